What follows belongs to an exercise in optimizing a design on an open flow for small area, a short achievable clock period and few clock cycles; a production flow would make more cautious choices. At most, simulation tests tie the RTL to the original design; equivalence was not proved. Runs are listed by start time; runs that overlapped did not see each other's results, and the first one shown may already differ from the original design. Some runs may be left out. An edit can pass the tests and still lose a function that they never use. The RTL of runs 3 to 7 was laid out without a check of its function.

==> flow/design.v <==
module qrl_rs_engine (
    input             clk,
    input             rst_n,        
    input             req_valid,
    input             req_write,
    input      [11:0] req_addr,
    input      [31:0] req_wdata,
    output            req_ready,
    output reg        rsp_valid,
    output reg [31:0] rsp_rdata,
    output reg        rsp_buserr
);
    localparam [7:0] OP_NOP       = 8'h00;
    localparam [7:0] OP_GF_MUL    = 8'h01;
    localparam [7:0] OP_GF_EXP    = 8'h02;
    localparam [7:0] OP_GF_LOG    = 8'h03;
    localparam [7:0] OP_ECC_COUNT = 8'h10;
    localparam [7:0] OP_RS_GEN    = 8'h11;
    localparam [7:0] OP_RS_REM    = 8'h12;
    localparam [7:0] OP_RS_ENCODE = 8'h13;
    localparam [7:0] OP_RS_SYND   = 8'h14;
    localparam [7:0] E_OK            = 8'h00;
    localparam [7:0] E_ILLEGAL_OP    = 8'h01;
    localparam [7:0] E_RESERVED_BITS = 8'h02;
    localparam [7:0] E_LOG_OF_ZERO   = 8'h03;
    localparam [7:0] E_BAD_ECC_COUNT = 8'h04;
    localparam [7:0] E_NO_GENERATOR  = 8'h05;
    localparam [7:0] E_EMPTY_MESSAGE = 8'h06;
    localparam [7:0] E_INVALID_SYM   = 8'h0B;
    localparam [7:0] E_BAD_LENGTH    = 8'h0C;
    localparam [7:0] E_READ_ONLY     = 8'h0E;
    localparam [1:0] S_IDLE = 2'd0;
    localparam [1:0] S_GEN  = 2'd1;
    localparam [1:0] S_REM  = 2'd2;
    localparam [1:0] S_SYN  = 2'd3;
    function automatic [7:0] exp_tab(input [8:0] i);
        case (i)
            9'd0: exp_tab = 8'h01;
            9'd1: exp_tab = 8'h02;
            9'd2: exp_tab = 8'h04;
            9'd3: exp_tab = 8'h08;
            9'd4: exp_tab = 8'h10;
            9'd5: exp_tab = 8'h20;
            9'd6: exp_tab = 8'h40;
            9'd7: exp_tab = 8'h80;
            9'd8: exp_tab = 8'h1d;
            9'd9: exp_tab = 8'h3a;
            9'd10: exp_tab = 8'h74;
            9'd11: exp_tab = 8'he8;
            9'd12: exp_tab = 8'hcd;
            9'd13: exp_tab = 8'h87;
            9'd14: exp_tab = 8'h13;
            9'd15: exp_tab = 8'h26;
            9'd16: exp_tab = 8'h4c;
            9'd17: exp_tab = 8'h98;
            9'd18: exp_tab = 8'h2d;
            9'd19: exp_tab = 8'h5a;
            9'd20: exp_tab = 8'hb4;
            9'd21: exp_tab = 8'h75;
            9'd22: exp_tab = 8'hea;
            9'd23: exp_tab = 8'hc9;
            9'd24: exp_tab = 8'h8f;
            9'd25: exp_tab = 8'h03;
            9'd26: exp_tab = 8'h06;
            9'd27: exp_tab = 8'h0c;
            9'd28: exp_tab = 8'h18;
            9'd29: exp_tab = 8'h30;
            9'd30: exp_tab = 8'h60;
            9'd31: exp_tab = 8'hc0;
            9'd32: exp_tab = 8'h9d;
            9'd33: exp_tab = 8'h27;
            9'd34: exp_tab = 8'h4e;
            9'd35: exp_tab = 8'h9c;
            9'd36: exp_tab = 8'h25;
            9'd37: exp_tab = 8'h4a;
            9'd38: exp_tab = 8'h94;
            9'd39: exp_tab = 8'h35;
            9'd40: exp_tab = 8'h6a;
            9'd41: exp_tab = 8'hd4;
            9'd42: exp_tab = 8'hb5;
            9'd43: exp_tab = 8'h77;
            9'd44: exp_tab = 8'hee;
            9'd45: exp_tab = 8'hc1;
            9'd46: exp_tab = 8'h9f;
            9'd47: exp_tab = 8'h23;
            9'd48: exp_tab = 8'h46;
            9'd49: exp_tab = 8'h8c;
            9'd50: exp_tab = 8'h05;
            9'd51: exp_tab = 8'h0a;
            9'd52: exp_tab = 8'h14;
            9'd53: exp_tab = 8'h28;
            9'd54: exp_tab = 8'h50;
            9'd55: exp_tab = 8'ha0;
            9'd56: exp_tab = 8'h5d;
            9'd57: exp_tab = 8'hba;
            9'd58: exp_tab = 8'h69;
            9'd59: exp_tab = 8'hd2;
            9'd60: exp_tab = 8'hb9;
            9'd61: exp_tab = 8'h6f;
            9'd62: exp_tab = 8'hde;
            9'd63: exp_tab = 8'ha1;
            9'd64: exp_tab = 8'h5f;
            9'd65: exp_tab = 8'hbe;
            9'd66: exp_tab = 8'h61;
            9'd67: exp_tab = 8'hc2;
            9'd68: exp_tab = 8'h99;
            9'd69: exp_tab = 8'h2f;
            9'd70: exp_tab = 8'h5e;
            9'd71: exp_tab = 8'hbc;
            9'd72: exp_tab = 8'h65;
            9'd73: exp_tab = 8'hca;
            9'd74: exp_tab = 8'h89;
            9'd75: exp_tab = 8'h0f;
            9'd76: exp_tab = 8'h1e;
            9'd77: exp_tab = 8'h3c;
            9'd78: exp_tab = 8'h78;
            9'd79: exp_tab = 8'hf0;
            9'd80: exp_tab = 8'hfd;
            9'd81: exp_tab = 8'he7;
            9'd82: exp_tab = 8'hd3;
            9'd83: exp_tab = 8'hbb;
            9'd84: exp_tab = 8'h6b;
            9'd85: exp_tab = 8'hd6;
            9'd86: exp_tab = 8'hb1;
            9'd87: exp_tab = 8'h7f;
            9'd88: exp_tab = 8'hfe;
            9'd89: exp_tab = 8'he1;
            9'd90: exp_tab = 8'hdf;
            9'd91: exp_tab = 8'ha3;
            9'd92: exp_tab = 8'h5b;
            9'd93: exp_tab = 8'hb6;
            9'd94: exp_tab = 8'h71;
            9'd95: exp_tab = 8'he2;
            9'd96: exp_tab = 8'hd9;
            9'd97: exp_tab = 8'haf;
            9'd98: exp_tab = 8'h43;
            9'd99: exp_tab = 8'h86;
            9'd100: exp_tab = 8'h11;
            9'd101: exp_tab = 8'h22;
            9'd102: exp_tab = 8'h44;
            9'd103: exp_tab = 8'h88;
            9'd104: exp_tab = 8'h0d;
            9'd105: exp_tab = 8'h1a;
            9'd106: exp_tab = 8'h34;
            9'd107: exp_tab = 8'h68;
            9'd108: exp_tab = 8'hd0;
            9'd109: exp_tab = 8'hbd;
            9'd110: exp_tab = 8'h67;
            9'd111: exp_tab = 8'hce;
            9'd112: exp_tab = 8'h81;
            9'd113: exp_tab = 8'h1f;
            9'd114: exp_tab = 8'h3e;
            9'd115: exp_tab = 8'h7c;
            9'd116: exp_tab = 8'hf8;
            9'd117: exp_tab = 8'hed;
            9'd118: exp_tab = 8'hc7;
            9'd119: exp_tab = 8'h93;
            9'd120: exp_tab = 8'h3b;
            9'd121: exp_tab = 8'h76;
            9'd122: exp_tab = 8'hec;
            9'd123: exp_tab = 8'hc5;
            9'd124: exp_tab = 8'h97;
            9'd125: exp_tab = 8'h33;
            9'd126: exp_tab = 8'h66;
            9'd127: exp_tab = 8'hcc;
            9'd128: exp_tab = 8'h85;
            9'd129: exp_tab = 8'h17;
            9'd130: exp_tab = 8'h2e;
            9'd131: exp_tab = 8'h5c;
            9'd132: exp_tab = 8'hb8;
            9'd133: exp_tab = 8'h6d;
            9'd134: exp_tab = 8'hda;
            9'd135: exp_tab = 8'ha9;
            9'd136: exp_tab = 8'h4f;
            9'd137: exp_tab = 8'h9e;
            9'd138: exp_tab = 8'h21;
            9'd139: exp_tab = 8'h42;
            9'd140: exp_tab = 8'h84;
            9'd141: exp_tab = 8'h15;
            9'd142: exp_tab = 8'h2a;
            9'd143: exp_tab = 8'h54;
            9'd144: exp_tab = 8'ha8;
            9'd145: exp_tab = 8'h4d;
            9'd146: exp_tab = 8'h9a;
            9'd147: exp_tab = 8'h29;
            9'd148: exp_tab = 8'h52;
            9'd149: exp_tab = 8'ha4;
            9'd150: exp_tab = 8'h55;
            9'd151: exp_tab = 8'haa;
            9'd152: exp_tab = 8'h49;
            9'd153: exp_tab = 8'h92;
            9'd154: exp_tab = 8'h39;
            9'd155: exp_tab = 8'h72;
            9'd156: exp_tab = 8'he4;
            9'd157: exp_tab = 8'hd5;
            9'd158: exp_tab = 8'hb7;
            9'd159: exp_tab = 8'h73;
            9'd160: exp_tab = 8'he6;
            9'd161: exp_tab = 8'hd1;
            9'd162: exp_tab = 8'hbf;
            9'd163: exp_tab = 8'h63;
            9'd164: exp_tab = 8'hc6;
            9'd165: exp_tab = 8'h91;
            9'd166: exp_tab = 8'h3f;
            9'd167: exp_tab = 8'h7e;
            9'd168: exp_tab = 8'hfc;
            9'd169: exp_tab = 8'he5;
            9'd170: exp_tab = 8'hd7;
            9'd171: exp_tab = 8'hb3;
            9'd172: exp_tab = 8'h7b;
            9'd173: exp_tab = 8'hf6;
            9'd174: exp_tab = 8'hf1;
            9'd175: exp_tab = 8'hff;
            9'd176: exp_tab = 8'he3;
            9'd177: exp_tab = 8'hdb;
            9'd178: exp_tab = 8'hab;
            9'd179: exp_tab = 8'h4b;
            9'd180: exp_tab = 8'h96;
            9'd181: exp_tab = 8'h31;
            9'd182: exp_tab = 8'h62;
            9'd183: exp_tab = 8'hc4;
            9'd184: exp_tab = 8'h95;
            9'd185: exp_tab = 8'h37;
            9'd186: exp_tab = 8'h6e;
            9'd187: exp_tab = 8'hdc;
            9'd188: exp_tab = 8'ha5;
            9'd189: exp_tab = 8'h57;
            9'd190: exp_tab = 8'hae;
            9'd191: exp_tab = 8'h41;
            9'd192: exp_tab = 8'h82;
            9'd193: exp_tab = 8'h19;
            9'd194: exp_tab = 8'h32;
            9'd195: exp_tab = 8'h64;
            9'd196: exp_tab = 8'hc8;
            9'd197: exp_tab = 8'h8d;
            9'd198: exp_tab = 8'h07;
            9'd199: exp_tab = 8'h0e;
            9'd200: exp_tab = 8'h1c;
            9'd201: exp_tab = 8'h38;
            9'd202: exp_tab = 8'h70;
            9'd203: exp_tab = 8'he0;
            9'd204: exp_tab = 8'hdd;
            9'd205: exp_tab = 8'ha7;
            9'd206: exp_tab = 8'h53;
            9'd207: exp_tab = 8'ha6;
            9'd208: exp_tab = 8'h51;
            9'd209: exp_tab = 8'ha2;
            9'd210: exp_tab = 8'h59;
            9'd211: exp_tab = 8'hb2;
            9'd212: exp_tab = 8'h79;
            9'd213: exp_tab = 8'hf2;
            9'd214: exp_tab = 8'hf9;
            9'd215: exp_tab = 8'hef;
            9'd216: exp_tab = 8'hc3;
            9'd217: exp_tab = 8'h9b;
            9'd218: exp_tab = 8'h2b;
            9'd219: exp_tab = 8'h56;
            9'd220: exp_tab = 8'hac;
            9'd221: exp_tab = 8'h45;
            9'd222: exp_tab = 8'h8a;
            9'd223: exp_tab = 8'h09;
            9'd224: exp_tab = 8'h12;
            9'd225: exp_tab = 8'h24;
            9'd226: exp_tab = 8'h48;
            9'd227: exp_tab = 8'h90;
            9'd228: exp_tab = 8'h3d;
            9'd229: exp_tab = 8'h7a;
            9'd230: exp_tab = 8'hf4;
            9'd231: exp_tab = 8'hf5;
            9'd232: exp_tab = 8'hf7;
            9'd233: exp_tab = 8'hf3;
            9'd234: exp_tab = 8'hfb;
            9'd235: exp_tab = 8'heb;
            9'd236: exp_tab = 8'hcb;
            9'd237: exp_tab = 8'h8b;
            9'd238: exp_tab = 8'h0b;
            9'd239: exp_tab = 8'h16;
            9'd240: exp_tab = 8'h2c;
            9'd241: exp_tab = 8'h58;
            9'd242: exp_tab = 8'hb0;
            9'd243: exp_tab = 8'h7d;
            9'd244: exp_tab = 8'hfa;
            9'd245: exp_tab = 8'he9;
            9'd246: exp_tab = 8'hcf;
            9'd247: exp_tab = 8'h83;
            9'd248: exp_tab = 8'h1b;
            9'd249: exp_tab = 8'h36;
            9'd250: exp_tab = 8'h6c;
            9'd251: exp_tab = 8'hd8;
            9'd252: exp_tab = 8'had;
            9'd253: exp_tab = 8'h47;
            9'd254: exp_tab = 8'h8e;
            9'd255: exp_tab = 8'h01;
            9'd256: exp_tab = 8'h02;
            9'd257: exp_tab = 8'h04;
            9'd258: exp_tab = 8'h08;
            9'd259: exp_tab = 8'h10;
            9'd260: exp_tab = 8'h20;
            9'd261: exp_tab = 8'h40;
            9'd262: exp_tab = 8'h80;
            9'd263: exp_tab = 8'h1d;
            9'd264: exp_tab = 8'h3a;
            9'd265: exp_tab = 8'h74;
            9'd266: exp_tab = 8'he8;
            9'd267: exp_tab = 8'hcd;
            9'd268: exp_tab = 8'h87;
            9'd269: exp_tab = 8'h13;
            9'd270: exp_tab = 8'h26;
            9'd271: exp_tab = 8'h4c;
            9'd272: exp_tab = 8'h98;
            9'd273: exp_tab = 8'h2d;
            9'd274: exp_tab = 8'h5a;
            9'd275: exp_tab = 8'hb4;
            9'd276: exp_tab = 8'h75;
            9'd277: exp_tab = 8'hea;
            9'd278: exp_tab = 8'hc9;
            9'd279: exp_tab = 8'h8f;
            9'd280: exp_tab = 8'h03;
            9'd281: exp_tab = 8'h06;
            9'd282: exp_tab = 8'h0c;
            9'd283: exp_tab = 8'h18;
            9'd284: exp_tab = 8'h30;
            9'd285: exp_tab = 8'h60;
            9'd286: exp_tab = 8'hc0;
            9'd287: exp_tab = 8'h9d;
            9'd288: exp_tab = 8'h27;
            9'd289: exp_tab = 8'h4e;
            9'd290: exp_tab = 8'h9c;
            9'd291: exp_tab = 8'h25;
            9'd292: exp_tab = 8'h4a;
            9'd293: exp_tab = 8'h94;
            9'd294: exp_tab = 8'h35;
            9'd295: exp_tab = 8'h6a;
            9'd296: exp_tab = 8'hd4;
            9'd297: exp_tab = 8'hb5;
            9'd298: exp_tab = 8'h77;
            9'd299: exp_tab = 8'hee;
            9'd300: exp_tab = 8'hc1;
            9'd301: exp_tab = 8'h9f;
            9'd302: exp_tab = 8'h23;
            9'd303: exp_tab = 8'h46;
            9'd304: exp_tab = 8'h8c;
            9'd305: exp_tab = 8'h05;
            9'd306: exp_tab = 8'h0a;
            9'd307: exp_tab = 8'h14;
            9'd308: exp_tab = 8'h28;
            9'd309: exp_tab = 8'h50;
            9'd310: exp_tab = 8'ha0;
            9'd311: exp_tab = 8'h5d;
            9'd312: exp_tab = 8'hba;
            9'd313: exp_tab = 8'h69;
            9'd314: exp_tab = 8'hd2;
            9'd315: exp_tab = 8'hb9;
            9'd316: exp_tab = 8'h6f;
            9'd317: exp_tab = 8'hde;
            9'd318: exp_tab = 8'ha1;
            9'd319: exp_tab = 8'h5f;
            9'd320: exp_tab = 8'hbe;
            9'd321: exp_tab = 8'h61;
            9'd322: exp_tab = 8'hc2;
            9'd323: exp_tab = 8'h99;
            9'd324: exp_tab = 8'h2f;
            9'd325: exp_tab = 8'h5e;
            9'd326: exp_tab = 8'hbc;
            9'd327: exp_tab = 8'h65;
            9'd328: exp_tab = 8'hca;
            9'd329: exp_tab = 8'h89;
            9'd330: exp_tab = 8'h0f;
            9'd331: exp_tab = 8'h1e;
            9'd332: exp_tab = 8'h3c;
            9'd333: exp_tab = 8'h78;
            9'd334: exp_tab = 8'hf0;
            9'd335: exp_tab = 8'hfd;
            9'd336: exp_tab = 8'he7;
            9'd337: exp_tab = 8'hd3;
            9'd338: exp_tab = 8'hbb;
            9'd339: exp_tab = 8'h6b;
            9'd340: exp_tab = 8'hd6;
            9'd341: exp_tab = 8'hb1;
            9'd342: exp_tab = 8'h7f;
            9'd343: exp_tab = 8'hfe;
            9'd344: exp_tab = 8'he1;
            9'd345: exp_tab = 8'hdf;
            9'd346: exp_tab = 8'ha3;
            9'd347: exp_tab = 8'h5b;
            9'd348: exp_tab = 8'hb6;
            9'd349: exp_tab = 8'h71;
            9'd350: exp_tab = 8'he2;
            9'd351: exp_tab = 8'hd9;
            9'd352: exp_tab = 8'haf;
            9'd353: exp_tab = 8'h43;
            9'd354: exp_tab = 8'h86;
            9'd355: exp_tab = 8'h11;
            9'd356: exp_tab = 8'h22;
            9'd357: exp_tab = 8'h44;
            9'd358: exp_tab = 8'h88;
            9'd359: exp_tab = 8'h0d;
            9'd360: exp_tab = 8'h1a;
            9'd361: exp_tab = 8'h34;
            9'd362: exp_tab = 8'h68;
            9'd363: exp_tab = 8'hd0;
            9'd364: exp_tab = 8'hbd;
            9'd365: exp_tab = 8'h67;
            9'd366: exp_tab = 8'hce;
            9'd367: exp_tab = 8'h81;
            9'd368: exp_tab = 8'h1f;
            9'd369: exp_tab = 8'h3e;
            9'd370: exp_tab = 8'h7c;
            9'd371: exp_tab = 8'hf8;
            9'd372: exp_tab = 8'hed;
            9'd373: exp_tab = 8'hc7;
            9'd374: exp_tab = 8'h93;
            9'd375: exp_tab = 8'h3b;
            9'd376: exp_tab = 8'h76;
            9'd377: exp_tab = 8'hec;
            9'd378: exp_tab = 8'hc5;
            9'd379: exp_tab = 8'h97;
            9'd380: exp_tab = 8'h33;
            9'd381: exp_tab = 8'h66;
            9'd382: exp_tab = 8'hcc;
            9'd383: exp_tab = 8'h85;
            9'd384: exp_tab = 8'h17;
            9'd385: exp_tab = 8'h2e;
            9'd386: exp_tab = 8'h5c;
            9'd387: exp_tab = 8'hb8;
            9'd388: exp_tab = 8'h6d;
            9'd389: exp_tab = 8'hda;
            9'd390: exp_tab = 8'ha9;
            9'd391: exp_tab = 8'h4f;
            9'd392: exp_tab = 8'h9e;
            9'd393: exp_tab = 8'h21;
            9'd394: exp_tab = 8'h42;
            9'd395: exp_tab = 8'h84;
            9'd396: exp_tab = 8'h15;
            9'd397: exp_tab = 8'h2a;
            9'd398: exp_tab = 8'h54;
            9'd399: exp_tab = 8'ha8;
            9'd400: exp_tab = 8'h4d;
            9'd401: exp_tab = 8'h9a;
            9'd402: exp_tab = 8'h29;
            9'd403: exp_tab = 8'h52;
            9'd404: exp_tab = 8'ha4;
            9'd405: exp_tab = 8'h55;
            9'd406: exp_tab = 8'haa;
            9'd407: exp_tab = 8'h49;
            9'd408: exp_tab = 8'h92;
            9'd409: exp_tab = 8'h39;
            9'd410: exp_tab = 8'h72;
            9'd411: exp_tab = 8'he4;
            9'd412: exp_tab = 8'hd5;
            9'd413: exp_tab = 8'hb7;
            9'd414: exp_tab = 8'h73;
            9'd415: exp_tab = 8'he6;
            9'd416: exp_tab = 8'hd1;
            9'd417: exp_tab = 8'hbf;
            9'd418: exp_tab = 8'h63;
            9'd419: exp_tab = 8'hc6;
            9'd420: exp_tab = 8'h91;
            9'd421: exp_tab = 8'h3f;
            9'd422: exp_tab = 8'h7e;
            9'd423: exp_tab = 8'hfc;
            9'd424: exp_tab = 8'he5;
            9'd425: exp_tab = 8'hd7;
            9'd426: exp_tab = 8'hb3;
            9'd427: exp_tab = 8'h7b;
            9'd428: exp_tab = 8'hf6;
            9'd429: exp_tab = 8'hf1;
            9'd430: exp_tab = 8'hff;
            9'd431: exp_tab = 8'he3;
            9'd432: exp_tab = 8'hdb;
            9'd433: exp_tab = 8'hab;
            9'd434: exp_tab = 8'h4b;
            9'd435: exp_tab = 8'h96;
            9'd436: exp_tab = 8'h31;
            9'd437: exp_tab = 8'h62;
            9'd438: exp_tab = 8'hc4;
            9'd439: exp_tab = 8'h95;
            9'd440: exp_tab = 8'h37;
            9'd441: exp_tab = 8'h6e;
            9'd442: exp_tab = 8'hdc;
            9'd443: exp_tab = 8'ha5;
            9'd444: exp_tab = 8'h57;
            9'd445: exp_tab = 8'hae;
            9'd446: exp_tab = 8'h41;
            9'd447: exp_tab = 8'h82;
            9'd448: exp_tab = 8'h19;
            9'd449: exp_tab = 8'h32;
            9'd450: exp_tab = 8'h64;
            9'd451: exp_tab = 8'hc8;
            9'd452: exp_tab = 8'h8d;
            9'd453: exp_tab = 8'h07;
            9'd454: exp_tab = 8'h0e;
            9'd455: exp_tab = 8'h1c;
            9'd456: exp_tab = 8'h38;
            9'd457: exp_tab = 8'h70;
            9'd458: exp_tab = 8'he0;
            9'd459: exp_tab = 8'hdd;
            9'd460: exp_tab = 8'ha7;
            9'd461: exp_tab = 8'h53;
            9'd462: exp_tab = 8'ha6;
            9'd463: exp_tab = 8'h51;
            9'd464: exp_tab = 8'ha2;
            9'd465: exp_tab = 8'h59;
            9'd466: exp_tab = 8'hb2;
            9'd467: exp_tab = 8'h79;
            9'd468: exp_tab = 8'hf2;
            9'd469: exp_tab = 8'hf9;
            9'd470: exp_tab = 8'hef;
            9'd471: exp_tab = 8'hc3;
            9'd472: exp_tab = 8'h9b;
            9'd473: exp_tab = 8'h2b;
            9'd474: exp_tab = 8'h56;
            9'd475: exp_tab = 8'hac;
            9'd476: exp_tab = 8'h45;
            9'd477: exp_tab = 8'h8a;
            9'd478: exp_tab = 8'h09;
            9'd479: exp_tab = 8'h12;
            9'd480: exp_tab = 8'h24;
            9'd481: exp_tab = 8'h48;
            9'd482: exp_tab = 8'h90;
            9'd483: exp_tab = 8'h3d;
            9'd484: exp_tab = 8'h7a;
            9'd485: exp_tab = 8'hf4;
            9'd486: exp_tab = 8'hf5;
            9'd487: exp_tab = 8'hf7;
            9'd488: exp_tab = 8'hf3;
            9'd489: exp_tab = 8'hfb;
            9'd490: exp_tab = 8'heb;
            9'd491: exp_tab = 8'hcb;
            9'd492: exp_tab = 8'h8b;
            9'd493: exp_tab = 8'h0b;
            9'd494: exp_tab = 8'h16;
            9'd495: exp_tab = 8'h2c;
            9'd496: exp_tab = 8'h58;
            9'd497: exp_tab = 8'hb0;
            9'd498: exp_tab = 8'h7d;
            9'd499: exp_tab = 8'hfa;
            9'd500: exp_tab = 8'he9;
            9'd501: exp_tab = 8'hcf;
            9'd502: exp_tab = 8'h83;
            9'd503: exp_tab = 8'h1b;
            9'd504: exp_tab = 8'h36;
            9'd505: exp_tab = 8'h6c;
            9'd506: exp_tab = 8'hd8;
            9'd507: exp_tab = 8'had;
            9'd508: exp_tab = 8'h47;
            9'd509: exp_tab = 8'h8e;
            9'd510: exp_tab = 8'h01;
            9'd511: exp_tab = 8'h02;
            default: exp_tab = 8'h00;
        endcase
    endfunction
    function automatic [7:0] log_tab(input [7:0] a);
        case (a)
            8'd0: log_tab = 8'd0;
            8'd1: log_tab = 8'd0;
            8'd2: log_tab = 8'd1;
            8'd3: log_tab = 8'd25;
            8'd4: log_tab = 8'd2;
            8'd5: log_tab = 8'd50;
            8'd6: log_tab = 8'd26;
            8'd7: log_tab = 8'd198;
            8'd8: log_tab = 8'd3;
            8'd9: log_tab = 8'd223;
            8'd10: log_tab = 8'd51;
            8'd11: log_tab = 8'd238;
            8'd12: log_tab = 8'd27;
            8'd13: log_tab = 8'd104;
            8'd14: log_tab = 8'd199;
            8'd15: log_tab = 8'd75;
            8'd16: log_tab = 8'd4;
            8'd17: log_tab = 8'd100;
            8'd18: log_tab = 8'd224;
            8'd19: log_tab = 8'd14;
            8'd20: log_tab = 8'd52;
            8'd21: log_tab = 8'd141;
            8'd22: log_tab = 8'd239;
            8'd23: log_tab = 8'd129;
            8'd24: log_tab = 8'd28;
            8'd25: log_tab = 8'd193;
            8'd26: log_tab = 8'd105;
            8'd27: log_tab = 8'd248;
            8'd28: log_tab = 8'd200;
            8'd29: log_tab = 8'd8;
            8'd30: log_tab = 8'd76;
            8'd31: log_tab = 8'd113;
            8'd32: log_tab = 8'd5;
            8'd33: log_tab = 8'd138;
            8'd34: log_tab = 8'd101;
            8'd35: log_tab = 8'd47;
            8'd36: log_tab = 8'd225;
            8'd37: log_tab = 8'd36;
            8'd38: log_tab = 8'd15;
            8'd39: log_tab = 8'd33;
            8'd40: log_tab = 8'd53;
            8'd41: log_tab = 8'd147;
            8'd42: log_tab = 8'd142;
            8'd43: log_tab = 8'd218;
            8'd44: log_tab = 8'd240;
            8'd45: log_tab = 8'd18;
            8'd46: log_tab = 8'd130;
            8'd47: log_tab = 8'd69;
            8'd48: log_tab = 8'd29;
            8'd49: log_tab = 8'd181;
            8'd50: log_tab = 8'd194;
            8'd51: log_tab = 8'd125;
            8'd52: log_tab = 8'd106;
            8'd53: log_tab = 8'd39;
            8'd54: log_tab = 8'd249;
            8'd55: log_tab = 8'd185;
            8'd56: log_tab = 8'd201;
            8'd57: log_tab = 8'd154;
            8'd58: log_tab = 8'd9;
            8'd59: log_tab = 8'd120;
            8'd60: log_tab = 8'd77;
            8'd61: log_tab = 8'd228;
            8'd62: log_tab = 8'd114;
            8'd63: log_tab = 8'd166;
            8'd64: log_tab = 8'd6;
            8'd65: log_tab = 8'd191;
            8'd66: log_tab = 8'd139;
            8'd67: log_tab = 8'd98;
            8'd68: log_tab = 8'd102;
            8'd69: log_tab = 8'd221;
            8'd70: log_tab = 8'd48;
            8'd71: log_tab = 8'd253;
            8'd72: log_tab = 8'd226;
            8'd73: log_tab = 8'd152;
            8'd74: log_tab = 8'd37;
            8'd75: log_tab = 8'd179;
            8'd76: log_tab = 8'd16;
            8'd77: log_tab = 8'd145;
            8'd78: log_tab = 8'd34;
            8'd79: log_tab = 8'd136;
            8'd80: log_tab = 8'd54;
            8'd81: log_tab = 8'd208;
            8'd82: log_tab = 8'd148;
            8'd83: log_tab = 8'd206;
            8'd84: log_tab = 8'd143;
            8'd85: log_tab = 8'd150;
            8'd86: log_tab = 8'd219;
            8'd87: log_tab = 8'd189;
            8'd88: log_tab = 8'd241;
            8'd89: log_tab = 8'd210;
            8'd90: log_tab = 8'd19;
            8'd91: log_tab = 8'd92;
            8'd92: log_tab = 8'd131;
            8'd93: log_tab = 8'd56;
            8'd94: log_tab = 8'd70;
            8'd95: log_tab = 8'd64;
            8'd96: log_tab = 8'd30;
            8'd97: log_tab = 8'd66;
            8'd98: log_tab = 8'd182;
            8'd99: log_tab = 8'd163;
            8'd100: log_tab = 8'd195;
            8'd101: log_tab = 8'd72;
            8'd102: log_tab = 8'd126;
            8'd103: log_tab = 8'd110;
            8'd104: log_tab = 8'd107;
            8'd105: log_tab = 8'd58;
            8'd106: log_tab = 8'd40;
            8'd107: log_tab = 8'd84;
            8'd108: log_tab = 8'd250;
            8'd109: log_tab = 8'd133;
            8'd110: log_tab = 8'd186;
            8'd111: log_tab = 8'd61;
            8'd112: log_tab = 8'd202;
            8'd113: log_tab = 8'd94;
            8'd114: log_tab = 8'd155;
            8'd115: log_tab = 8'd159;
            8'd116: log_tab = 8'd10;
            8'd117: log_tab = 8'd21;
            8'd118: log_tab = 8'd121;
            8'd119: log_tab = 8'd43;
            8'd120: log_tab = 8'd78;
            8'd121: log_tab = 8'd212;
            8'd122: log_tab = 8'd229;
            8'd123: log_tab = 8'd172;
            8'd124: log_tab = 8'd115;
            8'd125: log_tab = 8'd243;
            8'd126: log_tab = 8'd167;
            8'd127: log_tab = 8'd87;
            8'd128: log_tab = 8'd7;
            8'd129: log_tab = 8'd112;
            8'd130: log_tab = 8'd192;
            8'd131: log_tab = 8'd247;
            8'd132: log_tab = 8'd140;
            8'd133: log_tab = 8'd128;
            8'd134: log_tab = 8'd99;
            8'd135: log_tab = 8'd13;
            8'd136: log_tab = 8'd103;
            8'd137: log_tab = 8'd74;
            8'd138: log_tab = 8'd222;
            8'd139: log_tab = 8'd237;
            8'd140: log_tab = 8'd49;
            8'd141: log_tab = 8'd197;
            8'd142: log_tab = 8'd254;
            8'd143: log_tab = 8'd24;
            8'd144: log_tab = 8'd227;
            8'd145: log_tab = 8'd165;
            8'd146: log_tab = 8'd153;
            8'd147: log_tab = 8'd119;
            8'd148: log_tab = 8'd38;
            8'd149: log_tab = 8'd184;
            8'd150: log_tab = 8'd180;
            8'd151: log_tab = 8'd124;
            8'd152: log_tab = 8'd17;
            8'd153: log_tab = 8'd68;
            8'd154: log_tab = 8'd146;
            8'd155: log_tab = 8'd217;
            8'd156: log_tab = 8'd35;
            8'd157: log_tab = 8'd32;
            8'd158: log_tab = 8'd137;
            8'd159: log_tab = 8'd46;
            8'd160: log_tab = 8'd55;
            8'd161: log_tab = 8'd63;
            8'd162: log_tab = 8'd209;
            8'd163: log_tab = 8'd91;
            8'd164: log_tab = 8'd149;
            8'd165: log_tab = 8'd188;
            8'd166: log_tab = 8'd207;
            8'd167: log_tab = 8'd205;
            8'd168: log_tab = 8'd144;
            8'd169: log_tab = 8'd135;
            8'd170: log_tab = 8'd151;
            8'd171: log_tab = 8'd178;
            8'd172: log_tab = 8'd220;
            8'd173: log_tab = 8'd252;
            8'd174: log_tab = 8'd190;
            8'd175: log_tab = 8'd97;
            8'd176: log_tab = 8'd242;
            8'd177: log_tab = 8'd86;
            8'd178: log_tab = 8'd211;
            8'd179: log_tab = 8'd171;
            8'd180: log_tab = 8'd20;
            8'd181: log_tab = 8'd42;
            8'd182: log_tab = 8'd93;
            8'd183: log_tab = 8'd158;
            8'd184: log_tab = 8'd132;
            8'd185: log_tab = 8'd60;
            8'd186: log_tab = 8'd57;
            8'd187: log_tab = 8'd83;
            8'd188: log_tab = 8'd71;
            8'd189: log_tab = 8'd109;
            8'd190: log_tab = 8'd65;
            8'd191: log_tab = 8'd162;
            8'd192: log_tab = 8'd31;
            8'd193: log_tab = 8'd45;
            8'd194: log_tab = 8'd67;
            8'd195: log_tab = 8'd216;
            8'd196: log_tab = 8'd183;
            8'd197: log_tab = 8'd123;
            8'd198: log_tab = 8'd164;
            8'd199: log_tab = 8'd118;
            8'd200: log_tab = 8'd196;
            8'd201: log_tab = 8'd23;
            8'd202: log_tab = 8'd73;
            8'd203: log_tab = 8'd236;
            8'd204: log_tab = 8'd127;
            8'd205: log_tab = 8'd12;
            8'd206: log_tab = 8'd111;
            8'd207: log_tab = 8'd246;
            8'd208: log_tab = 8'd108;
            8'd209: log_tab = 8'd161;
            8'd210: log_tab = 8'd59;
            8'd211: log_tab = 8'd82;
            8'd212: log_tab = 8'd41;
            8'd213: log_tab = 8'd157;
            8'd214: log_tab = 8'd85;
            8'd215: log_tab = 8'd170;
            8'd216: log_tab = 8'd251;
            8'd217: log_tab = 8'd96;
            8'd218: log_tab = 8'd134;
            8'd219: log_tab = 8'd177;
            8'd220: log_tab = 8'd187;
            8'd221: log_tab = 8'd204;
            8'd222: log_tab = 8'd62;
            8'd223: log_tab = 8'd90;
            8'd224: log_tab = 8'd203;
            8'd225: log_tab = 8'd89;
            8'd226: log_tab = 8'd95;
            8'd227: log_tab = 8'd176;
            8'd228: log_tab = 8'd156;
            8'd229: log_tab = 8'd169;
            8'd230: log_tab = 8'd160;
            8'd231: log_tab = 8'd81;
            8'd232: log_tab = 8'd11;
            8'd233: log_tab = 8'd245;
            8'd234: log_tab = 8'd22;
            8'd235: log_tab = 8'd235;
            8'd236: log_tab = 8'd122;
            8'd237: log_tab = 8'd117;
            8'd238: log_tab = 8'd44;
            8'd239: log_tab = 8'd215;
            8'd240: log_tab = 8'd79;
            8'd241: log_tab = 8'd174;
            8'd242: log_tab = 8'd213;
            8'd243: log_tab = 8'd233;
            8'd244: log_tab = 8'd230;
            8'd245: log_tab = 8'd231;
            8'd246: log_tab = 8'd173;
            8'd247: log_tab = 8'd232;
            8'd248: log_tab = 8'd116;
            8'd249: log_tab = 8'd214;
            8'd250: log_tab = 8'd244;
            8'd251: log_tab = 8'd234;
            8'd252: log_tab = 8'd168;
            8'd253: log_tab = 8'd80;
            8'd254: log_tab = 8'd88;
            8'd255: log_tab = 8'd175;
            default: log_tab = 8'd0;
        endcase
    endfunction
    function automatic [7:0] xtime(input [7:0] a);
        xtime = a[7] ? ((a << 1) ^ 8'h1d) : (a << 1);
    endfunction
    reg [7:0]  msg [0:39];
    reg [5:0]  msg_len;
    reg [7:0]  gen [0:9];
    reg [3:0]  gen_n;
    reg [7:0]  ecc [0:9];
    reg [7:0]  syn [0:9];
    reg [15:0] result;
    reg [7:0]  err;
    reg        sticky;
    reg [1:0]  state;
    reg [3:0]  cnt_i;       
    reg [3:0]  cnt_j;       
    reg [5:0]  cnt_t;       
    reg [7:0]  alpha;       
    reg [7:0]  fb;          
    reg [7:0]  acc;         
    reg        syn_nz;      
    reg        then_rem;    
    assign req_ready = (state == S_IDLE);
    wire accept = req_valid && req_ready;
    wire        aligned  = (req_addr[1:0] == 2'b00);
    wire [5:0]  a_word   = req_addr[7:2];
    wire [3:0]  a_small  = req_addr[5:2];
    wire        a_cmd    = aligned && req_addr == 12'h000;
    wire        a_status = aligned && req_addr == 12'h004;
    wire        a_result = aligned && req_addr == 12'h008;
    wire        a_msglen = aligned && req_addr == 12'h014;
    wire        a_genn   = aligned && req_addr == 12'h024;
    wire        a_msg    = aligned && req_addr[11:8] == 4'h1 && a_word < 6'd40;
    wire        a_gen    = aligned && req_addr[11:6] == 6'h08 && a_small < 4'd10;
    wire        a_ecc    = aligned && req_addr[11:6] == 6'h09 && a_small < 4'd10;
    wire        a_syn    = aligned && req_addr[11:6] == 6'h0a && a_small < 4'd10;
    wire        mapped   = a_cmd | a_status | a_result | a_msglen | a_genn |
                           a_msg | a_gen | a_ecc | a_syn;
    wire [7:0]  op    = req_wdata[7:0];
    wire [7:0]  fld_a = req_wdata[15:8];
    wire [7:0]  fld_b = req_wdata[23:16];
    wire [8:0]  fld_i = req_wdata[16:8];
    reg         op_known;
    reg [31:0]  rsv_mask;
    always @(*) begin
        op_known = 1'b1;
        rsv_mask = 32'hFFFFFF00;
        case (op)
            OP_NOP:       rsv_mask = 32'hFFFFFF00;
            OP_GF_MUL:    rsv_mask = 32'hFF000000;
            OP_GF_EXP:    rsv_mask = 32'hFFFE0000;
            OP_GF_LOG:    rsv_mask = 32'hFFFF0000;
            OP_ECC_COUNT: rsv_mask = 32'hFFFF0000;
            OP_RS_GEN:    rsv_mask = 32'hFFFF0000;
            OP_RS_REM:    rsv_mask = 32'hFFFFFF00;
            OP_RS_ENCODE: rsv_mask = 32'hFFFF0000;
            OP_RS_SYND:   rsv_mask = 32'hFFFF0000;
            default:      op_known = 1'b0;
        endcase
    end
    wire rsv_bad = |(req_wdata & rsv_mask);
    wire n_bad   = (fld_a == 8'd0) || (fld_a > 8'd10);
    wire [8:0] ecc_q   = ({1'b0, fld_a} + 9'd3) >> 2;
    wire [8:0] ecc_cnt = (ecc_q < 9'd4) ? 9'd4 : ecc_q;
    reg  [7:0] mul_a, mul_b;
    wire [7:0] log_a   = log_tab(mul_a);
    wire [7:0] log_b   = log_tab(mul_b);
    wire [8:0] log_sum = {1'b0, log_a} + {1'b0, log_b};
    wire       use_i   = (state == S_IDLE) && (op == OP_GF_EXP);
    wire [7:0] exp_out = exp_tab(use_i ? fld_i : log_sum);
    wire [7:0] mul_out = (mul_a == 8'd0 || mul_b == 8'd0) ? 8'd0 : exp_out;
    wire [7:0] gen_j   = gen[cnt_j];
    wire [7:0] fb_now  = (cnt_j == 4'd0) ? (msg[cnt_t] ^ ecc[0]) : fb;
    wire [5:0] ecc_t   = cnt_t - msg_len;
    wire [7:0] cw_t    = (cnt_t < msg_len) ? msg[cnt_t] : ecc[ecc_t[3:0]];
    always @(*) begin
        case (state)
            S_GEN:   begin mul_a = gen_j;  mul_b = alpha;  end
            S_REM:   begin mul_a = fb_now; mul_b = gen_j;  end
            S_SYN:   begin mul_a = acc;    mul_b = alpha;  end
            default: begin mul_a = fld_a;  mul_b = fld_b;  end
        endcase
    end
    wire [3:0] n_last = gen_n - 4'd1;
    wire [7:0] gen_next_j = (cnt_j < n_last) ? gen[cnt_j + 4'd1] : 8'd0;
    wire [7:0] ecc_next_j = (cnt_j < n_last) ? ecc[cnt_j + 4'd1] : 8'd0;
    wire [7:0] acc_new    = mul_out ^ cw_t;
    reg [31:0] rd_data;
    always @(*) begin
        rd_data = 32'd0;
        if (a_status)      rd_data = {23'd0, sticky, err};
        else if (a_result) rd_data = {16'd0, result};
        else if (a_msglen) rd_data = {26'd0, msg_len};
        else if (a_genn)   rd_data = {28'd0, gen_n};
        else if (a_msg)    rd_data = {24'd0, msg[a_word]};
        else if (a_gen)    rd_data = {24'd0, gen[a_small]};
        else if (a_ecc)    rd_data = {24'd0, ecc[a_small]};
        else if (a_syn)    rd_data = {24'd0, syn[a_small]};
    end
    integer k;
    always @(posedge clk) begin
        if (!rst_n) begin
            for (k = 0; k < 40; k = k + 1) msg[k] <= 8'd0;
            for (k = 0; k < 10; k = k + 1) begin
                gen[k] <= 8'd0;
                ecc[k] <= 8'd0;
                syn[k] <= 8'd0;
            end
            msg_len    <= 6'd0;
            gen_n      <= 4'd0;
            result     <= 16'd0;
            err        <= E_OK;
            sticky     <= 1'b0;
            state      <= S_IDLE;
            cnt_i      <= 4'd0;
            cnt_j      <= 4'd0;
            cnt_t      <= 6'd0;
            alpha      <= 8'd1;
            fb         <= 8'd0;
            acc        <= 8'd0;
            syn_nz     <= 1'b0;
            then_rem   <= 1'b0;
            rsp_valid  <= 1'b0;
            rsp_rdata  <= 32'd0;
            rsp_buserr <= 1'b0;
        end else begin
            rsp_valid <= 1'b0;
            case (state)
            S_IDLE: if (accept) begin
                rsp_rdata  <= 32'd0;
                rsp_buserr <= 1'b0;
                if (!mapped) begin
                    rsp_buserr <= 1'b1;
                    rsp_valid  <= 1'b1;
                end else if (!req_write) begin
                    rsp_rdata <= rd_data;
                    rsp_valid <= 1'b1;
                end else if (a_status) begin
                    if (req_wdata[8]) sticky <= 1'b0;
                    rsp_valid <= 1'b1;
                end else if (a_msglen) begin
                    if (req_wdata > 32'd40) begin
                        err <= E_BAD_LENGTH; sticky <= 1'b1;
                    end else begin
                        msg_len <= req_wdata[5:0]; err <= E_OK;
                    end
                    rsp_valid <= 1'b1;
                end else if (a_msg || a_ecc) begin
                    if (req_wdata > 32'd255) begin
                        err <= E_INVALID_SYM; sticky <= 1'b1;
                    end else begin
                        if (a_msg) msg[a_word] <= req_wdata[7:0];
                        else       ecc[a_small] <= req_wdata[7:0];
                        err <= E_OK;
                    end
                    rsp_valid <= 1'b1;
                end else if (!a_cmd) begin
                    err <= E_READ_ONLY; sticky <= 1'b1;
                    rsp_valid <= 1'b1;
                end else if (!op_known) begin
                    err <= E_ILLEGAL_OP; sticky <= 1'b1;
                    rsp_valid <= 1'b1;
                end else if (rsv_bad) begin
                    err <= E_RESERVED_BITS; sticky <= 1'b1;
                    rsp_valid <= 1'b1;
                end else begin
                    case (op)
                    OP_GF_MUL, OP_GF_EXP: begin
                        result <= {8'd0, (op == OP_GF_EXP) ? exp_out : mul_out};
                        err <= E_OK;
                        rsp_valid <= 1'b1;
                    end
                    OP_GF_LOG: begin
                        if (fld_a == 8'd0) begin
                            err <= E_LOG_OF_ZERO; sticky <= 1'b1;
                        end else begin
                            result <= {8'd0, log_a}; err <= E_OK;
                        end
                        rsp_valid <= 1'b1;
                    end
                    OP_ECC_COUNT: begin
                        result <= {7'd0, ecc_cnt};
                        err <= E_OK;
                        rsp_valid <= 1'b1;
                    end
                    OP_RS_GEN, OP_RS_ENCODE: begin
                        if (n_bad) begin
                            err <= E_BAD_ECC_COUNT; sticky <= 1'b1;
                            rsp_valid <= 1'b1;
                        end else if (op == OP_RS_ENCODE && msg_len == 6'd0) begin
                            err <= E_EMPTY_MESSAGE; sticky <= 1'b1;
                            rsp_valid <= 1'b1;
                        end else begin
                            for (k = 0; k < 10; k = k + 1)
                                gen[k] <= (k == {24'd0, fld_a} - 32'd1) ? 8'd1 : 8'd0;
                            gen_n    <= fld_a[3:0];
                            then_rem <= (op == OP_RS_ENCODE);
                            cnt_i    <= 4'd0;
                            cnt_j    <= 4'd0;
                            alpha    <= 8'd1;
                            state    <= S_GEN;
                        end
                    end
                    OP_RS_REM: begin
                        if (gen_n == 4'd0) begin
                            err <= E_NO_GENERATOR; sticky <= 1'b1;
                            rsp_valid <= 1'b1;
                        end else if (msg_len == 6'd0) begin
                            err <= E_EMPTY_MESSAGE; sticky <= 1'b1;
                            rsp_valid <= 1'b1;
                        end else begin
                            for (k = 0; k < 10; k = k + 1) ecc[k] <= 8'd0;
                            cnt_j <= 4'd0;
                            cnt_t <= 6'd0;
                            state <= S_REM;
                        end
                    end
                    OP_RS_SYND: begin
                        if (n_bad) begin
                            err <= E_BAD_ECC_COUNT; sticky <= 1'b1;
                            rsp_valid <= 1'b1;
                        end else if (msg_len == 6'd0) begin
                            err <= E_EMPTY_MESSAGE; sticky <= 1'b1;
                            rsp_valid <= 1'b1;
                        end else begin
                            for (k = 0; k < 10; k = k + 1) syn[k] <= 8'd0;
                            cnt_j  <= fld_a[3:0] - 4'd1;
                            cnt_i  <= 4'd0;
                            cnt_t  <= 6'd0;
                            alpha  <= 8'd1;
                            acc    <= 8'd0;
                            syn_nz <= 1'b0;
                            state  <= S_SYN;
                        end
                    end
                    default: begin  
                        err <= E_OK;
                        rsp_valid <= 1'b1;
                    end
                    endcase
                end
            end
            S_GEN: begin
                gen[cnt_j] <= mul_out ^ gen_next_j;
                if (cnt_j == n_last) begin
                    cnt_j <= 4'd0;
                    alpha <= xtime(alpha);
                    cnt_i <= cnt_i + 4'd1;
                    if (cnt_i == n_last) begin
                        if (then_rem) begin
                            for (k = 0; k < 10; k = k + 1) ecc[k] <= 8'd0;
                            cnt_t <= 6'd0;
                            state <= S_REM;
                        end else begin
                            err       <= E_OK;
                            rsp_valid <= 1'b1;
                            state     <= S_IDLE;
                        end
                    end
                end else begin
                    cnt_j <= cnt_j + 4'd1;
                end
            end
            S_REM: begin
                if (cnt_j == 4'd0) fb <= fb_now;
                ecc[cnt_j] <= ecc_next_j ^ mul_out;
                if (cnt_j == n_last) begin
                    cnt_j <= 4'd0;
                    cnt_t <= cnt_t + 6'd1;
                    if (cnt_t == msg_len - 6'd1) begin
                        err       <= E_OK;
                        rsp_valid <= 1'b1;
                        state     <= S_IDLE;
                    end
                end else begin
                    cnt_j <= cnt_j + 4'd1;
                end
            end
            S_SYN: begin
                if (cnt_t == msg_len + {2'b00, cnt_j}) begin
                    syn[cnt_i] <= acc_new;
                    acc   <= 8'd0;
                    cnt_t <= 6'd0;
                    alpha <= xtime(alpha);
                    cnt_i <= cnt_i + 4'd1;
                    if (acc_new != 8'd0) syn_nz <= 1'b1;
                    if (cnt_i == cnt_j) begin
                        result    <= {15'd0, ~(syn_nz | (acc_new != 8'd0))};
                        err       <= E_OK;
                        rsp_valid <= 1'b1;
                        state     <= S_IDLE;
                    end
                end else begin
                    acc   <= acc_new;
                    cnt_t <= cnt_t + 6'd1;
                end
            end
            endcase
        end
    end
endmodule
==> flow/run.sh <==
#!/bin/bash
# synth_recipe.tcl (not shown) runs the flow's synth.tcl, then flattens the netlist and writes it again
# the make line also repeats each setting of config.mk as NAME=value (left out here)
make -C /OpenROAD-flow-scripts/flow DESIGN_CONFIG=/design/flow/config.mk WORK_HOME=/design/flow/orfs CLKGATE_MAP_FILE= SYNTH_SCRIPT=/design/flow/synth_recipe.tcl finish
==> flow/config.mk <==
export PLATFORM = sky130hd
export DESIGN_NAME = qrl_rs_engine
export DESIGN_NICKNAME = qrl_rs_engine
export VERILOG_FILES = /design/flow/design.v
export SDC_FILE = /design/flow/constraint.sdc
export NUM_CORES = 4
export LEC_CHECK = 0
export CAP_MARGIN = 20
export CORE_MARGIN = 2
export CORE_UTILIZATION = 40
export SLEW_MARGIN = 20
==> flow/constraint.sdc <==
create_clock -name core_clock -period 12.0 [get_ports {clk}]
set_input_delay 2.4000 -clock core_clock [delete_from_list [all_inputs] [get_ports {clk}]]
set_output_delay 2.4000 -clock core_clock [all_outputs]
set_load 0.01 [all_outputs]
==> impl_metrics.json, run 1 <==
{
  "outcome": "complete, no violations",
  "path_clk_slew_ps": 60,
  "drv_cap": 0,
  "grt_max_degree": 85,
  "antenna_found_initial": 19,
  "grt_pass1_wl_um": 378000,
  "fmax_mhz": 88.1,
  "post-route-cell-area_um2": 70800,
  "endpoint_kind": "register",
  "slowest_delay_ps": 810,
  "fp.dieH_um": 398,
  "syn_inst": 5702,
  "grt_overflow": 0,
  "areaGrowthSynthToFinish_pct": 14.3,
  "hold_class": "register to register",
  "grt_use_total_pct": 32.8,
  "final_cell_mix": "edfxtp_1 (848), nor2_1 (639), buf_4 (452), nand2_1 (449), mux4_2 (439)",
  "drcViolationCount": 0,
  "cts_resized": 0,
  "syn_area_um2": 62000,
  "insertion_delay_ps": 750,
  "fin_crit_sh_pct": 94.6,
  "dieArea_um2": 158000,
  "num_vias": 54196,
  "synth_edf_count": 848,
  "path_max_fanout": 18,
  "yosys.area.top_type_share_pct": 41.1,
  "yosys.cell_types.count": 112,
  "worstSetupPathType": "register to register",
  "synthFlopType": "edfxtp_1",
  "core_um2": 154000,
  "setup_tns_ps": 0,
  "numCtsBuffers": 100,
  "crit_family": "compound AO/OA/AOI/OAI gates",
  "initial_utilization_pct": 40.3,
  "yosysWarnings": 1,
  "place.gp.congestion": 1.01,
  "ys_ff_latch": 938,
  "ant_nets": 0,
  "wl_per_cell_um": 32.5,
  "postCtsSetupRepairBufs": 0,
  "final_nets": 6151,
  "synthArstFlopShare_pct": 0,
  "critPathSlowestCell": "dfxtp_2",
  "required_ps": 12460,
  "layout_commonest_cell": "edfxtp_1",
  "post_drt_via_cell_ratio": 6.66,
  "hold_buffers": 0,
  "dr.pass1.iters": 7,
  "period_needed_ps": 11350,
  "reg2regPathDepth": 36,
  "rr_endpoint": "syn[0][7]",
  "cp.arrival_ps": 11810,
  "rows": 144,
  "cts_tree": "built",
  "rsz0062_at_grt": "false",
  "start_kind": "register",
  "postPlaceCellArea_um2": 67500,
  "ios": 83,
  "htreeDepth": 3,
  "slew_violations": 0,
  "crit_end": "syn[0][7]",
  "root_buffer": "clkbuf_16",
  "hold_viol_final": 0,
  "avgSynthCellArea_um2": 10.9,
  "drt_iter0_markers": 8895,
  "numClockSinks": 938,
  "port_buffers": 59,
  "ys_seq_area_share_pct": 44.0,
  "dp_hpwl_um": 191000,
  "slew_headroom_pct": 22.1,
  "netlist_top_cells_area": "edfxtp_1 (41%), mux4_2 (16%), nor2_1 (3.9%)",
  "drive_above_1_share_pct": 19.7,
  "clk_path_buf_depth": 3,
  "tightest_slew_ps": 1170,
  "finalSetupViolCount": 0,
  "skew_ps": 44.2,
  "grt_pass1_vias": 51447,
  "die_x_um": 398,
  "yosysTopAreaCell": "edfxtp_1",
  "routed_wl_um": 265000,
  "r2r_setup_slack_ps": 650,
  "crit_buf_inv": 8,
  "path_depth": 36
}
## cells by family (layout without fill, tap and decap cells)
family / count (synthesis) / count (layout) / synth area share [%]
simple gates: 1923 / 1923 / 14.5
fa+ha+maj: 95 / 95 / 1.95
compound gates: 1431 / 1431 / 15.4
mux: 590 / 590 / 18.5
xor+xnor: 83 / 83 / 1.20
flops: 938 / 938 / 44.0
buf+inv: 641 / 816 / 4.45
other cells: 1 / 222 / 0.00605
## state kept, by name, summed over array words and instances (netlist names), 2 cells and up, named ones only
name and cells:
gen 128, alpha 8, msg 512, msg_len 6, result 8, cnt_i 4
gen_n 4, err 8, rsp_rdata 9, syn 80, cnt_t 6, ecc 128
cnt_j 4, acc 8, state 2, fb 8
## Yosys cell counts (27+ instances only)
master / count
nand2b_1: 39
a211oi_1: 130
a22oi_1: 60
nand3_1: 146
ha_1: 90
edfxtp_1: 848
mux4_2: 439
o221ai_1: 29
o211ai_1: 80
buf_1: 67
a221oi_1: 38
buf_4: 39
buf_2: 73
clkbuf_1: 343
xor2_1: 37
a31oi_1: 77
a311oi_1: 27
and2_1: 269
nor2_1: 642
mux2i_1: 125
o21ai_0: 286
inv_1: 92
nand2_1: 449
nor2b_1: 46
nor3_1: 176
dfxtp_1: 90
o22ai_1: 76
xnor2_1: 45
a21oi_1: 331
## routing by layer
metal	routed length (um)	global-route usage [%]	part of all wire, %
met1	107000	47.0	40
met2	114000	47.9	43
met3	34200	9.08	13
met4	10300	11.0	3.9
met5	79	0	0.030
## worst reg2reg max path, delay by kind of cell, from the launching register on
family	cells	cell delay, ps
AOI/OAI and AO/OA	10	3470
DFF	1	810
adders and majority gates	4	1800
and+or+nand+nor	8	1320
muxes	5	1280
buffers and inverters	8	1960
xor gates and xnor gates	1	450
## area by class of cell
cell class / instances / area (um^2)
Tap cell: 2044 / 2560
Clock buffer: 132 / 2750
Clock inverter: 51 / 566
Inverter: 106 / 398
Sequential cell: 938 / 27300
Antenna cell: 7 / 17.5
Multi-Input combinational cell: 4337 / 33000
Timing Repair Buffer: 527 / 4280
Fill cell: 14483 / 83000
## worst min-delay path by stage
stage / startpoint / to / slack, ps / depth (start not counted)
3_5_place_dp: err[6] / err[6] / 420 / 2
5_1_grt: err[6] / err[6] / 460 / 2
3_3_place_gp: err[6] / err[6] / 410 / 2
6_report: err[6] / err[6] / 430 / 2
4_1_cts: err[6] / err[6] / 430 / 2
2_1_floorplan: err[7] / err[7] / 410 / 2
## metrics by stage
| step | cells | setup WS, ps | hold slack [ps] | utilization, % |
|---|---|---|---|---|
| 2_1_floorplan | 5916 | 1550 | 408 | - |
| 3_3_place_gp | 7951 | 288 | 415 | 43.9 |
| 3_5_place_dp | 7951 | 394 | 421 | 43.9 |
| 4_1_cts | 8134 | 794 | 429 | 46.0 |
| 5_1_grt | 8139 | 157 | 459 | 46.0 |
| 6_report | 8142 | 650 | 433 | 46.0 |
Testbench counts, summed over its fixed seeds: cycles 110,624.
Power of run 1 is not shown: the default activity estimate is doubtful for this run.
==> inputs of run 2 (changes only) <==
==> flow/design.v (replaced) <==
module qrl_rs_engine (
    input             clk,
    input             rst_n,        
    input             req_valid,
    input             req_write,
    input      [11:0] req_addr,
    input      [31:0] req_wdata,
    output            req_ready,
    output reg        rsp_valid,
    output reg [31:0] rsp_rdata,
    output reg        rsp_buserr
);
    localparam [7:0] OP_NOP       = 8'h00;
    localparam [7:0] OP_GF_MUL    = 8'h01;
    localparam [7:0] OP_GF_EXP    = 8'h02;
    localparam [7:0] OP_GF_LOG    = 8'h03;
    localparam [7:0] OP_ECC_COUNT = 8'h10;
    localparam [7:0] OP_RS_GEN    = 8'h11;
    localparam [7:0] OP_RS_REM    = 8'h12;
    localparam [7:0] OP_RS_ENCODE = 8'h13;
    localparam [7:0] OP_RS_SYND   = 8'h14;
    localparam [3:0] E_OK            = 4'h0;
    localparam [3:0] E_ILLEGAL_OP    = 4'h1;
    localparam [3:0] E_RESERVED_BITS = 4'h2;
    localparam [3:0] E_LOG_OF_ZERO   = 4'h3;
    localparam [3:0] E_BAD_ECC_COUNT = 4'h4;
    localparam [3:0] E_NO_GENERATOR  = 4'h5;
    localparam [3:0] E_EMPTY_MESSAGE = 4'h6;
    localparam [3:0] E_INVALID_SYM   = 4'hB;
    localparam [3:0] E_BAD_LENGTH    = 4'hC;
    localparam [3:0] E_READ_ONLY     = 4'hE;
    localparam [2:0] S_IDLE = 3'd0;
    localparam [2:0] S_REM  = 3'd1;
    localparam [2:0] S_SYN  = 3'd2;
    localparam [2:0] S_EXP  = 3'd3;
    localparam [2:0] S_LOG  = 3'd4;
    function automatic [7:0] xtime(input [7:0] a);
        xtime = a[7] ? ((a << 1) ^ 8'h1d) : (a << 1);
    endfunction
    function automatic [7:0] gf_mul(input [7:0] a, input [7:0] b);
        integer i;
        begin
            gf_mul = 8'd0;
            for (i = 7; i >= 0; i = i - 1)
                gf_mul = xtime(gf_mul) ^ (b[i] ? a : 8'd0);
        end
    endfunction
    function automatic [7:0] apow(input integer i);
        integer k;
        begin
            apow = 8'd1;
            for (k = 0; k < i; k = k + 1) apow = xtime(apow);
        end
    endfunction
    function automatic [79:0] gen_rom(input [3:0] n);
        case (n)
            4'd1: gen_rom = 80'h00_00_00_00_00_00_00_00_00_01;
            4'd2: gen_rom = 80'h00_00_00_00_00_00_00_00_02_03;
            4'd3: gen_rom = 80'h00_00_00_00_00_00_00_08_0e_07;
            4'd4: gen_rom = 80'h00_00_00_00_00_00_40_78_36_0f;
            4'd5: gen_rom = 80'h00_00_00_00_00_74_93_3f_c6_1f;
            4'd6: gen_rom = 80'h00_00_00_00_26_e3_20_da_01_3f;
            4'd7: gen_rom = 80'h00_00_00_75_44_0b_a4_9a_7a_7f;
            4'd8: gen_rom = 80'h00_00_18_c8_ad_ef_36_51_0b_ff;
            4'd9: gen_rom = 80'h00_25_c5_e8_a4_eb_f5_9e_cf_e2;
            4'd10: gen_rom = 80'hc1_9d_71_5f_5e_c7_6f_9f_c2_d8;
            default: gen_rom = 80'h0;
        endcase
    endfunction
    reg [7:0]  msg [0:39];
    reg [5:0]  msg_len;
    reg [3:0]  gen_n;
    reg [7:0]  ecc [0:9];
    reg [7:0]  syn [0:9];
    reg [7:0]  result;
    reg        res_syn;     
    reg [3:0]  err;
    reg        sticky;
    reg        ready_q;
    reg        bv;
    reg        b_write;
    reg [5:0]  b_word;
    reg [31:0] b_wdata;
    reg        b_cmd, b_status, b_result, b_msglen, b_genn, b_msg, b_gen, b_ecc, b_syn;
    reg        b_nc;        
    reg        b_big;       
    reg        b_len_bad;   
    assign req_ready = ready_q;
    wire accept = req_valid && ready_q;
    wire        i_aligned = (req_addr[1:0] == 2'b00);
    wire [5:0]  i_word    = req_addr[7:2];
    wire [3:0]  i_small   = req_addr[5:2];
    wire        i_cmd     = i_aligned && req_addr == 12'h000;
    wire        i_status  = i_aligned && req_addr == 12'h004;
    wire        i_result  = i_aligned && req_addr == 12'h008;
    wire        i_msglen  = i_aligned && req_addr == 12'h014;
    wire        i_genn    = i_aligned && req_addr == 12'h024;
    wire        i_msg     = i_aligned && req_addr[11:8] == 4'h1 && i_word < 6'd40;
    wire        i_gen     = i_aligned && req_addr[11:6] == 6'h08 && i_small < 4'd10;
    wire        i_ecc     = i_aligned && req_addr[11:6] == 6'h09 && i_small < 4'd10;
    wire        i_syn     = i_aligned && req_addr[11:6] == 6'h0a && i_small < 4'd10;
    wire        i_mapped  = i_cmd | i_status | i_result | i_msglen | i_genn |
                            i_msg | i_gen | i_ecc | i_syn;
    wire        i_nc      = !i_mapped || i_status ||
                            (!req_write && (i_genn || i_gen || i_msglen));
    wire [7:0]  op    = b_wdata[7:0];
    wire [7:0]  fld_a = b_wdata[15:8];
    wire [7:0]  fld_b = b_wdata[23:16];
    wire [8:0]  fld_i = b_wdata[16:8];
    reg         op_known;
    reg [23:0]  rsv_mask;
    always @(*) begin
        op_known = 1'b1;
        rsv_mask = 24'hFFFFFF;
        case (op)
            OP_NOP:       rsv_mask = 24'hFFFFFF;
            OP_GF_MUL:    rsv_mask = 24'hFF0000;
            OP_GF_EXP:    rsv_mask = 24'hFFFE00;
            OP_GF_LOG:    rsv_mask = 24'hFFFF00;
            OP_ECC_COUNT: rsv_mask = 24'hFFFF00;
            OP_RS_GEN:    rsv_mask = 24'hFFFF00;
            OP_RS_REM:    rsv_mask = 24'hFFFFFF;
            OP_RS_ENCODE: rsv_mask = 24'hFFFF00;
            OP_RS_SYND:   rsv_mask = 24'hFFFF00;
            default:      op_known = 1'b0;
        endcase
    end
    wire rsv_bad = |(b_wdata[31:8] & rsv_mask);
    wire n_bad   = (fld_a == 8'd0) || (fld_a > 8'd10);
    wire [6:0] ecc_q   = ({1'b0, fld_a} + 9'd3) >> 2;
    wire [6:0] ecc_cnt = (ecc_q < 7'd4) ? 7'd4 : ecc_q;
    reg [2:0]  state;
    reg [5:0]  cnt_t;       
    reg [3:0]  cnt_e;       
    reg        ph_ecc;      
    reg [3:0]  syn_n;       
    reg [7:0]  sym;         
    reg [8:0]  lc;          
    wire idle = (state == S_IDLE);
    wire exec = bv && (idle || b_nc);
    wire [5:0] m_addr  = idle ? b_word : cnt_t + 6'd1;
    wire [7:0] msg_rd  = msg[m_addr];
    wire [3:0] e_addr  = idle ? b_word[3:0] : (ph_ecc ? cnt_e + 4'd1 : 4'd0);
    wire [7:0] ecc_rd  = ecc[e_addr];
    wire [79:0] g_all  = gen_rom(gen_n);
    wire [7:0]  gen_rd = g_all[8*b_word[3:0] +: 8];
    wire [7:0] fb     = sym ^ ecc[0];
    wire [7:0] m0_x   = idle ? fld_a : fb;
    wire [7:0] m0_y   = idle ? fld_b : g_all[7:0];
    wire [7:0] m0_out = gf_mul(m0_x, m0_y);
    wire       syn_zero = ~|{syn[0], syn[1], syn[2], syn[3], syn[4],
                             syn[5], syn[6], syn[7], syn[8], syn[9]};
    reg [31:0] rd_data;
    always @(*) begin
        rd_data = 32'd0;
        if (b_status)      rd_data = {23'd0, sticky, 4'd0, err};
        else if (b_result) rd_data = {24'd0, res_syn ? {7'd0, syn_zero} : result};
        else if (b_msglen) rd_data = {26'd0, msg_len};
        else if (b_genn)   rd_data = {28'd0, gen_n};
        else if (b_msg)    rd_data = {24'd0, msg_rd};
        else if (b_gen)    rd_data = {24'd0, gen_rd};
        else if (b_ecc)    rd_data = {24'd0, ecc_rd};
        else if (b_syn)    rd_data = {24'd0, syn[b_word[3:0]]};
    end
    wire do_cmd   = exec && b_write && b_cmd && op_known && !rsv_bad;
    wire start_rem = do_cmd && ((op == OP_RS_ENCODE && !n_bad && msg_len != 6'd0) ||
                                (op == OP_RS_REM && gen_n != 4'd0 && msg_len != 6'd0));
    wire start_syn = do_cmd && op == OP_RS_SYND && !n_bad && msg_len != 6'd0;
    wire start_exp = do_cmd && op == OP_GF_EXP;
    wire start_log = do_cmd && op == OP_GF_LOG && fld_a != 8'd0;
    wire rem_last = (cnt_t == msg_len - 6'd1);
    wire syn_last = ph_ecc && (cnt_e == syn_n - 4'd1);
    wire exp_last = (lc == 9'd0);
    wire log_last = (sym == lc[7:0]);
    reg  [2:0] state_nx;
    always @(*) begin
        state_nx = state;
        case (state)
            S_IDLE: begin
                if (start_rem)      state_nx = S_REM;
                else if (start_syn) state_nx = S_SYN;
                else if (start_exp) state_nx = S_EXP;
                else if (start_log) state_nx = S_LOG;
            end
            S_REM: if (rem_last) state_nx = S_IDLE;
            S_SYN: if (syn_last) state_nx = S_IDLE;
            S_EXP: if (exp_last) state_nx = S_IDLE;
            S_LOG: if (log_last) state_nx = S_IDLE;
            default: state_nx = S_IDLE;
        endcase
    end
    wire bv_nx = accept || (bv && !exec);
    wire nc_nx = accept ? i_nc : b_nc;
    integer k;
    always @(posedge clk) begin
        if (accept) begin
            b_write   <= req_write;
            b_word    <= i_word;
            b_wdata   <= req_wdata;
            b_cmd     <= i_cmd;
            b_status  <= i_status;
            b_result  <= i_result;
            b_msglen  <= i_msglen;
            b_genn    <= i_genn;
            b_msg     <= i_msg;
            b_gen     <= i_gen;
            b_ecc     <= i_ecc;
            b_syn     <= i_syn;
            b_nc      <= i_nc;
            b_big     <= |req_wdata[31:8];
            b_len_bad <= (req_wdata > 32'd40);
        end
        rsp_rdata  <= (b_write || !i_mapped_b) ? 32'd0 : rd_data;
        rsp_buserr <= !i_mapped_b;
        if (!rst_n) begin
            ready_q   <= 1'b1;
            bv        <= 1'b0;
            rsp_valid <= 1'b0;
        end else begin
            ready_q   <= !bv_nx || state_nx == S_IDLE || nc_nx;
            bv        <= bv_nx;
            rsp_valid <= exec;
        end
    end
    wire i_mapped_b = b_cmd | b_status | b_result | b_msglen | b_genn |
                      b_msg | b_gen | b_ecc | b_syn;
    always @(posedge clk) begin
        if (!rst_n) begin
            for (k = 0; k < 40; k = k + 1) msg[k] <= 8'd0;
            for (k = 0; k < 10; k = k + 1) begin
                ecc[k] <= 8'd0;
                syn[k] <= 8'd0;
            end
            msg_len <= 6'd0;
            gen_n   <= 4'd0;
            result  <= 8'd0;
            res_syn <= 1'b0;
            err     <= E_OK;
            sticky  <= 1'b0;
            state   <= S_IDLE;
        end else begin
            state <= state_nx;
            if (exec && b_write) begin
                if (!i_mapped_b) begin
                end else if (b_status) begin
                    if (b_wdata[8]) sticky <= 1'b0;
                end else if (b_msglen) begin
                    if (b_len_bad) begin
                        err <= E_BAD_LENGTH; sticky <= 1'b1;
                    end else begin
                        msg_len <= b_wdata[5:0]; err <= E_OK;
                    end
                end else if (b_msg || b_ecc) begin
                    if (b_big) begin
                        err <= E_INVALID_SYM; sticky <= 1'b1;
                    end else begin
                        if (b_msg) msg[b_word] <= b_wdata[7:0];
                        else       ecc[b_word[3:0]] <= b_wdata[7:0];
                        err <= E_OK;
                    end
                end else if (!b_cmd) begin
                    err <= E_READ_ONLY; sticky <= 1'b1;
                end else if (!op_known) begin
                    err <= E_ILLEGAL_OP; sticky <= 1'b1;
                end else if (rsv_bad) begin
                    err <= E_RESERVED_BITS; sticky <= 1'b1;
                end else begin
                    case (op)
                    OP_GF_MUL: begin
                        result <= m0_out; res_syn <= 1'b0; err <= E_OK;
                    end
                    OP_GF_EXP: begin
                        result <= 8'h01; res_syn <= 1'b0; err <= E_OK;
                        lc <= fld_i;
                    end
                    OP_GF_LOG: begin
                        if (fld_a == 8'd0) begin
                            err <= E_LOG_OF_ZERO; sticky <= 1'b1;
                        end else begin
                            result <= 8'd0; res_syn <= 1'b0; err <= E_OK;
                            sym <= 8'h01;
                            lc  <= {1'b0, fld_a};
                        end
                    end
                    OP_ECC_COUNT: begin
                        result <= {1'b0, ecc_cnt}; res_syn <= 1'b0; err <= E_OK;
                    end
                    OP_RS_GEN, OP_RS_ENCODE: begin
                        if (n_bad) begin
                            err <= E_BAD_ECC_COUNT; sticky <= 1'b1;
                        end else if (op == OP_RS_ENCODE && msg_len == 6'd0) begin
                            err <= E_EMPTY_MESSAGE; sticky <= 1'b1;
                        end else begin
                            gen_n <= fld_a[3:0];
                            err   <= E_OK;
                            if (op == OP_RS_ENCODE) begin
                                for (k = 0; k < 10; k = k + 1) ecc[k] <= 8'd0;
                                cnt_t <= 6'd0;
                                sym   <= msg_rd;
                            end
                        end
                    end
                    OP_RS_REM: begin
                        if (gen_n == 4'd0) begin
                            err <= E_NO_GENERATOR; sticky <= 1'b1;
                        end else if (msg_len == 6'd0) begin
                            err <= E_EMPTY_MESSAGE; sticky <= 1'b1;
                        end else begin
                            for (k = 0; k < 10; k = k + 1) ecc[k] <= 8'd0;
                            cnt_t <= 6'd0;
                            sym   <= msg_rd;
                            err   <= E_OK;
                        end
                    end
                    OP_RS_SYND: begin
                        if (n_bad) begin
                            err <= E_BAD_ECC_COUNT; sticky <= 1'b1;
                        end else if (msg_len == 6'd0) begin
                            err <= E_EMPTY_MESSAGE; sticky <= 1'b1;
                        end else begin
                            for (k = 0; k < 10; k = k + 1) syn[k] <= 8'd0;
                            res_syn <= 1'b1;
                            err     <= E_OK;
                            syn_n   <= fld_a[3:0];
                            cnt_t   <= 6'd0;
                            cnt_e   <= 4'd0;
                            ph_ecc  <= 1'b0;
                            sym     <= msg_rd;
                        end
                    end
                    default: err <= E_OK;  
                    endcase
                end
            end
            case (state)
            S_REM: begin
                ecc[0] <= ecc[1] ^ m0_out;
                for (k = 1; k < 9; k = k + 1)
                    ecc[k] <= ecc[k + 1] ^ gf_mul(fb, g_all[8*k +: 8]);
                ecc[9] <= gf_mul(fb, g_all[79:72]);
                cnt_t <= cnt_t + 6'd1;
                sym   <= msg_rd;
            end
            S_SYN: begin
                for (k = 0; k < 10; k = k + 1)
                    if (k < syn_n) syn[k] <= gf_mul(syn[k], apow(k)) ^ sym;
                if (!ph_ecc) begin
                    if (cnt_t == msg_len - 6'd1) begin
                        ph_ecc <= 1'b1;
                        sym    <= ecc_rd;
                    end else begin
                        cnt_t <= cnt_t + 6'd1;
                        sym   <= msg_rd;
                    end
                end else begin
                    cnt_e <= cnt_e + 4'd1;
                    sym   <= ecc_rd;
                end
            end
            S_EXP: begin
                if (!exp_last) begin
                    result <= xtime(result);
                    lc     <= lc - 9'd1;
                end
            end
            S_LOG: begin
                if (!log_last) begin
                    sym    <= xtime(sym);
                    result <= result + 8'd1;
                end
            end
            default: ;
            endcase
        end
    end
endmodule
==> run 2 against run 1 <==
Final area shrank 18%. Cell count shrank 13%. Worst hold slack gained 71 ps. Sequential share of layout area grew 4.5 points. Area after synthesis shrank 15%. Critical path depth shrank 23. Clock skew grew 3.6 ps. Die area shrank 15%. Via count shrank 24%. Maximum frequency grew 110%. Critical path type unchanged. Largest cell class unchanged.
==> impl_metrics.json, run 2 <==
{
  "outcome": "complete, no violations",
  "hold_end": "rsp_rdata[8]",
  "critPathSlowestCell": "and2_4",
  "fmax_mhz": 186,
  "grt_pass1_wl_um": 261000,
  "dr.pass1.iters": 6,
  "rows": 133,
  "syn_area_um2": 52700,
  "ant_nets": 0,
  "fp.dieH_um": 367,
  "drcViolationCount": 0,
  "grt_max_degree": 91,
  "cts_tree": "built",
  "min_delay_path_depth": 1,
  "rsz0062_at_grt": "false",
  "avgSynthCellArea_um2": 9.71,
  "hold_viol_final": 0,
  "skew_ps": 47.8,
  "layout_commonest_cell": "nand2_1",
  "r2r-start": "cnt_t[0]",
  "top_register": "msg",
  "port_buffers": 59,
  "numClockSinks": 887,
  "grt_pass1_vias": 38882,
  "crit_buf_inv": 2,
  "yosys.cell_types.count": 98,
  "setup_tns_ps": 0,
  "start_kind": "register",
  "drive_above_1_share_pct": 6.52,
  "grt_use_total_pct": 25.6,
  "synth_common_cells": "nand2_1 (871), edfxtp_1 (722), xnor2_1 (675), nor2_1 (383), and2_1 (335)",
  "finalSetupViolCount": 0,
  "dp_hpwl_um": 117000,
  "grt_overflow": 0,
  "largest_reg_flops": 512,
  "drt_iter0_markers": 4859,
  "r2r_setup_slack_ps": 6620,
  "tightest_slew_ps": 1230,
  "slowest_delay_ps": 930,
  "nFillCells": 12566,
  "place.gp.congestion": 0.973,
  "areaGrowthSynthToFinish_pct": 10.2,
  "hold_class": "register to register",
  "final_cell_mix": "nand2_1 (867), edfxtp_1 (722), xnor2_1 (673), nor2_1 (383), and2_1 (333)",
  "crit_family": "compound AO/OA/AOI/OAI gates",
  "die_x_um": 367,
  "numCtsBuffers": 99,
  "path_cells": "ha_1, o31ai_4, buf_4, and2_4, buf_4, nand2_1, a311oi_1, o21ai_0, a21oi_1, a21oi_1, a21o_1, o311a_1, o22ai_1",
  "slew_headroom_pct": 17.8,
  "required_ps": 12610,
  "path_max_fanout": 86,
  "drv_cap": 0,
  "num_antenna_cells": 0,
  "ios": 83,
  "dieArea_um2": 135000,
  "root_buffer": "clkbuf_16",
  "synthArstFlopShare_pct": 0,
  "endpoint_kind": "register",
  "insertion_delay_ps": 710,
  "routed_wl_um": 176000,
  "synth_edf_count": 722,
  "wl_per_cell_um": 24.8,
  "htreeDepth": 3,
  "netlist_top_cells_area": "edfxtp_1 (41%), xnor2_1 (11%), dfxtp_1 (6.3%)",
  "fin_crit_sh_pct": 44.9,
  "path_clk_slew_ps": 70,
  "hold_buffers": 0,
  "syn_inst": 5427,
  "synthFlopType": "edfxtp_1",
  "postCtsSetupRepairBufs": 0,
  "final_nets": 5336,
  "yosys.area.top_type_share_pct": 41.1,
  "rr_endpoint": "rsp_rdata[0]",
  "yosysMostFrequentCell": "nand2_1",
  "clk_path_buf_depth": 3,
  "antenna_found_initial": 4,
  "reg2regPathDepth": 13,
  "core_um2": 131000,
  "slew_violations": 0,
  "yosysWarnings": 2,
  "yosysTopAreaCell": "edfxtp_1",
  "hold_path_startpoint": "sticky",
  "num_vias": 41438,
  "post_drt_via_cell_ratio": 5.83,
  "top_regs": "msg x512, ecc x128, syn x80",
  "ys_seq_area_share_pct": 47.4,
  "ys_ff_latch": 887,
  "initial_utilization_pct": 40.2,
  "worstSetupPathType": "register to register",
  "cts_resized": 0,
  "cp.arrival_ps": 5990,
  "period_needed_ps": 5380
}
-- run 2: cell type report --
class	count	area (um^2)	area share, %
clock buffers	124	2680	4.61
clock inverters	59	652	1.12
inverters	53	200	0.345
multi-input cells	4058	26000	44.7
flip-flops and latches	887	25000	43.0
well taps	1755	2200	3.78
repair buffers	168	1400	2.40
-- run 2: per-stage QoR --
step	hold slack [ps]	setup slack, ps	instance area (um^2)	std cells	utilization [%]
detailed placement	488	6400	54700	6916	41.7
CTS	501	6710	58000	7099	44.3
floorplan	424	7360	52800	5449	-
finish	504	6620	58100	7104	44.3
global placement	483	6520	54700	6916	41.7
global route	513	6260	58100	7104	44.3
-- run 2: routing by layer --
layer,global-route usage [%],wire length [um],part of all wire [%]
met1,36.1,74200,42
met5,0,9,0.0051
met3,4.60,16500,9.4
met2,38.9,78500,44
met4,9.81,7340,4.2
-- run 2: worst max path at each step --
stage,cells past startpoint,to,start
after floorplan,6,register,req_valid
after global placement,6,msg[14][3],rst_n
after detailed placement,6,msg[11][3],rst_n
after CTS,13,rsp_rdata[0],cnt_t[0]
after global routing,13,sym[6],cnt_t[0]
final,13,rsp_rdata[0],cnt_t[0]
-- run 2: logic make-up after synthesis --
logic type	count (synthesis)	synth area share, %
AO/OA/AOI/OAI	1037	13.3
XOR/XNOR	881	15.0
adder cells (fa/ha/maj)	22	0.517
buffers and inverters	504	3.97
flip-flops	887	47.4
multiplexers	78	1.83
other	1	0.00711
AND/OR/NAND/NOR	2017	18.0
Testbench counts for the RTL of run 2, summed over its fixed seeds: cycles 21,702.
Power of run 2 is not shown: the default activity estimate is doubtful for this run.
==> inputs of run 3 (changes only) <==
==> flow/design.v (replaced) <==
module qrl_rs_engine (
    input             clk,
    input             rst_n,        
    input             req_valid,
    input             req_write,
    input      [11:0] req_addr,
    input      [31:0] req_wdata,
    output            req_ready,
    output reg        rsp_valid,
    output reg [31:0] rsp_rdata,
    output reg        rsp_buserr
);
    localparam [7:0] OP_NOP       = 8'h00;
    localparam [7:0] OP_GF_MUL    = 8'h01;
    localparam [7:0] OP_GF_EXP    = 8'h02;
    localparam [7:0] OP_GF_LOG    = 8'h03;
    localparam [7:0] OP_ECC_COUNT = 8'h10;
    localparam [7:0] OP_RS_GEN    = 8'h11;
    localparam [7:0] OP_RS_REM    = 8'h12;
    localparam [7:0] OP_RS_ENCODE = 8'h13;
    localparam [7:0] OP_RS_SYND   = 8'h14;
    localparam [3:0] E_OK            = 4'h0;
    localparam [3:0] E_ILLEGAL_OP    = 4'h1;
    localparam [3:0] E_RESERVED_BITS = 4'h2;
    localparam [3:0] E_LOG_OF_ZERO   = 4'h3;
    localparam [3:0] E_BAD_ECC_COUNT = 4'h4;
    localparam [3:0] E_NO_GENERATOR  = 4'h5;
    localparam [3:0] E_EMPTY_MESSAGE = 4'h6;
    localparam [3:0] E_INVALID_SYM   = 4'hB;
    localparam [3:0] E_BAD_LENGTH    = 4'hC;
    localparam [3:0] E_READ_ONLY     = 4'hE;
    localparam [2:0] S_IDLE = 3'd0;
    localparam [2:0] S_REM  = 3'd1;
    localparam [2:0] S_SYN  = 3'd2;
    localparam [2:0] S_EXP  = 3'd3;
    localparam [2:0] S_LOG  = 3'd4;
    function automatic [7:0] xtime(input [7:0] a);
        xtime = a[7] ? ((a << 1) ^ 8'h1d) : (a << 1);
    endfunction
    function automatic [7:0] gf_mul(input [7:0] a, input [7:0] b);
        integer i;
        begin
            gf_mul = 8'd0;
            for (i = 7; i >= 0; i = i - 1)
                gf_mul = xtime(gf_mul) ^ (b[i] ? a : 8'd0);
        end
    endfunction
    function automatic [7:0] apow(input integer i);
        integer k;
        begin
            apow = 8'd1;
            for (k = 0; k < i; k = k + 1) apow = xtime(apow);
        end
    endfunction
    function automatic [79:0] gen_rom(input [3:0] n);
        begin
            gen_rom = 80'h0;
            gen_rom = gen_rom | ({80{n == 4'd1}} & 80'h00_00_00_00_00_00_00_00_00_01);
            gen_rom = gen_rom | ({80{n == 4'd2}} & 80'h00_00_00_00_00_00_00_00_02_03);
            gen_rom = gen_rom | ({80{n == 4'd3}} & 80'h00_00_00_00_00_00_00_08_0e_07);
            gen_rom = gen_rom | ({80{n == 4'd4}} & 80'h00_00_00_00_00_00_40_78_36_0f);
            gen_rom = gen_rom | ({80{n == 4'd5}} & 80'h00_00_00_00_00_74_93_3f_c6_1f);
            gen_rom = gen_rom | ({80{n == 4'd6}} & 80'h00_00_00_00_26_e3_20_da_01_3f);
            gen_rom = gen_rom | ({80{n == 4'd7}} & 80'h00_00_00_75_44_0b_a4_9a_7a_7f);
            gen_rom = gen_rom | ({80{n == 4'd8}} & 80'h00_00_18_c8_ad_ef_36_51_0b_ff);
            gen_rom = gen_rom | ({80{n == 4'd9}} & 80'h00_25_c5_e8_a4_eb_f5_9e_cf_e2);
            gen_rom = gen_rom | ({80{n == 4'd10}} & 80'hc1_9d_71_5f_5e_c7_6f_9f_c2_d8);
        end
    endfunction
    function automatic [7:0] gen_byte(input [3:0] n, input [3:0] j);
        begin
            gen_byte = 8'h0;
            gen_byte = gen_byte | ({8{n == 4'd1 && j == 4'd0}} & 8'h01);
            gen_byte = gen_byte | ({8{n == 4'd2 && j == 4'd0}} & 8'h03);
            gen_byte = gen_byte | ({8{n == 4'd2 && j == 4'd1}} & 8'h02);
            gen_byte = gen_byte | ({8{n == 4'd3 && j == 4'd0}} & 8'h07);
            gen_byte = gen_byte | ({8{n == 4'd3 && j == 4'd1}} & 8'h0e);
            gen_byte = gen_byte | ({8{n == 4'd3 && j == 4'd2}} & 8'h08);
            gen_byte = gen_byte | ({8{n == 4'd4 && j == 4'd0}} & 8'h0f);
            gen_byte = gen_byte | ({8{n == 4'd4 && j == 4'd1}} & 8'h36);
            gen_byte = gen_byte | ({8{n == 4'd4 && j == 4'd2}} & 8'h78);
            gen_byte = gen_byte | ({8{n == 4'd4 && j == 4'd3}} & 8'h40);
            gen_byte = gen_byte | ({8{n == 4'd5 && j == 4'd0}} & 8'h1f);
            gen_byte = gen_byte | ({8{n == 4'd5 && j == 4'd1}} & 8'hc6);
            gen_byte = gen_byte | ({8{n == 4'd5 && j == 4'd2}} & 8'h3f);
            gen_byte = gen_byte | ({8{n == 4'd5 && j == 4'd3}} & 8'h93);
            gen_byte = gen_byte | ({8{n == 4'd5 && j == 4'd4}} & 8'h74);
            gen_byte = gen_byte | ({8{n == 4'd6 && j == 4'd0}} & 8'h3f);
            gen_byte = gen_byte | ({8{n == 4'd6 && j == 4'd1}} & 8'h01);
            gen_byte = gen_byte | ({8{n == 4'd6 && j == 4'd2}} & 8'hda);
            gen_byte = gen_byte | ({8{n == 4'd6 && j == 4'd3}} & 8'h20);
            gen_byte = gen_byte | ({8{n == 4'd6 && j == 4'd4}} & 8'he3);
            gen_byte = gen_byte | ({8{n == 4'd6 && j == 4'd5}} & 8'h26);
            gen_byte = gen_byte | ({8{n == 4'd7 && j == 4'd0}} & 8'h7f);
            gen_byte = gen_byte | ({8{n == 4'd7 && j == 4'd1}} & 8'h7a);
            gen_byte = gen_byte | ({8{n == 4'd7 && j == 4'd2}} & 8'h9a);
            gen_byte = gen_byte | ({8{n == 4'd7 && j == 4'd3}} & 8'ha4);
            gen_byte = gen_byte | ({8{n == 4'd7 && j == 4'd4}} & 8'h0b);
            gen_byte = gen_byte | ({8{n == 4'd7 && j == 4'd5}} & 8'h44);
            gen_byte = gen_byte | ({8{n == 4'd7 && j == 4'd6}} & 8'h75);
            gen_byte = gen_byte | ({8{n == 4'd8 && j == 4'd0}} & 8'hff);
            gen_byte = gen_byte | ({8{n == 4'd8 && j == 4'd1}} & 8'h0b);
            gen_byte = gen_byte | ({8{n == 4'd8 && j == 4'd2}} & 8'h51);
            gen_byte = gen_byte | ({8{n == 4'd8 && j == 4'd3}} & 8'h36);
            gen_byte = gen_byte | ({8{n == 4'd8 && j == 4'd4}} & 8'hef);
            gen_byte = gen_byte | ({8{n == 4'd8 && j == 4'd5}} & 8'had);
            gen_byte = gen_byte | ({8{n == 4'd8 && j == 4'd6}} & 8'hc8);
            gen_byte = gen_byte | ({8{n == 4'd8 && j == 4'd7}} & 8'h18);
            gen_byte = gen_byte | ({8{n == 4'd9 && j == 4'd0}} & 8'he2);
            gen_byte = gen_byte | ({8{n == 4'd9 && j == 4'd1}} & 8'hcf);
            gen_byte = gen_byte | ({8{n == 4'd9 && j == 4'd2}} & 8'h9e);
            gen_byte = gen_byte | ({8{n == 4'd9 && j == 4'd3}} & 8'hf5);
            gen_byte = gen_byte | ({8{n == 4'd9 && j == 4'd4}} & 8'heb);
            gen_byte = gen_byte | ({8{n == 4'd9 && j == 4'd5}} & 8'ha4);
            gen_byte = gen_byte | ({8{n == 4'd9 && j == 4'd6}} & 8'he8);
            gen_byte = gen_byte | ({8{n == 4'd9 && j == 4'd7}} & 8'hc5);
            gen_byte = gen_byte | ({8{n == 4'd9 && j == 4'd8}} & 8'h25);
            gen_byte = gen_byte | ({8{n == 4'd10 && j == 4'd0}} & 8'hd8);
            gen_byte = gen_byte | ({8{n == 4'd10 && j == 4'd1}} & 8'hc2);
            gen_byte = gen_byte | ({8{n == 4'd10 && j == 4'd2}} & 8'h9f);
            gen_byte = gen_byte | ({8{n == 4'd10 && j == 4'd3}} & 8'h6f);
            gen_byte = gen_byte | ({8{n == 4'd10 && j == 4'd4}} & 8'hc7);
            gen_byte = gen_byte | ({8{n == 4'd10 && j == 4'd5}} & 8'h5e);
            gen_byte = gen_byte | ({8{n == 4'd10 && j == 4'd6}} & 8'h5f);
            gen_byte = gen_byte | ({8{n == 4'd10 && j == 4'd7}} & 8'h71);
            gen_byte = gen_byte | ({8{n == 4'd10 && j == 4'd8}} & 8'h9d);
            gen_byte = gen_byte | ({8{n == 4'd10 && j == 4'd9}} & 8'hc1);
        end
    endfunction
    integer k;
    genvar  gi;
    reg [7:0]  msg [0:39];
    reg [5:0]  msg_len;
    reg [3:0]  gen_n;
    reg [7:0]  ecc [0:9];
    reg [7:0]  syn [0:9];
    reg [7:0]  result;
    reg        res_syn;     
    reg [3:0]  err;
    reg        sticky;
    reg        ready_q;
    reg        bv;
    reg        b_write;
    reg [5:0]  b_word;
    reg [23:0] b_wdata;
    reg        b_hi;        
    reg        b_cmd, b_status, b_result, b_msglen, b_genn, b_msg, b_gen, b_ecc, b_syn;
    reg        b_nc;        
    assign req_ready = ready_q;
    wire accept = req_valid && ready_q;
    wire        i_aligned = (req_addr[1:0] == 2'b00);
    wire [5:0]  i_word    = req_addr[7:2];
    wire [3:0]  i_small   = req_addr[5:2];
    wire        i_cmd     = i_aligned && req_addr == 12'h000;
    wire        i_status  = i_aligned && req_addr == 12'h004;
    wire        i_result  = i_aligned && req_addr == 12'h008;
    wire        i_msglen  = i_aligned && req_addr == 12'h014;
    wire        i_genn    = i_aligned && req_addr == 12'h024;
    wire        i_msg     = i_aligned && req_addr[11:8] == 4'h1 && i_word < 6'd40;
    wire        i_gen     = i_aligned && req_addr[11:6] == 6'h08 && i_small < 4'd10;
    wire        i_ecc     = i_aligned && req_addr[11:6] == 6'h09 && i_small < 4'd10;
    wire        i_syn     = i_aligned && req_addr[11:6] == 6'h0a && i_small < 4'd10;
    wire        i_mapped  = i_cmd | i_status | i_result | i_msglen | i_genn |
                            i_msg | i_gen | i_ecc | i_syn;
    wire        i_nc      = !i_mapped || i_status ||
                            (!req_write && (i_genn || i_gen || i_msglen));
    wire        b_mapped  = b_cmd | b_status | b_result | b_msglen | b_genn |
                            b_msg | b_gen | b_ecc | b_syn;
    wire        b_big     = b_hi || (|b_wdata[23:8]);             
    wire        b_len_bad = b_hi || (|b_wdata[23:6]) || (b_wdata[5:0] > 6'd40);
    wire [7:0]  op    = b_wdata[7:0];
    wire [7:0]  fld_a = b_wdata[15:8];
    wire [7:0]  fld_b = b_wdata[23:16];
    wire [8:0]  fld_i = b_wdata[16:8];
    reg         op_known;
    reg [15:0]  rsv_mask;   
    always @(*) begin
        op_known = 1'b1;
        rsv_mask = 16'hFFFF;
        case (op)
            OP_NOP:       rsv_mask = 16'hFFFF;
            OP_GF_MUL:    rsv_mask = 16'h0000;
            OP_GF_EXP:    rsv_mask = 16'hFE00;
            OP_GF_LOG:    rsv_mask = 16'hFF00;
            OP_ECC_COUNT: rsv_mask = 16'hFF00;
            OP_RS_GEN:    rsv_mask = 16'hFF00;
            OP_RS_REM:    rsv_mask = 16'hFFFF;
            OP_RS_ENCODE: rsv_mask = 16'hFF00;
            OP_RS_SYND:   rsv_mask = 16'hFF00;
            default:      op_known = 1'b0;
        endcase
    end
    wire rsv_bad = b_hi || |(b_wdata[23:8] & rsv_mask);
    wire n_bad   = (fld_a == 8'd0) || (fld_a > 8'd10);
    wire [6:0] ecc_q   = ({1'b0, fld_a} + 9'd3) >> 2;
    wire [6:0] ecc_cnt = (ecc_q < 7'd4) ? 7'd4 : ecc_q;
    reg [2:0]  state;
    reg [5:0]  left;        
    reg [3:0]  eleft;       
    reg [8:0]  cnt;         
    reg [3:0]  syn_n;       
    reg [7:0]  s0, s1;      
    reg        s_dbl;       
    reg        s_last;      
    wire [5:0] np = cnt[5:0];
    wire [2:0] ep = cnt[8:6];
    wire idle = (state == S_IDLE);
    wire exec = bv && (idle || b_nc);
    wire [5:0]  m_addr = idle ? b_word : np;
    reg  [15:0] msg_pair;
    always @(*) begin
        msg_pair = 16'd0;
        for (k = 0; k < 20; k = k + 1)
            if (m_addr[5:1] == k) msg_pair = {msg[2*k+1], msg[2*k]};
    end
    wire [7:0]  msg_one = m_addr[0] ? msg_pair[15:8] : msg_pair[7:0];
    wire [2:0]  e_addr = idle ? b_word[3:1] : ep;
    reg  [15:0] ecc_pair;
    reg  [7:0]  syn_rd;
    always @(*) begin
        ecc_pair = 16'd0;
        syn_rd   = 8'd0;
        for (k = 0; k < 5; k = k + 1)
            if (e_addr == k) ecc_pair = {ecc[2*k+1], ecc[2*k]};
        for (k = 0; k < 10; k = k + 1)
            if (b_word[3:0] == k) syn_rd = syn[k];
    end
    wire [7:0]  ecc_one = b_word[0] ? ecc_pair[15:8] : ecc_pair[7:0];
    wire        ld_msg   = (left != 6'd0);
    wire [15:0] ld_pair  = ld_msg ? msg_pair : ecc_pair;
    wire        ld_dbl   = ld_msg ? (left > 6'd1) : (eleft > 4'd1);
    wire [5:0]  left_nx  = (left > 6'd1) ? left - 6'd2 : 6'd0;
    wire [3:0]  eleft_nx = ld_msg ? eleft : ((eleft > 4'd1) ? eleft - 4'd2 : 4'd0);
    wire        ld_last  = (left_nx == 6'd0) && (eleft_nx == 4'd0);
    wire [79:0] g_all  = gen_rom(gen_n);
    wire [7:0]  gen_rd = gen_byte(gen_n, b_word[3:0]);
    wire [7:0] fb     = s0 ^ ecc[0];
    wire [7:0] m0_x   = idle ? fld_a : fb;
    wire [7:0] m0_y   = idle ? fld_b : g_all[7:0];
    wire [7:0] m0_out = gf_mul(m0_x, m0_y);
    reg  [7:0] rem_nx [0:9];
    always @(*) begin
        rem_nx[0] = ecc[1] ^ m0_out;
        for (k = 1; k < 9; k = k + 1)
            rem_nx[k] = ecc[k + 1] ^ gf_mul(fb, g_all[8*k +: 8]);
        rem_nx[9] = gf_mul(fb, g_all[79:72]);
    end
    wire syn_dbl = s_dbl;
    reg  [7:0] syn_nx [0:9];
    reg  [7:0] h1;
    always @(*) begin
        for (k = 0; k < 10; k = k + 1) begin
            h1 = gf_mul(syn[k], apow(k)) ^ s0;
            syn_nx[k] = syn_dbl ? (gf_mul(h1, apow(k)) ^ s1) : h1;
        end
    end
    wire syn_zero = ~|{syn[0], syn[1], syn[2], syn[3], syn[4],
                       syn[5], syn[6], syn[7], syn[8], syn[9]};
    reg [8:0] rd_data;
    always @(*) begin
        rd_data = 9'd0;
        if (b_status)      rd_data = {sticky, 4'd0, err};
        else if (b_result) rd_data = {1'b0, res_syn ? {7'd0, syn_zero} : result};
        else if (b_msglen) rd_data = {3'd0, msg_len};
        else if (b_genn)   rd_data = {5'd0, gen_n};
        else if (b_msg)    rd_data = {1'b0, msg_one};
        else if (b_gen)    rd_data = {1'b0, gen_rd};
        else if (b_ecc)    rd_data = {1'b0, ecc_one};
        else if (b_syn)    rd_data = {1'b0, syn_rd};
    end
    wire do_cmd    = exec && b_write && b_cmd && op_known && !rsv_bad;
    wire len_ok    = (msg_len != 6'd0);
    wire start_enc = do_cmd && op == OP_RS_ENCODE && !n_bad && len_ok;
    wire start_rem = start_enc || (do_cmd && op == OP_RS_REM && gen_n != 4'd0 && len_ok);
    wire start_syn = do_cmd && op == OP_RS_SYND && !n_bad && len_ok;
    wire start_exp = do_cmd && op == OP_GF_EXP;
    wire start_log = do_cmd && op == OP_GF_LOG && fld_a != 8'd0;
    wire rem_last = (left == 6'd1);
    wire syn_last = s_last;
    wire exp_last = (cnt == 9'd0);
    wire log_last = (s0 == s1);
    reg  [2:0] state_nx;
    always @(*) begin
        state_nx = state;
        case (state)
            S_IDLE: begin
                if (start_rem)      state_nx = S_REM;
                else if (start_syn) state_nx = S_SYN;
                else if (start_exp) state_nx = S_EXP;
                else if (start_log) state_nx = S_LOG;
            end
            S_REM: if (rem_last) state_nx = S_IDLE;
            S_SYN: if (syn_last) state_nx = S_IDLE;
            S_EXP: if (exp_last) state_nx = S_IDLE;
            S_LOG: if (log_last) state_nx = S_IDLE;
            default: state_nx = S_IDLE;
        endcase
    end
    wire bv_nx = accept || (bv && !exec);
    wire nc_nx = accept ? i_nc : b_nc;
    always @(posedge clk) begin
        if (accept) begin
            b_write  <= req_write;
            b_word   <= i_word;
            b_wdata  <= req_wdata[23:0];
            b_hi     <= |req_wdata[31:24];
            b_cmd    <= i_cmd;
            b_status <= i_status;
            b_result <= i_result;
            b_msglen <= i_msglen;
            b_genn   <= i_genn;
            b_msg    <= i_msg;
            b_gen    <= i_gen;
            b_ecc    <= i_ecc;
            b_syn    <= i_syn;
            b_nc     <= i_nc;
        end
        rsp_rdata  <= {23'd0, b_write ? 9'd0 : rd_data};
        rsp_buserr <= !b_mapped;
        if (!rst_n) begin
            ready_q   <= 1'b1;
            bv        <= 1'b0;
            rsp_valid <= 1'b0;
        end else begin
            ready_q   <= !bv_nx || state_nx == S_IDLE || nc_nx;
            bv        <= bv_nx;
            rsp_valid <= exec;
        end
    end
    wire       wr_ok  = exec && b_write && !b_big;
    wire [7:0] sym_in = b_wdata[7:0] & {8{rst_n}};
    generate
        for (gi = 0; gi < 40; gi = gi + 1) begin : g_msg
            wire en = !rst_n || (wr_ok && b_msg && b_word == gi);
            always @(posedge clk) if (en) msg[gi] <= sym_in;
        end
    endgenerate
    wire       rem_run  = (state == S_REM);
    wire       ecc_clr  = start_rem;
    wire [7:0] ecc_in   = b_wdata[7:0] & {8{rst_n && !ecc_clr}};
    generate
        for (gi = 0; gi < 10; gi = gi + 1) begin : g_ecc
            wire en = !rst_n || ecc_clr || rem_run ||
                      (wr_ok && b_ecc && b_word[3:0] == gi);
            always @(posedge clk) if (en) ecc[gi] <= rem_run ? rem_nx[gi] : ecc_in;
        end
    endgenerate
    wire syn_run = (state == S_SYN);
    wire syn_clr = !rst_n || start_syn;
    generate
        for (gi = 0; gi < 10; gi = gi + 1) begin : g_syn
            wire en = syn_clr || (syn_run && gi < syn_n);
            always @(posedge clk) if (en) syn[gi] <= syn_nx[gi] & {8{!syn_clr}};
        end
    endgenerate
    always @(posedge clk) begin
        if (!rst_n) begin
            msg_len <= 6'd0;
            gen_n   <= 4'd0;
            result  <= 8'd0;
            res_syn <= 1'b0;
            err     <= E_OK;
            sticky  <= 1'b0;
            state   <= S_IDLE;
        end else begin
            state <= state_nx;
            if (exec && b_write) begin
                if (!b_mapped) begin
                end else if (b_status) begin
                    if (b_wdata[8]) sticky <= 1'b0;
                end else if (b_msglen) begin
                    if (b_len_bad) begin
                        err <= E_BAD_LENGTH; sticky <= 1'b1;
                    end else begin
                        msg_len <= b_wdata[5:0]; err <= E_OK;
                    end
                end else if (b_msg || b_ecc) begin
                    if (b_big) begin
                        err <= E_INVALID_SYM; sticky <= 1'b1;
                    end else begin
                        err <= E_OK;
                    end
                end else if (!b_cmd) begin
                    err <= E_READ_ONLY; sticky <= 1'b1;
                end else if (!op_known) begin
                    err <= E_ILLEGAL_OP; sticky <= 1'b1;
                end else if (rsv_bad) begin
                    err <= E_RESERVED_BITS; sticky <= 1'b1;
                end else begin
                    case (op)
                    OP_GF_MUL: begin
                        result <= m0_out; res_syn <= 1'b0; err <= E_OK;
                    end
                    OP_GF_EXP: begin
                        res_syn <= 1'b0; err <= E_OK;
                    end
                    OP_GF_LOG: begin
                        if (fld_a == 8'd0) begin
                            err <= E_LOG_OF_ZERO; sticky <= 1'b1;
                        end else begin
                            res_syn <= 1'b0; err <= E_OK;
                        end
                    end
                    OP_ECC_COUNT: begin
                        result <= {1'b0, ecc_cnt}; res_syn <= 1'b0; err <= E_OK;
                    end
                    OP_RS_GEN, OP_RS_ENCODE: begin
                        if (n_bad) begin
                            err <= E_BAD_ECC_COUNT; sticky <= 1'b1;
                        end else if (op == OP_RS_ENCODE && !len_ok) begin
                            err <= E_EMPTY_MESSAGE; sticky <= 1'b1;
                        end else begin
                            gen_n <= fld_a[3:0];
                            err   <= E_OK;
                        end
                    end
                    OP_RS_REM: begin
                        if (gen_n == 4'd0) begin
                            err <= E_NO_GENERATOR; sticky <= 1'b1;
                        end else if (!len_ok) begin
                            err <= E_EMPTY_MESSAGE; sticky <= 1'b1;
                        end else begin
                            err <= E_OK;
                        end
                    end
                    OP_RS_SYND: begin
                        if (n_bad) begin
                            err <= E_BAD_ECC_COUNT; sticky <= 1'b1;
                        end else if (!len_ok) begin
                            err <= E_EMPTY_MESSAGE; sticky <= 1'b1;
                        end else begin
                            res_syn <= 1'b1;
                            err     <= E_OK;
                        end
                    end
                    default: err <= E_OK;  
                    endcase
                end
            end
            if (state == S_EXP && exp_last) result <= s0;
            if (state == S_LOG && log_last) result <= ~cnt[7:0];
        end
    end
    always @(posedge clk) begin
        if (start_rem) begin
            left <= msg_len;
            cnt  <= 9'd1;
            s0   <= msg_pair[7:0];
        end
        if (start_syn) begin
            left   <= left_l;
            eleft  <= fld_a[3:0];
            cnt    <= (msg_len == 6'd1) ? 9'd0 : 9'd2;
            syn_n  <= fld_a[3:0];
            s0     <= msg_pair[7:0];
            s1     <= msg_pair[15:8];
            s_dbl  <= (msg_len != 6'd1);
            s_last <= 1'b0;
        end
        if (start_exp) begin
            s0  <= 8'h01;
            cnt <= fld_i;
        end
        if (start_log) begin
            s0  <= 8'h01;
            s1  <= fld_a;
            cnt <= 9'd255;
        end
        case (state)
        S_REM: begin
            left <= left - 6'd1;
            cnt  <= cnt + 9'd1;
            s0   <= msg_one;
        end
        S_SYN: begin
            left   <= left_nx;
            eleft  <= eleft_nx;
            if (ld_msg) cnt[5:0] <= np + 6'd2;
            else        cnt[8:6] <= ep + 3'd1;
            s0     <= ld_pair[7:0];
            s1     <= ld_pair[15:8];
            s_dbl  <= ld_dbl;
            s_last <= ld_last;
        end
        S_EXP, S_LOG: begin
            s0  <= xtime(s0);
            cnt <= cnt - 9'd1;
        end
        default: ;
        endcase
    end
    wire [5:0] left_l = (msg_len > 6'd1) ? msg_len - 6'd2 : 6'd0;
endmodule
==> flow/flow/run.sh (new file) <==
#!/bin/bash
# Standard ORFS layout, with timing repair aimed at a larger setup slack
# than the clock needs (the SDC and clock period are unchanged).
set -euo pipefail
bash standard.sh SETUP_SLACK_MARGIN=8.4 TNS_END_PERCENT=0 finish > make_finish.log 2>&1
==> flow/standard.sh (new file) <==
#!/bin/bash
# synth_recipe.tcl (not shown) runs the flow's synth.tcl, then flattens the netlist and writes it again
# the make line also repeats each setting of config.mk as NAME=value (left out here)
make -C /OpenROAD-flow-scripts/flow DESIGN_CONFIG=/design/flow/config.mk WORK_HOME=/design/flow/orfs CLKGATE_MAP_FILE= SYNTH_SCRIPT=/design/flow/synth_recipe.tcl "${@:-finish}"
removed: flow/run.sh
==> run 3 against run 2 <==
Worst hold slack worse by 24 ps. Still clean. Non-clock buffer count is 119 higher. Highest routed layer unchanged. Synthesized cell count is 15% lower. Area after synthesis is 18% lower. Maximum frequency is 34% higher. Wire length is 3.5% higher. Utilization is 1.8 points higher. Cell count is 14% lower.
==> impl_metrics.json, run 3 <==
{
  "path_clk_slew_ps": 60,
  "wl_per_cell_um": 30.1,
  "cts_tree": "built",
  "yosysMostFrequentCell": "xnor2_1",
  "avgSynthCellArea_um2": 9.34,
  "grt_overflow": 0,
  "dieArea_um2": 110000,
  "post_drt_via_cell_ratio": 6.48,
  "path_max_fanout": 31,
  "die_x_um": 332,
  "tightest_slew_ps": 1100,
  "ys_ff_latch": 607,
  "htreeDepth": 3,
  "layout_commonest_cell": "xnor2_1",
  "grt_use_total_pct": 31.8,
  "routed_wl_um": 183000,
  "cp.arrival_ps": 4500,
  "worstSetupPathType": "register to register",
  "period_needed_ps": 4000,
  "yosysWarnings": 6,
  "syn_area_um2": 43100,
  "ys_seq_area_share_pct": 41.1,
  "required_ps": 12490,
  "dp_hpwl_um": 128000,
  "drcViolationCount": 0,
  "grt_pass1_wl_um": 260000,
  "fin_util_pct": 46.1,
  "yosys.cell_types.count": 108,
  "hold_buffers": 0,
  "outcome": "complete, no violations",
  "drive_above_1_share_pct": 12.6,
  "top_regs": "msg x320, ecc x80, syn x80",
  "hold_class": "register to register",
  "hold_viol_final": 0,
  "core_um2": 107000,
  "finalSetupViolCount": 0,
  "rows": 120,
  "fin_crit_sh_pct": 33.4,
  "drv_cap": 0,
  "root_buffer": "clkbuf_16",
  "numClockSinks": 607,
  "port_buffers": 59,
  "numCtsBuffers": 70,
  "synthArstFlopShare_pct": 0,
  "areaGrowthSynthToFinish_pct": 14.2,
  "dp_slack_ps": 6950,
  "synth_edf_count": 554,
  "synth_common_cells": "xnor2_1 (728), edfxtp_1 (554), nor2_1 (468), nand2_1 (385), o21ai_0 (361)",
  "ios": 83,
  "setup_tns_ps": 0,
  "netlist_top_cells_area": "edfxtp_1 (39%), xnor2_1 (15%), xor2_1 (4.2%)",
  "syn_inst": 4615,
  "fmax_mhz": 250,
  "ant_nets": 0,
  "yosysTopAreaCell": "edfxtp_1",
  "clk_path_buf_depth": 3,
  "skew_ps": 51.5,
  "place.gp.congestion": 1.05,
  "antenna_found_initial": 5,
  "setup_slack_ps": 8000,
  "fp.dieH_um": 332,
  "endpoint_kind": "register",
  "grt_max_degree": 89,
  "synthFlopType": "edfxtp_1",
  "holdWs_ps": 480,
  "grt_pass1_vias": 36288,
  "slew_headroom_pct": 26.5,
  "initial_utilization_pct": 40.3,
  "largest_reg_flops": 320,
  "rsz0062_at_grt": "true",
  "insertion_delay_ps": 670,
  "slew_violations": 0,
  "start_kind": "register",
  "num_vias": 39375,
  "final_nets": 4690,
  "final_cell_mix": "xnor2_1 (706), edfxtp_1 (554), nor2_1 (460), nand2_1 (369), o21ai_0 (336)",
  "yosys.area.top_type_share_pct": 38.6,
  "top_register": "msg",
  "drt_iter0_markers": 6453,
  "dr.pass1.iters": 9
}
[run 3: changes by cell type after synthesis, moves of 112 or more]
cell,previous run,this run
nand2_1,871,385
o21ai_0,242,361
dfxtp_1,165,53
edfxtp_1,722,554
a21oi_1,135,261
and2_1,335,24
[run 3: logic make-up (layout without fill, tap and decap cells)]
kind of cell               count (synthesis)  count (layout)  share of synthesized area, %
AOI/OAI and AO/OA                       1224            1224                          18.2
xor gates and xnor gates                 949             949                          19.7
adders and majority gates                 20              20                         0.575
buffers and inverters                    432             470                          4.26
DFF                                      607             607                          41.1
muxes                                     80              80                          2.21
other                                      1              24                       0.00870
and+or+nand+nor                         1302            1302                          14.0
[run 3: layout make-up]
| type | count | area, um^2 |
|---|---|---|
| diodes | 1 | 2.50 |
| clock buffers | 83 | 1850 |
| clock inverters | 41 | 503 |
| fillers | 10209 | 57700 |
| inverters | 57 | 229 |
| multi-input cells | 3598 | 24600 |
| flip-flops and latches | 607 | 17700 |
| well taps | 1403 | 1760 |
| repair buffers | 287 | 2560 |
| repair inverters | 2 | 12.5 |
[run 3: worst max-delay path: stages (launching register included)]
cell	delay (ps)
dfxtp_1	310
buf_6	190
or3_4	470
buf_12	170
mux2i_1	480
nand2_1	370
a21oi_1	240
o221ai_1	170
a21oi_1	250
o221ai_1	240
a21oi_1	550
o21ai_0	190
o221ai_1	180
[run 3: per-stage QoR]
stage                     cells  cell area (um^2)
after floorplan            4637             43200
after global placement     5900             45400
after detailed placement   5900             45400
after CTS                  6045             48500
after global routing       6078             49200
final                      6079             49200
[run 3: timing repair]
action                     4_1_cts  5_1_grt
pin swaps                        9       14
resized for setup              135      107
hold endpoints to repair         0        0
gates cloned                     2        1
setup buffers                   19       32
setup endpoints to repair      892      774
[run 3: final timing paths]
| path | start | slack [ps] | to | depth (start not counted) |
|---|---|---|---|---|
| worst max-delay path | state[2] | 8000 | s0[5] | 12 |
| worst min-delay path | result[3] | 480 | result[3] | 2 |
| worst max register to register | state[2] | 8000 | s0[5] | 12 |
| worst min register to register | result[3] | 480 | result[3] | 2 |
[run 3: metal layers]
layer,share of wire [%],vias up,GRT usage [%]
met3,14,556,9.07
met2,42,2930,46.7
met5,0.016,-,0
li1,-,16703,-
met4,5.0,6,13.4
met1,39,19180,43.6
Power of run 3 is not shown: the default activity estimate is doubtful for this run.
==> inputs of run 4 (changes only) <==
==> flow/flow/run.sh (replaced) <==
#!/bin/bash
# Standard ORFS layout, with timing repair aimed at a larger setup slack
# than the clock needs (the SDC and clock period are unchanged).
set -euo pipefail
bash standard.sh SETUP_SLACK_MARGIN=8.4 TNS_END_PERCENT=5 finish > make_finish.log 2>&1
==> run 4 against run 3 <==
Die area unchanged. Sequential share of layout area decreased by 1.3 points. Final area increased by 4.0%. Wire length increased by 2.6%. Utilization increased by 1.8 points. Maximum frequency increased by 5.3%. Clock skew decreased by 4.4 ps. Via count increased by 1.5%. Cell count increased by 1.2%. First-iteration DRC count increased by 8.0%. Global-route usage increased by 0.88 points.
==> impl_metrics.json, run 4 <==
{
  "largest_reg_flops": 320,
  "insertion_delay_ps": 680,
  "clk_path_buf_depth": 3,
  "slew_headroom_pct": 31.4,
  "grt_pass1_vias": 37076,
  "reg2regPathDepth": 12,
  "skew_ps": 47.2,
  "setup_tns_ps": 0,
  "nFillCells": 10038,
  "yosysWarnings": 6,
  "numClockSinks": 607,
  "layout_commonest_cell": "xnor2_1",
  "synth_edf_count": 554,
  "post_drt_via_cell_ratio": 6.50,
  "syn_area_um2": 43100,
  "port_buffers": 59,
  "ys_ff_latch": 607,
  "endpoint_kind": "register",
  "fp.dieH_um": 332,
  "place.gp.congestion": 1.04,
  "yosys.cell_types.count": 108,
  "ios": 83,
  "top_regs": "msg x320, ecc x80, syn x80",
  "grt_use_total_pct": 32.6,
  "num_vias": 39957,
  "hold_buffers": 0,
  "hold_viol_final": 0,
  "numCtsBuffers": 69,
  "final_nets": 4754,
  "min_delay_path_depth": 2,
  "areaGrowthSynthToFinish_pct": 18.8,
  "fin_crit_sh_pct": 31.7,
  "drive_above_1_share_pct": 16.3,
  "path_max_fanout": 32,
  "hold_class": "register to register",
  "synthFlopType": "edfxtp_1",
  "period_needed_ps": 3800,
  "fin_util_pct": 47.9,
  "htreeDepth": 3,
  "worstSetupPathType": "register to register",
  "core_um2": 107000,
  "cp.arrival_ps": 4180,
  "initial_utilization_pct": 40.3,
  "yosysTopAreaCell": "edfxtp_1",
  "outcome": "complete, no violations",
  "r2r_setup_slack_ps": 8200,
  "drt_iter0_markers": 6971,
  "slew_violations": 0,
  "fmax_mhz": 263,
  "rsz0062_at_grt": "true",
  "hold_path_startpoint": "b_nc",
  "synthArstFlopShare_pct": 0,
  "root_buffer": "clkbuf_16",
  "cts_tree": "built",
  "ys_seq_area_share_pct": 41.1,
  "drv_cap": 0,
  "die_x_um": 332,
  "top_register": "msg",
  "synth_comb_area_leader": "XOR/XNOR gates",
  "final_cell_mix": "xnor2_1 (684), edfxtp_1 (554), nor2_1 (449), nand2_1 (359), o21ai_0 (326)",
  "yosysMostFrequentCell": "xnor2_1",
  "tightest_slew_ps": 1030,
  "required_ps": 12380,
  "hold_end": "b_nc",
  "netlist_top_cells_area": "edfxtp_1 (39%), xnor2_1 (15%), xor2_1 (4.2%)",
  "dr.pass1.iters": 9,
  "wl_per_cell_um": 30.5,
  "synth_compound_area_share_pct": 18.2,
  "start_kind": "register",
  "path_clk_slew_ps": 70,
  "syn_inst": 4615,
  "synthXorXnorAreaFrac_pct": 19.7,
  "yosys.area.top_type_share_pct": 38.6,
  "rr_endpoint": "ecc[3][2]",
  "ant_nets": 0,
  "finalSetupViolCount": 0,
  "dp_hpwl_um": 128000,
  "grt_max_degree": 90,
  "grt_pass1_wl_um": 266000,
  "synth_common_cells": "xnor2_1 (728), edfxtp_1 (554), nor2_1 (468), nand2_1 (385), o21ai_0 (361)",
  "synthSimpleGateAreaFrac_pct": 14.0,
  "drcViolationCount": 0,
  "routed_wl_um": 187000,
  "rows": 120,
  "antenna_found_initial": 5,
  "synth_adder_area_share_pct": 0.575,
  "dieArea_um2": 110000,
  "grt_overflow": 0,
  "muxShareOfSynthArea_pct": 2.21,
  "r2r-start": "s0[1]",
  "avgSynthCellArea_um2": 9.34
}
## run 4: cell counts after synthesis
No cell type changed its count.
## run 4: critical path, cell delays in order (launching register included)
cell	delay (ps)
edfxtp_1	460
buf_6	240
xnor2_2	350
buf_4	560
nor2_1	170
nor2_1	180
buf_4	310
o21ai_0	120
a21oi_1	460
xnor2_1	160
xnor2_1	240
xnor2_1	140
o21ai_0	80
## run 4: kinds of logic after synthesis
kind of cell               after synthesis
and+or+nand+nor                       1302
AOI/OAI and AO/OA                     1224
xor gates and xnor gates               949
DFF                                    607
buffers and inverters                  432
muxes                                   80
adders and majority gates               20
other                                    1
## run 4: through the flow
| step | hold WS [ps] | setup slack [ps] | instances | area, um^2 |
|---|---|---|---|---|
| after global placement | 453 | 6900 | 5889 | 45300 |
| final | 488 | 8200 | 6150 | 51200 |
| after global routing | 512 | 8190 | 6146 | 51200 |
| after detailed placement | 454 | 7040 | 5891 | 45400 |
| after CTS | 478 | 8190 | 6113 | 50300 |
| after floorplan | 424 | 8000 | 4637 | 43200 |
## run 4: routing by layer
layer | part of all wire [%] | up-vias | wire length [um] | track usage, %
li1 | - | 16832 | - | -
met3 | 15 | 623 | 28100 | 10.5
met4 | 5.2 | 6 | 9710 | 13.8
met2 | 41 | 3266 | 76800 | 46.4
met1 | 39 | 19230 | 72800 | 45.3
met5 | 0.023 | - | 44 | 0
## run 4: worst max-delay path by stage
stage / from / end / cells after the start
CTS: gen_n[2] / ecc[4][4] / 12
global placement: state[1] / s1[3] / 11
global route: state[1] / s0[0] / 15
detailed placement: req_valid / register / 7
floorplan: req_valid / register / 5
finish: s0[1] / ecc[3][2] / 12
## run 4: area by class of cell
class / instances / area (um^2) / area share, %
Antenna cell: 4 / 10.0 / 0.0196
Clock inverter: 44 / 682 / 1.33
Inverter: 57 / 233 / 0.455
Tap cell: 1403 / 1760 / 3.43
Timing Repair Buffer: 351 / 3420 / 6.68
Timing Repair inverter: 3 / 17.5 / 0.0342
Sequential cell: 607 / 17700 / 34.6
Multi-Input combinational cell: 3598 / 25600 / 50.0
Clock buffer: 83 / 1780 / 3.48
## run 4: repair_timing
item | in CTS | in global routing
gates resized for setup | 343 | 153
cloned | 11 | 1
pin swaps | 54 | 28
setup endpoints to repair | 756 | 603
setup buffers | 84 | 32
Power of run 4 is not shown: the default activity estimate is doubtful for this run.
==> inputs of run 5 (changes only) <==
--- a/flow/design.v
+++ b/flow/design.v
@@ -209,21 +209,56 @@
     wire [5:0]  m_addr = idle ? b_word : np;
     reg  [15:0] msg_pair;
     always @(*) begin
-        msg_pair = 16'd0;
-        for (k = 0; k < 20; k = k + 1)
-            if (m_addr[5:1] == k) msg_pair = {msg[2*k+1], msg[2*k]};
+        case (m_addr[5:1])
+            5'd0: msg_pair = {msg[1], msg[0]};
+            5'd1: msg_pair = {msg[3], msg[2]};
+            5'd2: msg_pair = {msg[5], msg[4]};
+            5'd3: msg_pair = {msg[7], msg[6]};
+            5'd4: msg_pair = {msg[9], msg[8]};
+            5'd5: msg_pair = {msg[11], msg[10]};
+            5'd6: msg_pair = {msg[13], msg[12]};
+            5'd7: msg_pair = {msg[15], msg[14]};
+            5'd8: msg_pair = {msg[17], msg[16]};
+            5'd9: msg_pair = {msg[19], msg[18]};
+            5'd10: msg_pair = {msg[21], msg[20]};
+            5'd11: msg_pair = {msg[23], msg[22]};
+            5'd12: msg_pair = {msg[25], msg[24]};
+            5'd13: msg_pair = {msg[27], msg[26]};
+            5'd14: msg_pair = {msg[29], msg[28]};
+            5'd15: msg_pair = {msg[31], msg[30]};
+            5'd16: msg_pair = {msg[33], msg[32]};
+            5'd17: msg_pair = {msg[35], msg[34]};
+            5'd18: msg_pair = {msg[37], msg[36]};
+            5'd19: msg_pair = {msg[39], msg[38]};
+            default: msg_pair = 16'd0;
+        endcase
     end
     wire [7:0]  msg_one = m_addr[0] ? msg_pair[15:8] : msg_pair[7:0];
     wire [2:0]  e_addr = idle ? b_word[3:1] : ep;
     reg  [15:0] ecc_pair;
     reg  [7:0]  syn_rd;
     always @(*) begin
-        ecc_pair = 16'd0;
-        syn_rd   = 8'd0;
-        for (k = 0; k < 5; k = k + 1)
-            if (e_addr == k) ecc_pair = {ecc[2*k+1], ecc[2*k]};
-        for (k = 0; k < 10; k = k + 1)
-            if (b_word[3:0] == k) syn_rd = syn[k];
+        case (e_addr)
+            3'd0: ecc_pair = {ecc[1], ecc[0]};
+            3'd1: ecc_pair = {ecc[3], ecc[2]};
+            3'd2: ecc_pair = {ecc[5], ecc[4]};
+            3'd3: ecc_pair = {ecc[7], ecc[6]};
+            3'd4: ecc_pair = {ecc[9], ecc[8]};
+            default: ecc_pair = 16'd0;
+        endcase
+        case (b_word[3:0])
+            4'd0: syn_rd = syn[0];
+            4'd1: syn_rd = syn[1];
+            4'd2: syn_rd = syn[2];
+            4'd3: syn_rd = syn[3];
+            4'd4: syn_rd = syn[4];
+            4'd5: syn_rd = syn[5];
+            4'd6: syn_rd = syn[6];
+            4'd7: syn_rd = syn[7];
+            4'd8: syn_rd = syn[8];
+            4'd9: syn_rd = syn[9];
+            default: syn_rd = 8'd0;
+        endcase
     end
     wire [7:0]  ecc_one = b_word[0] ? ecc_pair[15:8] : ecc_pair[7:0];
     wire        ld_msg   = (left != 6'd0);
@@ -235,15 +270,29 @@
     wire [79:0] g_all  = gen_rom(gen_n);
     wire [7:0]  gen_rd = gen_byte(gen_n, b_word[3:0]);
     wire [7:0] fb     = s0 ^ ecc[0];
-    wire [7:0] m0_x   = idle ? fld_a : fb;
+    wire [7:0] m_x    = idle ? fld_a : fb;
     wire [7:0] m0_y   = idle ? fld_b : g_all[7:0];
-    wire [7:0] m0_out = gf_mul(m0_x, m0_y);
+    reg  [7:0] xb [0:7];
+    always @(*) begin
+        xb[0] = m_x;
+        for (k = 1; k < 8; k = k + 1) xb[k] = xtime(xb[k - 1]);
+    end
+    function automatic [7:0] sel_sum(input [7:0] y, input [63:0] xs);
+        integer b;
+        begin
+            sel_sum = 8'd0;
+            for (b = 0; b < 8; b = b + 1)
+                if (y[b]) sel_sum = sel_sum ^ xs[8*b +: 8];
+        end
+    endfunction
+    wire [63:0] xb_all = {xb[7], xb[6], xb[5], xb[4], xb[3], xb[2], xb[1], xb[0]};
+    wire [7:0]  m0_out = sel_sum(m0_y, xb_all);
     reg  [7:0] rem_nx [0:9];
     always @(*) begin
         rem_nx[0] = ecc[1] ^ m0_out;
         for (k = 1; k < 9; k = k + 1)
-            rem_nx[k] = ecc[k + 1] ^ gf_mul(fb, g_all[8*k +: 8]);
-        rem_nx[9] = gf_mul(fb, g_all[79:72]);
+            rem_nx[k] = ecc[k + 1] ^ sel_sum(g_all[8*k +: 8], xb_all);
+        rem_nx[9] = sel_sum(g_all[79:72], xb_all);
     end
     wire syn_dbl = s_dbl;
     reg  [7:0] syn_nx [0:9];
@@ -258,15 +307,14 @@
                        syn[5], syn[6], syn[7], syn[8], syn[9]};
     reg [8:0] rd_data;
     always @(*) begin
-        rd_data = 9'd0;
-        if (b_status)      rd_data = {sticky, 4'd0, err};
-        else if (b_result) rd_data = {1'b0, res_syn ? {7'd0, syn_zero} : result};
-        else if (b_msglen) rd_data = {3'd0, msg_len};
-        else if (b_genn)   rd_data = {5'd0, gen_n};
-        else if (b_msg)    rd_data = {1'b0, msg_one};
-        else if (b_gen)    rd_data = {1'b0, gen_rd};
-        else if (b_ecc)    rd_data = {1'b0, ecc_one};
-        else if (b_syn)    rd_data = {1'b0, syn_rd};
+        rd_data = ({9{b_status}} & {sticky, 4'd0, err})
+                | ({9{b_result}} & {1'b0, res_syn ? {7'd0, syn_zero} : result})
+                | ({9{b_msglen}} & {3'd0, msg_len})
+                | ({9{b_genn}}   & {5'd0, gen_n})
+                | ({9{b_msg}}    & {1'b0, msg_one})
+                | ({9{b_gen}}    & {1'b0, gen_rd})
+                | ({9{b_ecc}}    & {1'b0, ecc_one})
+                | ({9{b_syn}}    & {1'b0, syn_rd});
     end
     wire do_cmd    = exec && b_write && b_cmd && op_known && !rsv_bad;
     wire len_ok    = (msg_len != 6'd0);
==> flow/flow/run.sh (replaced) <==
#!/bin/bash
# Standard ORFS layout with two changes to how it is made (the SDC, clock
# period and constraints are unchanged):
#  - the port buffers are buf_4 cells instead of the default delay buffers;
#  - timing repair aims at a larger setup slack than the clock needs.
set -euo pipefail
bash standard.sh SETUP_SLACK_MARGIN=8.5 TNS_END_PERCENT=0 \
    'BUFFER_PORTS_ARGS=-buffer_cell sky130_fd_sc_hd__buf_4' finish > make_finish.log 2>&1
==> run 5 against run 4 <==
Critical endpoint is now ecc[8][7]. Worst hold slack lost 5.5 ps. Clock skew shrank 1.8 ps. Critical path type unchanged. Clock-buffer cell count grew 2. Cell count shrank 11%. Setup slack lost 100 ps. Utilization shrank 1.5 points. Still clean on timing, DRC and antenna. Wire length shrank 12%. Global-route usage shrank 1.4 points. Sequential share of layout area grew 3.6 points.
==> impl_metrics.json, run 5 <==
{
  "outcome": "complete, no violations",
  "endpoint_kind": "register",
  "numClockSinks": 607,
  "finalSetupViolCount": 0,
  "yosysMostFrequentCell": "xnor2_1",
  "ys_seq_area_share_pct": 44.0,
  "m1WireLength_um": 63300,
  "nFillCells": 9272,
  "synthFlopType": "edfxtp_1",
  "fp.dieH_um": 321,
  "slew_headroom_pct": 16.4,
  "root_buffer": "clkbuf_16",
  "synthXorXnorAreaFrac_pct": 19.9,
  "ys_ff_latch": 607,
  "drcViolationCount": 0,
  "muxShareOfSynthArea_pct": 2.18,
  "syn_area_um2": 40200,
  "tightest_slew_ps": 1250,
  "yosys.area.top_type_share_pct": 41.3,
  "path_clk_slew_ps": 60,
  "dp_hpwl_um": 111000,
  "synth_common_cells": "xnor2_1 (641), edfxtp_1 (554), nor2_1 (422), nand2_1 (310), o21ai_0 (271)",
  "ios": 83,
  "top_register": "msg",
  "dr.pass1.iters": 7,
  "synth_adder_area_share_pct": 0.684,
  "hold_class": "register to register",
  "slew_violations": 0,
  "synth_edf_count": 554,
  "wl_met3_um": 19800,
  "cts_tree": "built",
  "post-place-cells": 5293,
  "yosysWarnings": 7,
  "synthArstFlopShare_pct": 0,
  "netlist_top_cells_area": "edfxtp_1 (41%), xnor2_1 (14%), nor2_1 (3.9%)",
  "rsz0062_at_grt": "true",
  "final_nets": 4204,
  "numCtsBuffers": 72,
  "dp_slack_ps": 6440,
  "highest_layer": "met5",
  "skew_ps": 45.3,
  "required_ps": 12360,
  "top_regs": "msg x320, ecc x80, syn x80",
  "cp.arrival_ps": 4270,
  "fin_crit_sh_pct": 32.5,
  "htreeDepth": 3,
  "core_um2": 99900,
  "post_drt_via_cell_ratio": 6.41,
  "final_cell_mix": "xnor2_1 (625), edfxtp_1 (554), nor2_1 (415), nand2_1 (304), buf_4 (266)",
  "grt_pass1_vias": 32931,
  "drive_above_1_share_pct": 14.1,
  "drv_cap": 0,
  "hold_viol_final": 0,
  "drt_iter0_markers": 5410,
  "grt_use_total_pct": 31.2,
  "areaGrowthSynthToFinish_pct": 15.2,
  "antenna_found_initial": 4,
  "worstSetupPathType": "register to register",
  "initial_utilization_pct": 40.3,
  "wl_per_cell_um": 30.2,
  "avgSynthCellArea_um2": 9.91,
  "setup_slack_ps": 8090,
  "route.met2.wl_um": 71400,
  "port_buffers": 59,
  "rows": 116,
  "yosysTopAreaCell": "edfxtp_1",
  "ant_nets": 0,
  "setup_tns_ps": 0,
  "yosys.cell_types.count": 93,
  "fmax_mhz": 256,
  "grt_pass1_wl_um": 235000,
  "dieArea_um2": 103000,
  "largest_reg_flops": 320,
  "clk_path_buf_depth": 3,
  "synth_comb_area_leader": "XOR/XNOR gates",
  "period_needed_ps": 3910,
  "grt_overflow": 0,
  "synthSimpleGateAreaFrac_pct": 13.8,
  "stdcell_count": 5489,
  "synth_compound_area_share_pct": 15.7,
  "place.gp.congestion": 1.00,
  "holdWs_ps": 482,
  "die_x_um": 321,
  "start_kind": "register",
  "hold_buffers": 0,
  "insertion_delay_ps": 680,
  "routed_wl_um": 166000,
  "syn_inst": 4061,
  "path_max_fanout": 14,
  "layout_commonest_cell": "xnor2_1",
  "grt_max_degree": 112,
  "num_vias": 35175
}
run 5: layer usage:
layer / GRT usage (%) / vias to the layer above
met5: 0 / -
met4: 17.2 / 2
met3: 7.35 / 649
met2: 47.5 / 2546
met1: 41.0 / 17046
li1: - / 14932
run 5: cell families (layout without fill, tap and decap cells):
logic type / count (synthesis) / in the layout
other: 1 / 24
XOR/XNOR: 860 / 861
AO/OA/AOI/OAI: 944 / 945
AND/OR/NAND/NOR: 1178 / 1180
flip-flops: 607 / 607
buffers and inverters: 368 / 471
multiplexers: 81 / 81
adder cells (fa/ha/maj): 22 / 22
run 5: what timing repair did:
item / CTS / global route
pin swaps: 19 / 10
setup endpoints to repair: 700 / 538
setup buffers: 45 / 13
gates resized for setup: 144 / 27
cloned: 4 / 3
run 5: worst paths after layout:
check              start        end  slack (ps)  cells after the start
setup / recovery   s0[3]  ecc[8][7]        8090                      9
hold / removal    err[1]     err[1]         480                      2
setup reg to reg   s0[3]  ecc[8][7]        8090                      9
hold reg to reg   err[1]     err[1]         480                      2
run 5: area by class of cell:
class | count | area [um^2] | share of cell area (%)
Clock buffer | 85 | 1880 | 4.06
Antenna cell | 1 | 2.50 | 0.00540
Multi-Input combinational cell | 3112 | 21900 | 47.3
Timing Repair Buffer | 293 | 2440 | 5.26
Sequential cell | 607 | 17700 | 38.2
Tap cell | 1298 | 1620 | 3.50
Inverter | 48 | 184 | 0.397
Clock inverter | 45 | 571 | 1.23
run 5: critical path, stage by stage (launching register included):
cell and delay, ps:
edfxtp_1 320, buf_4 340, xor2_1 450, xor2_1 730, a21oi_2 480, o41ai_1 400
a21oi_1 140, o22ai_1 430, xnor2_1 190, o21ai_0 100
run 5: metrics by stage:
stage / cell area, um^2 / util, %
finish: 46400 / 46.4
floorplan: 40300 / -
global placement: 42500 / 42.6
global route: 46400 / 46.4
detailed placement: 42500 / 42.6
CTS: 46000 / 46.1
Power of run 5 is not shown: the default activity estimate is doubtful for this run.
==> inputs of run 6 (changes only) <==
--- a/flow/design.v
+++ b/flow/design.v
@@ -136,6 +136,7 @@
     reg [7:0]  syn [0:9];
     reg [7:0]  result;
     reg        res_syn;     
+    reg        syn_ok;      
     reg [3:0]  err;
     reg        sticky;
     reg        ready_q;
@@ -162,8 +163,7 @@
     wire        i_syn     = i_aligned && req_addr[11:6] == 6'h0a && i_small < 4'd10;
     wire        i_mapped  = i_cmd | i_status | i_result | i_msglen | i_genn |
                             i_msg | i_gen | i_ecc | i_syn;
-    wire        i_nc      = !i_mapped || i_status ||
-                            (!req_write && (i_genn || i_gen || i_msglen));
+    wire        i_nc      = !req_write && req_addr[11:6] == 6'd0 && req_addr[4:0] == 5'b00100;
     wire        b_mapped  = b_cmd | b_status | b_result | b_msglen | b_genn |
                             b_msg | b_gen | b_ecc | b_syn;
     wire        b_big     = b_hi || (|b_wdata[23:8]);             
@@ -206,7 +206,7 @@
     wire [2:0] ep = cnt[8:6];
     wire idle = (state == S_IDLE);
     wire exec = bv && (idle || b_nc);
-    wire [5:0]  m_addr = idle ? b_word : np;
+    wire [5:0]  m_addr = np;
     reg  [15:0] msg_pair;
     always @(*) begin
         case (m_addr[5:1])
@@ -234,7 +234,7 @@
         endcase
     end
     wire [7:0]  msg_one = m_addr[0] ? msg_pair[15:8] : msg_pair[7:0];
-    wire [2:0]  e_addr = idle ? b_word[3:1] : ep;
+    wire [2:0]  e_addr = ep;
     reg  [15:0] ecc_pair;
     reg  [7:0]  syn_rd;
     always @(*) begin
@@ -259,6 +259,7 @@
             4'd9: syn_rd = syn[9];
             default: syn_rd = 8'd0;
         endcase
+        syn_rd = syn_rd & {8{syn_ok}};
     end
     wire [7:0]  ecc_one = b_word[0] ? ecc_pair[15:8] : ecc_pair[7:0];
     wire        ld_msg   = (left != 6'd0);
@@ -394,7 +395,7 @@
         end
     endgenerate
     wire syn_run = (state == S_SYN);
-    wire syn_clr = !rst_n || start_syn;
+    wire syn_clr = start_syn;
     generate
         for (gi = 0; gi < 10; gi = gi + 1) begin : g_syn
             wire en = syn_clr || (syn_run && gi < syn_n);
@@ -407,6 +408,7 @@
             gen_n   <= 4'd0;
             result  <= 8'd0;
             res_syn <= 1'b0;
+            syn_ok  <= 1'b0;
             err     <= E_OK;
             sticky  <= 1'b0;
             state   <= S_IDLE;
@@ -478,6 +480,7 @@
                             err <= E_EMPTY_MESSAGE; sticky <= 1'b1;
                         end else begin
                             res_syn <= 1'b1;
+                            syn_ok  <= 1'b1;
                             err     <= E_OK;
                         end
                     end
@@ -536,6 +539,8 @@
         end
         default: ;
         endcase
+        if (state_nx == S_IDLE) cnt <= {bw_nx[3:1], bw_nx};
     end
+    wire [5:0] bw_nx  = accept ? i_word : b_word;
     wire [5:0] left_l = (msg_len > 6'd1) ? msg_len - 6'd2 : 6'd0;
 endmodule
==> flow/flow/run.sh (replaced) <==
#!/bin/bash
# Standard ORFS layout with these changes to how it is made (the SDC, clock
# period and constraints are unchanged):
#  - the port buffers are buf_4 cells instead of the default delay buffers;
#  - timing repair aims at a larger setup slack than the clock needs;
#  - larger clock-tree sink clusters (fewer clock buffer levels).
set -euo pipefail
bash standard.sh SETUP_SLACK_MARGIN=8.5 TNS_END_PERCENT=5 \
    'BUFFER_PORTS_ARGS=-buffer_cell sky130_fd_sc_hd__buf_4' \
    CTS_CLUSTER_SIZE=25 CTS_CLUSTER_DIAMETER=100 finish > make_finish.log 2>&1
==> run 6 against run 5 <==
Highest routed layer unchanged. Cell count rose by 0.38%. Die area is 1.6% lower. Critical endpoint is now rsp_rdata[0]. Maximum frequency increased by 3.8%. Global-route usage is 1.8 points higher. Non-clock buffer count increased by 88. First-iteration DRC count is 16% higher. Area after synthesis fell by 1.6%.
==> impl_metrics.json, run 6 <==
{
  "dp_hpwl_um": 116000,
  "muxShareOfSynthArea_pct": 2.20,
  "slowest_delay_ps": 1180,
  "wl_per_cell_um": 31.7,
  "fin_util_pct": 46.8,
  "nFillCells": 9194,
  "drcViolationCount": 0,
  "synthArstFlopShare_pct": 0,
  "start_kind": "register",
  "synth_adder_area_share_pct": 0.847,
  "numCtsBuffers": 36,
  "dr.pass1.iters": 10,
  "grt_overflow": 0,
  "yosys.cell_types.count": 87,
  "ys_ff_latch": 608,
  "post-route-cell-area_um2": 46000,
  "critPathSlowestCell": "a222oi_1",
  "clk_path_buf_depth": 3,
  "syn_area_um2": 39600,
  "synth_edf_count": 548,
  "drv_cap": 0,
  "slew_violations": 0,
  "layout_commonest_cell": "xnor2_1",
  "grt_pass1_vias": 33091,
  "final_cell_mix": "xnor2_1 (619), edfxtp_1 (548), nor2_1 (397), nand2_1 (332), buf_4 (323)",
  "endpoint_kind": "register",
  "final_nets": 4266,
  "fp.dieH_um": 319,
  "initial_utilization_pct": 40.3,
  "synth_common_cells": "xnor2_1 (645), edfxtp_1 (548), nor2_1 (418), nand2_1 (354), o21ai_0 (281)",
  "yosysMostFrequentCell": "xnor2_1",
  "setup_tns_ps": 0,
  "numClockSinks": 608,
  "worstSetupPathType": "register to register",
  "port_buffers": 59,
  "slew_headroom_pct": 9.50,
  "place.gp.congestion": 1.04,
  "grt_max_degree": 96,
  "grt_use_total_pct": 33.0,
  "antenna_found_initial": 8,
  "yosysWarnings": 7,
  "path_cells": "ha_1, ha_1, buf_4, a222oi_1, nand2_1, nand2_2, mux2i_1, a221oi_2, a31oi_4",
  "yosys.area.top_type_share_pct": 41.6,
  "path_clk_slew_ps": 100,
  "dieArea_um2": 101000,
  "crit_family": "compound AO/OA/AOI/OAI gates",
  "routed_wl_um": 175000,
  "post_drt_via_cell_ratio": 6.52,
  "ios": 83,
  "required_ps": 12470,
  "cp.arrival_ps": 4230,
  "hold_class": "register to register",
  "drive_above_1_share_pct": 16.0,
  "avgSynthCellArea_um2": 9.71,
  "outcome": "complete, no violations",
  "fin_crit_sh_pct": 31.3,
  "synth_compound_area_share_pct": 15.6,
  "fmax_mhz": 266,
  "path_max_fanout": 16,
  "top_register": "msg",
  "crit_buf_inv": 1,
  "areaGrowthSynthToFinish_pct": 16.3,
  "yosysTopAreaCell": "edfxtp_1",
  "tightest_slew_ps": 1350,
  "ant_nets": 0,
  "rows": 115,
  "holdWs_ps": 496,
  "drt_iter0_markers": 6254,
  "hold_viol_final": 0,
  "grt_pass1_wl_um": 243000,
  "path_common_cell": "ha_1",
  "postPlaceCellArea_um2": 41800,
  "root_buffer": "clkbuf_16",
  "cts_tree": "built",
  "ys_seq_area_share_pct": 44.6,
  "top_regs": "msg x320, ecc x80, syn x80",
  "synth_comb_area_leader": "XOR/XNOR gates",
  "rsz0062_at_grt": "true",
  "num_vias": 35918,
  "finalSetupViolCount": 0,
  "netlist_top_cells_area": "edfxtp_1 (42%), xnor2_1 (14%), xor2_1 (4.2%)",
  "largest_reg_flops": 320,
  "synthXorXnorAreaFrac_pct": 19.6,
  "die_x_um": 319,
  "period_needed_ps": 3760,
  "seq_area_um2": 17700,
  "synthFlopType": "edfxtp_1",
  "syn_inst": 4077,
  "skew_ps": 63.3,
  "synthSimpleGateAreaFrac_pct": 13.1,
  "multiInputGateArea_um2": 21800,
  "core_um2": 98300,
  "htreeDepth": 2,
  "insertion_delay_ps": 690
}
-- run 6: per-stage QoR --
step                setup WS [ps]  std cells
floorplan                    8410       4099
global placement             6830       5278
detailed placement           6760       5278
CTS                          8320       5444
global route                 8230       5506
finish                       8240       5510
-- run 6: area by class of cell --
type / instances / share of cell area, %
flip-flops and latches: 608 / 38.4
diodes: 4 / 0.0217
clock inverters: 16 / 0.590
repair buffers: 381 / 7.56
well taps: 1287 / 3.50
inverters: 51 / 0.467
multi-input cells: 3112 / 47.3
clock buffers: 49 / 2.06
repair inverters: 2 / 0.0299
-- run 6: cells by family after synthesis --
group | after synthesis
and+or+nand+nor | 1150
AOI/OAI and AO/OA | 968
xor gates and xnor gates | 856
DFF | 608
buffers and inverters | 388
muxes | 79
adders and majority gates | 27
other | 1
-- run 6: metal layers --
metal | global-route usage (%) | vias to the layer above | share of wire, %
met1 | 43.0 | 17500 | 37
met4 | 17.0 | 10 | 6.8
met3 | 9.34 | 694 | 13
met5 | 0.851 | - | 0.11
li1 | - | 14886 | -
met2 | 49.8 | 2828 | 43
-- run 6: what timing repair did --
| item | 4_1_cts | 5_1_grt |
|---|---|---|
| hold buffers | 0 | 0 |
| cloned | 15 | 3 |
| pin swaps | 38 | 34 |
| endpoints found under the setup margin | 922 | 618 |
| setup buffers | 86 | 56 |
| resized for setup | 207 | 98 |
-- run 6: path summary, 6_finish.rpt --
path | end | cells past startpoint | slack, ps | startpoint
setup / recovery | rsp_rdata[0] | 9 | 8240 | cnt[6]
hold / removal | syn_ok | 1 | 500 | syn_ok
setup reg to reg | rsp_rdata[0] | 9 | 8240 | cnt[6]
hold reg to reg | syn_ok | 1 | 500 | syn_ok
Power of run 6 is not shown: the default activity estimate is doubtful for this run.
==> inputs of run 7 (changes only) <==
--- a/flow/design.v
+++ b/flow/design.v
@@ -142,32 +142,30 @@
     reg        ready_q;
     reg        bv;
     reg        b_write;
-    reg [5:0]  b_word;
+    reg [11:0] b_addr;
     reg [23:0] b_wdata;
     reg        b_hi;        
-    reg        b_cmd, b_status, b_result, b_msglen, b_genn, b_msg, b_gen, b_ecc, b_syn;
+    reg        b_big;       
+    reg        b_len_bad;   
     reg        b_nc;        
     assign req_ready = ready_q;
     wire accept = req_valid && ready_q;
-    wire        i_aligned = (req_addr[1:0] == 2'b00);
     wire [5:0]  i_word    = req_addr[7:2];
-    wire [3:0]  i_small   = req_addr[5:2];
-    wire        i_cmd     = i_aligned && req_addr == 12'h000;
-    wire        i_status  = i_aligned && req_addr == 12'h004;
-    wire        i_result  = i_aligned && req_addr == 12'h008;
-    wire        i_msglen  = i_aligned && req_addr == 12'h014;
-    wire        i_genn    = i_aligned && req_addr == 12'h024;
-    wire        i_msg     = i_aligned && req_addr[11:8] == 4'h1 && i_word < 6'd40;
-    wire        i_gen     = i_aligned && req_addr[11:6] == 6'h08 && i_small < 4'd10;
-    wire        i_ecc     = i_aligned && req_addr[11:6] == 6'h09 && i_small < 4'd10;
-    wire        i_syn     = i_aligned && req_addr[11:6] == 6'h0a && i_small < 4'd10;
-    wire        i_mapped  = i_cmd | i_status | i_result | i_msglen | i_genn |
-                            i_msg | i_gen | i_ecc | i_syn;
     wire        i_nc      = !req_write && req_addr[11:6] == 6'd0 && req_addr[4:0] == 5'b00100;
+    wire [5:0]  b_word    = b_addr[7:2];
+    wire [3:0]  b_small   = b_addr[5:2];
+    wire        b_aligned = (b_addr[1:0] == 2'b00);
+    wire        b_cmd     = b_aligned && b_addr == 12'h000;
+    wire        b_status  = b_aligned && b_addr == 12'h004;
+    wire        b_result  = b_aligned && b_addr == 12'h008;
+    wire        b_msglen  = b_aligned && b_addr == 12'h014;
+    wire        b_genn    = b_aligned && b_addr == 12'h024;
+    wire        b_msg     = b_aligned && b_addr[11:8] == 4'h1 && b_word < 6'd40;
+    wire        b_gen     = b_aligned && b_addr[11:6] == 6'h08 && b_small < 4'd10;
+    wire        b_ecc     = b_aligned && b_addr[11:6] == 6'h09 && b_small < 4'd10;
+    wire        b_syn     = b_aligned && b_addr[11:6] == 6'h0a && b_small < 4'd10;
     wire        b_mapped  = b_cmd | b_status | b_result | b_msglen | b_genn |
                             b_msg | b_gen | b_ecc | b_syn;
-    wire        b_big     = b_hi || (|b_wdata[23:8]);             
-    wire        b_len_bad = b_hi || (|b_wdata[23:6]) || (b_wdata[5:0] > 6'd40);
     wire [7:0]  op    = b_wdata[7:0];
     wire [7:0]  fld_a = b_wdata[15:8];
     wire [7:0]  fld_b = b_wdata[23:16];
@@ -350,18 +348,11 @@
     always @(posedge clk) begin
         if (accept) begin
             b_write  <= req_write;
-            b_word   <= i_word;
+            b_addr   <= req_addr;
             b_wdata  <= req_wdata[23:0];
             b_hi     <= |req_wdata[31:24];
-            b_cmd    <= i_cmd;
-            b_status <= i_status;
-            b_result <= i_result;
-            b_msglen <= i_msglen;
-            b_genn   <= i_genn;
-            b_msg    <= i_msg;
-            b_gen    <= i_gen;
-            b_ecc    <= i_ecc;
-            b_syn    <= i_syn;
+            b_big    <= |req_wdata[31:8];
+            b_len_bad <= (|req_wdata[31:6]) || (req_wdata[5:0] > 6'd40);
             b_nc     <= i_nc;
         end
         rsp_rdata  <= {23'd0, b_write ? 9'd0 : rd_data};
==> run 7 against run 6 <==
Clock-buffer cell count is 1 lower. Critical path depth grew 2. Non-clock buffer count fell by 83. Area after synthesis about the same. Worst hold slack got worse by 0.83 ps. Sequential share of layout area increased by 1.0 points. Largest cell class unchanged.
==> impl_metrics.json, run 7 <==
{
  "outcome": "complete, no violations",
  "fp.dieH_um": 319,
  "syn_inst": 3989,
  "htreeDepth": 1,
  "worstSetupPathType": "register to register",
  "period_needed_ps": 3830,
  "path_max_fanout": 30,
  "final_cell_mix": "xnor2_1 (629), edfxtp_1 (553), nor2_1 (387), nand2_1 (309), o21ai_0 (262)",
  "num_vias": 34262,
  "yosysMostFrequentCell": "xnor2_1",
  "avgSynthCellArea_um2": 9.92,
  "routed_wl_um": 164000,
  "rows": 115,
  "areaGrowthSynthToFinish_pct": 13.5,
  "hold_viol_final": 0,
  "top_register": "msg",
  "wl_per_cell_um": 30.7,
  "fin_crit_sh_pct": 31.9,
  "grt_use_total_pct": 31.1,
  "endpoint_kind": "register",
  "yosys.cell_types.count": 84,
  "die_x_um": 319,
  "synth_edf_count": 553,
  "dp_hpwl_um": 112000,
  "top_regs": "msg x320, ecc x80, syn x80",
  "slew_violations": 0,
  "cts_tree": "built",
  "ys_ff_latch": 607,
  "netlist_top_cells_area": "edfxtp_1 (42%), xnor2_1 (14%), xor2_1 (3.9%)",
  "grt_max_degree": 84,
  "fmax_mhz": 261,
  "required_ps": 12360,
  "skew_ps": 65.4,
  "yosysWarnings": 7,
  "initial_utilization_pct": 40.3,
  "numCtsBuffers": 31,
  "drt_iter0_markers": 5477,
  "yosys.area.top_type_share_pct": 42.0,
  "synthFlopType": "edfxtp_1",
  "ys_seq_area_share_pct": 44.7,
  "dieArea_um2": 101000,
  "layout_commonest_cell": "xnor2_1",
  "post_drt_via_cell_ratio": 6.42,
  "hold_class": "register to register",
  "start_kind": "register",
  "syn_area_um2": 39600,
  "grt_pass1_vias": 31235,
  "rsz0062_at_grt": "true",
  "grt_pass1_wl_um": 231000,
  "ios": 83,
  "numClockSinks": 607,
  "cp.arrival_ps": 4190,
  "tightest_slew_ps": 1160,
  "drive_above_1_share_pct": 13.9,
  "ant_nets": 0,
  "slew_headroom_pct": 22.2,
  "antenna_found_initial": 6,
  "port_buffers": 59,
  "drcViolationCount": 0,
  "dr.pass1.iters": 8,
  "synthArstFlopShare_pct": 0,
  "grt_overflow": 0,
  "largest_reg_flops": 320,
  "core_um2": 98300,
  "finalSetupViolCount": 0,
  "final_nets": 4095,
  "clk_path_buf_depth": 3,
  "insertion_delay_ps": 680,
  "drv_cap": 0,
  "place.gp.congestion": 1.04,
  "path_clk_slew_ps": 100,
  "setup_tns_ps": 0,
  "yosysTopAreaCell": "edfxtp_1",
  "root_buffer": "clkbuf_16",
  "synth_common_cells": "xnor2_1 (649), edfxtp_1 (553), nor2_1 (400), nand2_1 (325), o21ai_0 (285)"
}
[run 7: changes by cell type after synthesis, sizes merged, moves of 14 or more]
| cell | before | now |
|---|---|---|
| a21oi | 181 | 130 |
| a22oi | 163 | 120 |
| nand2 | 354 | 325 |
| a22o | 9 | 35 |
| a221oi | 28 | 50 |
| nor2 | 418 | 400 |
| nor3 | 82 | 65 |
| o22ai | 70 | 87 |
| buf | 90 | 74 |
| mux2i | 62 | 47 |
| inv | 50 | 36 |
[run 7: cell families after synthesis]
kind of cell | Yosys count | synth area share (%)
AO/OA/AOI/OAI | 957 | 15.9
XOR/XNOR | 859 | 20.0
adder cells (fa/ha/maj) | 26 | 0.822
buffers and inverters | 359 | 3.72
flip-flops | 607 | 44.7
multiplexers | 61 | 1.78
other | 1 | 0.00948
AND/OR/NAND/NOR | 1119 | 13.0
[run 7: critical path: stages (launching register included)]
cell,delay (ps)
dfxtp_1,550
buf_8,290
nor2b_1,200
buf_4,240
nand2_1,400
nand2_1,520
nand2_1,120
xnor2_1,260
xnor2_1,180
xnor2_1,110
xnor2_1,460
o21ai_0,150
[run 7: metal layers]
layer / vias up / part of all wire (%) / global-route usage, %
li1: 14540 / - / -
met5: - / 0.0073 / 0
met3: 600 / 12 / 6.75
met2: 2503 / 42 / 46.6
met1: 16617 / 38 / 41.5
met4: 2 / 7.8 / 17.9
[run 7: worst paths after layout]
| kind | startpoint | end | slack [ps] | cells after the start |
|---|---|---|---|---|
| max | gen_n[2] | ecc[1][7] | 8170 | 11 |
| max reg2reg | gen_n[2] | ecc[1][7] | 8170 | 11 |
| min reg2reg | b_nc | b_nc | 490 | 2 |
| min | b_nc | b_nc | 490 | 2 |
[run 7: through the flow]
stage | setup slack (ps) | utilization (%) | hold WS, ps | area [um^2] | cells
after floorplan | 8450 | - | 424 | 39800 | 4011
after global placement | 7150 | 42.6 | 472 | 41800 | 5184
after detailed placement | 7060 | 42.6 | 472 | 41800 | 5184
after CTS | 8200 | 45.0 | 491 | 44200 | 5300
after global routing | 8210 | 45.7 | 526 | 44900 | 5335
final | 8170 | 45.7 | 495 | 44900 | 5336
[run 7: area by class of cell]
| type | count | area [um^2] |
|---|---|---|
| clock buffers | 48 | 870 |
| clock inverters | 10 | 158 |
| inverters | 37 | 139 |
| multi-input cells | 3046 | 21600 |
| flip-flops and latches | 607 | 17700 |
| repair buffers | 298 | 2780 |
| well taps | 1287 | 1610 |
| fillers | 9163 | 53400 |
| diodes | 3 | 7.51 |
[run 7: timing repair]
item / in CTS / in global routing
gates resized for setup: 140 / 89
setup buffers: 51 / 28
hold buffers: 0 / 0
pin swaps: 12 / 21
cloned: 7 / 5
setup endpoints to repair: 645 / 387
Power of run 7 is not shown: the default activity estimate is doubtful for this run.

-- what the ideal ports hide --
In the flow no input, the clock included, has a driving cell. The finished layouts below were timed again as built, in two steps. Step 1 (the two cells are an assumption about what drives the block):
set clk [get_ports {clk}]
set_driving_cell -lib_cell sky130_fd_sc_hd__clkbuf_16 $clk
set_driving_cell -lib_cell sky130_fd_sc_hd__buf_2 [delete_from_list [all_inputs] $clk]
Step 2 also shifts input and output timing later by t, the mid clock arrival at the registers, as if the neighbouring blocks saw the same clock. Three values: ideal, step 1, step 2; two values: the first two.
run	t, ns	setup slack, ns	latest minus earliest clock arrival (ns)	worst slew at a driven data input, ns	pins driven straight from the clock port
run 1	0.796	0.650 / 0.650 / 0.139	0.044 / 0.045	0.15	1
run 2	0.768	6.617 / 6.617 / 6.388	0.048 / 0.047	0.09	1
run 3	0.722	7.997 / 7.965 / 7.386	0.051 / 0.051	0.10	1
run 4	0.732	8.198 / 8.171 / 7.673	0.047 / 0.047	0.09	1
run 5	0.730	8.094 / 8.094 / 7.580	0.046 / 0.046	0.04	1
run 6	0.733	8.239 / 8.239 / 7.564	0.064 / 0.064	0.12	1
run 7	0.721	8.172 / 8.172 / 7.779	0.066 / 0.066	0.11	1
After both steps every run listed still meets setup and hold. For run 6, which loses most, drivers alone change the setup slack by 0.000 ns; drivers and shift together by -0.675 ns.
